This design comes from an exercise in tuning for small area, a short achievable clock period and few clock cycles on the open sky130 flow, not from production work. At most, simulation tests tie the RTL to the original design; equivalence was not proved. The runs stand in the order in which they began. Some may have run side by side, so a run need not build on the results above it, and the first need not be the original design. Some runs may be left out. An edit can pass the tests and still lose a function that they never use. Only the layout flow was run in runs 4 to 9, 13 and 15; the RTL was not checked for function there. No activity file was given, so power comes from the tool's default toggle rates.

<file path="design/flow/run.sh">
#!/bin/bash
# synth_recipe.tcl (not shown) runs the flow's synth.tcl, then flattens the netlist and writes it again
# the make line also repeats each setting of config.mk as NAME=value (left out here)
make -C /OpenROAD-flow-scripts/flow DESIGN_CONFIG=/design/flow/config.mk WORK_HOME=/design/flow/orfs CLKGATE_MAP_FILE= SYNTH_SCRIPT=/design/flow/synth_recipe.tcl finish
</file>
<file path="design/flow/config.mk">
export PLATFORM = sky130hd
export DESIGN_NAME = picoweb_engine
export DESIGN_NICKNAME = picoweb_engine
export VERILOG_FILES = /design/flow/design.v
export SDC_FILE = /design/flow/constraint.sdc
export NUM_CORES = 4
export LEC_CHECK = 0
export CAP_MARGIN = 20
export CORE_MARGIN = 2
export CORE_UTILIZATION = 40
export SLEW_MARGIN = 20
</file>
<file path="design/flow/constraint.sdc">
create_clock -name core_clock -period 10.0 [get_ports {clk}]
set_input_delay 2.0000 -clock core_clock [delete_from_list [all_inputs] [get_ports {clk}]]
set_output_delay 2.0000 -clock core_clock [all_outputs]
set_load 0.01 [all_outputs]
</file>
<file path="design/flow/design.v">
module picoweb_engine (
    input  wire        clk,
    input  wire        rst,
    input  wire        cmd_valid,
    output wire        cmd_ready,
    input  wire [1:0]  cmd_op,       
    input  wire [7:0]  cmd_type,     
    input  wire [7:0]  cmd_ctx,      
    input  wire [15:0] cmd_len,      
    input  wire [15:0] cmd_addr,     
    input  wire [5:0]  rx_len,       
    output wire [4:0]  rx_addr,
    input  wire [7:0]  rx_data,
    output wire [15:0] pay_addr,
    input  wire [7:0]  pay_data,
    output wire        tx_valid,
    output wire [7:0]  tx_data,
    output wire        ev_valid,
    output wire [1:0]  ev_kind,      
    output wire [7:0]  ev_type,
    output wire [7:0]  ev_ctx,
    output wire [7:0]  ev_data,
    output wire        rsp_valid,
    output wire [2:0]  rsp_status
);
    localparam PSIZE    = 32;
    localparam BODY_MAX = 24;
    localparam MARKER   = 8'hA5;
    localparam T_NOOP = 8'd0, T_PING = 8'd2, T_PONG = 8'd4, T_ACK = 8'd6,
               T_REJECT = 8'd8, T_START = 8'd10, T_END = 8'd12;
    localparam OP_TICK = 2'd0, OP_SUBMIT = 2'd1, OP_REGISTER = 2'd2, OP_PING = 2'd3;
    localparam ST_OK = 3'd0, ST_REFUSED_TYPE = 3'd2, ST_REFUSED_FULL = 3'd4;
    localparam E_IDLE = 2'd0, E_AWAIT = 2'd1, E_SENDING = 2'd2, E_RECV = 2'd3;
    localparam S_READY   = 4'd0,
               S_SCAN    = 4'd1,
               S_DECIDE  = 4'd2,
               S_DELIVER = 4'd3,
               S_FILL    = 4'd4,
               S_CKS     = 4'd5,
               S_TX      = 4'd6,
               S_POST    = 4'd7,
               S_FLUSH   = 4'd8,
               S_PONG    = 4'd9,
               S_RESP    = 4'd10,
               S_MARK    = 4'd11;
    reg [3:0]  seq_st;
    reg [1:0]  estate;
    reg [2:0]  status;
    reg [7:0]  q_type [0:3];
    reg [7:0]  q_ctx  [0:3];
    reg [15:0] q_len  [0:3];
    reg [15:0] q_addr [0:3];
    reg [1:0]  q_head;
    reg [2:0]  q_count;
    reg [15:0] h_cursor;
    reg [7:0]  h_seq;
    reg [7:0]  pp_ctx   [0:3];
    reg [3:0]  pp_valid;
    reg [8*PSIZE-1:0] txbuf;
    reg [8*PSIZE-1:0] last;
    reg        last_valid;
    reg [5:0]  rxl;
    reg [5:0]  idx;
    reg [7:0]  f_type, f_seq, f_ctx, f_len, f_cks, f_acc;
    reg        do_fill;
    reg        in_tick;
    reg        pop_pending;
    reg [4:0]  fill_n;
    integer i;
    reg pp_flushing;
    always @(posedge clk) begin
        if (rst)
            pp_flushing <= 1'b0;
        else if (seq_st == S_FLUSH)
            pp_flushing <= 1'b1;
        else if (seq_st == S_RESP)
            pp_flushing <= 1'b0;
    end
    wire [15:0] h_len   = q_len[q_head];
    wire [15:0] h_rem   = h_len - h_cursor;
    wire [4:0]  h_k     = (h_rem > BODY_MAX) ? BODY_MAX[4:0] : h_rem[4:0];
    wire        synthetic = (rxl < 6'd8) || (f_len < 8'd8) || (f_len > {2'b00, rxl});
    wire        cks_ok    = (f_acc == f_cks);
    wire [6:0]  f_kind    = f_type[7:1];
    reg  [7:0]  xor_all;
    always @(*) begin
        xor_all = 8'h00;
        for (i = 0; i < PSIZE; i = i + 1)
            xor_all = xor_all ^ txbuf[8*i +: 8];
    end
    reg  [1:0]  pp_first;
    always @(*) begin
        pp_first = 2'd0;
        for (i = 3; i >= 0; i = i - 1)
            if (pp_valid[i]) pp_first = i[1:0];
    end
    reg  [1:0]  pp_slot;
    reg         pp_hit, pp_free;
    always @(*) begin
        pp_slot = 2'd0;
        pp_hit  = 1'b0;
        pp_free = 1'b0;
        for (i = 3; i >= 0; i = i - 1)
            if (!pp_valid[i]) begin
                pp_slot = i[1:0];
                pp_free = 1'b1;
            end
        for (i = 3; i >= 0; i = i - 1)
            if (pp_valid[i] && pp_ctx[i] == f_ctx) begin
                pp_slot = i[1:0];
                pp_hit  = 1'b1;
            end
    end
    assign cmd_ready  = (seq_st == S_READY);
    assign rx_addr    = idx[4:0];
    assign pay_addr   = (seq_st == S_FILL) ? q_addr[q_head] + h_cursor + {11'd0, idx[4:0]} : 16'd0;
    assign tx_valid   = (seq_st == S_TX);
    assign tx_data    = txbuf[8*idx[4:0] +: 8];
    assign ev_valid   = (seq_st == S_DELIVER) || (seq_st == S_FLUSH) || (seq_st == S_MARK);
    assign ev_kind    = (seq_st == S_DELIVER) ? 2'd0 : (seq_st == S_MARK) ? 2'd1 : 2'd2;
    assign ev_type    = (seq_st == S_FLUSH) ? 8'd0 : f_type;
    assign ev_ctx     = (seq_st == S_FLUSH) ? 8'd0 : f_ctx;
    assign ev_data    = (seq_st == S_DELIVER) ? rx_data : (seq_st == S_MARK) ? MARKER : 8'd0;
    assign rsp_valid  = (seq_st == S_RESP);
    assign rsp_status = status;
    task build_header(input [7:0] t, input [7:0] s, input [7:0] c, input [7:0] n);
        begin
            txbuf <= {{(8*PSIZE-32){1'b0}}, n, c, s, t};
        end
    endtask
    always @(posedge clk) begin
        if (rst) begin
            seq_st      <= S_READY;
            estate      <= E_IDLE;
            status      <= ST_OK;
            q_head      <= 2'd0;
            q_count     <= 3'd0;
            h_cursor    <= 16'd0;
            h_seq       <= 8'd0;
            pp_valid    <= 4'd0;
            last_valid  <= 1'b0;
            idx         <= 6'd0;
            do_fill     <= 1'b0;
            in_tick     <= 1'b0;
            pop_pending <= 1'b0;
        end else begin
            case (seq_st)
            S_READY: begin
                idx     <= 6'd0;
                status  <= ST_OK;
                in_tick <= 1'b0;
                if (cmd_valid) begin
                    case (cmd_op)
                    OP_TICK: begin
                        rxl     <= (rx_len > PSIZE) ? PSIZE[5:0] : rx_len;
                        f_type  <= 8'd0;
                        f_seq   <= 8'd0;
                        f_ctx   <= 8'd0;
                        f_len   <= 8'd0;
                        f_cks   <= 8'd0;
                        f_acc   <= 8'd0;
                        in_tick <= 1'b1;
                        seq_st  <= S_SCAN;
                    end
                    OP_SUBMIT: begin
                        if (cmd_type[7:1] < 7'd7)
                            status <= ST_REFUSED_TYPE;
                        else if (q_count == 3'd4)
                            status <= ST_REFUSED_FULL;
                        else begin
                            q_type[q_head + q_count[1:0]] <= {cmd_type[7:1], 1'b0};
                            q_ctx [q_head + q_count[1:0]] <= cmd_ctx;
                            q_len [q_head + q_count[1:0]] <= cmd_len;
                            q_addr[q_head + q_count[1:0]] <= cmd_addr;
                            q_count <= q_count + 3'd1;
                        end
                        seq_st <= S_RESP;
                    end
                    OP_REGISTER: begin
                        seq_st <= S_RESP;
                    end
                    OP_PING: begin
                        build_header(T_PING | 8'd1, 8'd0, 8'd0, 8'd8);
                        do_fill <= 1'b0;
                        seq_st  <= S_CKS;
                    end
                    endcase
                end
            end
            S_SCAN: begin
                if (idx >= rxl) begin
                    seq_st <= S_DECIDE;
                end else begin
                    case (idx)
                    6'd0: f_type <= rx_data;
                    6'd1: f_seq  <= rx_data;
                    6'd2: f_ctx  <= rx_data;
                    6'd3: f_len  <= rx_data;
                    6'd4: f_cks  <= rx_data;
                    default: ;
                    endcase
                    if (idx != 6'd4 && (idx < 6'd4 || {2'b00, idx} < f_len))
                        f_acc <= f_acc ^ rx_data;
                    idx <= idx + 6'd1;
                end
            end
            S_DECIDE: begin
                idx <= 6'd0;
                do_fill    <= 1'b0;
                if (synthetic || (f_type[0] == 1'b0 && cks_ok && f_kind == 7'd0)) begin
                    if (q_count == 3'd0) begin
                        build_header(T_NOOP | 8'd1, 8'd0, 8'd0, 8'd8);
                        seq_st <= S_CKS;
                    end else if (estate == E_IDLE) begin
                        build_header(T_START | 8'd1, h_seq, q_ctx[q_head], 8'd11);
                        txbuf[8*8 +: 8]  <= q_type[q_head] | 8'd1;
                        txbuf[8*9 +: 8]  <= h_rem[15:8];
                        txbuf[8*10 +: 8] <= h_rem[7:0];
                        estate <= E_AWAIT;
                        seq_st <= S_CKS;
                    end else begin
                        seq_st <= S_POST;
                    end
                end else if (f_type[0] == 1'b1) begin
                    seq_st <= S_POST;
                end else if (!cks_ok) begin
                    build_header(T_REJECT | 8'd1, f_seq, f_ctx, 8'd9);
                    txbuf[8*8 +: 8] <= f_type;
                    seq_st <= S_CKS;
                end else begin
                    case (f_kind)
                    7'd1: begin  
                        if (pp_hit || pp_free) begin
                            pp_valid[pp_slot] <= 1'b1;
                            pp_ctx[pp_slot]   <= f_ctx;
                        end
                        seq_st <= S_POST;
                    end
                    7'd2: begin  
                        seq_st <= S_MARK;
                    end
                    7'd3: begin  
                        case (estate)
                        E_IDLE: begin
                            build_header(T_NOOP | 8'd1, 8'd0, 8'd0, 8'd8);
                            seq_st <= S_CKS;
                        end
                        E_AWAIT: begin
                            estate <= E_SENDING;
                            seq_st <= S_POST;
                        end
                        E_SENDING: begin
                            if (h_rem != 16'd0) begin
                                build_header(q_type[q_head] | 8'd1, h_seq, q_ctx[q_head],
                                             8'd8 + {3'd0, h_k});
                                fill_n  <= h_k;
                                do_fill <= 1'b1;
                                seq_st  <= S_FILL;
                            end else begin
                                build_header(T_END | 8'd1, h_seq, q_ctx[q_head], 8'd8);
                                pop_pending <= 1'b1;
                                estate <= E_IDLE;
                                seq_st <= S_CKS;
                            end
                        end
                        default: seq_st <= S_POST;
                        endcase
                    end
                    7'd4: begin  
                        if (last_valid) begin
                            txbuf <= last;
                            seq_st <= S_TX;
                        end else begin
                            seq_st <= S_POST;
                        end
                    end
                    7'd5: begin  
                        build_header(T_ACK | 8'd1, f_seq, f_ctx, 8'd8);
                        estate <= E_RECV;
                        seq_st <= S_CKS;
                    end
                    7'd6: begin  
                        build_header(T_ACK | 8'd1, f_seq, f_ctx, 8'd8);
                        estate <= E_IDLE;
                        seq_st <= S_CKS;
                    end
                    default: begin  
                        if (estate == E_RECV && f_len >= 8'd9) begin
                            build_header(T_ACK | 8'd1, f_seq, f_ctx, 8'd8);
                            idx    <= 6'd8;
                            seq_st <= S_DELIVER;
                        end else begin
                            seq_st <= S_POST;
                        end
                    end
                    endcase
                end
            end
            S_DELIVER: begin
                if ({2'b00, idx} == f_len - 8'd1) begin
                    idx    <= 6'd0;
                    seq_st <= S_CKS;
                end else begin
                    idx <= idx + 6'd1;
                end
            end
            S_MARK: begin
                seq_st <= S_POST;
            end
            S_FILL: begin
                if (idx[4:0] == fill_n) begin
                    idx    <= 6'd0;
                    seq_st <= S_CKS;
                end else begin
                    txbuf[8*(8 + idx[4:0]) +: 8] <= pay_data;
                    idx <= idx + 6'd1;
                end
            end
            S_CKS: begin
                txbuf[8*4 +: 8] <= xor_all;
                idx      <= 6'd0;
                if (do_fill) begin
                    h_cursor <= h_cursor + {11'd0, fill_n};
                    h_seq    <= h_seq + 8'd1;
                    do_fill  <= 1'b0;
                end
                seq_st <= S_TX;
            end
            S_TX: begin
                if (idx == 6'd0) begin
                    last <= txbuf;
                    last_valid <= 1'b1;
                end
                if (idx == PSIZE - 1) begin
                    idx <= 6'd0;
                    if (pop_pending) begin
                        pop_pending <= 1'b0;
                        q_head   <= q_head + 2'd1;
                        q_count  <= q_count - 3'd1;
                        h_cursor <= 16'd0;
                        h_seq    <= 8'd0;
                    end
                    if (!in_tick)
                        seq_st <= S_RESP;
                    else if (pp_flushing)
                        seq_st <= S_PONG;
                    else
                        seq_st <= S_POST;
                end else begin
                    idx <= idx + 6'd1;
                end
            end
            S_POST: begin
                if (estate == E_IDLE)
                    seq_st <= S_FLUSH;
                else
                    seq_st <= S_RESP;
            end
            S_FLUSH: begin
                seq_st <= S_PONG;
            end
            S_PONG: begin
                if (pp_valid != 4'd0) begin
                    build_header(T_PONG | 8'd1, 8'd0, pp_ctx[pp_first], 8'd8);
                    pp_valid[pp_first] <= 1'b0;
                    seq_st <= S_CKS;
                end else begin
                    seq_st <= S_RESP;
                end
            end
            S_RESP: begin
                in_tick <= 1'b0;
                seq_st  <= S_READY;
            end
            default: seq_st <= S_READY;
            endcase
        end
    end
endmodule
</file>
==> impl_metrics.yaml, run 1 <==
status:
  status: "complete, no violations"
logic_synthesis:
  synth_top_cell_by_area: "edfxtp_1"
  yosysMostFrequentCell: "edfxtp_1"
  syn-instance-count: 3323
  synth_edf_count: 791
  ys_top_cells_by_area: "edfxtp_1 56%, mux4_2 6.7%, xnor2_1 5.6%"
  yosysSeqAreaShare: 0.5836
  async_flop_share: 0
  ys_warn_count: 1
  syn_area_mm2: 0.04255
  ys_seq_elements: 845
  avgSynthCellArea_um2: 12.80
  synth_common_cells: "791 x edfxtp_1, 339 x nand2_1, 273 x xnor2_1, 247 x a32oi_1, 245 x o21ai_0"
  synth_top_area_frac: 0.5582
  synthFlopType: "edfxtp_1"
  ys_types: 77
timing:
  slew_viol_final: 0
  setup_viol: 0
  slew_headroom: 0.2660
  final.min_clock_period_ns: 7.678
  min_period_over_period: 0.7678
  final.setup.tns_ns: 0
  worstMarginPinSlew_ns: 1.100
  fmaxAchievable_ghz: 0.1302
  final_hold_viol_count: 0
  final.setup_skew_ns: 0.03749
  rsz0062_at_grt: "no"
setup_path:
  r2r-end: "fill_n[4]$_DFFE_PP_"
  path_class: "reg -> out"
  reg2reg_depth: 12
  slowest_delay_ns: 0.65
  startpoint_type: "register"
  critPathTopFamily: "compound AO/OA/AOI/OAI gates"
  crit_arrival_ns: 5.68
  cp_max_fo: 26
  crit_path_end_kind: "output port"
  crit_chain: "buf_4 > mux4_2 > fa_1 > fa_1 > a21o_1 > a21oi_1 > o21ba_2 > o21ai_0 > a41oi_1 > a21oi_1 > a31oi_1 > xnor2_1 > nor2_1 > clkdlybuf4s50_1"
  r2r_slack_ns: 4.34
  crit_required_ns: 8.00
  crit_buf_inv: 2
  critPathSlowestCell: "dfxtp_4"
route:
  wirelength_um: 129700
  via_count: 29750
  drt_iter0_markers: 3388
  post_drt_wl_per_cell_um: 26.82
  ant_nets: 0
  drc: 0
  viasPerCell: 6.148
  first_pass_iters: 6
power_and_ir_drop:
  p_leak_nw: 15.33
  p_per_area_mw_per_mm2: 275.5
  irDropWorstVdd_uv: 224.5
clock_tree:
  htree_levels: 3
  cts.repair.resized: 0
  clk_path_buf_depth: 3
  clk_latency_ns: 0.69
  clock-sinks: 845
  clock-root-buffer: "clkbuf_16"
  hold_buffers: 0
  numCtsBuffers: 94
  postCtsSetupBuffers: 0
  path_clk_slew_ns: 0.06
  cts_tree: "built"
finish:
  drive_gt1_frac: 0.1073
  num_antenna_cells: 0
  fin_nets: 3539
  fill_cells: 9556
  areaGrowthSynthToFinish_pct: 13.86
  fin_cells: 4838
  final_core_util: 0.4596
floorplan:
  row_count: 119
  core_area_mm2: 0.1054
  ios: 137
  start_util: 0.4036
  die_x_um: 330.2
  die_area_mm2: 0.1090
  chipHeight_um: 330.2
placed_design:
  place_inst: 4667
  io_buffers: 134
  dp_hpwl_um: 80290
  gp_congestion: 0.8862
global_routing:
  grt_use_total: 0.2353
  grt_pass1_wl_um: 192500
  grt_pass1_vias: 28980
  grt-ovfl-total: 0
  grt_antenna_before_repair: 2
  grt_max_degree: 178
hold_path:
  hold_path_class: "reg -> reg"
  hold_end: "status[1]$_SDFFE_PP0P_"
  hold_depth: 2
  hp-start: "status[1]$_SDFFE_PP0P_"
job:
  max_cap_violations: 0
## logic make-up after synthesis
family / Yosys count / share of synthesized area
fa+ha+maj: 92 / 0.02864
other cells: 1 / 0.00008813
xor+xnor: 363 / 0.07472
compound gates: 816 / 0.1341
buf+inv: 297 / 0.02752
simple gates: 778 / 0.08316
mux: 131 / 0.06816
flops: 845 / 0.5836
## final cells by class
cell class,count,area [µm²],area share
Sequential cell,845,24850,0.5129
Clock buffer,118,2556,0.05276
Inverter,63,236.5,0.004881
Multi-Input combinational cell,2181,16700,0.3448
Timing Repair Buffer,187,1777,0.03667
Clock inverter,53,585.6,0.01209
Tap cell,1391,1740,0.03592
## through the flow
step,power (W),hold WS [ns],cell area [µm²],setup WS [ns]
after floorplan,0.008395,0.4462,42560,1.073
after global placement,0.009697,0.4524,45290,2.919
after detailed placement,0.009747,0.4553,45290,2.917
after CTS,0.01332,0.4664,48440,2.151
after global routing,0.01389,0.5053,48450,1.893
final,0.01335,0.4624,48450,2.322
## per-layer routing
layer  vias to the layer above  part of all wire  GRT usage
met4                         2             0.029    0.06915
met1                     14960              0.42     0.3319
met5                         -          0.000092          0
met2                      1562              0.46     0.3649
li1                      13000                 -          -
met3                       223             0.095    0.05153
## where the power goes
group          leakage, nW  switching [W]  internal (W)  total (W)
Clock                 1.53        0.00148       0.00207    0.00355
Sequential            7.72       0.000723       0.00470    0.00542
Combinational         6.08        0.00244       0.00193    0.00437
Total                 15.3        0.00465       0.00870     0.0133
## cells in the final DEF (no fill, tap or decap), types with 40 or more instances in the layout
master           Yosys  layout
xor2_1              90      90
edfxtp_1           791     791
buf_4                7      50
xnor2_1            273     273
nor3_1              49      40
a21oi_1             93      92
nand3_1             45      45
ha_1                83      83
mux4_2             127     127
nor2_1             164     154
clkdlybuf4s50_1      0     134
o21ai_0            245     245
clkbuf_16            0      97
nand2_1            339     338
inv_1               61      61
a32oi_1            247     247
dfxtp_1             54      49
## registers in the layout, summed over array words and instances (netlist names), 5 cells and up, named ones only
name,flops
f_len,8
q_ctx,32
h_seq,8
rxl,6
f_acc,8
pp_ctx,32
h_cursor,16
f_seq,8
f_cks,8
last,256
q_addr,64
txbuf,256
fill_n,5
idx,6
q_type,28
q_len,64
f_ctx,8
f_type,8
## worst max-delay path by stage
stage                     startpoint                  to  slack [ns]  cells past startpoint
after detailed placement    register        pay_addr[15]        2.92                     14
after CTS                   register        pay_addr[15]        2.15                     14
after global routing        register        pay_addr[15]        1.89                     14
after floorplan                  rst  txbuf[0]$_DFFE_PP_        1.07                      5
final                       register        pay_addr[15]        2.32                     14
after global placement      register        pay_addr[15]        2.92                     14
## worst reg2reg max path: cells and delay by family, from the launching register on
| family | cells | cell delay, ns |
|---|---|---|
| buffers and inverters | 1 | 0.56 |
| AOI/OAI and AO/OA | 6 | 2.29 |
| DFF | 1 | 0.65 |
| muxes | 1 | 0.64 |
| and+or+nand+nor | 3 | 0.78 |
| adders and majority gates | 1 | 0.38 |
Testbench counts, summed over its fixed seeds: cycles 177,383.
==> run 2, diff against run 1 <==
==> design/flow/design.v (replaced) <==
module picoweb_engine (
    input  wire        clk,
    input  wire        rst,
    input  wire        cmd_valid,
    output wire        cmd_ready,
    input  wire [1:0]  cmd_op,       
    input  wire [7:0]  cmd_type,     
    input  wire [7:0]  cmd_ctx,      
    input  wire [15:0] cmd_len,      
    input  wire [15:0] cmd_addr,     
    input  wire [5:0]  rx_len,       
    output wire [4:0]  rx_addr,
    input  wire [7:0]  rx_data,
    output wire [15:0] pay_addr,
    input  wire [7:0]  pay_data,
    output wire        tx_valid,
    output wire [7:0]  tx_data,
    output wire        ev_valid,
    output wire [1:0]  ev_kind,      
    output wire [7:0]  ev_type,
    output wire [7:0]  ev_ctx,
    output wire [7:0]  ev_data,
    output wire        rsp_valid,
    output wire [2:0]  rsp_status
);
    localparam MARKER = 8'hA5;
    localparam OP_TICK = 2'd0, OP_SUBMIT = 2'd1, OP_REGISTER = 2'd2, OP_PING = 2'd3;
    localparam E_IDLE = 2'd0, E_AWAIT = 2'd1, E_SENDING = 2'd2, E_RECV = 2'd3;
    localparam S_IDLE = 3'd0,    
               S_RD   = 3'd1,    
               S_DEC  = 3'd2,    
               S_PAY  = 3'd3,    
               S_TX   = 3'd4,    
               S_FLS  = 3'd5,    
               S_RSP  = 3'd6;    
    localparam A_NONE = 3'd0, A_NOOP = 3'd1, A_START = 3'd2, A_REJ = 3'd3,
               A_ACK = 3'd4, A_END = 3'd5, A_DATA = 3'd6, A_RESEND = 3'd7;
    localparam L_NOOP = 3'd0, L_PING = 3'd1, L_PONG = 3'd2, L_ACK = 3'd3,
               L_REJ = 3'd4, L_START = 3'd5, L_END = 3'd6, L_DATA = 3'd7;
    reg [2:0]  st;
    reg        rdy;
    reg        rspv;
    reg [1:0]  stat;             
    reg [1:0]  estate;
    reg [6:0]  q_type [0:3];
    reg [7:0]  q_ctx  [0:3];
    reg [15:0] q_len  [0:3];
    reg [15:0] q_addr [0:3];
    reg [2:0]  q_n;
    reg [7:0]  h_seq;
    reg [7:0]  pp [0:3];
    reg [2:0]  pp_n;
    reg [6:0]  d_type;           
    reg [7:0]  d_seq, d_ctx, d_cks;
    reg [4:0]  d_blen;           
    reg [7:0]  d_b0, d_b1, d_b2;  
    reg        d_pay;
    reg        last_valid;
    reg        txv;
    reg [7:0]  txd;
    reg [4:0]  tpos;             
    reg [15:0] paddr;
    reg        flushing;         
    reg [4:0]  raddr;
    reg [5:0]  rxl;
    reg        syn;
    reg [7:0]  acc;
    reg [7:0]  f_type, f_ctx;
    reg [5:0]  f_len;
    reg        bodyon;
    reg        evv;
    reg [1:0]  evk;
    reg [7:0]  evd;
    reg        flp;              
    integer i;
    assign cmd_ready  = rdy;
    assign rx_addr    = raddr;
    assign pay_addr   = paddr;
    assign tx_valid   = txv;
    assign tx_data    = txd;
    assign ev_valid   = evv;
    assign ev_kind    = evk;
    assign ev_type    = f_type;
    assign ev_ctx     = f_ctx;
    assign ev_data    = evd;
    assign rsp_valid  = rspv;
    assign rsp_status = {stat, 1'b0};
    wire [15:0] h_rem = q_len[0];
    wire [4:0]  h_k   = (h_rem > 16'd24) ? 5'd24 : h_rem[4:0];
    wire        ok      = (acc == 8'd0);
    wire [6:0]  kind    = f_type[7:1];
    wire        is_noop = syn || (!f_type[0] && ok && kind == 7'd0);
    reg [2:0] act;
    reg [1:0] est_n;
    reg       rec, mark, body, pop;
    always @(*) begin
        act   = A_NONE;
        est_n = estate;
        rec   = 1'b0;
        mark  = 1'b0;
        body  = 1'b0;
        pop   = 1'b0;
        if (is_noop) begin
            if (q_n == 3'd0)
                act = A_NOOP;
            else if (estate == E_IDLE) begin
                act   = A_START;
                est_n = E_AWAIT;
            end
        end else if (f_type[0]) begin
        end else if (!ok) begin
            act = A_REJ;
        end else begin
            case (kind)
            7'd1: rec = 1'b1;
            7'd2: mark = 1'b1;
            7'd3: begin
                case (estate)
                E_IDLE:    act = A_NOOP;
                E_AWAIT:   est_n = E_SENDING;
                E_SENDING: begin
                    if (h_rem != 16'd0)
                        act = A_DATA;
                    else begin
                        act   = A_END;
                        pop   = 1'b1;
                        est_n = E_IDLE;
                    end
                end
                default: ;
                endcase
            end
            7'd4: if (last_valid) act = A_RESEND;
            7'd5: begin act = A_ACK; est_n = E_RECV; end
            7'd6: begin act = A_ACK; est_n = E_IDLE; end
            default: begin
                if (estate == E_RECV && f_len >= 6'd9) begin
                    act  = A_ACK;
                    body = 1'b1;
                end
            end
            endcase
        end
    end
    wire flush = (est_n == E_IDLE);
    reg pp_hit;
    always @(*) begin
        pp_hit = 1'b0;
        for (i = 0; i < 4; i = i + 1)
            if (pp_n > i && pp[i] == f_ctx) pp_hit = 1'b1;
    end
    reg [2:0] ld;
    always @(*) begin
        case (st)
        S_IDLE:  ld = L_PING;
        S_PAY:   ld = L_DATA;
        S_DEC:   case (act)
                 A_START: ld = L_START;
                 A_REJ:   ld = L_REJ;
                 A_ACK:   ld = L_ACK;
                 A_END:   ld = L_END;
                 default: ld = L_NOOP;
                 endcase
        default: ld = L_PONG;
        endcase
    end
    reg [6:0] n_type;
    reg [7:0] n_seq, n_ctx, n_b0, n_b1, n_b2, n_cks;
    reg [4:0] n_blen;
    reg       n_pay;
    always @(*) begin
        n_type = 7'd0; n_seq = 8'd0; n_ctx = 8'd0; n_blen = 5'd0;
        n_b0 = 8'd0; n_b1 = 8'd0; n_b2 = 8'd0; n_pay = 1'b0;
        case (ld)
        L_NOOP: n_type = 7'd0;
        L_PING: n_type = 7'd1;
        L_PONG: begin n_type = 7'd2; n_ctx = pp[0]; end
        L_ACK:  begin n_type = 7'd3; n_seq = rx_data; n_ctx = f_ctx; end
        L_REJ:  begin n_type = 7'd4; n_seq = rx_data; n_ctx = f_ctx; n_blen = 5'd1; n_b0 = f_type; end
        L_START: begin
            n_type = 7'd5; n_seq = h_seq; n_ctx = q_ctx[0]; n_blen = 5'd3;
            n_b0 = {q_type[0], 1'b1}; n_b1 = h_rem[15:8]; n_b2 = h_rem[7:0];
        end
        L_END:  begin n_type = 7'd6; n_seq = h_seq; n_ctx = q_ctx[0]; end
        L_DATA: begin
            n_type = q_type[0]; n_seq = h_seq; n_ctx = q_ctx[0]; n_blen = h_k; n_pay = 1'b1;
            n_b0 = acc ^ pay_data; n_b1 = q_addr[0][15:8]; n_b2 = q_addr[0][7:0];
        end
        endcase
        n_cks = {n_type, 1'b1} ^ n_seq ^ n_ctx ^ (8'd8 + {3'd0, n_blen}) ^ n_b0
              ^ (n_pay ? 8'd0 : (n_b1 ^ n_b2));
    end
    wire [4:0] nx    = tpos + 5'd1;
    wire [4:0] nj    = nx - 5'd8;
    reg  [7:0] nbyte;
    always @(*) begin
        case (nx)
        5'd1: nbyte = d_seq;
        5'd2: nbyte = d_ctx;
        5'd3: nbyte = 8'd8 + {3'd0, d_blen};
        5'd4: nbyte = d_cks;
        5'd5, 5'd6, 5'd7: nbyte = 8'd0;
        default: begin
            if (nx < 5'd8 || nj >= d_blen)
                nbyte = 8'd0;
            else if (d_pay)
                nbyte = pay_data;
            else if (nj == 5'd0)
                nbyte = d_b0;
            else if (nj == 5'd1)
                nbyte = d_b1;
            else
                nbyte = d_b2;
        end
        endcase
    end
    task load_frame;
        begin
            d_type <= n_type; d_seq <= n_seq; d_ctx <= n_ctx; d_cks <= n_cks;
            d_blen <= n_blen; d_b0 <= n_b0; d_b1 <= n_b1; d_b2 <= n_b2; d_pay <= n_pay;
            last_valid <= 1'b1;
            txd  <= {n_type, 1'b1};
            txv  <= 1'b1;
            tpos <= 5'd0;
            st   <= S_TX;
        end
    endtask
    task pop_pong;
        begin
            for (i = 0; i < 3; i = i + 1) pp[i] <= pp[i+1];
            pp_n <= pp_n - 3'd1;
        end
    endtask
    task flush_event;
        begin
            evv    <= 1'b1;
            evk    <= 2'd2;
            evd    <= 8'd0;
            f_type <= 8'd0;
            f_ctx  <= 8'd0;
        end
    endtask
    always @(posedge clk) begin
        if (rst) begin
            st         <= S_IDLE;
            rdy        <= 1'b1;
            rspv       <= 1'b0;
            stat       <= 2'd0;
            estate     <= E_IDLE;
            q_n        <= 3'd0;
            h_seq      <= 8'd0;
            pp_n       <= 3'd0;
            last_valid <= 1'b0;
            txv        <= 1'b0;
            evv        <= 1'b0;
            bodyon     <= 1'b0;
            flushing   <= 1'b0;
            flp        <= 1'b0;
            raddr      <= 5'd3;
        end else begin
            evv <= 1'b0;
            if (bodyon) begin
                evv   <= 1'b1;
                evk   <= 2'd0;
                evd   <= rx_data;
                raddr <= raddr + 5'd1;
                if ({1'b0, raddr} + 6'd1 == f_len) bodyon <= 1'b0;
            end
            case (st)
            S_IDLE: begin
                if (cmd_valid) begin
                    rdy  <= 1'b0;
                    stat <= 2'd0;
                    case (cmd_op)
                    OP_TICK: begin
                        rxl   <= (rx_len > 6'd32) ? 6'd32 : rx_len;
                        acc   <= 8'd0;
                        syn   <= (rx_len < 6'd8);
                        st    <= (rx_len < 6'd8) ? S_DEC : S_RD;
                        raddr <= (rx_len < 6'd8) ? 5'd1 : 5'd3;
                    end
                    OP_SUBMIT: begin
                        if (cmd_type[7:1] < 7'd7)
                            stat <= 2'd1;
                        else if (q_n == 3'd4)
                            stat <= 2'd2;
                        else begin
                            for (i = 0; i < 4; i = i + 1)
                                if (q_n == i) begin
                                    q_type[i] <= cmd_type[7:1];
                                    q_ctx[i]  <= cmd_ctx;
                                    q_len[i]  <= cmd_len;
                                    q_addr[i] <= cmd_addr;
                                end
                            q_n <= q_n + 3'd1;
                        end
                        rspv <= 1'b1;
                        st   <= S_RSP;
                    end
                    OP_REGISTER: begin
                        rspv <= 1'b1;
                        st   <= S_RSP;
                    end
                    OP_PING: begin
                        flushing <= 1'b0;
                        load_frame;
                    end
                    endcase
                end
            end
            S_RD: begin
                acc <= acc ^ rx_data;
                case (raddr)
                5'd0: f_type <= rx_data;
                5'd2: f_ctx  <= rx_data;
                5'd3: f_len  <= rx_data[5:0];
                default: ;
                endcase
                if (raddr == 5'd3 && (rx_data < 8'd8 || rx_data > {2'b00, rxl})) begin
                    syn   <= 1'b1;
                    raddr <= 5'd1;
                    st    <= S_DEC;
                end else if (raddr == 5'd0 && rx_data[0]) begin
                    raddr <= 5'd1;
                    st    <= S_DEC;
                end else if (raddr >= 5'd4 && {1'b0, raddr} + 6'd1 == f_len) begin
                    raddr <= 5'd1;
                    st    <= S_DEC;
                end else if (raddr == 5'd3)
                    raddr <= 5'd0;
                else if (raddr == 5'd2)
                    raddr <= 5'd4;
                else
                    raddr <= raddr + 5'd1;
            end
            S_DEC: begin
                estate   <= est_n;
                flushing <= flush;
                if (pop) begin
                    for (i = 0; i < 3; i = i + 1) begin
                        q_type[i] <= q_type[i+1];
                        q_ctx[i]  <= q_ctx[i+1];
                        q_len[i]  <= q_len[i+1];
                        q_addr[i] <= q_addr[i+1];
                    end
                    q_n   <= q_n - 3'd1;
                    h_seq <= 8'd0;
                end
                if (rec && !pp_hit && pp_n != 3'd4) begin
                    for (i = 0; i < 4; i = i + 1)
                        if (pp_n == i) pp[i] <= f_ctx;
                    pp_n <= pp_n + 3'd1;
                end
                if (body) begin
                    bodyon <= 1'b1;
                    raddr  <= 5'd8;
                end
                case (act)
                A_NONE: begin
                    if (mark) begin
                        evv <= 1'b1;
                        evk <= 2'd1;
                        evd <= MARKER;
                        flp <= flush;
                    end else if (flush)
                        flush_event;
                    if (flush && (mark || rec || pp_n != 3'd0))
                        st <= S_FLS;
                    else begin
                        rspv <= 1'b1;
                        st   <= S_RSP;
                    end
                end
                A_DATA: begin
                    paddr <= q_addr[0];
                    tpos  <= 5'd0;
                    acc   <= 8'd0;
                    st    <= S_PAY;
                end
                A_RESEND: begin
                    if (flush) flush_event;
                    txd  <= {d_type, 1'b1};
                    txv  <= 1'b1;
                    tpos <= 5'd0;
                    st   <= S_TX;
                end
                default: begin
                    if (flush) flush_event;
                    load_frame;
                end
                endcase
            end
            S_PAY: begin
                acc   <= acc ^ pay_data;
                paddr <= paddr + 16'd1;
                tpos  <= tpos + 5'd1;
                if (tpos + 5'd1 == h_k) begin
                    load_frame;
                    q_len[0]  <= h_rem - {11'd0, h_k};
                    q_addr[0] <= q_addr[0] + {11'd0, h_k};
                    h_seq     <= h_seq + 8'd1;
                end
            end
            S_FLS: begin
                if (flp) begin
                    flp <= 1'b0;
                    flush_event;
                end
                if (pp_n != 3'd0) begin
                    pop_pong;
                    load_frame;
                end else begin
                    rspv <= 1'b1;
                    st   <= S_RSP;
                end
            end
            S_TX: begin
                if (tpos == 5'd31) begin
                    if (flushing && pp_n != 3'd0) begin
                        pop_pong;
                        load_frame;
                    end else
                        txv <= 1'b0;
                end else begin
                    tpos <= nx;
                    txd  <= nbyte;
                    if (tpos == 5'd6)
                        paddr <= {d_b1, d_b2};
                    else
                        paddr <= paddr + 16'd1;
                    if (tpos == 5'd30 && !(flushing && pp_n != 3'd0))
                        rspv <= 1'b1;
                end
            end
            default: ;
            endcase
            if (rspv) begin
                rspv     <= 1'b0;
                rdy      <= 1'b1;
                st       <= S_IDLE;
                flushing <= 1'b0;
            end
        end
    end
endmodule
==> impl_metrics.yaml, run 2 <==
status:
  status: "complete, no violations"
logic_synthesis:
  synthFlopType: "edfxtp_1"
  yosysSeqAreaShare: 0.5539
  synth_common_cells: "486 x nand2_1, 357 x edfxtp_1, 121 x o21ai_0, 110 x nor2_1, 93 x a21oi_1"
  ys_warn_count: 6
  synth_top_area_frac: 0.5208
  synth_edf_count: 357
  ys_seq_elements: 391
  ys_top_cells_by_area: "edfxtp_1 52%, nand2_1 8.9%, dfxtp_1 3.3%"
  synth_top_cell_by_area: "edfxtp_1"
  ys_types: 94
  async_flop_share: 0
  avgSynthCellArea_um2: 10.34
  yosysMostFrequentCell: "nand2_1"
  syn-instance-count: 1991
  syn_area_mm2: 0.02058
timing:
  final.setup_skew_ns: 0.03766
  fmaxAchievable_ghz: 0.2057
  min_period_over_period: 0.4862
  rsz0062_at_grt: "no"
  final.min_clock_period_ns: 4.862
  fin_ws_ns: 5.138
  worstMarginPinSlew_ns: 1.095
  final_hold_viol_count: 0
  setup_viol: 0
  final.setup.tns_ns: 0
  slew_headroom: 0.2657
  slew_viol_final: 0
  whs_ns: 0.4816
placed_design:
  gp_congestion: 0.9355
  place_ws_ns: 4.648
  io_buffers: 134
  dp_hpwl_um: 42680
  place_inst: 2717
floorplan:
  die_x_um: 230.9
  chipHeight_um: 230.9
  row_count: 83
  ios: 137
  start_util: 0.4029
  die_area_mm2: 0.05329
  core_area_mm2: 0.05109
route:
  post_drt_wl_per_cell_um: 21.49
  wirelength_um: 60170
  viasPerCell: 5.588
  drt_iter0_markers: 1375
  ant_nets: 0
  via_count: 15650
  drc: 0
  first_pass_iters: 6
clock_tree:
  clock-root-buffer: "clkbuf_16"
  cts_tree: "built"
  clk_path_buf_depth: 3
  clock-sinks: 391
  cts.repair.resized: 0
  numCtsBuffers: 45
  htree_levels: 2
  hold_buffers: 0
  clk_latency_ns: 0.60
  postCtsSetupBuffers: 0
  path_clk_slew_ns: 0.06
global_routing:
  grt-ovfl-total: 0
  grt_antenna_before_repair: 1
  grt_use_met2: 0.3679
  grt_use_total: 0.2240
  grtUsageMet3: 0.02890
  globalRouteMet1Util: 0.3019
  grt_max_degree: 89
  grt_pass1_vias: 15240
  grt_pass1_wl_um: 91450
  grt.busiest_layer: "met2"
setup_path:
  critPathTopFamily: "compound AO/OA/AOI/OAI gates"
  startpoint_type: "input port"
  crit_arrival_ns: 5.37
  crit_chain: "clkdlybuf4s50_1 > ha_1 > nor2b_1 > o21a_1 > o21a_1 > o21ai_0 > a21oi_1 > a211oi_1 > inv_1 > a211o_1 > a21oi_1"
  path_class: "in -> reg"
  crit_buf_inv: 2
  cp_max_fo: 7
  critPathSlowestCell: "a211oi_1"
  slowest_delay_ns: 0.93
  crit_required_ns: 10.51
  crit_path_end_kind: "register"
power_and_ir_drop:
  p_seq_frac: 0.399
  p_clk_frac: 0.295
  irDropWorstVdd_uv: 148.2
  p_per_area_mw_per_mm2: 241.9
  p_total_w: 0.005830
  p_switching_w: 0.002039
  p_leak_nw: 8.795
  comb_power_share: 0.306
  switching_share: 0.3498
  p_int_w: 0.003790
finish:
  drive_gt1_frac: 0.06509
  areaGrowthSynthToFinish_pct: 17.05
  fin_cells: 2800
  fill_cells: 4754
  num_antenna_cells: 0
  reg_top3: "q_addr: 64 flops, q_len: 64 flops"
  mostFrequentLayoutCells: "485 x nand2_1, 357 x edfxtp_1, 134 x clkdlybuf4s50_1"
  final_common_cell: "nand2_1"
  fin_nets: 2212
job:
  max_cap_violations: 0
hold_path:
  hold_path_class: "reg -> reg"
-- run 2: cell count changes after synthesis, sizes merged, moves of 18 or more --
cell / before / now
buf: 60 / 20
nand2: 340 / 487
nor2: 165 / 115
ha: 83 / 51
a32oi: 247 / 3
mux2i: 4 / 22
clkbuf: 174 / 87
dfxtp: 54 / 34
xor2: 90 / 68
o21ai: 246 / 124
xnor2: 273 / 51
mux4: 127 / 0
edfxtp: 791 / 357
-- run 2: worst register-to-register path, delay by kind of cell, from the launching register on --
kind | cells | cell delay [ns]
AO/OA/AOI/OAI | 4 | 1.99
XOR/XNOR | 2 | 0.61
flip-flops | 1 | 0.52
AND/OR/NAND/NOR | 2 | 1.27
-- run 2: power groups by stage --
stage	Clock [W]	Combinational, W	Sequential (W)
6_report	0.00172	0.00179	0.00233
5_1_grt	0.00182	0.00196	0.00235
4_1_cts	0.00175	0.00177	0.00232
3_5_place_dp	0	0.00176	0.00236
3_3_place_gp	0	0.00174	0.00235
2_1_floorplan	0	0.00118	0.00230
-- run 2: layer usage --
metal	up-vias	part of all wire
met5	-	0
met4	0	0.036
met3	99	0.062
met2	577	0.47
met1	7578	0.43
li1	7393	-
-- run 2: kinds of logic (layout without fill, tap and decap cells) --
group	count (synthesis)	after routing	share of synthesized area
DFF	391	391	0.5539
AOI/OAI and AO/OA	423	423	0.1395
xor gates and xnor gates	123	123	0.05501
adders and majority gates	52	52	0.03197
muxes	23	23	0.01124
buffers and inverters	159	288	0.03094
other	2	2	0.0003648
and+or+nand+nor	818	818	0.1771
-- run 2: final cells by class --
cell class	count	area (µm²)	area share
Clock inverter	28	360.3	0.01496
Inverter	52	195.2	0.008101
Multi-Input combinational cell	1441	8616	0.3576
Timing Repair Buffer	154	1491	0.06190
Tap cell	680	850.8	0.03531
Sequential cell	391	11400	0.4732
Clock buffer	54	1180	0.04897
-- run 2: per-stage QoR --
step,util,cell area [µm²]
after floorplan,-,20580
after global placement,0.4410,22530
after detailed placement,0.4410,22530
after CTS,0.4711,24070
after global routing,0.4716,24090
final,0.4716,24090
-- run 2: path summary, 6_finish.rpt --
check                                    startpoint                  end  slack, ns  cells past startpoint
worst max-delay path                     rx_data[1]  raddr[3]$_SDFF_PP0_       5.14                     11
worst min-delay path               rdy$_SDFFE_PP1P_     rdy$_SDFFE_PP1P_       0.48                      1
worst max register to register  f_type[4]$_DFFE_PP_   d_cks[1]$_DFFE_PP_       5.38                      8
worst min register to register     rdy$_SDFFE_PP1P_     rdy$_SDFFE_PP1P_       0.48                      1
Testbench counts for the RTL of run 2, summed over its fixed seeds: cycles 104,820.
==> run 3, diff against run 2 <==
--- a/design/flow/design.v
+++ b/design/flow/design.v
@@ -68,6 +68,7 @@
     reg [7:0]  f_type, f_ctx;
     reg [5:0]  f_len;
     reg        bodyon;
+    reg        early;            
     reg        evv;
     reg [1:0]  evk;
     reg [7:0]  evd;
@@ -89,59 +90,81 @@
     wire [4:0]  h_k   = (h_rem > 16'd24) ? 5'd24 : h_rem[4:0];
     wire        ok      = (acc == 8'd0);
     wire [6:0]  kind    = f_type[7:1];
-    wire        is_noop = syn || (!f_type[0] && ok && kind == 7'd0);
-    reg [2:0] act;
-    reg [1:0] est_n;
-    reg       rec, mark, body, pop;
+    wire        own     = !syn && f_type[0];
+    wire        bad     = !syn && !f_type[0] && !ok;
+    reg [2:0] act_g;
+    reg [1:0] est_g;
+    reg       rec_g, mark_g, body_g, pop_g;
     always @(*) begin
-        act   = A_NONE;
-        est_n = estate;
-        rec   = 1'b0;
-        mark  = 1'b0;
-        body  = 1'b0;
-        pop   = 1'b0;
-        if (is_noop) begin
+        act_g  = A_NONE;
+        est_g  = estate;
+        rec_g  = 1'b0;
+        mark_g = 1'b0;
+        body_g = 1'b0;
+        pop_g  = 1'b0;
+        if (syn || kind == 7'd0) begin
             if (q_n == 3'd0)
-                act = A_NOOP;
+                act_g = A_NOOP;
             else if (estate == E_IDLE) begin
-                act   = A_START;
-                est_n = E_AWAIT;
+                act_g = A_START;
+                est_g = E_AWAIT;
             end
-        end else if (f_type[0]) begin
-        end else if (!ok) begin
-            act = A_REJ;
         end else begin
             case (kind)
-            7'd1: rec = 1'b1;
-            7'd2: mark = 1'b1;
+            7'd1: rec_g = 1'b1;
+            7'd2: mark_g = 1'b1;
             7'd3: begin
                 case (estate)
-                E_IDLE:    act = A_NOOP;
-                E_AWAIT:   est_n = E_SENDING;
+                E_IDLE:    act_g = A_NOOP;
+                E_AWAIT:   est_g = E_SENDING;
                 E_SENDING: begin
                     if (h_rem != 16'd0)
-                        act = A_DATA;
+                        act_g = A_DATA;
                     else begin
-                        act   = A_END;
-                        pop   = 1'b1;
-                        est_n = E_IDLE;
+                        act_g = A_END;
+                        pop_g = 1'b1;
+                        est_g = E_IDLE;
                     end
                 end
                 default: ;
                 endcase
             end
-            7'd4: if (last_valid) act = A_RESEND;
-            7'd5: begin act = A_ACK; est_n = E_RECV; end
-            7'd6: begin act = A_ACK; est_n = E_IDLE; end
+            7'd4: if (last_valid) act_g = A_RESEND;
+            7'd5: begin act_g = A_ACK; est_g = E_RECV; end
+            7'd6: begin act_g = A_ACK; est_g = E_IDLE; end
             default: begin
                 if (estate == E_RECV && f_len >= 6'd9) begin
-                    act  = A_ACK;
-                    body = 1'b1;
+                    act_g  = A_ACK;
+                    body_g = 1'b1;
                 end
             end
             endcase
         end
     end
+    wire       skip  = own || bad;
+    wire [2:0] act   = own ? A_NONE : bad ? A_REJ : act_g;
+    wire [1:0] est_n = skip ? estate : est_g;
+    wire       rec   = !skip && rec_g;
+    wire       mark  = !skip && mark_g;
+    wire       body  = !skip && body_g;
+    wire       pop   = !skip && pop_g;
+    wire       ok_now   = (acc == rx_data);
+    wire [2:0] act_e    = ok_now ? act_g : A_REJ;
+    wire       flush_e  = ok_now ? (est_g == E_IDLE) : (estate == E_IDLE);
+    wire       frame_e  = (act_e != A_NONE) && (act_e != A_DATA);
+    wire       done_e   = ok_now && act_g == A_NONE && !rec_g &&
+                          (flush_e ? (!mark_g && pp_n == 3'd0) : 1'b1);
+    reg  [6:0] type_e;
+    always @(*) begin
+        case (act_e)
+        A_NOOP:   type_e = 7'd0;
+        A_ACK:    type_e = 7'd3;
+        A_REJ:    type_e = 7'd4;
+        A_START:  type_e = 7'd5;
+        A_END:    type_e = 7'd6;
+        default:  type_e = d_type;
+        endcase
+    end
     wire flush = (est_n == E_IDLE);
     reg pp_hit;
     always @(*) begin
@@ -276,6 +299,7 @@
                         rxl   <= (rx_len > 6'd32) ? 6'd32 : rx_len;
                         acc   <= 8'd0;
                         syn   <= (rx_len < 6'd8);
+                        early <= 1'b0;
                         st    <= (rx_len < 6'd8) ? S_DEC : S_RD;
                         raddr <= (rx_len < 6'd8) ? 5'd1 : 5'd3;
                     end
@@ -316,6 +340,7 @@
                 5'd3: f_len  <= rx_data[5:0];
                 default: ;
                 endcase
+                early <= 1'b0;
                 if (raddr == 5'd3 && (rx_data < 8'd8 || rx_data > {2'b00, rxl})) begin
                     syn   <= 1'b1;
                     raddr <= 5'd1;
@@ -323,11 +348,31 @@
                 end else if (raddr == 5'd0 && rx_data[0]) begin
                     raddr <= 5'd1;
                     st    <= S_DEC;
-                end else if (raddr >= 5'd4 && {1'b0, raddr} + 6'd1 == f_len) begin
-                    raddr <= 5'd1;
+                end else if (raddr == 5'd1) begin
                     st    <= S_DEC;
-                end else if (raddr == 5'd3)
+                    early <= frame_e;
+                    if (frame_e) begin
+                        txv  <= 1'b1;
+                        txd  <= {type_e, 1'b1};
+                        tpos <= 5'd0;
+                    end
+                    if (done_e) begin
+                        if (mark_g) begin
+                            evv <= 1'b1;
+                            evk <= 2'd1;
+                            evd <= MARKER;
+                        end else if (flush_e)
+                            flush_event;
+                        estate <= est_g;
+                        rspv   <= 1'b1;
+                        st     <= S_RSP;
+                    end
+                end else if (raddr >= 5'd4 && {1'b0, raddr} + 6'd1 == f_len)
+                    raddr <= 5'd1;
+                else if (raddr == 5'd3)
                     raddr <= 5'd0;
+                else if (raddr == 5'd0)
+                    raddr <= 5'd2;
                 else if (raddr == 5'd2)
                     raddr <= 5'd4;
                 else
@@ -379,14 +424,23 @@
                 end
                 A_RESEND: begin
                     if (flush) flush_event;
-                    txd  <= {d_type, 1'b1};
-                    txv  <= 1'b1;
-                    tpos <= 5'd0;
+                    if (early) begin
+                        txd  <= d_seq;
+                        tpos <= 5'd1;
+                    end else begin
+                        txd  <= {d_type, 1'b1};
+                        txv  <= 1'b1;
+                        tpos <= 5'd0;
+                    end
                     st   <= S_TX;
                 end
                 default: begin
                     if (flush) flush_event;
                     load_frame;
+                    if (early) begin
+                        txd  <= n_seq;
+                        tpos <= 5'd1;
+                    end
                 end
                 endcase
             end
==> design/flow/flow/run.sh (new file) <==
#!/bin/bash
# Standard ORFS layout of the design, with repair_timing aiming for extra setup
# slack. The constraints (constraint.sdc) are the standard flow's, unchanged.
set -euo pipefail
export SETUP_SLACK_MARGIN=${MARGIN:-6.5}
bash standard.sh finish > flow_finish.log 2>&1
==> design/flow/standard.sh (new file) <==
#!/bin/bash
# synth_recipe.tcl (not shown) runs the flow's synth.tcl, then flattens the netlist and writes it again
# the make line also repeats each setting of config.mk as NAME=value (left out here)
make -C /OpenROAD-flow-scripts/flow DESIGN_CONFIG=/design/flow/config.mk WORK_HOME=/design/flow/orfs CLKGATE_MAP_FILE= SYNTH_SCRIPT=/design/flow/synth_recipe.tcl "${@:-finish}"
removed: design/flow/run.sh
==> impl_metrics.yaml, run 3 <==
logic_synthesis:
  ys_seq_elements: 392
  avgSynthCellArea_um2: 9.992
  synth_top_area_frac: 0.5002
  yosysSeqAreaShare: 0.5318
  yosysMostFrequentCell: "nand2_1"
  ys_warn_count: 6
  async_flop_share: 0
  ys_types: 89
  syn_area_mm2: 0.02149
  synth_top_cell_by_area: "edfxtp_1"
  ys_top_cells_by_area: "edfxtp_1 50%, nand2_1 9.1%, xnor2_1 3.3%"
  synth_edf_count: 358
  syn-instance-count: 2151
  synth_common_cells: "523 x nand2_1, 358 x edfxtp_1, 126 x a21oi_1, 114 x nor2_1, 109 x clkbuf_1"
  synthFlopType: "edfxtp_1"
global_routing:
  globalRouteMet1Util: 0.3360
  grt_use_total: 0.2536
  grt.busiest_layer: "met2"
  grt_max_degree: 84
  grt_pass1_wl_um: 108900
  grt_pass1_vias: 17780
  grtUsageMet3: 0.04587
  grt_antenna_before_repair: 2
  grt-ovfl-total: 0
  grt_use_met2: 0.4156
timing:
  final.setup_skew_ns: 0.01920
  min_period_over_period: 0.4041
  whs_ns: 0.4530
  worstMarginPinSlew_ns: 1.035
  setup_viol: 0
  final_hold_viol_count: 0
  fmaxAchievable_ghz: 0.2475
  slew_headroom: 0.3093
  slew_viol_final: 0
  final.setup.tns_ns: 0
  final.min_clock_period_ns: 4.041
  rsz0062_at_grt: "yes"
floorplan:
  die_area_mm2: 0.05560
  ios: 137
  core_area_mm2: 0.05287
  start_util: 0.4066
  chipHeight_um: 235.8
  die_x_um: 235.8
  row_count: 84
setup_path:
  r2r_slack_ns: 6.04
  crit_arrival_ns: 4.39
  reg2reg_depth: 11
  crit_required_ns: 10.35
  r2r-end: "f_type[4]$_SDFFCE_PN0P_"
  reg2reg_from: "f_type[5]$_SDFFCE_PN0P_"
  cp_max_fo: 8
  startpoint_type: "input port"
  crit_path_end_kind: "register"
  path_class: "in -> reg"
clock_tree:
  clock-sinks: 392
  clk_path_buf_depth: 3
  hold_buffers: 0
  htree_levels: 2
  clock-root-buffer: "clkbuf_16"
  clk_latency_ns: 0.60
  cts_tree: "built"
  path_clk_slew_ns: 0.06
  numCtsBuffers: 45
route:
  first_pass_iters: 5
  drt_iter0_markers: 1896
  post_drt_wl_per_cell_um: 22.87
  ant_nets: 0
  via_count: 18260
  wirelength_um: 71650
  drc: 0
  viasPerCell: 5.827
job:
  max_cap_violations: 0
finish:
  drive_gt1_frac: 0.1955
  mostFrequentLayoutCells: "514 x nand2_1, 358 x edfxtp_1, 147 x buf_4"
  reg_top3: "q_addr: 64 flops, q_len: 64 flops"
  fin_nets: 2540
  num_antenna_cells: 0
  areaGrowthSynthToFinish_pct: 29.76
  final_common_cell: "nand2_1"
  stdcell_area_mm2: 0.02789
hold_path:
  hp-start: "rdy$_SDFFE_PP1P_"
  hold_depth: 2
  hold_end: "rdy$_SDFFE_PP1P_"
  hold_path_class: "reg -> reg"
power_and_ir_drop:
  p_per_area_mw_per_mm2: 245.0
  irDropWorstVdd_uv: 210.0
  p_leak_nw: 10.55
placed_design:
  dp_hpwl_um: 46690
  io_buffers: 134
  gp_congestion: 0.9224
  placed_area_mm2: 0.02378
status:
  status: "complete, no violations"
[run 3: metal layers]
metal | routed length, µm | part of all wire
met1 | 30110 | 0.42
met2 | 33130 | 0.46
met3 | 5157 | 0.072
met4 | 3239 | 0.045
met5 | 11 | 0.00015
[run 3: layout make-up]
cell class	count	area, µm²
clock inverters	22	267.8
clock buffers	58	1206
fillers	4686	24980
inverters	56	221.5
flip-flops and latches	392	11450
repair buffers	333	3199
multi-input cells	1584	10690
well taps	688	860.8
[run 3: cells by family after synthesis]
| family | count (synthesis) | synth area share |
|---|---|---|
| compound gates | 483 | 0.1516 |
| xor+xnor | 134 | 0.05717 |
| fa+ha+maj | 53 | 0.03120 |
| buf+inv | 179 | 0.03202 |
| flops | 392 | 0.5318 |
| mux | 29 | 0.01351 |
| other cells | 1 | 0.0001745 |
| simple gates | 880 | 0.1824 |
[run 3: worst max-delay path by stage]
stage               startpoint                       to  cells past startpoint
detailed placement  rx_data[0]         txd[5]$_DFFE_PP_                     12
finish              rx_data[7]  f_type[4]$_SDFFCE_PN0P_                     11
global route        rx_data[1]  f_type[6]$_SDFFCE_PN0P_                     13
global placement    rx_data[0]         txd[4]$_DFFE_PP_                     12
floorplan            cmd_op[0]        d_b0[0]$_DFFE_PP_                      5
CTS                 rx_data[1]  f_type[4]$_SDFFCE_PN0P_                     13
[run 3: critical path, stage by stage]
cell and delay (ns):
buf_2 0.29, xnor2_2 0.15, nand4_1 0.10, buf_4 0.18
nor3_4 0.17, o311ai_4 0.14, or2_1 0.27, or4b_4 0.52
o211ai_1 0.24, buf_4 0.29, a21oi_2 0.04
[run 3: timing repair]
item	in CTS	in global routing
setup endpoints to repair	506	376
setup buffers	134	33
pin swaps	77	40
gates resized for setup	309	62
gates cloned	11	0
[run 3: stage by stage]
| step | instances | utilization | setup slack [ns] | power (W) |
|---|---|---|---|---|
| 2_1_floorplan | 2152 | - | 5.002 | 0.003835 |
| 3_3_place_gp | 2875 | 0.4497 | 4.318 | 0.004519 |
| 3_5_place_dp | 2875 | 0.4498 | 4.278 | 0.004556 |
| 4_1_cts | 3100 | 0.5178 | 6.012 | 0.006710 |
| 5_1_grt | 3133 | 0.5275 | 5.931 | 0.007155 |
| 6_report | 3133 | 0.5275 | 5.959 | 0.006832 |
[run 3: power breakdown]
| part | total (W) | switching, W | internal [W] | leakage [nW] |
|---|---|---|---|---|
| Clock | 0.00169 | 0.000702 | 0.000985 | 0.718 |
| Combinational | 0.00281 | 0.00169 | 0.00112 | 6.27 |
| Sequential | 0.00234 | 0.000171 | 0.00217 | 3.56 |
| Total | 0.00683 | 0.00256 | 0.00427 | 10.6 |
Testbench counts for the RTL of run 3, summed over its fixed seeds: cycles 102,281.
==> run 4, diff against run 3 <==
==> design/flow/design.v (replaced) <==
module picoweb_engine (
    input  wire        clk,
    input  wire        rst,
    input  wire        cmd_valid,
    output wire        cmd_ready,
    input  wire [1:0]  cmd_op,       
    input  wire [7:0]  cmd_type,     
    input  wire [7:0]  cmd_ctx,      
    input  wire [15:0] cmd_len,      
    input  wire [15:0] cmd_addr,     
    input  wire [5:0]  rx_len,       
    output wire [4:0]  rx_addr,
    input  wire [7:0]  rx_data,
    output wire [15:0] pay_addr,
    input  wire [7:0]  pay_data,
    output wire        tx_valid,
    output wire [7:0]  tx_data,
    output wire        ev_valid,
    output wire [1:0]  ev_kind,      
    output wire [7:0]  ev_type,
    output wire [7:0]  ev_ctx,
    output wire [7:0]  ev_data,
    output wire        rsp_valid,
    output wire [2:0]  rsp_status
);
    localparam MARKER = 8'hA5;
    localparam OP_TICK = 2'd0, OP_SUBMIT = 2'd1, OP_REGISTER = 2'd2, OP_PING = 2'd3;
    localparam E_IDLE = 2'd0, E_AWAIT = 2'd1, E_SENDING = 2'd2, E_RECV = 2'd3;
    localparam S_IDLE = 3'd0,    
               S_RD   = 3'd1,    
               S_DEC  = 3'd2,    
               S_PAY  = 3'd3,    
               S_TX   = 3'd4,    
               S_FLS  = 3'd5,    
               S_RSP  = 3'd6;    
    localparam A_NONE = 3'd0, A_NOOP = 3'd1, A_START = 3'd2, A_REJ = 3'd3,
               A_ACK = 3'd4, A_END = 3'd5, A_DATA = 3'd6, A_RESEND = 3'd7;
    reg [2:0]  st;
    reg        rdy;
    reg        rspv;
    reg [1:0]  stat;             
    reg [1:0]  estate;
    reg [6:0]  q_type [0:3];
    reg [7:0]  q_ctx  [0:3];
    reg [15:0] q_len  [0:3];
    reg [15:0] q_addr [0:3];
    reg [2:0]  q_n;
    reg [7:0]  h_seq;
    reg [7:0]  pp [0:3];
    reg [2:0]  pp_n;
    reg [6:0]  d_type;           
    reg [7:0]  d_seq, d_ctx, d_cks;
    reg [4:0]  d_blen;           
    reg [7:0]  d_b0, d_b1, d_b2;  
    reg        d_pay;
    reg        last_valid;
    reg        txv;
    reg [7:0]  txd;
    reg [4:0]  tpos;             
    reg [15:0] paddr;
    reg        flushing;         
    reg [4:0]  raddr;
    reg        syn;              
    reg [7:0]  acc;
    reg [7:0]  f_type, f_seq, f_ctx;
    reg [5:0]  f_len;            
    reg        bodyon;
    reg        evv;
    reg [1:0]  evk;
    reg [7:0]  evd;
    reg        flp;              
    integer i;
    assign cmd_ready  = rdy;
    assign rx_addr    = raddr;
    assign pay_addr   = paddr;
    assign tx_valid   = txv;
    assign tx_data    = txd;
    assign ev_valid   = evv;
    assign ev_kind    = evk;
    assign ev_type    = f_type;
    assign ev_ctx     = f_ctx;
    assign ev_data    = evd;
    assign rsp_valid  = rspv;
    assign rsp_status = {stat, 1'b0};
    wire [15:0] h_rem = q_len[0];
    wire        h_big = (h_rem > 16'd24);
    wire [4:0]  h_k   = h_big ? 5'd24 : h_rem[4:0];
    wire        ok      = (acc == 8'd0);
    wire [6:0]  kind    = f_type[7:1];
    wire        is_noop = syn || (!f_type[0] && ok && kind == 7'd0);
    reg [2:0] act;
    reg [1:0] est_n;
    reg       rec, mark, body, pop;
    always @(*) begin
        act   = A_NONE;
        est_n = estate;
        rec   = 1'b0;
        mark  = 1'b0;
        body  = 1'b0;
        pop   = 1'b0;
        if (is_noop) begin
            if (q_n == 3'd0)
                act = A_NOOP;
            else if (estate == E_IDLE) begin
                act   = A_START;
                est_n = E_AWAIT;
            end
        end else if (f_type[0]) begin
        end else if (!ok) begin
            act = A_REJ;
        end else begin
            case (kind)
            7'd1: rec = 1'b1;
            7'd2: mark = 1'b1;
            7'd3: begin
                case (estate)
                E_IDLE:    act = A_NOOP;
                E_AWAIT:   est_n = E_SENDING;
                E_SENDING: begin
                    if (h_rem != 16'd0)
                        act = A_DATA;
                    else begin
                        act   = A_END;
                        pop   = 1'b1;
                        est_n = E_IDLE;
                    end
                end
                default: ;
                endcase
            end
            7'd4: if (last_valid) act = A_RESEND;
            7'd5: begin act = A_ACK; est_n = E_RECV; end
            7'd6: begin act = A_ACK; est_n = E_IDLE; end
            default: begin
                if (estate == E_RECV && f_len >= 6'd9) begin
                    act  = A_ACK;
                    body = 1'b1;
                end
            end
            endcase
        end
    end
    wire flush = (est_n == E_IDLE);
    reg pp_hit;
    always @(*) begin
        pp_hit = 1'b0;
        for (i = 0; i < 4; i = i + 1)
            if (pp_n > i && pp[i] == f_ctx) pp_hit = 1'b1;
    end
    reg [6:0] n_type;
    reg [7:0] n_seq, n_ctx, n_b0, n_b1, n_b2, n_cks;
    reg [4:0] n_blen;
    always @(*) begin
        n_type = 7'd0; n_seq = 8'd0; n_ctx = 8'd0; n_blen = 5'd0;
        n_b0 = 8'd0; n_b1 = 8'd0; n_b2 = 8'd0;
        if (st == S_IDLE)
            n_type = 7'd1;                               
        else if (st != S_DEC) begin
            n_type = 7'd2;                               
            n_ctx  = pp[0];
        end else begin
            case (act)
            A_ACK: begin n_type = 7'd3; n_seq = f_seq; n_ctx = f_ctx; end
            A_REJ: begin
                n_type = 7'd4; n_seq = f_seq; n_ctx = f_ctx; n_blen = 5'd1; n_b0 = f_type;
            end
            A_START: begin
                n_type = 7'd5; n_seq = h_seq; n_ctx = q_ctx[0]; n_blen = 5'd3;
                n_b0 = {q_type[0], 1'b1}; n_b1 = h_rem[15:8]; n_b2 = h_rem[7:0];
            end
            A_END: begin n_type = 7'd6; n_seq = h_seq; n_ctx = q_ctx[0]; end
            default: n_type = 7'd0;                      
            endcase
        end
        n_cks = {n_type, 1'b1} ^ n_seq ^ n_ctx ^ {3'd0, n_blen[4:3] + 2'd1, n_blen[2:0]}
              ^ n_b0 ^ n_b1 ^ n_b2;
    end
    wire [7:0] data_hx = {q_type[0], 1'b1} ^ h_seq ^ q_ctx[0] ^ (8'd8 + {3'd0, h_k});
    wire [4:0] nx    = tpos + 5'd1;
    wire [4:0] nj    = nx - 5'd8;
    reg  [7:0] nbyte;
    always @(*) begin
        case (nx)
        5'd1: nbyte = d_seq;
        5'd2: nbyte = d_ctx;
        5'd3: nbyte = 8'd8 + {3'd0, d_blen};
        5'd4: nbyte = d_cks;
        5'd5, 5'd6, 5'd7: nbyte = 8'd0;
        default: begin
            if (nj >= d_blen)
                nbyte = 8'd0;
            else if (d_pay)
                nbyte = pay_data;
            else if (nj == 5'd0)
                nbyte = d_b0;
            else if (nj == 5'd1)
                nbyte = d_b1;
            else
                nbyte = d_b2;
        end
        endcase
    end
    task start_tx(input [6:0] t);
        begin
            last_valid <= 1'b1;
            txd  <= {t, 1'b1};
            txv  <= 1'b1;
            tpos <= 5'd0;
            st   <= S_TX;
        end
    endtask
    task load_frame;
        begin
            d_type <= n_type; d_seq <= n_seq; d_ctx <= n_ctx; d_cks <= n_cks;
            d_blen <= n_blen; d_b0 <= n_b0; d_b1 <= n_b1; d_b2 <= n_b2; d_pay <= 1'b0;
            start_tx(n_type);
        end
    endtask
    task pop_pong;
        begin
            for (i = 0; i < 3; i = i + 1) pp[i] <= pp[i+1];
            pp_n <= pp_n - 3'd1;
        end
    endtask
    wire pay_last = (st == S_PAY) && (tpos + 5'd1 == h_k);
    wire q_sh     = (st == S_DEC) && pop;
    always @(posedge clk) begin
        for (i = 0; i < 3; i = i + 1) begin
            if ((rdy && q_n == i) || q_sh) begin
                q_type[i] <= rdy ? cmd_type[7:1] : q_type[i+1];
                q_ctx[i]  <= rdy ? cmd_ctx       : q_ctx[i+1];
            end
            if ((rdy && q_n == i) || q_sh || (i == 0 && pay_last)) begin
                q_len[i]  <= rdy ? cmd_len  : (i == 0 && st == S_PAY) ? h_rem - {11'd0, h_k} : q_len[i+1];
                q_addr[i] <= rdy ? cmd_addr : (i == 0 && st == S_PAY) ? paddr + 16'd1        : q_addr[i+1];
            end
        end
        if (rdy && q_n == 3'd3) begin
            q_type[3] <= cmd_type[7:1];
            q_ctx[3]  <= cmd_ctx;
            q_len[3]  <= cmd_len;
            q_addr[3] <= cmd_addr;
        end
    end
    always @(posedge clk) begin
        if (rst) begin
            st         <= S_IDLE;
            rdy        <= 1'b1;
            rspv       <= 1'b0;
            stat       <= 2'd0;
            estate     <= E_IDLE;
            q_n        <= 3'd0;
            h_seq      <= 8'd0;
            pp_n       <= 3'd0;
            last_valid <= 1'b0;
            txv        <= 1'b0;
            evv        <= 1'b0;
            bodyon     <= 1'b0;
            flushing   <= 1'b0;
            flp        <= 1'b0;
            raddr      <= 5'd3;
        end else begin
            evv <= 1'b0;
            if (bodyon) begin
                evv   <= 1'b1;
                evk   <= 2'd0;
                evd   <= rx_data;
                raddr <= raddr + 5'd1;
                if ({1'b0, raddr} + 6'd1 == f_len) bodyon <= 1'b0;
            end
            if (flp && st != S_DEC) begin
                flp    <= 1'b0;
                evv    <= 1'b1;
                evk    <= 2'd2;
                evd    <= 8'd0;
                f_type <= 8'd0;
                f_ctx  <= 8'd0;
            end
            case (st)
            S_IDLE: begin
                raddr <= 5'd3;
                acc   <= 8'd0;
                f_len <= (rx_len > 6'd32) ? 6'd32 : rx_len;
                syn   <= (rx_len < 6'd8);
                if (cmd_valid) begin
                    rdy  <= 1'b0;
                    stat <= 2'd0;
                    case (cmd_op)
                    OP_TICK: begin
                        st <= (rx_len < 6'd8) ? S_DEC : S_RD;
                    end
                    OP_SUBMIT: begin
                        if (cmd_type[7:1] < 7'd7)
                            stat <= 2'd1;
                        else if (q_n == 3'd4)
                            stat <= 2'd2;
                        else
                            q_n <= q_n + 3'd1;
                        rspv <= 1'b1;
                        st   <= S_RSP;
                    end
                    OP_REGISTER: begin
                        rspv <= 1'b1;
                        st   <= S_RSP;
                    end
                    OP_PING: begin
                        flushing <= 1'b0;
                        load_frame;
                    end
                    endcase
                end
            end
            S_RD: begin
                acc <= acc ^ rx_data;
                case (raddr)
                5'd0: f_type <= rx_data;
                5'd1: f_seq  <= rx_data;
                5'd2: f_ctx  <= rx_data;
                5'd3: begin
                    f_len <= rx_data[5:0];
                    syn   <= (rx_data < 8'd8) || (rx_data > {2'b00, f_len});
                end
                default: ;
                endcase
                if (raddr == 5'd0 && (syn || rx_data[0]))
                    st <= S_DEC;
                else if (raddr >= 5'd4 && {1'b0, raddr} + 6'd1 == f_len)
                    st <= S_DEC;
                if (raddr == 5'd3)
                    raddr <= 5'd0;
                else if (raddr == 5'd2)
                    raddr <= 5'd4;
                else
                    raddr <= raddr + 5'd1;
            end
            S_DEC: begin
                estate   <= est_n;
                flushing <= flush;
                flp      <= flush;
                if (pop) begin
                    q_n   <= q_n - 3'd1;
                    h_seq <= 8'd0;
                end
                if (rec && !pp_hit && pp_n != 3'd4) begin
                    for (i = 0; i < 4; i = i + 1)
                        if (pp_n == i) pp[i] <= f_ctx;
                    pp_n <= pp_n + 3'd1;
                end
                raddr  <= 5'd8;
                bodyon <= body;
                if (mark) begin
                    evv <= 1'b1;
                    evk <= 2'd1;
                    evd <= MARKER;
                end
                case (act)
                A_NONE: begin
                    if (flush)
                        st <= S_FLS;
                    else begin
                        rspv <= 1'b1;
                        st   <= S_RSP;
                    end
                end
                A_DATA: begin
                    paddr <= q_addr[0];
                    tpos  <= 5'd0;
                    acc   <= data_hx;
                    st    <= S_PAY;
                end
                A_RESEND: start_tx(d_type);
                default:  load_frame;
                endcase
            end
            S_PAY: begin
                acc   <= acc ^ pay_data;
                paddr <= paddr + 16'd1;
                tpos  <= tpos + 5'd1;
                if (tpos + 5'd1 == h_k) begin
                    d_type <= q_type[0];
                    d_seq  <= h_seq;
                    d_ctx  <= q_ctx[0];
                    d_cks  <= acc ^ pay_data;
                    d_blen <= h_k;
                    d_b1   <= q_addr[0][15:8];
                    d_b2   <= q_addr[0][7:0];
                    d_pay  <= 1'b1;
                    start_tx(q_type[0]);
                    h_seq     <= h_seq + 8'd1;
                end
            end
            S_FLS: begin
                if (pp_n != 3'd0) begin
                    pop_pong;
                    load_frame;
                end else begin
                    rspv <= 1'b1;
                    st   <= S_RSP;
                end
            end
            S_TX: begin
                if (tpos == 5'd31) begin
                    if (flushing && pp_n != 3'd0) begin
                        pop_pong;
                        load_frame;
                    end else
                        txv <= 1'b0;
                end else begin
                    tpos <= nx;
                    txd  <= nbyte;
                    if (tpos == 5'd6)
                        paddr <= {d_b1, d_b2};
                    else
                        paddr <= paddr + 16'd1;
                    if (tpos == 5'd30 && !(flushing && pp_n != 3'd0))
                        rspv <= 1'b1;
                end
            end
            default: ;
            endcase
            if (rspv) begin
                rspv     <= 1'b0;
                rdy      <= 1'b1;
                st       <= S_IDLE;
                flushing <= 1'b0;
            end
        end
    end
endmodule
==> design/flow/flow/run.sh (replaced) <==
#!/bin/bash
# Standard ORFS layout of the design, with repair_timing aiming for extra setup
# slack. The constraints (constraint.sdc) are the standard flow's, unchanged.
set -euo pipefail
export SETUP_SLACK_MARGIN=${MARGIN:-6.0}
bash standard.sh finish > flow_finish.log 2>&1
==> impl_metrics.yaml, run 4 <==
logic_synthesis:
  synth_common_cells: "359 x edfxtp_1, 265 x nand2_1, 249 x o21ai_0, 143 x inv_1, 122 x nor2_1"
  synthFlopType: "edfxtp_1"
  synth_edf_count: 359
  ys_types: 85
  ys_seq_elements: 393
  async_flop_share: 0
  synth_top_area_frac: 0.5247
  syn_area_mm2: 0.02055
  syn-instance-count: 1985
  avgSynthCellArea_um2: 10.35
  synth_top_cell_by_area: "edfxtp_1"
  ys_warn_count: 6
  ys_top_cells_by_area: "edfxtp_1 52%, o21ai_0 6.1%, nand2_1 4.8%"
  yosysSeqAreaShare: 0.5578
  yosysMostFrequentCell: "edfxtp_1"
timing:
  final_hold_viol_count: 0
  setup_viol: 0
  whs_ns: 0.4556
  final.min_clock_period_ns: 3.951
  min_period_over_period: 0.3951
  slew_viol_final: 0
  slew_headroom: 0.2875
  final.setup.tns_ns: 0
  fmaxAchievable_ghz: 0.2531
  final.setup_skew_ns: 0.02438
  worstMarginPinSlew_ns: 1.066
  rsz0062_at_grt: "yes"
setup_path:
  crit_path_end_kind: "output port"
  critPathTopFamily: "flip-flops"
  crit_arrival_ns: 1.95
  crit_required_ns: 8.00
  startpoint_type: "register"
  critPathSlowestCell: "edfxtp_1"
  crit_buf_inv: 1
  slowest_delay_ns: 0.71
  path_class: "reg -> out"
  cp_max_fo: 14
  crit_chain: "clkdlybuf4s50_1"
global_routing:
  grt_pass1_vias: 15350
  grt-ovfl-total: 0
  grt_max_degree: 105
  grt_pass1_wl_um: 92920
  grt_use_total: 0.2285
  grt_antenna_before_repair: 1
power_and_ir_drop:
  p_leak_nw: 8.770
  p_switching_w: 0.002399
  p_per_area_mw_per_mm2: 264.2
  comb_power_share: 0.329
  irDropWorstVdd_uv: 136.9
  p_clk_frac: 0.245
  p_seq_frac: 0.426
  switching_share: 0.3750
  p_int_w: 0.003999
clock_tree:
  cts_tree: "built"
  path_clk_slew_ns: 0.06
  clk_latency_ns: 0.59
  clk_path_buf_depth: 3
  clock-sinks: 393
  hold_buffers: 0
  numCtsBuffers: 45
  htree_levels: 2
  clock-root-buffer: "clkbuf_16"
placed_design:
  gp_congestion: 0.9362
  dp_hpwl_um: 42980
  io_buffers: 134
route:
  ant_nets: 0
  via_count: 15910
  drc: 0
  wirelength_um: 61590
  post_drt_wl_per_cell_um: 21.91
  drt_iter0_markers: 1757
  first_pass_iters: 6
  viasPerCell: 5.659
finish:
  drive_gt1_frac: 0.07985
  reg_top3: "q_addr: 64 flops, q_len: 64 flops"
  fin_nets: 2215
  areaGrowthSynthToFinish_pct: 17.86
  final_core_util: 0.4740
  mostFrequentLayoutCells: "359 x edfxtp_1, 262 x nand2_1, 247 x o21ai_0"
  fill_cells: 4797
  multi_input_area_mm2: 0.008257
  ff_latch_area_mm2: 0.01146
  final_common_cell: "edfxtp_1"
floorplan:
  ios: 137
  core_area_mm2: 0.05109
  die_area_mm2: 0.05320
  die_x_um: 230.6
  start_util: 0.4021
  chipHeight_um: 230.6
  row_count: 83
job:
  max_cap_violations: 0
status:
  status: "complete, no violations"
hold_path:
  hold_path_class: "reg -> reg"
run 4: path summary, 6_finish.rpt:
check | from | to | slack (ns) | depth (start not counted)
setup reg to reg | acc[0]$_DFFE_PP_ | d_cks[1]$_DFFE_PP_ | 6.12 | 12
hold / removal | last_valid$_SDFFE_PP0P_ | last_valid$_SDFFE_PP0P_ | 0.46 | 2
hold reg to reg | last_valid$_SDFFE_PP0P_ | last_valid$_SDFFE_PP0P_ | 0.46 | 2
setup / recovery | f_type[3]$_DFFE_PN_ | ev_type[3] | 6.05 | 1
run 4: stage by stage:
| stage | std cells | total power (W) | area (µm²) | setup slack, ns |
|---|---|---|---|---|
| floorplan | 1985 | 0.003918 | 20600 | 5.580 |
| global placement | 2708 | 0.004685 | 22510 | 5.289 |
| detailed placement | 2708 | 0.004733 | 22520 | 5.309 |
| CTS | 2800 | 0.006360 | 24050 | 5.993 |
| global route | 2809 | 0.006724 | 24210 | 5.981 |
| finish | 2811 | 0.006398 | 24220 | 6.049 |
run 4: logic make-up after synthesis:
kind of cell,after synthesis,share of synthesized area
AND/OR/NAND/NOR,592,0.1332
multiplexers,30,0.01474
adder cells (fa/ha/maj),45,0.02740
other,2,0.0003655
buffers and inverters,261,0.04926
AO/OA/AOI/OAI,539,0.1642
flip-flops,393,0.5578
XOR/XNOR,123,0.05310
run 4: repair_timing:
item / in CTS / in global routing
cloned: 1 / 0
endpoints found under the setup margin: 108 / 128
pin swaps: 3 / 4
setup buffers: 10 / 9
resized for setup: 15 / 20
run 4: power groups by stage:
stage                     Combinational, W  Clock [W]  Sequential [W]
final                              0.00211    0.00157         0.00272
after global routing               0.00231    0.00167         0.00275
after CTS                          0.00204    0.00160         0.00272
after detailed placement           0.00196          0         0.00278
after global placement             0.00192          0         0.00277
after floorplan                    0.00140          0         0.00252
run 4: layout make-up:
| cell class | count | share of cell area |
|---|---|---|
| diodes | 2 | 0.0002067 |
| clock buffers | 61 | 0.04939 |
| clock inverters | 20 | 0.007595 |
| inverters | 145 | 0.02247 |
| multi-input cells | 1332 | 0.3409 |
| flip-flops and latches | 393 | 0.4734 |
| well taps | 680 | 0.03513 |
| repair buffers | 178 | 0.07083 |
run 4: per-layer routing:
metal / vias up / routed length [µm] / global-route usage
li1: 7427 / - / -
met1: 7766 / 27520 / 0.3212
met2: 612 / 28100 / 0.3599
met3: 103 / 4188 / 0.03693
met4: 0 / 1780 / 0.07641
met5: - / 0 / 0
==> run 5, diff against run 4 <==
==> design/flow/flow/run.sh (replaced) <==
#!/bin/bash
# Standard ORFS layout of the design, with repair_timing aiming for extra setup
# slack. The constraints (constraint.sdc) are the standard flow's, unchanged.
set -euo pipefail
export SETUP_SLACK_MARGIN=${MARGIN:-6.5}
bash standard.sh finish > flow_finish.log 2>&1
==> impl_metrics.yaml, run 5 <==
setup_path:
  path_class: "reg -> reg"
  r2r_slack_ns: 6.36
  crit_buf_inv: 1
  cp_max_fo: 7
  crit_chain: "or4_4 > o211ai_1 > buf_4 > a211oi_4 > o22ai_2 > nand2_2 > nor2_4 > a31oi_1 > xnor2_1 > xnor3_1 > mux2_1"
  crit_arrival_ns: 3.95
  crit_required_ns: 10.31
  slowest_delay_ns: 0.64
  critPathSlowestCell: "or4_4"
  startpoint_type: "register"
  crit_path_end_kind: "register"
  critPathTopFamily: "simple AND/OR/NAND/NOR gates"
power_and_ir_drop:
  comb_power_share: 0.353
  irDropWorstVdd_uv: 139.2
  p_leak_nw: 9.394
  p_clk_frac: 0.253
  p_int_w: 0.004219
  p_per_area_mw_per_mm2: 265.6
  p_seq_frac: 0.394
  switching_share: 0.3731
  p_switching_w: 0.002511
clock_tree:
  clock-sinks: 393
  clock-root-buffer: "clkbuf_16"
  clk_latency_ns: 0.60
  clk_path_buf_depth: 3
  path_clk_slew_ns: 0.06
  numCtsBuffers: 46
  cts_tree: "built"
  htree_levels: 2
timing:
  min_period_over_period: 0.3636
  setup_viol: 0
  final.min_clock_period_ns: 3.636
  fmaxAchievable_ghz: 0.2750
  whs_ns: 0.4664
  final.setup_skew_ns: 0.04231
  rsz0062_at_grt: "yes"
  final_hold_viol_count: 0
  fin_ws_ns: 6.364
  slew_headroom: 0.2882
  worstMarginPinSlew_ns: 1.068
  final.setup.tns_ns: 0
  slew_viol_final: 0
logic_synthesis:
  synthFlopType: "edfxtp_1"
  avgSynthCellArea_um2: 10.35
  synth_top_area_frac: 0.5247
  ys_types: 85
  syn-instance-count: 1985
  syn_area_mm2: 0.02055
  yosysSeqAreaShare: 0.5578
  synth_top_cell_by_area: "edfxtp_1"
  yosysMostFrequentCell: "edfxtp_1"
  ys_top_cells_by_area: "edfxtp_1 52%, o21ai_0 6.1%, nand2_1 4.8%"
  synth_common_cells: "359 x edfxtp_1, 265 x nand2_1, 249 x o21ai_0, 143 x inv_1, 122 x nor2_1"
  async_flop_share: 0
  ys_seq_elements: 393
  synth_edf_count: 359
  ys_warn_count: 6
route:
  ant_nets: 0
  drc: 0
  first_pass_iters: 8
  wirelength_um: 63130
  via_count: 16320
  post_drt_wl_per_cell_um: 21.81
  viasPerCell: 5.636
  drt_iter0_markers: 1710
finish:
  final_common_cell: "edfxtp_1"
  drive_gt1_frac: 0.1458
  mostFrequentLayoutCells: "359 x edfxtp_1, 260 x nand2_1, 241 x o21ai_0"
  num_antenna_cells: 0
  areaGrowthSynthToFinish_pct: 23.33
  final_core_util: 0.4960
  fin_nets: 2297
  fill_cells: 4650
  reg_top3: "q_addr: 64 flops, q_len: 64 flops"
global_routing:
  grt_pass1_wl_um: 95370
  grt_antenna_before_repair: 1
  grt-ovfl-total: 0
  grt_use_total: 0.2341
  grt_max_degree: 93
  grt_pass1_vias: 15800
placed_design:
  gp_congestion: 0.9376
  place_ws_ns: 5.221
  dp_hpwl_um: 42630
  io_buffers: 134
job:
  max_cap_violations: 0
floorplan:
  start_util: 0.4021
  core_area_mm2: 0.05109
  ios: 137
  chipHeight_um: 230.6
  die_area_mm2: 0.05320
  die_x_um: 230.6
  row_count: 83
hold_path:
  hold_path_class: "reg -> reg"
status:
  status: "complete, no violations"
## run 5: cell counts after synthesis
Identical to the previous run, type by type.
## run 5: area by class of cell
class / count / area [µm²] / share of cell area
Sequential cell: 393 / 11470 / 0.4528
Multi-Input combinational cell: 1332 / 8606 / 0.3396
Timing Repair Buffer: 258 / 2312 / 0.09124
Clock buffer: 50 / 1176 / 0.04641
Tap cell: 680 / 850.8 / 0.03357
Inverter: 145 / 548.0 / 0.02163
Clock inverter: 36 / 367.9 / 0.01452
Timing Repair inverter: 1 / 7.507 / 0.0002962
## run 5: worst register-to-register path: stages (launching register included)
cell and delay (ns):
edfxtp_1 0.44, or4_4 0.64, o211ai_1 0.20, buf_4 0.17, a211oi_4 0.05, o22ai_2 0.24, nand2_2 0.21, nor2_4 0.24
a31oi_1 0.09, xnor2_1 0.33, xnor3_1 0.42, mux2_1 0.33
## run 5: logic make-up (layout without fill, tap and decap cells)
kind of cell | count (synthesis) | count (layout) | synth area share
xor gates and xnor gates | 123 | 123 | 0.05310
DFF | 393 | 393 | 0.5578
adders and majority gates | 45 | 45 | 0.02740
muxes | 30 | 30 | 0.01474
and+or+nand+nor | 592 | 593 | 0.1332
buffers and inverters | 261 | 490 | 0.04926
other | 2 | 2 | 0.0003655
AOI/OAI and AO/OA | 539 | 539 | 0.1642
## run 5: metal layers
metal / track usage / up-vias / share of wire
met5: 0 / - / 0
met4: 0.08448 / 0 / 0.032
met3: 0.04521 / 127 / 0.078
met2: 0.3668 / 624 / 0.45
met1: 0.3235 / 7973 / 0.44
li1: - / 7592 / -
## run 5: final timing paths
check                          start                      end  depth (start not counted)
max              f_type[5]$_DFFE_PN_       d_cks[3]$_DFFE_PP_                         11
min          last_valid$_SDFFE_PP0P_  last_valid$_SDFFE_PP0P_                          2
max reg2reg      f_type[5]$_DFFE_PN_       d_cks[3]$_DFFE_PP_                         11
min reg2reg  last_valid$_SDFFE_PP0P_  last_valid$_SDFFE_PP0P_                          2
## run 5: power groups by stage
| stage | Combinational, W | Clock [W] | Sequential, W |
|---|---|---|---|
| 2_1_floorplan | 0.00141 | 0 | 0.00252 |
| 3_3_place_gp | 0.00190 | 0 | 0.00277 |
| 3_5_place_dp | 0.00194 | 0 | 0.00278 |
| 4_1_cts | 0.00218 | 0.00173 | 0.00267 |
| 5_1_grt | 0.00258 | 0.00180 | 0.00268 |
| 6_report | 0.00237 | 0.00170 | 0.00265 |
## run 5: per-stage QoR
step           power (W)  instance area, µm²  std cells
2_1_floorplan   0.003923               20630       1985
3_3_place_gp    0.004675               22520       2705
3_5_place_dp    0.004718               22530       2705
4_1_cts         0.006586               24820       2853
5_1_grt         0.007068               25340       2895
6_report        0.006731               25340       2895
## run 5: timing repair
action	in CTS	in global routing
cloned	3	1
pin swaps	23	24
setup buffers	59	41
setup endpoints to repair	360	228
hold buffers	0	0
gates resized for setup	134	57
==> run 6, diff against run 5 <==
==> design/flow/design.v (replaced) <==
module picoweb_engine (
    input  wire        clk,
    input  wire        rst,
    input  wire        cmd_valid,
    output wire        cmd_ready,
    input  wire [1:0]  cmd_op,       
    input  wire [7:0]  cmd_type,     
    input  wire [7:0]  cmd_ctx,      
    input  wire [15:0] cmd_len,      
    input  wire [15:0] cmd_addr,     
    input  wire [5:0]  rx_len,       
    output wire [4:0]  rx_addr,
    input  wire [7:0]  rx_data,
    output wire [15:0] pay_addr,
    input  wire [7:0]  pay_data,
    output wire        tx_valid,
    output wire [7:0]  tx_data,
    output wire        ev_valid,
    output wire [1:0]  ev_kind,      
    output wire [7:0]  ev_type,
    output wire [7:0]  ev_ctx,
    output wire [7:0]  ev_data,
    output wire        rsp_valid,
    output wire [2:0]  rsp_status
);
    localparam MARKER = 8'hA5;
    localparam OP_TICK = 2'd0, OP_SUBMIT = 2'd1, OP_REGISTER = 2'd2, OP_PING = 2'd3;
    localparam E_IDLE = 2'd0, E_AWAIT = 2'd1, E_SENDING = 2'd2, E_RECV = 2'd3;
    localparam S_IDLE = 3'd0,    
               S_RD   = 3'd1,    
               S_DEC  = 3'd2,    
               S_PAY  = 3'd3,    
               S_TX   = 3'd4,    
               S_FLS  = 3'd5,    
               S_RSP  = 3'd6;    
    localparam A_NONE = 3'd0, A_NOOP = 3'd1, A_START = 3'd2, A_REJ = 3'd3,
               A_ACK = 3'd4, A_END = 3'd5, A_DATA = 3'd6, A_RESEND = 3'd7;
    reg [2:0]  st;
    reg        rdy;
    reg        rspv;
    reg [1:0]  estate;
    reg [2:0]  q_n;
    reg [7:0]  h_seq;
    reg [2:0]  pp_n;
    reg        last_valid;
    reg        txv;
    reg        evv;
    reg        bodyon;
    reg        flushing;         
    reg        flp;              
    reg [6:0]  q_type [0:3];
    reg [7:0]  q_ctx  [0:3];
    reg [15:0] q_len  [0:3];
    reg [15:0] q_addr [0:3];
    reg [7:0]  pp [0:3];
    reg [6:0]  d_type;           
    reg [7:0]  d_seq, d_ctx, d_cks;
    reg [4:0]  d_blen;           
    reg [7:0]  d_b0, d_b1, d_b2;  
    reg        d_pay;
    reg [7:0]  txd;
    reg [4:0]  tpos;             
    reg [15:0] paddr;
    reg [4:0]  raddr;
    reg        syn;              
    reg [7:0]  acc;              
    reg [7:0]  f_type, f_seq, f_ctx;
    reg [5:0]  f_len;            
    reg [2:0]  f_kc;             
    reg [1:0]  stat;             
    reg [1:0]  evk;
    integer i;
    assign cmd_ready  = rdy;
    assign rx_addr    = raddr;
    assign pay_addr   = paddr;
    assign tx_valid   = txv;
    assign tx_data    = txd;
    assign ev_valid   = evv;
    assign ev_kind    = evk;
    assign ev_type    = f_type;
    assign ev_ctx     = f_ctx;
    assign ev_data    = acc;
    assign rsp_valid  = rspv;
    assign rsp_status = {stat, 1'b0};
    wire in_rd  = (st == S_RD);
    wire in_dec = (st == S_DEC);
    wire in_pay = (st == S_PAY);
    wire in_tx  = (st == S_TX);
    wire in_fls = (st == S_FLS);
    wire accept = rdy && cmd_valid;
    wire [15:0] h_rem = q_len[0];
    wire [4:0]  h_k   = (h_rem > 16'd24) ? 5'd24 : h_rem[4:0];
    wire        ok      = (acc == 8'd0);
    wire        own     = f_type[0];
    wire        is_noop = syn || (!own && ok && f_kc == 3'd0);
    reg [2:0] act;
    reg [1:0] est_n;
    reg       rec, mark, body, pop;
    always @(*) begin
        act   = A_NONE;
        est_n = estate;
        rec   = 1'b0;
        mark  = 1'b0;
        body  = 1'b0;
        pop   = 1'b0;
        if (is_noop) begin
            if (q_n == 3'd0)
                act = A_NOOP;
            else if (estate == E_IDLE) begin
                act   = A_START;
                est_n = E_AWAIT;
            end
        end else if (own) begin
        end else if (!ok) begin
            act = A_REJ;
        end else begin
            case (f_kc)
            3'd1: rec = 1'b1;
            3'd2: mark = 1'b1;
            3'd3: begin
                case (estate)
                E_IDLE:    act = A_NOOP;
                E_AWAIT:   est_n = E_SENDING;
                E_SENDING: begin
                    if (h_rem != 16'd0)
                        act = A_DATA;
                    else begin
                        act   = A_END;
                        pop   = 1'b1;
                        est_n = E_IDLE;
                    end
                end
                default: ;
                endcase
            end
            3'd4: if (last_valid) act = A_RESEND;
            3'd5: begin act = A_ACK; est_n = E_RECV; end
            3'd6: begin act = A_ACK; est_n = E_IDLE; end
            default: begin
                if (estate == E_RECV && f_len >= 6'd9) begin
                    act  = A_ACK;
                    body = 1'b1;
                end
            end
            endcase
        end
    end
    wire flush = (est_n == E_IDLE);
    reg pp_hit;
    always @(*) begin
        pp_hit = 1'b0;
        for (i = 0; i < 4; i = i + 1)
            if (pp_n > i && pp[i] == f_ctx) pp_hit = 1'b1;
    end
    wire pp_rec = in_dec && rec && !pp_hit && pp_n != 3'd4;
    wire pay_last  = in_pay && (tpos == 5'd0);
    wire more_pong = (pp_n != 3'd0) && (in_fls || (in_tx && tpos == 5'd31 && flushing));
    wire ld_ping   = accept && cmd_op == OP_PING;
    wire ld_dec    = in_dec && act != A_NONE && act != A_DATA && act != A_RESEND;
    wire ld        = ld_ping || ld_dec || more_pong || pay_last;
    wire [7:0] cks_ack   = 8'h0F ^ f_seq ^ f_ctx;
    wire [7:0] cks_rej   = f_seq ^ f_ctx ^ f_type;
    wire [7:0] cks_start = h_seq ^ q_ctx[0] ^ {q_type[0], 1'b1} ^ h_rem[15:8] ^ h_rem[7:0];
    wire [7:0] cks_end   = 8'h05 ^ h_seq ^ q_ctx[0];
    wire [7:0] cks_pong  = 8'h0D ^ pp[0];
    reg [6:0] n_type;
    reg [7:0] n_seq, n_ctx, n_b0, n_b1, n_b2, n_cks;
    reg [4:0] n_blen;
    reg       n_pay;
    always @(*) begin
        n_type = 7'd0; n_seq = 8'd0; n_ctx = 8'd0; n_blen = 5'd0; n_cks = 8'h09;
        n_b0 = 8'd0; n_b1 = 8'd0; n_b2 = 8'd0; n_pay = 1'b0;
        case (st)
        S_IDLE: begin n_type = 7'd1; n_cks = 8'h0B; end      
        S_PAY: begin                                         
            n_type = q_type[0]; n_seq = h_seq; n_ctx = q_ctx[0]; n_blen = h_k;
            n_b1 = q_addr[0][15:8]; n_b2 = q_addr[0][7:0]; n_pay = 1'b1;
            n_cks = acc ^ pay_data;
        end
        S_DEC: begin
            case (act)
            A_ACK: begin
                n_type = 7'd3; n_seq = f_seq; n_ctx = f_ctx; n_cks = cks_ack;
            end
            A_REJ: begin
                n_type = 7'd4; n_seq = f_seq; n_ctx = f_ctx; n_blen = 5'd1; n_b0 = f_type;
                n_cks = cks_rej;
            end
            A_START: begin
                n_type = 7'd5; n_seq = h_seq; n_ctx = q_ctx[0]; n_blen = 5'd3;
                n_b0 = {q_type[0], 1'b1}; n_b1 = h_rem[15:8]; n_b2 = h_rem[7:0];
                n_cks = cks_start;
            end
            A_END: begin
                n_type = 7'd6; n_seq = h_seq; n_ctx = q_ctx[0]; n_cks = cks_end;
            end
            default: ;                                       
            endcase
        end
        default: begin n_type = 7'd2; n_ctx = pp[0]; n_cks = cks_pong; end  
        endcase
    end
    wire [7:0] data_hx = {q_type[0], 1'b1} ^ h_seq ^ q_ctx[0] ^ (8'd8 + {3'd0, h_k});
    wire [4:0] nx    = tpos + 5'd1;
    wire [4:0] nj    = nx - 5'd8;
    reg  [7:0] nbyte;
    always @(*) begin
        case (nx)
        5'd1: nbyte = d_seq;
        5'd2: nbyte = d_ctx;
        5'd3: nbyte = 8'd8 + {3'd0, d_blen};
        5'd4: nbyte = d_cks;
        5'd5, 5'd6, 5'd7: nbyte = 8'd0;
        default: begin
            if (nj >= d_blen)
                nbyte = 8'd0;
            else if (d_pay)
                nbyte = pay_data;
            else if (nj == 5'd0)
                nbyte = d_b0;
            else if (nj == 5'd1)
                nbyte = d_b1;
            else
                nbyte = d_b2;
        end
        endcase
    end
    always @(posedge clk) begin
        if (rst) begin
            st         <= S_IDLE;
            rdy        <= 1'b1;
            rspv       <= 1'b0;
            estate     <= E_IDLE;
            q_n        <= 3'd0;
            h_seq      <= 8'd0;
            pp_n       <= 3'd0;
            last_valid <= 1'b0;
            txv        <= 1'b0;
            evv        <= 1'b0;
            bodyon     <= 1'b0;
            flushing   <= 1'b0;
            flp        <= 1'b0;
        end else begin
            evv <= bodyon || (flp && !in_dec) || (in_dec && mark);
            if (bodyon && {1'b0, raddr} + 6'd1 == f_len) bodyon <= 1'b0;
            if (flp && !in_dec) flp <= 1'b0;
            if (ld) begin
                last_valid <= 1'b1;
                txv        <= 1'b1;
                st         <= S_TX;
            end
            if (more_pong)
                pp_n <= pp_n - 3'd1;
            if (pp_rec)
                pp_n <= pp_n + 3'd1;
            case (st)
            S_IDLE: begin
                if (cmd_valid) begin
                    rdy <= 1'b0;
                    case (cmd_op)
                    OP_TICK:
                        st <= (rx_len < 6'd8) ? S_DEC : S_RD;
                    OP_SUBMIT: begin
                        if (cmd_type[7:1] >= 7'd7 && q_n != 3'd4)
                            q_n <= q_n + 3'd1;
                        rspv <= 1'b1;
                        st   <= S_RSP;
                    end
                    OP_REGISTER: begin
                        rspv <= 1'b1;
                        st   <= S_RSP;
                    end
                    OP_PING:
                        flushing <= 1'b0;
                    endcase
                end
            end
            S_RD: begin
                if (raddr == 5'd0 && (syn || rx_data[0]))
                    st <= S_DEC;
                else if (raddr >= 5'd4 && {1'b0, raddr} + 6'd1 == f_len)
                    st <= S_DEC;
            end
            S_DEC: begin
                estate   <= est_n;
                flushing <= flush;
                flp      <= flush;
                bodyon   <= body;
                if (pop) begin
                    q_n   <= q_n - 3'd1;
                    h_seq <= 8'd0;
                end
                case (act)
                A_NONE: begin
                    if (flush)
                        st <= S_FLS;
                    else begin
                        rspv <= 1'b1;
                        st   <= S_RSP;
                    end
                end
                A_DATA:   st  <= S_PAY;
                A_RESEND: begin
                    txv <= 1'b1;
                    st  <= S_TX;
                end
                default: ;
                endcase
            end
            S_PAY:
                if (pay_last) h_seq <= h_seq + 8'd1;
            S_FLS:
                if (pp_n == 3'd0) begin
                    rspv <= 1'b1;
                    st   <= S_RSP;
                end
            S_TX: begin
                if (tpos == 5'd31) begin
                    if (!more_pong) txv <= 1'b0;
                end else if (tpos == 5'd30 && !(flushing && pp_n != 3'd0))
                    rspv <= 1'b1;
            end
            default: ;
            endcase
            if (rspv) begin
                rspv     <= 1'b0;
                rdy      <= 1'b1;
                st       <= S_IDLE;
                flushing <= 1'b0;
            end
        end
    end
    wire q_sh = in_dec && pop;
    always @(posedge clk) begin
        for (i = 0; i < 3; i = i + 1) begin
            if ((rdy && q_n == i) || q_sh) begin
                q_type[i] <= rdy ? cmd_type[7:1] : q_type[i+1];
                q_ctx[i]  <= rdy ? cmd_ctx       : q_ctx[i+1];
            end
            if ((rdy && q_n == i) || q_sh || (i == 0 && pay_last)) begin
                q_len[i]  <= rdy ? cmd_len  : (i == 0 && in_pay) ? h_rem - {11'd0, h_k} : q_len[i+1];
                q_addr[i] <= rdy ? cmd_addr : (i == 0 && in_pay) ? paddr + 16'd1        : q_addr[i+1];
            end
        end
        if (rdy && q_n == 3'd3) begin
            q_type[3] <= cmd_type[7:1];
            q_ctx[3]  <= cmd_ctx;
            q_len[3]  <= cmd_len;
            q_addr[3] <= cmd_addr;
        end
    end
    always @(posedge clk) begin
        for (i = 0; i < 4; i = i + 1)
            if ((pp_rec && pp_n == i) || (more_pong && i < 3))
                pp[i] <= in_dec ? f_ctx : pp[(i + 1) % 4];
    end
    always @(posedge clk) begin
        if (ld) begin
            d_type <= n_type; d_seq <= n_seq; d_ctx <= n_ctx; d_cks <= n_cks;
            d_blen <= n_blen; d_b0 <= n_b0; d_b1 <= n_b1; d_b2 <= n_b2; d_pay <= n_pay;
        end
    end
    always @(posedge clk) begin
        if (bodyon) begin
            evk   <= 2'd0;
            acc   <= rx_data;
            raddr <= raddr + 5'd1;
        end
        if (flp && !in_dec) begin
            evk    <= 2'd2;
            acc    <= 8'd0;
            f_type <= 8'd0;
            f_ctx  <= 8'd0;
        end
        if (ld) begin
            txd  <= {n_type, 1'b1};
            tpos <= 5'd0;
        end else if (in_dec && act == A_RESEND) begin
            txd  <= {d_type, 1'b1};
            tpos <= 5'd0;
        end else if (in_tx) begin
            tpos <= nx;
            txd  <= nbyte;
            if (tpos == 5'd6)
                paddr <= {d_b1, d_b2};
            else
                paddr <= paddr + 16'd1;
        end
        case (st)
        S_IDLE: begin
            raddr <= 5'd3;
            acc   <= 8'd0;
            f_len <= (rx_len > 6'd32) ? 6'd32 : rx_len;
            syn   <= (rx_len < 6'd8);
            stat  <= (cmd_op != OP_SUBMIT)    ? 2'd0 :
                     (cmd_type[7:1] < 7'd7)   ? 2'd1 :
                     (q_n == 3'd4)            ? 2'd2 : 2'd0;
        end
        S_RD: begin
            acc <= acc ^ rx_data;
            case (raddr)
            5'd0: f_type <= rx_data;
            5'd1: begin
                f_seq <= rx_data;
                f_kc  <= (f_type[7:1] < 7'd7) ? f_type[3:1] : 3'd7;
            end
            5'd2: f_ctx <= rx_data;
            5'd3: begin
                f_len <= rx_data[5:0];
                syn   <= (rx_data < 8'd8) || (rx_data > {2'b00, f_len});
            end
            default: ;
            endcase
            if (raddr == 5'd3)
                raddr <= 5'd0;
            else if (raddr == 5'd2)
                raddr <= 5'd4;
            else
                raddr <= raddr + 5'd1;
        end
        S_DEC: begin
            raddr <= 5'd8;
            if (mark) begin
                evk <= 2'd1;
                acc <= MARKER;
            end
            if (act == A_DATA) begin
                paddr <= q_addr[0];
                tpos  <= h_k - 5'd1;
                acc   <= data_hx;
            end
        end
        S_PAY: begin
            acc   <= acc ^ pay_data;
            paddr <= paddr + 16'd1;
            if (!pay_last) tpos <= tpos - 5'd1;
        end
        default: ;
        endcase
    end
endmodule
==> impl_metrics.yaml, run 6 <==
logic_synthesis:
  yosysMostFrequentCell: "edfxtp_1"
  synth_top_cell_by_area: "edfxtp_1"
  synth_top_area_frac: 0.4536
  syn-instance-count: 2089
  ys_warn_count: 6
  ys_types: 80
  synth_common_cells: "313 x edfxtp_1, 244 x nand2_1, 226 x o21ai_0, 157 x inv_1, 147 x nor2_1"
  syn_area_mm2: 0.02072
  yosysSeqAreaShare: 0.5260
  synthFlopType: "edfxtp_1"
  ys_top_cells_by_area: "edfxtp_1 45%, dfxtp_1 7.2%, o21ai_0 5.5%"
  avgSynthCellArea_um2: 9.920
  ys_seq_elements: 388
  async_flop_share: 0
  synth_edf_count: 313
finish:
  fin_nets: 2343
  mostFrequentLayoutCells: "313 x edfxtp_1, 243 x nand2_1, 223 x o21ai_0"
  fill_cells: 4794
  areaGrowthSynthToFinish_pct: 19.64
  drive_gt1_frac: 0.1099
  stdcell_area_mm2: 0.02479
  final_common_cell: "edfxtp_1"
  reg_top3: "q_addr: 64 flops, q_len: 64 flops"
timing:
  slew_headroom: 0.4108
  setup_viol: 0
  min_period_over_period: 0.3476
  final.min_clock_period_ns: 3.476
  final.setup.tns_ns: 0
  final.setup_skew_ns: 0.02018
  final_hold_viol_count: 0
  slew_viol_final: 0
  fmaxAchievable_ghz: 0.2877
  rsz0062_at_grt: "yes"
  worstMarginPinSlew_ns: 0.8757
job:
  max_cap_violations: 0
setup_path:
  r2r-end: "d_cks[1]$_DFFE_PP_"
  startpoint: "q_len[0][10]$_DFFE_PP_"
  critPathSlowestCell: "or4_1"
  r2r_slack_ns: 6.52
  reg2reg_depth: 7
  crit_chain: "or4_1 > or3_1 > o211a_1 > a2bb2oi_1 > nor2_1 > nand2_1 > a222oi_1"
  crit_required_ns: 10.30
  path_class: "reg -> reg"
  slowest_delay_ns: 0.63
  crit_arrival_ns: 3.78
  startpoint_type: "register"
  crit_end: "d_cks[1]$_DFFE_PP_"
  cp_max_fo: 7
  crit_path_end_kind: "register"
  reg2reg_from: "q_len[0][10]$_DFFE_PP_"
hold_path:
  hold_path_class: "reg -> reg"
placed_design:
  dp_hpwl_um: 47390
  placed_area_mm2: 0.02268
  io_buffers: 134
  gp_congestion: 0.9298
route:
  via_count: 16810
  drc: 0
  viasPerCell: 5.724
  post_drt_wl_per_cell_um: 22.85
  first_pass_iters: 6
  drt_iter0_markers: 1818
  wirelength_um: 67120
  ant_nets: 0
floorplan:
  die_x_um: 231.6
  ios: 137
  core_area_mm2: 0.05130
  chipHeight_um: 231.6
  row_count: 83
  die_area_mm2: 0.05364
  start_util: 0.4039
power_and_ir_drop:
  irDropWorstVdd_uv: 121.1
  p_leak_nw: 9.513
  p_per_area_mw_per_mm2: 288.9
global_routing:
  grt_pass1_vias: 15770
  grt_antenna_before_repair: 0
  grt_use_total: 0.2485
  grt-ovfl-total: 0
  grt_max_degree: 130
  grt_pass1_wl_um: 100500
clock_tree:
  clock-sinks: 388
  clock-root-buffer: "clkbuf_16"
  hold_buffers: 0
  cts_tree: "built"
  numCtsBuffers: 44
  path_clk_slew_ns: 0.06
  clk_path_buf_depth: 3
  clk_latency_ns: 0.59
  htree_levels: 2
status:
  status: "complete, no violations"
==> run 6: worst min-delay path by stage <==
stage | to | slack [ns] | cells after the start | start
after floorplan | last_valid$_SDFFE_PP0P_ | 0.42 | 2 | last_valid$_SDFFE_PP0P_
after global placement | evk[0]$_DFF_P_ | 0.45 | 1 | evk[0]$_DFF_P_
after detailed placement | evk[0]$_DFF_P_ | 0.44 | 1 | evk[0]$_DFF_P_
after CTS | evk[0]$_DFF_P_ | 0.45 | 1 | evk[0]$_DFF_P_
after global routing | last_valid$_SDFFE_PP0P_ | 0.48 | 2 | last_valid$_SDFFE_PP0P_
final | evk[0]$_DFF_P_ | 0.45 | 1 | evk[0]$_DFF_P_
==> run 6: metal layers <==
layer | track usage | share of wire
met1 | 0.3601 | 0.44
met2 | 0.3802 | 0.45
met3 | 0.03310 | 0.074
met4 | 0.08954 | 0.035
met5 | 0 | 0
==> run 6: kinds of logic (layout without fill, tap and decap cells) <==
kind of cell             Yosys count  in the layout  synth area share
AND/OR/NAND/NOR                  627            628            0.1426
AO/OA/AOI/OAI                    566            567            0.1711
other                              2              3         0.0003624
adder cells (fa/ha/maj)           47             47           0.02838
XOR/XNOR                         141            141           0.05959
buffers and inverters            277            442           0.05193
flip-flops                       388            388            0.5260
multiplexers                      41             41           0.02011
==> run 6: timing repair <==
item / in CTS / in global routing
pin swaps: 3 / 4
setup endpoints to repair: 214 / 202
cloned: 3 / 1
setup buffers: 27 / 12
gates resized for setup: 135 / 29
==> run 6: report_power, final <==
part	switching, W	total, W	internal (W)	leakage, nW
combinational	0.00171	0.00274	0.00103	5.22
sequential	0.000461	0.00276	0.00230	3.57
clock	0.000682	0.00165	0.000972	0.725
total	0.00286	0.00716	0.00431	9.51
==> run 6: layout make-up <==
type / instances / area [µm²] / area share
antenna: 1 / 2.502 / 0.0001009
clock buffer: 59 / 1229 / 0.04956
clock inverter: 22 / 249.0 / 0.01004
inverter: 158 / 600.6 / 0.02423
multi-input combinational: 1426 / 9004 / 0.3632
sequential: 388 / 10980 / 0.4431
tap: 680 / 850.8 / 0.03432
timing repair buffer: 202 / 1864 / 0.07520
timing repair inverter: 1 / 7.507 / 0.0003028
==> run 6: stage by stage <==
| stage | util | total power [W] | setup WS (ns) | hold WS, ns | std cells |
|---|---|---|---|---|---|
| global route | 0.4832 | 0.007500 | 6.489 | 0.4773 | 2936 |
| global placement | 0.4422 | 0.005218 | 4.268 | 0.4458 | 2812 |
| finish | 0.4832 | 0.007162 | 6.524 | 0.4540 | 2937 |
| floorplan | - | 0.004196 | 5.713 | 0.4203 | 2089 |
| CTS | 0.4793 | 0.007074 | 6.500 | 0.4542 | 2923 |
| detailed placement | 0.4422 | 0.005245 | 4.243 | 0.4402 | 2812 |
==> run 6: critical path: cells and delay by family (launching register included) <==
kind,cells,cell delay (ns)
AO/OA/AOI/OAI,3,1.00
flip-flops,1,0.57
AND/OR/NAND/NOR,4,1.62
==> run 7, diff against run 6 <==
==> design/flow/flow/run.sh (replaced) <==
#!/bin/bash
# Standard ORFS layout of the design, with repair_timing aiming for extra setup
# slack. The constraints (constraint.sdc) are the standard flow's, unchanged.
set -euo pipefail
export SETUP_SLACK_MARGIN=${MARGIN:-7.0}
bash standard.sh finish > flow_finish.log 2>&1
==> impl_metrics.yaml, run 7 <==
power_and_ir_drop:
  p_total_w: 0.007841
  irDropWorstVdd_uv: 216.7
  p_per_area_mw_per_mm2: 293.0
  p_leak_nw: 10.38
setup_path:
  cp_common_cell: "buf_12"
  crit_chain: "buf_8 > ha_4 > nand3_4 > and3_4 > o211ai_1 > o21ai_4 > buf_12 > clkinvlp_4 > buf_6 > buf_12 > buf_16"
  path_class: "in -> reg"
  crit_required_ns: 10.36
  crit_path_end_kind: "register"
  r2r_slack_ns: 6.71
  crit_arrival_ns: 3.68
  slowest_delay_ns: 0.23
  critPathTopFamily: "buffers and inverters"
  startpoint_type: "input port"
  crit_buf_inv: 6
  cp_max_fo: 5
  critPathSlowestCell: "o21ai_4"
placed_design:
  io_buffers: 134
  dp_hpwl_um: 47600
  gp_congestion: 0.9370
clock_tree:
  cts_tree: "built"
  clk_path_buf_depth: 3
  path_clk_slew_ns: 0.06
  numCtsBuffers: 44
  clock-root-buffer: "clkbuf_16"
  htree_levels: 2
  clk_latency_ns: 0.60
  clock-sinks: 388
timing:
  final.min_clock_period_ns: 3.316
  final_hold_viol_count: 0
  min_period_over_period: 0.3316
  worstMarginPinSlew_ns: 1.027
  final.setup.tns_ns: 0
  slew_headroom: 0.3129
  final.setup_skew_ns: 0.03061
  slew_viol_final: 0
  setup_viol: 0
  fmaxAchievable_ghz: 0.3016
  rsz0062_at_grt: "yes"
logic_synthesis:
  synth_compound_area_frac: 0.1711
  avgSynthCellArea_um2: 9.920
  ys_top_cells_by_area: "edfxtp_1 45%, dfxtp_1 7.2%, o21ai_0 5.5%"
  yosysMostFrequentCell: "edfxtp_1"
  synth_top_area_frac: 0.4536
  ys_types: 80
  async_flop_share: 0
  synthSimpleGateAreaFrac: 0.1426
  syn-instance-count: 2089
  synth.area.mux_share: 0.02011
  syn_area_mm2: 0.02072
  synth_edf_count: 313
  ys_seq_elements: 388
  synth_fa_ha_area_frac: 0.02838
  synthFlopType: "edfxtp_1"
  synth_top_cell_by_area: "edfxtp_1"
  synth_comb_area_leader: "compound AO/OA/AOI/OAI gates"
  yosysSeqAreaShare: 0.5260
  ys_warn_count: 6
  synth_common_cells: "313 x edfxtp_1, 244 x nand2_1, 226 x o21ai_0, 157 x inv_1, 147 x nor2_1"
  synth_xor_area_frac: 0.05959
hold_path:
  hold_path_class: "reg -> reg"
finish:
  fill_cells: 4621
  mostFrequentLayoutCells: "313 x edfxtp_1, 241 x nand2_1, 213 x o21ai_0"
  final_common_cell: "edfxtp_1"
  reg_top3: "q_addr: 64 flops, q_len: 64 flops"
  num_antenna_cells: 0
  fin_nets: 2475
  areaGrowthSynthToFinish_pct: 29.16
  drive_gt1_frac: 0.2174
route:
  drc: 0
  via_count: 17660
  post_drt_wl_per_cell_um: 23.14
  ant_nets: 0
  drt_iter0_markers: 1912
  wirelength_um: 70960
  first_pass_iters: 6
  viasPerCell: 5.759
global_routing:
  grt_pass1_vias: 16890
  grt_pass1_wl_um: 105700
  grt_max_degree: 117
  grt-ovfl-total: 0
  grt_antenna_before_repair: 0
  grt_use_total: 0.2602
status:
  status: "complete, no violations"
floorplan:
  ios: 137
  start_util: 0.4039
  die_x_um: 231.6
  row_count: 83
  core_area_mm2: 0.05130
  chipHeight_um: 231.6
  die_area_mm2: 0.05364
job:
  max_cap_violations: 0
run 7: cell count changes in the layout (fill, tap and decap cells not counted), sizes merged:
| cell | before | now |
|---|---|---|
| bufinv | 4 | 2 |
| or3 | 15 | 16 |
| nand3 | 43 | 44 |
| dlygate4sd2 | 47 | 6 |
| clkdlybuf4s50 | 81 | 55 |
| diode | 1 | 0 |
| buf | 69 | 263 |
| inv | 157 | 156 |
| clkinv | 15 | 18 |
| clkinvlp | 5 | 4 |
| clkdlybuf4s15 | 0 | 3 |
run 7: timing repair:
item,in CTS,in global routing
hold buffers,0,0
hold endpoints to repair,0,0
gates resized for setup,535,81
pin swaps,32,31
setup buffers,117,43
gates cloned,13,2
setup endpoints to repair,412,307
run 7: area by class of cell:
| class | instances | area [µm²] | share of cell area |
|---|---|---|---|
| clock buffer | 59 | 1179 | 0.04404 |
| clock inverter | 21 | 226.5 | 0.008462 |
| inverter | 158 | 598.1 | 0.02235 |
| multi-input combinational | 1428 | 9585 | 0.3581 |
| sequential | 388 | 11060 | 0.4133 |
| tap | 680 | 850.8 | 0.03179 |
| timing repair buffer | 332 | 3257 | 0.1217 |
| timing repair inverter | 1 | 7.507 | 0.0002805 |
run 7: cell families after synthesis:
family                   count (synthesis)
multiplexers                            41
buffers and inverters                  277
AO/OA/AOI/OAI                          566
AND/OR/NAND/NOR                        627
XOR/XNOR                               141
other                                    2
flip-flops                             388
adder cells (fa/ha/maj)                 47
run 7: routing by layer:
metal	track usage	vias to the layer above	wire, µm
met5	0	-	0
met4	0.1008	0	2938
met3	0.04786	175	6037
met2	0.3992	833	31620
met1	0.3647	8549	30370
li1	-	8105	-
run 7: path summary, 6_finish.rpt:
kind	end	depth (start not counted)	from
min reg2reg	evk[0]$_DFF_P_	1	evk[0]$_DFF_P_
max	d_seq[5]$_DFFE_PP_	11	cmd_op[0]
min	evk[0]$_DFF_P_	1	evk[0]$_DFF_P_
max reg2reg	d_ctx[6]$_DFFE_PP_	12	f_kc[1]$_SDFFCE_PP1P_
run 7: power by group:
part           total, W  internal [W]  switching, W  leakage (nW)
clock network   0.00158      0.000892      0.000693         0.673
logic           0.00355       0.00152       0.00203          6.13
registers       0.00271       0.00232      0.000387          3.58
total           0.00784       0.00473       0.00311          10.4
run 7: stage by stage:
stage,setup slack [ns],std cells,hold slack [ns],instance area (µm²),util
after floorplan,5.758,2089,0.4203,20880,-
after global routing,6.668,3067,0.4676,26760,0.5217
final,6.684,3067,0.4609,26760,0.5217
after CTS,6.737,3022,0.4619,26060,0.5079
after detailed placement,4.534,2812,0.4483,22790,0.4443
after global placement,4.579,2812,0.4415,22790,0.4442
==> run 8, diff against run 7 <==
==> design/flow/flow/run.sh (replaced) <==
#!/bin/bash
# Standard ORFS layout of the design (standard.sh, its constraint.sdc
# unchanged), with these changes to how the layout is made:
#  - repair_timing aims for extra setup slack (SETUP_SLACK_MARGIN),
#  - the port buffers are buf_2 cells (repair may resize them),
#  - clock tree synthesis inserts no dummy loads.
set -euo pipefail
export SETUP_SLACK_MARGIN=${MARGIN:-6.8}
export BUFFER_PORTS_ARGS="-buffer_cell sky130_fd_sc_hd__buf_2"
export CTS_ARGS="-sink_clustering_enable -repair_clock_nets -dont_use_dummy_load"
bash standard.sh finish > flow_finish.log 2>&1
==> impl_metrics.yaml, run 8 <==
clock_tree:
  clk_latency_ns: 0.59
  clk_path_buf_depth: 3
  htree_levels: 2
  hold_buffers: 0
  path_clk_slew_ns: 0.06
  cts_tree: "built"
  numCtsBuffers: 46
  clock-root-buffer: "clkbuf_16"
  clock-sinks: 388
timing:
  min_period_over_period: 0.3214
  final.setup.tns_ns: 0
  worstMarginPinSlew_ns: 1.064
  slew_viol_final: 0
  rsz0062_at_grt: "yes"
  final_hold_viol_count: 0
  final.min_clock_period_ns: 3.214
  final.setup_skew_ns: 0.06622
  fmaxAchievable_ghz: 0.3111
  whs_ns: 0.4809
  slew_headroom: 0.2879
  setup_viol: 0
logic_synthesis:
  async_flop_share: 0
  synth_top_area_frac: 0.4536
  avgSynthCellArea_um2: 9.920
  ys_types: 80
  synthFlopType: "edfxtp_1"
  yosysSeqAreaShare: 0.5260
  ys_seq_elements: 388
  ys_warn_count: 6
  syn-instance-count: 2089
  synth_edf_count: 313
  synth_common_cells: "313 x edfxtp_1, 244 x nand2_1, 226 x o21ai_0, 157 x inv_1, 147 x nor2_1"
  synth_top_cell_by_area: "edfxtp_1"
  ys_top_cells_by_area: "edfxtp_1 45%, dfxtp_1 7.2%, o21ai_0 5.5%"
  yosysMostFrequentCell: "edfxtp_1"
  syn_area_mm2: 0.02072
finish:
  mostFrequentLayoutCells: "313 x edfxtp_1, 244 x nand2_1, 223 x o21ai_0"
  areaGrowthSynthToFinish_pct: 17.87
  reg_top3: "q_addr: 64 flops, q_len: 64 flops"
  fin_nets: 2382
  final_core_util: 0.4761
  drive_gt1_frac: 0.1794
  final_common_cell: "edfxtp_1"
  num_antenna_cells: 0
status:
  status: "complete, no violations"
setup_path:
  crit_arrival_ns: 3.64
  cp_max_fo: 9
  slowest_delay_ns: 0.41
  critPathSlowestCell: "a2111o_1"
  crit_chain: "buf_8 > ha_4 > nand3_4 > and3_4 > o211ai_1 > o21ai_4 > buf_12 > nand2_1 > a2111o_1"
  crit_required_ns: 10.43
  path_class: "in -> reg"
  crit_path_end_kind: "register"
  startpoint_type: "input port"
placed_design:
  gp_congestion: 0.9241
  io_buffers: 134
  dp_hpwl_um: 47320
route:
  first_pass_iters: 6
  drc: 0
  via_count: 16890
  top_layer: "met4"
  post_drt_wl_per_cell_um: 23.18
  viasPerCell: 5.750
  wirelength_um: 68110
  route.met2.wl_um: 30050
  wl_met1_um: 29610
  drt_iter0_markers: 1746
  met3_length_um: 5275
  ant_nets: 0
global_routing:
  grt_pass1_vias: 16070
  grt-ovfl-total: 0
  grt_use_total: 0.2486
  grt_antenna_before_repair: 1
  grt_max_degree: 116
  grt_pass1_wl_um: 101100
power_and_ir_drop:
  irDropWorstVdd_uv: 154.0
  p_leak_nw: 9.480
  p_per_area_mw_per_mm2: 288.4
job:
  max_cap_violations: 0
floorplan:
  core_area_mm2: 0.05130
  row_count: 83
  ios: 137
  chipHeight_um: 231.6
  die_x_um: 231.6
  start_util: 0.4039
  die_area_mm2: 0.05364
hold_path:
  hold_path_class: "reg -> reg"
==> run 8: cell type report <==
type / instances / area [µm²]
fillers: 4790 / 26880
inverters: 158 / 601.8
repair buffers: 240 / 1693
well taps: 680 / 850.8
multi-input cells: 1426 / 9149
clock buffers: 46 / 1151
flip-flops and latches: 388 / 10980
==> run 8: worst paths after layout <==
| check | start | endpoint | slack, ns | depth (start not counted) |
|---|---|---|---|---|
| worst max-delay path | cmd_op[1] | txd[0]$_SDFFE_PP1N_ | 6.79 | 9 |
| worst max register to register | q_len[0][11]$_DFFE_PP_ | d_ctx[1]$_DFFE_PP_ | 6.79 | 8 |
| worst min register to register | evk[0]$_DFF_P_ | evk[0]$_DFF_P_ | 0.48 | 1 |
| worst min-delay path | evk[0]$_DFF_P_ | evk[0]$_DFF_P_ | 0.48 | 1 |
==> run 8: logic make-up after synthesis <==
kind of cell / after synthesis / share of synthesized area
muxes: 41 / 0.02011
DFF: 388 / 0.5260
xor gates and xnor gates: 141 / 0.05959
and+or+nand+nor: 627 / 0.1426
adders and majority gates: 47 / 0.02838
AOI/OAI and AO/OA: 566 / 0.1711
buffers and inverters: 277 / 0.05193
other: 2 / 0.0003624
==> run 8: layer usage <==
metal | vias to the layer above | track usage
li1 | 7853 | -
met5 | - | 0
met2 | 735 | 0.3740
met3 | 176 | 0.04208
met1 | 8129 | 0.3532
met4 | 0 | 0.1062
==> run 8: per-stage QoR <==
step / cell area (µm²) / total power [W] / instances / setup slack, ns
2_1_floorplan: 20810 / 0.004213 / 2089 / 5.758
3_3_place_gp: 22040 / 0.005112 / 2810 / 5.475
3_5_place_dp: 22050 / 0.005151 / 2810 / 5.426
4_1_cts: 23920 / 0.006856 / 2898 / 6.696
5_1_grt: 24420 / 0.007378 / 2938 / 6.750
6_report: 24420 / 0.007043 / 2938 / 6.786
==> run 8: critical path, delay by kind of cell <==
kind                       cells  cell delay [ns]
AOI/OAI and AO/OA              3             0.77
adders and majority gates      1             0.16
buffers and inverters          2             0.27
and+or+nand+nor                3             0.43
==> run 8: power by group <==
part           total [W]  switching [W]  leakage (nW)  internal [W]
registers        0.00275       0.000444          3.57       0.00231
logic            0.00289        0.00178          5.35       0.00111
clock network    0.00141       0.000606         0.567      0.000801
==> run 8: repair_timing <==
action,CTS,global route
pin swaps,8,14
endpoints found under the setup margin,292,234
gates resized for setup,99,35
cloned,5,3
setup buffers,37,37
==> run 9, diff against run 8 <==
--- a/design/flow/flow/run.sh
+++ b/design/flow/flow/run.sh
@@ -5,7 +5,7 @@
 #  - the port buffers are buf_2 cells (repair may resize them),
 #  - clock tree synthesis inserts no dummy loads.
 set -euo pipefail
-export SETUP_SLACK_MARGIN=${MARGIN:-6.8}
+export SETUP_SLACK_MARGIN=${MARGIN:-6.5}
 export BUFFER_PORTS_ARGS="-buffer_cell sky130_fd_sc_hd__buf_2"
 export CTS_ARGS="-sink_clustering_enable -repair_clock_nets -dont_use_dummy_load"
 bash standard.sh finish > flow_finish.log 2>&1
==> impl_metrics.yaml, run 9 <==
finish:
  drive_gt1_frac: 0.1422
  areaGrowthSynthToFinish_pct: 14.20
  final_core_util: 0.4613
  final_common_cell: "edfxtp_1"
  ff_latch_area_mm2: 0.01091
  mostFrequentLayoutCells: "313 x edfxtp_1, 244 x nand2_1, 224 x o21ai_0"
  fin_nets: 2339
  multi_input_area_mm2: 0.008976
  reg_top3: "q_addr: 64 flops, q_len: 64 flops"
  stdcell_area_mm2: 0.02367
  fill_cells: 4876
placed_design:
  gp_congestion: 0.9368
  place_ws_ns: 4.660
  placed_area_mm2: 0.02200
  io_buffers: 134
  dp_hpwl_um: 46920
logic_synthesis:
  synth_edf_count: 313
  async_flop_share: 0
  ys_top_cells_by_area: "edfxtp_1 45%, dfxtp_1 7.2%, o21ai_0 5.5%"
  yosysMostFrequentCell: "edfxtp_1"
  synth_top_cell_by_area: "edfxtp_1"
  avgSynthCellArea_um2: 9.920
  ys_seq_elements: 388
  syn_area_mm2: 0.02072
  synth_common_cells: "313 x edfxtp_1, 244 x nand2_1, 226 x o21ai_0, 157 x inv_1, 147 x nor2_1"
  yosysSeqAreaShare: 0.5260
  synth_top_area_frac: 0.4536
  ys_types: 80
  ys_warn_count: 6
  syn-instance-count: 2089
  synthFlopType: "edfxtp_1"
setup_path:
  reg2reg_from: "q_len[0][10]$_DFFE_PP_"
  r2r-end: "d_seq[3]$_DFFE_PP_"
  slowest_delay_ns: 0.68
  critPathSlowestCell: "dfxtp_1"
  crit_buf_inv: 1
  critPathTopFamily: "flip-flops"
  crit_path_end_kind: "output port"
  startpoint: "f_ctx[1]$_DFF_P_"
  crit_chain: "buf_2"
  reg2reg_depth: 9
  cp_max_fo: 8
  crit_end: "ev_ctx[1]"
  crit_required_ns: 8.00
  crit_arrival_ns: 1.48
  r2r_slack_ns: 6.55
  startpoint_type: "register"
  path_class: "reg -> out"
  critical_path_depth: 1
clock_tree:
  htree_levels: 2
  clock-sinks: 388
  path_clk_slew_ns: 0.05
  numCtsBuffers: 44
  hold_buffers: 0
  clock-root-buffer: "clkbuf_16"
  clk_latency_ns: 0.58
  cts_tree: "built"
  clk_path_buf_depth: 3
global_routing:
  grt_use_total: 0.2444
  grt_pass1_wl_um: 99190
  grt_max_degree: 105
  grt-ovfl-total: 0
  grt_antenna_before_repair: 2
  grt_pass1_vias: 15830
route:
  wirelength_um: 66570
  drt_iter0_markers: 1765
  first_pass_iters: 6
  via_count: 16650
  ant_nets: 0
  viasPerCell: 5.750
  drc: 0
  post_drt_wl_per_cell_um: 22.99
floorplan:
  row_count: 83
  start_util: 0.4039
  ios: 137
  die_x_um: 231.6
  chipHeight_um: 231.6
  core_area_mm2: 0.05130
  die_area_mm2: 0.05364
power_and_ir_drop:
  p_per_area_mw_per_mm2: 284.7
  irDropWorstVdd_uv: 112.0
  p_leak_nw: 9.185
timing:
  slew_headroom: 0.3254
  setup_viol: 0
  fmaxAchievable_ghz: 0.2877
  worstMarginPinSlew_ns: 1.007
  fin_ws_ns: 6.524
  final.setup.tns_ns: 0
  slew_viol_final: 0
  final.setup_skew_ns: 0.04451
  final_hold_viol_count: 0
  whs_ns: 0.4569
  final.min_clock_period_ns: 3.476
  rsz0062_at_grt: "yes"
  min_period_over_period: 0.3476
status:
  status: "complete, no violations"
hold_path:
  hp-start: "evk[0]$_DFF_P_"
  hold_path_class: "reg -> reg"
job:
  max_cap_violations: 0
-- run 9: cell counts after synthesis --
No cell type changed its count.
-- run 9: metrics by stage --
stage	power [W]	cells
floorplan	0.004196	2089
global placement	0.005099	2809
detailed placement	0.005128	2809
CTS	0.006614	2867
global route	0.007064	2895
finish	0.006738	2896
-- run 9: routing by layer --
layer | routed length, µm | global-route usage | vias to the layer above | share of wire
li1 | - | - | 7765 | -
met1 | 29120 | 0.3452 | 7952 | 0.44
met2 | 29570 | 0.3744 | 777 | 0.44
met3 | 5299 | 0.04306 | 159 | 0.080
met4 | 2575 | 0.09255 | 0 | 0.039
met5 | 0 | 0 | - | 0
-- run 9: area by class of cell --
cell class | count | area share
multi-input cells | 1425 | 0.3793
flip-flops and latches | 388 | 0.4610
diodes | 1 | 0.0001057
repair inverters | 1 | 0.0003172
clock buffers | 44 | 0.04653
well taps | 680 | 0.03595
repair buffers | 199 | 0.05139
inverters | 158 | 0.02538
-- run 9: worst reg2reg max path, delay by kind of cell, from the launching register on --
| family | cells | cell delay, ns |
|---|---|---|
| and+or+nand+nor | 4 | 1.68 |
| AOI/OAI and AO/OA | 3 | 0.68 |
| DFF | 1 | 0.43 |
| buffers and inverters | 2 | 0.40 |
-- run 9: worst min path at each step --
stage,slack [ns],depth (start not counted),to
4_1_cts,0.45,1,evk[0]$_DFF_P_
2_1_floorplan,0.42,2,last_valid$_SDFFE_PP0P_
3_5_place_dp,0.44,1,evk[0]$_DFF_P_
3_3_place_gp,0.43,1,evk[0]$_DFF_P_
6_report,0.46,1,evk[0]$_DFF_P_
5_1_grt,0.49,1,evk[0]$_DFF_P_
-- run 9: logic make-up (layout without fill, tap and decap cells) --
logic type | count (synthesis) | count (layout) | share of synthesized area
AND/OR/NAND/NOR | 627 | 627 | 0.1426
flip-flops | 388 | 388 | 0.5260
AO/OA/AOI/OAI | 566 | 567 | 0.1711
adder cells (fa/ha/maj) | 47 | 47 | 0.02838
XOR/XNOR | 141 | 141 | 0.05959
other | 2 | 3 | 0.0003624
multiplexers | 41 | 41 | 0.02011
buffers and inverters | 277 | 402 | 0.05193
-- run 9: repair_timing --
item | 4_1_cts | 5_1_grt
cloned | 2 | 0
setup buffers | 12 | 28
gates resized for setup | 25 | 20
pin swaps | 2 | 2
endpoints found under the setup margin | 171 | 127
-- run 9: power breakdown --
group	internal, W	total [W]	switching [W]
sequential	0.00228	0.00278	0.000491
combinational	0.000915	0.00259	0.00167
clock	0.000769	0.00137	0.000605
==> run 10, diff against run 9 <==
--- a/design/flow/design.v
+++ b/design/flow/design.v
@@ -48,16 +48,15 @@
     reg        bodyon;
     reg        flushing;         
     reg        flp;              
+    reg        pingld;           
     reg [6:0]  q_type [0:3];
     reg [7:0]  q_ctx  [0:3];
     reg [15:0] q_len  [0:3];
     reg [15:0] q_addr [0:3];
     reg [7:0]  pp [0:3];
-    reg [6:0]  d_type;           
+    reg [2:0]  d_code;           
     reg [7:0]  d_seq, d_ctx, d_cks;
-    reg [4:0]  d_blen;           
-    reg [7:0]  d_b0, d_b1, d_b2;  
-    reg        d_pay;
+    reg [7:0]  d_b0;             
     reg [7:0]  txd;
     reg [4:0]  tpos;             
     reg [15:0] paddr;
@@ -155,51 +154,48 @@
     wire pp_rec = in_dec && rec && !pp_hit && pp_n != 3'd4;
     wire pay_last  = in_pay && (tpos == 5'd0);
     wire more_pong = (pp_n != 3'd0) && (in_fls || (in_tx && tpos == 5'd31 && flushing));
-    wire ld_ping   = accept && cmd_op == OP_PING;
     wire ld_dec    = in_dec && act != A_NONE && act != A_DATA && act != A_RESEND;
-    wire ld        = ld_ping || ld_dec || more_pong || pay_last;
+    wire ld        = ld_dec || more_pong || pay_last;     
+    wire ld_d      = ld || pingld;                         
     wire [7:0] cks_ack   = 8'h0F ^ f_seq ^ f_ctx;
     wire [7:0] cks_rej   = f_seq ^ f_ctx ^ f_type;
     wire [7:0] cks_start = h_seq ^ q_ctx[0] ^ {q_type[0], 1'b1} ^ h_rem[15:8] ^ h_rem[7:0];
     wire [7:0] cks_end   = 8'h05 ^ h_seq ^ q_ctx[0];
     wire [7:0] cks_pong  = 8'h0D ^ pp[0];
-    reg [6:0] n_type;
-    reg [7:0] n_seq, n_ctx, n_b0, n_b1, n_b2, n_cks;
-    reg [4:0] n_blen;
-    reg       n_pay;
+    reg [2:0] n_code;
+    reg [7:0] n_seq, n_ctx, n_b0, n_cks;
     always @(*) begin
-        n_type = 7'd0; n_seq = 8'd0; n_ctx = 8'd0; n_blen = 5'd0; n_cks = 8'h09;
-        n_b0 = 8'd0; n_b1 = 8'd0; n_b2 = 8'd0; n_pay = 1'b0;
-        case (st)
-        S_IDLE: begin n_type = 7'd1; n_cks = 8'h0B; end      
+        n_code = 3'd0; n_seq = 8'd0; n_ctx = 8'd0; n_cks = 8'h09; n_b0 = 8'd0;
+        if (pingld) begin n_code = 3'd1; n_cks = 8'h0B; end  
+        else case (st)
         S_PAY: begin                                         
-            n_type = q_type[0]; n_seq = h_seq; n_ctx = q_ctx[0]; n_blen = h_k;
-            n_b1 = q_addr[0][15:8]; n_b2 = q_addr[0][7:0]; n_pay = 1'b1;
+            n_code = 3'd7; n_seq = h_seq; n_ctx = q_ctx[0]; n_b0 = {3'd0, h_k};
             n_cks = acc ^ pay_data;
         end
         S_DEC: begin
             case (act)
             A_ACK: begin
-                n_type = 7'd3; n_seq = f_seq; n_ctx = f_ctx; n_cks = cks_ack;
+                n_code = 3'd3; n_seq = f_seq; n_ctx = f_ctx; n_cks = cks_ack;
             end
             A_REJ: begin
-                n_type = 7'd4; n_seq = f_seq; n_ctx = f_ctx; n_blen = 5'd1; n_b0 = f_type;
-                n_cks = cks_rej;
+                n_code = 3'd4; n_seq = f_seq; n_ctx = f_ctx; n_b0 = f_type; n_cks = cks_rej;
             end
             A_START: begin
-                n_type = 7'd5; n_seq = h_seq; n_ctx = q_ctx[0]; n_blen = 5'd3;
-                n_b0 = {q_type[0], 1'b1}; n_b1 = h_rem[15:8]; n_b2 = h_rem[7:0];
-                n_cks = cks_start;
+                n_code = 3'd5; n_seq = h_seq; n_ctx = q_ctx[0]; n_cks = cks_start;
             end
             A_END: begin
-                n_type = 7'd6; n_seq = h_seq; n_ctx = q_ctx[0]; n_cks = cks_end;
+                n_code = 3'd6; n_seq = h_seq; n_ctx = q_ctx[0]; n_cks = cks_end;
             end
             default: ;                                       
             endcase
         end
-        default: begin n_type = 7'd2; n_ctx = pp[0]; n_cks = cks_pong; end  
+        default: begin n_code = 3'd2; n_ctx = pp[0]; n_cks = cks_pong; end  
         endcase
     end
+    wire [7:0] n_tbyte = (n_code == 3'd7) ? {q_type[0], 1'b1} : {4'd0, n_code, 1'b1};
+    wire [7:0] d_tbyte = (d_code == 3'd7) ? {q_type[0], 1'b1} : {4'd0, d_code, 1'b1};
+    wire [4:0] d_blen  = (d_code == 3'd7) ? d_b0[4:0] :
+                         (d_code == 3'd4) ? 5'd1 : (d_code == 3'd5) ? 5'd3 : 5'd0;
     wire [7:0] data_hx = {q_type[0], 1'b1} ^ h_seq ^ q_ctx[0] ^ (8'd8 + {3'd0, h_k});
     wire [4:0] nx    = tpos + 5'd1;
     wire [4:0] nj    = nx - 5'd8;
@@ -214,14 +210,16 @@
         default: begin
             if (nj >= d_blen)
                 nbyte = 8'd0;
-            else if (d_pay)
+            else if (d_code == 3'd7)
                 nbyte = pay_data;
-            else if (nj == 5'd0)
+            else if (d_code == 3'd4)
                 nbyte = d_b0;
+            else if (nj == 5'd0)
+                nbyte = {q_type[0], 1'b1};
             else if (nj == 5'd1)
-                nbyte = d_b1;
+                nbyte = h_rem[15:8];
             else
-                nbyte = d_b2;
+                nbyte = h_rem[7:0];
         end
         endcase
     end
@@ -240,7 +238,9 @@
             bodyon     <= 1'b0;
             flushing   <= 1'b0;
             flp        <= 1'b0;
+            pingld     <= 1'b0;
         end else begin
+            pingld <= 1'b0;
             evv <= bodyon || (flp && !in_dec) || (in_dec && mark);
             if (bodyon && {1'b0, raddr} + 6'd1 == f_len) bodyon <= 1'b0;
             if (flp && !in_dec) flp <= 1'b0;
@@ -270,8 +270,13 @@
                         rspv <= 1'b1;
                         st   <= S_RSP;
                     end
-                    OP_PING:
-                        flushing <= 1'b0;
+                    OP_PING: begin
+                        flushing   <= 1'b0;
+                        pingld     <= 1'b1;
+                        last_valid <= 1'b1;
+                        txv        <= 1'b1;
+                        st         <= S_TX;
+                    end
                     endcase
                 end
             end
@@ -355,9 +360,8 @@
                 pp[i] <= in_dec ? f_ctx : pp[(i + 1) % 4];
     end
     always @(posedge clk) begin
-        if (ld) begin
-            d_type <= n_type; d_seq <= n_seq; d_ctx <= n_ctx; d_cks <= n_cks;
-            d_blen <= n_blen; d_b0 <= n_b0; d_b1 <= n_b1; d_b2 <= n_b2; d_pay <= n_pay;
+        if (ld_d) begin
+            d_code <= n_code; d_seq <= n_seq; d_ctx <= n_ctx; d_cks <= n_cks; d_b0 <= n_b0;
         end
     end
     always @(posedge clk) begin
@@ -373,21 +377,23 @@
             f_ctx  <= 8'd0;
         end
         if (ld) begin
-            txd  <= {n_type, 1'b1};
+            txd  <= n_tbyte;
             tpos <= 5'd0;
         end else if (in_dec && act == A_RESEND) begin
-            txd  <= {d_type, 1'b1};
+            txd  <= d_tbyte;
             tpos <= 5'd0;
         end else if (in_tx) begin
             tpos <= nx;
-            txd  <= nbyte;
+            txd  <= pingld ? 8'h00 : nbyte;
             if (tpos == 5'd6)
-                paddr <= {d_b1, d_b2};
+                paddr <= q_addr[0] - {11'd0, d_b0[4:0]};
             else
                 paddr <= paddr + 16'd1;
         end
         case (st)
         S_IDLE: begin
+            txd   <= 8'h03;              
+            tpos  <= 5'd0;
             raddr <= 5'd3;
             acc   <= 8'd0;
             f_len <= (rx_len > 6'd32) ? 6'd32 : rx_len;
--- a/design/flow/flow/run.sh
+++ b/design/flow/flow/run.sh
@@ -5,7 +5,7 @@
 #  - the port buffers are buf_2 cells (repair may resize them),
 #  - clock tree synthesis inserts no dummy loads.
 set -euo pipefail
-export SETUP_SLACK_MARGIN=${MARGIN:-6.5}
+export SETUP_SLACK_MARGIN=${MARGIN:-6.8}
 export BUFFER_PORTS_ARGS="-buffer_cell sky130_fd_sc_hd__buf_2"
 export CTS_ARGS="-sink_clustering_enable -repair_clock_nets -dont_use_dummy_load"
 bash standard.sh finish > flow_finish.log 2>&1
==> impl_metrics.yaml, run 10 <==
floorplan:
  ios: 137
  start_util: 0.4032
  chipHeight_um: 228.4
  core_area_mm2: 0.04997
  row_count: 82
  die_x_um: 228.4
  die_area_mm2: 0.05218
logic_synthesis:
  syn_area_mm2: 0.02015
  async_flop_share: 0
  ys_top_cells_by_area: "edfxtp_1 42%, dfxtp_1 8.2%, o21ai_0 5.1%"
  synth_edf_count: 280
  synth_common_cells: "280 x edfxtp_1, 267 x nand2_1, 205 x o21ai_0, 156 x inv_1, 147 x nor2_1"
  ys_seq_elements: 363
  synth_top_area_frac: 0.4173
  yosysMostFrequentCell: "edfxtp_1"
  avgSynthCellArea_um2: 9.682
  yosysSeqAreaShare: 0.4998
  syn-instance-count: 2081
  ys_warn_count: 6
  synthFlopType: "edfxtp_1"
  ys_types: 93
  synth_top_cell_by_area: "edfxtp_1"
finish:
  fill_cells: 4735
  drive_gt1_frac: 0.1703
  stdcell_area_mm2: 0.02332
  mostFrequentLayoutCells: "280 x edfxtp_1, 264 x nand2_1, 202 x o21ai_0"
  fin_cells: 2904
  fin_nets: 2361
  multi_input_area_mm2: 0.009325
  ff_latch_area_mm2: 0.01012
  areaGrowthSynthToFinish_pct: 15.74
  reg_top3: "q_addr: 64 flops, q_len: 64 flops"
  final_common_cell: "edfxtp_1"
clock_tree:
  cts_tree: "built"
  numCtsBuffers: 42
  clk_path_buf_depth: 3
  path_clk_slew_ns: 0.06
  htree_levels: 2
  hold_buffers: 0
  clock-root-buffer: "clkbuf_16"
  clock-sinks: 363
  clk_latency_ns: 0.57
job:
  max_cap_violations: 0
setup_path:
  crit_buf_inv: 1
  crit_arrival_ns: 1.18
  critPathSlowestCell: "dfxtp_4"
  crit_path_end_kind: "output port"
  crit_end: "ev_type[0]"
  reg2reg_from: "st[1]$_SDFF_PP0_"
  r2r-end: "q_len[0][0]$_DFFE_PP_"
  startpoint: "f_type[0]$_DFF_P_"
  crit_required_ns: 8.00
  critical_path_depth: 1
  startpoint_type: "register"
  reg2reg_depth: 8
  slowest_delay_ns: 0.46
  path_class: "reg -> out"
  crit_chain: "buf_2"
  critPathTopFamily: "flip-flops"
  cp_max_fo: 9
  r2r_slack_ns: 6.83
global_routing:
  grt-ovfl-total: 0
  grt_pass1_wl_um: 98450
  grt_max_degree: 114
  grt_pass1_vias: 15620
  grt_antenna_before_repair: 0
  grt_use_total: 0.2479
timing:
  final.min_clock_period_ns: 3.179
  fmaxAchievable_ghz: 0.3146
  final.setup.tns_ns: 0
  rsz0062_at_grt: "yes"
  final.setup_skew_ns: 0.06134
  setup_viol: 0
  worstMarginPinSlew_ns: 0.9532
  min_period_over_period: 0.3179
  final_hold_viol_count: 0
  slew_viol_final: 0
  slew_headroom: 0.3645
placed_design:
  place_inst: 2797
  placed_area_mm2: 0.02143
  gp_congestion: 0.9407
  dp_hpwl_um: 47320
  io_buffers: 134
route:
  first_pass_iters: 6
  viasPerCell: 5.683
  ant_nets: 0
  via_count: 16500
  drc: 0
  post_drt_wl_per_cell_um: 22.61
  wirelength_um: 65670
  drt_iter0_markers: 1740
status:
  status: "complete, no violations"
power_and_ir_drop:
  p_per_area_mw_per_mm2: 256.2
  p_leak_nw: 9.063
  irDropWorstVdd_uv: 123.1
  p_total_w: 0.005974
hold_path:
  hold_path_class: "reg -> reg"
[run 10: changes by cell type after synthesis, moves of 11 or more]
cell / delta
a31oi_1: -14
edfxtp_1: -33
xor2_1: -11
nand2_1: +23
xnor2_1: +20
o21ai_0: -21
[run 10: final cells by class]
| type | count | share of cell area |
|---|---|---|
| Tap cell | 672 | 0.03606 |
| Timing Repair Buffer | 222 | 0.05923 |
| Antenna cell | 1 | 0.0001073 |
| Clock buffer | 42 | 0.04507 |
| Inverter | 157 | 0.02554 |
| Multi-Input combinational cell | 1447 | 0.3999 |
| Sequential cell | 363 | 0.4341 |
[run 10: worst min path at each step]
stage                               start  depth (start not counted)  slack [ns]                    end
finish                     evk[0]$_DFF_P_                          2        0.45         evk[0]$_DFF_P_
global placement           evk[0]$_DFF_P_                          2        0.42         evk[0]$_DFF_P_
detailed placement         evk[0]$_DFF_P_                          2        0.44         evk[0]$_DFF_P_
CTS                        evk[0]$_DFF_P_                          2        0.45         evk[0]$_DFF_P_
global route               evk[0]$_DFF_P_                          2        0.49         evk[0]$_DFF_P_
floorplan           last_valid$_SDFF_PP0_                          2        0.44  last_valid$_SDFF_PP0_
[run 10: metal layers]
layer / GRT usage / wire length (µm)
met3: 0.04179 / 5058
met2: 0.3844 / 29310
met1: 0.3504 / 29260
met4: 0.08701 / 2049
met5: 0 / 0
[run 10: logic make-up (layout without fill, tap and decap cells)]
group | count (synthesis) | after routing | share of synthesized area
AOI/OAI and AO/OA | 557 | 557 | 0.1799
DFF | 363 | 363 | 0.4998
and+or+nand+nor | 655 | 655 | 0.1548
other | 2 | 3 | 0.0003727
adders and majority gates | 53 | 53 | 0.03329
muxes | 30 | 30 | 0.01503
buffers and inverters | 271 | 421 | 0.05167
xor gates and xnor gates | 150 | 150 | 0.06521
[run 10: worst register-to-register path: stages, from the launching register on]
cell and delay, ns:
dfxtp_2 0.70, nand2b_1 0.11, buf_4 0.28, nor2_2 0.15, nand3_1 0.25, nor3_1 0.22
buf_4 0.25, a21o_2 0.35, or2_4 0.50
[run 10: metrics by stage]
step                  util  hold WS, ns  worst slack [ns]
floorplan                -       0.4401             6.616
global placement    0.4287       0.4247             6.134
detailed placement  0.4288       0.4406             6.079
CTS                 0.4590       0.4518             6.800
global route        0.4667       0.4852             6.669
finish              0.4667       0.4497             6.821
[run 10: report_power, final]
part / internal, W / leakage (nW) / switching (W)
sequential: 0.00197 / 3.30 / 0.000374
combinational: 0.000919 / 5.25 / 0.00143
clock: 0.000734 / 0.518 / 0.000553
[run 10: repair_timing]
item | CTS | global route
pin swaps | 8 | 8
setup endpoints to repair | 236 | 150
setup buffers | 32 | 32
resized for setup | 63 | 33
Testbench counts for the RTL of run 10, summed over its fixed seeds: cycles 105,091.
==> run 11, diff against run 10 <==
--- a/design/flow/flow/run.sh
+++ b/design/flow/flow/run.sh
@@ -5,7 +5,7 @@
 #  - the port buffers are buf_2 cells (repair may resize them),
 #  - clock tree synthesis inserts no dummy loads.
 set -euo pipefail
-export SETUP_SLACK_MARGIN=${MARGIN:-6.8}
+export SETUP_SLACK_MARGIN=${MARGIN:-7.0}
 export BUFFER_PORTS_ARGS="-buffer_cell sky130_fd_sc_hd__buf_2"
 export CTS_ARGS="-sink_clustering_enable -repair_clock_nets -dont_use_dummy_load"
 bash standard.sh finish > flow_finish.log 2>&1
==> impl_metrics.yaml, run 11 <==
timing:
  final_hold_viol_count: 0
  final.setup_skew_ns: 0.08490
  final.min_clock_period_ns: 3.163
  fin_ws_ns: 6.837
  whs_ns: 0.4376
  fmaxAchievable_ghz: 0.3162
  final.setup.tns_ns: 0
  min_period_over_period: 0.3163
  slew_headroom: 0.3598
  worstMarginPinSlew_ns: 0.9603
  setup_viol: 0
  rsz0062_at_grt: "yes"
  slew_viol_final: 0
logic_synthesis:
  synth_top_cell_by_area: "edfxtp_1"
  synth_top_area_frac: 0.4173
  ys_top_cells_by_area: "edfxtp_1 42%, dfxtp_1 8.2%, o21ai_0 5.1%"
  synth_edf_count: 280
  syn-instance-count: 2081
  ys_warn_count: 6
  async_flop_share: 0
  ys_seq_elements: 363
  yosysMostFrequentCell: "edfxtp_1"
  ys_types: 93
  synthFlopType: "edfxtp_1"
  avgSynthCellArea_um2: 9.682
  yosysSeqAreaShare: 0.4998
  synth_common_cells: "280 x edfxtp_1, 267 x nand2_1, 205 x o21ai_0, 156 x inv_1, 147 x nor2_1"
  syn_area_mm2: 0.02015
global_routing:
  grt_pass1_vias: 15870
  grt_use_total: 0.2540
  grt_antenna_before_repair: 2
  grt_max_degree: 118
  grt-ovfl-total: 0
  grt_pass1_wl_um: 100500
clock_tree:
  path_clk_slew_ns: 0.06
  clock-sinks: 363
  clk_latency_ns: 0.59
  htree_levels: 2
  clk_path_buf_depth: 3
  clock-root-buffer: "clkbuf_16"
  numCtsBuffers: 43
  cts_tree: "built"
finish:
  fin_nets: 2427
  mostFrequentLayoutCells: "280 x edfxtp_1, 262 x nand2_1, 200 x o21ai_0"
  reg_top3: "q_addr: 64 flops, q_len: 64 flops"
  drive_gt1_frac: 0.2203
  areaGrowthSynthToFinish_pct: 22.02
  final_common_cell: "edfxtp_1"
floorplan:
  start_util: 0.4032
  chipHeight_um: 228.4
  core_area_mm2: 0.04997
  die_area_mm2: 0.05218
  die_x_um: 228.4
  row_count: 82
  ios: 137
route:
  viasPerCell: 5.627
  ant_nets: 0
  post_drt_wl_per_cell_um: 22.78
  drt_iter0_markers: 1585
  first_pass_iters: 5
  via_count: 16720
  wirelength_um: 67680
  drc: 0
setup_path:
  startpoint_type: "register"
  crit_chain: "buf_2"
  crit_required_ns: 8.00
  slowest_delay_ns: 0.42
  crit_path_end_kind: "output port"
  cp_max_fo: 2
  crit_buf_inv: 1
  path_class: "reg -> out"
  crit_arrival_ns: 1.16
  critPathSlowestCell: "edfxtp_1"
  critPathTopFamily: "flip-flops"
job:
  max_cap_violations: 0
hold_path:
  hold_path_class: "reg -> reg"
power_and_ir_drop:
  p_leak_nw: 9.564
  irDropWorstVdd_uv: 159.5
  p_per_area_mw_per_mm2: 258.6
  p_total_w: 0.006359
placed_design:
  dp_hpwl_um: 47730
  io_buffers: 134
  gp_congestion: 0.9516
  place_ws_ns: 6.165
status:
  status: "complete, no violations"
-- run 11: final timing paths --
path / to / start / depth (start not counted) / slack [ns]
max: rx_addr[3] / raddr[3]$_DFFE_PP_ / 1 / 6.84
min: evk[0]$_DFF_P_ / evk[0]$_DFF_P_ / 2 / 0.44
max reg2reg: d_cks[4]$_SDFFCE_PP0P_ / acc[0]$_DFF_P_ / 11 / 7.01
min reg2reg: evk[0]$_DFF_P_ / evk[0]$_DFF_P_ / 2 / 0.44
-- run 11: where the power goes --
| part | switching (W) | internal (W) | leakage, nW |
|---|---|---|---|
| clock | 0.000581 | 0.000750 | 0.530 |
| sequential | 0.000270 | 0.00199 | 3.32 |
| combinational | 0.00162 | 0.00115 | 5.72 |
-- run 11: cell families after synthesis --
logic type / after synthesis / synth area share
other cells: 2 / 0.0003727
flops: 363 / 0.4998
compound gates: 557 / 0.1799
simple gates: 655 / 0.1548
fa+ha+maj: 53 / 0.03329
buf+inv: 271 / 0.05167
mux: 30 / 0.01503
xor+xnor: 150 / 0.06521
-- run 11: area by class of cell --
type / count / area (µm²)
fillers: 4612 / 25380
flip-flops and latches: 363 / 10250
multi-input cells: 1448 / 9560
repair buffers: 286 / 2253
clock buffers: 43 / 1076
well taps: 672 / 840.8
inverters: 157 / 601.8
diodes: 2 / 5.005
-- run 11: what timing repair did --
action | 4_1_cts | 5_1_grt
setup buffers | 92 | 36
setup endpoints to repair | 327 | 292
gates cloned | 1 | 0
pin swaps | 21 | 27
hold buffers | 0 | 0
resized for setup | 226 | 62
-- run 11: per-stage QoR --
| step | std cells | instance area (µm²) | util |
|---|---|---|---|
| 3_3_place_gp | 2796 | 21420 | 0.4286 |
| 5_1_grt | 2969 | 24580 | 0.4919 |
| 2_1_floorplan | 2081 | 20160 | - |
| 3_5_place_dp | 2797 | 21440 | 0.4290 |
| 6_report | 2971 | 24580 | 0.4920 |
| 4_1_cts | 2933 | 24040 | 0.4812 |
-- run 11: routing by layer --
metal	wire length (µm)	part of all wire	GRT usage	vias to the layer above
li1	-	-	-	7906
met4	2600	0.038	0.1017	2
met5	13	0.00019	0	-
met1	29120	0.43	0.3451	7985
met2	29980	0.44	0.3901	690
met3	5968	0.088	0.06163	136
==> run 12, diff against run 11 <==
--- a/design/flow/config.mk
+++ b/design/flow/config.mk
@@ -7,5 +7,5 @@
 export LEC_CHECK = 0
 export CAP_MARGIN = 20
 export CORE_MARGIN = 2
-export CORE_UTILIZATION = 40
+export CORE_UTILIZATION = 60
 export SLEW_MARGIN = 20
==> impl_metrics.yaml, run 12 <==
status:
  status: "complete, no violations"
setup_path:
  slowest_delay_ns: 0.40
  crit_arrival_ns: 1.08
  crit_path_end_kind: "output port"
  reg2reg_depth: 11
  startpoint: "raddr[3]$_DFFE_PP_"
  startpoint_type: "register"
  crit_chain: "buf_2"
  crit_buf_inv: 1
  critical_path_depth: 1
  critPathSlowestCell: "edfxtp_1"
  r2r_slack_ns: 6.96
  reg2reg_from: "q_len[0][14]$_DFFE_PP_"
  r2r-end: "d_cks[2]$_SDFFCE_PP0P_"
  path_class: "reg -> out"
  crit_end: "rx_addr[3]"
  critPathTopFamily: "flip-flops"
  crit_required_ns: 8.00
  cp_max_fo: 2
floorplan:
  row_count: 67
  chipHeight_um: 187.3
  die_x_um: 187.3
  die_area_mm2: 0.03506
  start_util: 0.6054
  ios: 137
  core_area_mm2: 0.03328
logic_synthesis:
  synth_edf_count: 280
  ys_warn_count: 6
  avgSynthCellArea_um2: 9.682
  ys_types: 93
  yosysSeqAreaShare: 0.4998
  synth_common_cells: "280 x edfxtp_1, 267 x nand2_1, 205 x o21ai_0, 156 x inv_1, 147 x nor2_1"
  synth_top_area_frac: 0.4173
  syn_area_mm2: 0.02015
  ys_top_cells_by_area: "edfxtp_1 42%, dfxtp_1 8.2%, o21ai_0 5.1%"
  synth_top_cell_by_area: "edfxtp_1"
  async_flop_share: 0
  ys_seq_elements: 363
  yosysMostFrequentCell: "edfxtp_1"
  syn-instance-count: 2081
  synthFlopType: "edfxtp_1"
finish:
  stdcell_area_mm2: 0.02430
  reg_top3: "q_addr: 64 flops, q_len: 64 flops"
  areaGrowthSynthToFinish_pct: 20.61
  drive_gt1_frac: 0.2216
  mostFrequentLayoutCells: "280 x edfxtp_1, 262 x nand2_1, 202 x o21ai_0"
  fin_nets: 2445
  final_common_cell: "edfxtp_1"
timing:
  final.setup.tns_ns: 0
  setup_viol: 0
  worstMarginPinSlew_ns: 0.9873
  rsz0062_at_grt: "yes"
  final.setup_skew_ns: 0.05447
  slew_viol_final: 0
  min_period_over_period: 0.3077
  final_hold_viol_count: 0
  final.min_clock_period_ns: 3.077
  fmaxAchievable_ghz: 0.3250
  slew_headroom: 0.3367
global_routing:
  grt_antenna_before_repair: 1
  grt-ovfl-total: 0
  grt_max_degree: 92
  grt_use_total: 0.3664
  grt_pass1_wl_um: 98240
  grt_pass1_vias: 16420
route:
  viasPerCell: 6.361
  drc: 0
  drt_iter0_markers: 1874
  via_count: 17580
  first_pass_iters: 5
  post_drt_wl_per_cell_um: 24.02
  wirelength_um: 66400
  ant_nets: 0
power_and_ir_drop:
  p_per_area_mw_per_mm2: 259.0
  p_int_w: 0.003838
  switching_share: 0.3901
  comb_power_share: 0.445
  p_leak_nw: 9.607
  irDropWorstVdd_uv: 173.3
  p_switching_w: 0.002455
  p_seq_frac: 0.358
  p_clk_frac: 0.198
clock_tree:
  numCtsBuffers: 40
  clock-root-buffer: "clkbuf_16"
  clk_path_buf_depth: 3
  hold_buffers: 0
  cts_tree: "built"
  path_clk_slew_ns: 0.06
  clock-sinks: 363
  clk_latency_ns: 0.55
  htree_levels: 2
placed_design:
  placed_area_mm2: 0.02113
  io_buffers: 134
  gp_congestion: 1.007
  dp_hpwl_um: 44490
hold_path:
  hold_path_class: "reg -> reg"
  hold_depth: 2
job:
  max_cap_violations: 0
run 12: cell counts after synthesis:
No cell type changed its count.
run 12: power groups by stage:
| stage | clock [W] | combinational, W | sequential [W] |
|---|---|---|---|
| finish | 0.00124 | 0.00280 | 0.00225 |
| detailed placement | 0 | 0.00194 | 0.00240 |
| global placement | 0 | 0.00190 | 0.00239 |
| CTS | 0.00125 | 0.00249 | 0.00223 |
| global route | 0.00130 | 0.00298 | 0.00227 |
| floorplan | 0 | 0.00146 | 0.00219 |
run 12: kinds of logic (layout without fill, tap and decap cells):
group | count (synthesis) | in the layout | synth area share
adder cells (fa/ha/maj) | 53 | 53 | 0.03329
AO/OA/AOI/OAI | 557 | 559 | 0.1799
AND/OR/NAND/NOR | 655 | 658 | 0.1548
multiplexers | 30 | 30 | 0.01503
buffers and inverters | 271 | 500 | 0.05167
XOR/XNOR | 150 | 150 | 0.06521
flip-flops | 363 | 363 | 0.4998
other | 2 | 3 | 0.0003727
run 12: cell type report:
| cell class | count | area [µm²] |
|---|---|---|
| Fill cell | 2444 | 8980 |
| Multi-Input combinational cell | 1452 | 9642 |
| Inverter | 157 | 599.3 |
| Clock buffer | 40 | 1001 |
| Sequential cell | 363 | 10240 |
| Timing Repair Buffer | 303 | 2257 |
| Antenna cell | 1 | 2.502 |
| Tap cell | 448 | 560.5 |
run 12: per-stage QoR:
stage / setup slack (ns) / util / instances / power, W / hold WS (ns)
2_1_floorplan: 6.616 / - / 2081 / 0.003643 / 0.4401
3_3_place_gp: 6.021 / 0.6344 / 2569 / 0.004288 / 0.4325
3_5_place_dp: 5.943 / 0.6350 / 2570 / 0.004337 / 0.4315
4_1_cts: 6.908 / 0.7050 / 2707 / 0.005974 / 0.4408
5_1_grt: 6.851 / 0.7301 / 2763 / 0.006548 / 0.4618
6_report: 6.923 / 0.7302 / 2764 / 0.006293 / 0.4452
run 12: worst min path at each step:
stage,startpoint,to
after floorplan,last_valid$_SDFF_PP0_,last_valid$_SDFF_PP0_
after global placement,evk[0]$_DFF_P_,evk[0]$_DFF_P_
after detailed placement,evk[0]$_DFF_P_,evk[0]$_DFF_P_
after CTS,evk[0]$_DFF_P_,evk[0]$_DFF_P_
after global routing,evk[0]$_DFF_P_,evk[0]$_DFF_P_
final,evk[0]$_DFF_P_,evk[0]$_DFF_P_
run 12: per-layer routing:
layer,global-route usage,up-vias,routed length (µm)
met5,0,-,13
li1,-,7954,-
met2,0.5572,984,29580
met1,0.5278,8481,27200
met4,0.1129,2,2251
met3,0.07899,161,7362
run 12: repair_timing:
item	in CTS	in global routing
gates resized for setup	170	84
pin swaps	24	32
setup endpoints to repair	354	290
setup buffers	94	54
gates cloned	3	2
==> run 13, diff against run 12 <==
--- a/design/flow/design.v
+++ b/design/flow/design.v
@@ -364,11 +364,16 @@
             d_code <= n_code; d_seq <= n_seq; d_ctx <= n_ctx; d_cks <= n_cks; d_b0 <= n_b0;
         end
     end
+    wire [4:0] raddr_inc = raddr + 5'd1;
+    wire [4:0] raddr_n   = (st == S_IDLE) ? 5'd3 :
+                           (st == S_DEC)  ? 5'd8 :
+                           (st == S_RD && raddr == 5'd3) ? 5'd0 :
+                           (st == S_RD && raddr == 5'd2) ? 5'd4 : raddr_inc;
+    always @(posedge clk) raddr <= raddr_n;
     always @(posedge clk) begin
         if (bodyon) begin
             evk   <= 2'd0;
             acc   <= rx_data;
-            raddr <= raddr + 5'd1;
         end
         if (flp && !in_dec) begin
             evk    <= 2'd2;
@@ -394,7 +399,6 @@
         S_IDLE: begin
             txd   <= 8'h03;              
             tpos  <= 5'd0;
-            raddr <= 5'd3;
             acc   <= 8'd0;
             f_len <= (rx_len > 6'd32) ? 6'd32 : rx_len;
             syn   <= (rx_len < 6'd8);
@@ -417,15 +421,8 @@
             end
             default: ;
             endcase
-            if (raddr == 5'd3)
-                raddr <= 5'd0;
-            else if (raddr == 5'd2)
-                raddr <= 5'd4;
-            else
-                raddr <= raddr + 5'd1;
         end
         S_DEC: begin
-            raddr <= 5'd8;
             if (mark) begin
                 evk <= 2'd1;
                 acc <= MARKER;
--- a/design/flow/flow/run.sh
+++ b/design/flow/flow/run.sh
@@ -5,7 +5,7 @@
 #  - the port buffers are buf_2 cells (repair may resize them),
 #  - clock tree synthesis inserts no dummy loads.
 set -euo pipefail
-export SETUP_SLACK_MARGIN=${MARGIN:-7.0}
+export SETUP_SLACK_MARGIN=${MARGIN:-6.8}
 export BUFFER_PORTS_ARGS="-buffer_cell sky130_fd_sc_hd__buf_2"
 export CTS_ARGS="-sink_clustering_enable -repair_clock_nets -dont_use_dummy_load"
 bash standard.sh finish > flow_finish.log 2>&1
--- a/design/flow/config.mk
+++ b/design/flow/config.mk
@@ -7,5 +7,5 @@
 export LEC_CHECK = 0
 export CAP_MARGIN = 20
 export CORE_MARGIN = 2
-export CORE_UTILIZATION = 60
+export CORE_UTILIZATION = 40
 export SLEW_MARGIN = 20
==> impl_metrics.yaml, run 13 <==
timing:
  final.setup.tns_ns: 0
  slew_headroom: 0.3137
  final.setup_skew_ns: 0.06805
  worstMarginPinSlew_ns: 1.029
  min_period_over_period: 0.3225
  final_hold_viol_count: 0
  rsz0062_at_grt: "yes"
  slew_viol_final: 0
  setup_viol: 0
  final.min_clock_period_ns: 3.225
  fmaxAchievable_ghz: 0.3101
  fin_ws_ns: 6.775
setup_path:
  crit_arrival_ns: 3.57
  crit_required_ns: 10.35
  path_class: "reg -> reg"
  startpoint_type: "register"
  crit_chain: "nor4_4 > a21oi_2 > o31a_1 > buf_4 > nor3_4 > buf_4 > nand2_4 > a31oi_1 > a2111oi_2 > o21ai_2"
  crit_buf_inv: 2
  r2r_slack_ns: 6.78
  critPathSlowestCell: "edfxtp_1"
  crit_path_end_kind: "register"
  slowest_delay_ns: 0.49
  cp_common_cell: "buf_4"
  cp_max_fo: 9
  critPathTopFamily: "compound AO/OA/AOI/OAI gates"
finish:
  num_antenna_cells: 0
  final_core_util: 0.4726
  areaGrowthSynthToFinish_pct: 16.47
  fin_cells: 2939
  final_common_cell: "edfxtp_1"
  reg_top3: "q_addr: 64 flops, q_len: 64 flops"
  drive_gt1_frac: 0.1831
  stdcell_area_mm2: 0.02376
  fin_nets: 2397
  mostFrequentLayoutCells: "275 x edfxtp_1, 210 x o21ai_0, 200 x nand2_1"
route:
  viasPerCell: 5.802
  via_count: 17050
  ant_nets: 0
  drc: 0
  drt_iter0_markers: 1783
  first_pass_iters: 6
  wirelength_um: 67720
  post_drt_wl_per_cell_um: 23.04
clock_tree:
  numCtsBuffers: 42
  cts_tree: "built"
  clock-root-buffer: "clkbuf_16"
  clock-sinks: 363
  hold_buffers: 0
  clk_path_buf_depth: 3
  clk_latency_ns: 0.58
  htree_levels: 2
  path_clk_slew_ns: 0.06
placed_design:
  io_buffers: 134
  place_ws_ns: 5.779
  placed_area_mm2: 0.02162
  place_inst: 2826
  dp_hpwl_um: 47090
  gp_congestion: 0.9543
global_routing:
  grt_use_total: 0.2488
  grt_pass1_vias: 16010
  grt_max_degree: 124
  grt_antenna_before_repair: 2
  grt-ovfl-total: 0
  grt_pass1_wl_um: 100200
logic_synthesis:
  yosysSeqAreaShare: 0.4911
  synth_top_cell_by_area: "edfxtp_1"
  syn-instance-count: 2120
  ys_top_cells_by_area: "edfxtp_1 40%, dfxtp_1 8.6%, o21ai_0 5.3%"
  synthFlopType: "edfxtp_1"
  yosysMostFrequentCell: "edfxtp_1"
  async_flop_share: 0
  synth_edf_count: 275
  syn_area_mm2: 0.02040
  ys_warn_count: 6
  ys_types: 96
  ys_seq_elements: 363
  synth_common_cells: "275 x edfxtp_1, 216 x o21ai_0, 205 x nand2_1, 166 x inv_1, 154 x nor2_1"
  avgSynthCellArea_um2: 9.624
  synth_top_area_frac: 0.4048
floorplan:
  start_util: 0.4058
  core_area_mm2: 0.05027
  ios: 137
  die_area_mm2: 0.05283
  die_x_um: 229.8
  row_count: 82
  chipHeight_um: 229.8
status:
  status: "complete, no violations"
hold_path:
  hold_path_class: "reg -> reg"
power_and_ir_drop:
  p_leak_nw: 9.132
  irDropWorstVdd_uv: 130.5
  p_per_area_mw_per_mm2: 235.6
job:
  max_cap_violations: 0
==> run 13: kinds of logic (layout without fill, tap and decap cells) <==
family          Yosys count  in the layout  share of synthesized area
simple gates            626            628                     0.1496
compound gates          602            602                     0.1891
flops                   363            363                     0.4911
buf+inv                 290            435                    0.05556
xor+xnor                152            152                    0.06525
fa+ha+maj                53             53                    0.03287
mux                      32             32                    0.01613
other cells               2              2                  0.0003681
==> run 13: worst paths after layout <==
path                    startpoint                     end  cells after the start
min reg2reg    txd[6]$_SDFFE_PP0P_     txd[6]$_SDFFE_PP0P_                      2
max          q_len[0][5]$_DFFE_PP_  d_cks[3]$_SDFFCE_PP1P_                     10
max reg2reg  q_len[0][5]$_DFFE_PP_  d_cks[3]$_SDFFCE_PP1P_                     10
min            txd[6]$_SDFFE_PP0P_     txd[6]$_SDFFE_PP0P_                      2
==> run 13: layer usage <==
metal	GRT usage	wire length, µm	vias to the layer above
li1	-	-	7938
met4	0.1107	2863	0
met5	0	0	-
met3	0.04080	5230	147
met1	0.3523	29860	8221
met2	0.3739	29770	745
==> run 13: final cells by class <==
| cell class | instances | area [µm²] |
|---|---|---|
| clock buffers | 42 | 1051 |
| fillers | 4736 | 26510 |
| inverters | 167 | 630.6 |
| multi-input cells | 1469 | 9701 |
| flip-flops and latches | 363 | 10120 |
| well taps | 672 | 840.8 |
| repair buffers | 225 | 1411 |
| repair inverters | 1 | 5.005 |
==> run 13: stage by stage <==
| stage | hold WS, ns | power, W |
|---|---|---|
| after CTS | 0.4726 | 0.005454 |
| after floorplan | 0.4497 | 0.003309 |
| after global placement | 0.4352 | 0.003952 |
| after detailed placement | 0.4592 | 0.003976 |
| after global routing | 0.4975 | 0.005847 |
| final | 0.4785 | 0.005598 |
==> run 13: power by group <==
group	leakage [nW]	internal, W	switching (W)
Sequential	3.30	0.00192	0.000314
Clock	0.518	0.000734	0.000572
Combinational	5.32	0.000786	0.00127
==> run 13: repair_timing <==
| item | in CTS | in global routing |
|---|---|---|
| gates cloned | 1 | 3 |
| endpoints found under the setup margin | 292 | 114 |
| setup buffers | 32 | 35 |
| endpoints found under the hold margin | 0 | 0 |
| pin swaps | 10 | 12 |
| gates resized for setup | 109 | 40 |
==> run 13: worst register-to-register path, delay by kind of cell, from the launching register on <==
kind / cells / cell delay (ns)
AOI/OAI and AO/OA: 5 / 1.26
buffers and inverters: 2 / 0.40
DFF: 1 / 0.49
and+or+nand+nor: 3 / 0.84
==> run 14, diff against run 13 <==
--- a/design/flow/design.v
+++ b/design/flow/design.v
@@ -55,7 +55,8 @@
     reg [15:0] q_addr [0:3];
     reg [7:0]  pp [0:3];
     reg [2:0]  d_code;           
-    reg [7:0]  d_seq, d_ctx, d_cks;
+    reg [7:0]  d_seq, d_ctx;
+    reg [7:0]  d_cks;            
     reg [7:0]  d_b0;             
     reg [7:0]  txd;
     reg [4:0]  tpos;             
@@ -63,7 +64,7 @@
     reg [4:0]  raddr;
     reg        syn;              
     reg [7:0]  acc;              
-    reg [7:0]  f_type, f_seq, f_ctx;
+    reg [7:0]  f_type, f_ctx;    
     reg [5:0]  f_len;            
     reg [2:0]  f_kc;             
     reg [1:0]  stat;             
@@ -87,6 +88,7 @@
     wire in_tx  = (st == S_TX);
     wire in_fls = (st == S_FLS);
     wire accept = rdy && cmd_valid;
+    wire rd_last = in_rd && raddr >= 5'd4 && {1'b0, raddr} + 6'd1 == f_len;
     wire [15:0] h_rem = q_len[0];
     wire [4:0]  h_k   = (h_rem > 16'd24) ? 5'd24 : h_rem[4:0];
     wire        ok      = (acc == 8'd0);
@@ -157,46 +159,44 @@
     wire ld_dec    = in_dec && act != A_NONE && act != A_DATA && act != A_RESEND;
     wire ld        = ld_dec || more_pong || pay_last;     
     wire ld_d      = ld || pingld;                         
-    wire [7:0] cks_ack   = 8'h0F ^ f_seq ^ f_ctx;
-    wire [7:0] cks_rej   = f_seq ^ f_ctx ^ f_type;
-    wire [7:0] cks_start = h_seq ^ q_ctx[0] ^ {q_type[0], 1'b1} ^ h_rem[15:8] ^ h_rem[7:0];
-    wire [7:0] cks_end   = 8'h05 ^ h_seq ^ q_ctx[0];
-    wire [7:0] cks_pong  = 8'h0D ^ pp[0];
     reg [2:0] n_code;
-    reg [7:0] n_seq, n_ctx, n_b0, n_cks;
+    reg [7:0] n_seq, n_ctx, n_b0;
     always @(*) begin
-        n_code = 3'd0; n_seq = 8'd0; n_ctx = 8'd0; n_cks = 8'h09; n_b0 = 8'd0;
-        if (pingld) begin n_code = 3'd1; n_cks = 8'h0B; end  
+        n_code = 3'd0; n_seq = 8'd0; n_ctx = 8'd0; n_b0 = 8'd0;
+        if (pingld) n_code = 3'd1;                           
         else case (st)
         S_PAY: begin                                         
             n_code = 3'd7; n_seq = h_seq; n_ctx = q_ctx[0]; n_b0 = {3'd0, h_k};
-            n_cks = acc ^ pay_data;
         end
         S_DEC: begin
             case (act)
             A_ACK: begin
-                n_code = 3'd3; n_seq = f_seq; n_ctx = f_ctx; n_cks = cks_ack;
+                n_code = 3'd3; n_seq = rx_data; n_ctx = f_ctx;
             end
             A_REJ: begin
-                n_code = 3'd4; n_seq = f_seq; n_ctx = f_ctx; n_b0 = f_type; n_cks = cks_rej;
+                n_code = 3'd4; n_seq = rx_data; n_ctx = f_ctx; n_b0 = f_type;
             end
             A_START: begin
-                n_code = 3'd5; n_seq = h_seq; n_ctx = q_ctx[0]; n_cks = cks_start;
+                n_code = 3'd5; n_seq = h_seq; n_ctx = q_ctx[0];
             end
             A_END: begin
-                n_code = 3'd6; n_seq = h_seq; n_ctx = q_ctx[0]; n_cks = cks_end;
+                n_code = 3'd6; n_seq = h_seq; n_ctx = q_ctx[0];
             end
             default: ;                                       
             endcase
         end
-        default: begin n_code = 3'd2; n_ctx = pp[0]; n_cks = cks_pong; end  
+        default: begin n_code = 3'd2; n_ctx = pp[0]; end     
         endcase
     end
     wire [7:0] n_tbyte = (n_code == 3'd7) ? {q_type[0], 1'b1} : {4'd0, n_code, 1'b1};
     wire [7:0] d_tbyte = (d_code == 3'd7) ? {q_type[0], 1'b1} : {4'd0, d_code, 1'b1};
     wire [4:0] d_blen  = (d_code == 3'd7) ? d_b0[4:0] :
                          (d_code == 3'd4) ? 5'd1 : (d_code == 3'd5) ? 5'd3 : 5'd0;
-    wire [7:0] data_hx = {q_type[0], 1'b1} ^ h_seq ^ q_ctx[0] ^ (8'd8 + {3'd0, h_k});
+    wire [7:0] d_lbyte = 8'd8 + {3'd0, d_blen};
+    wire [7:0] d_bodyx = (d_code == 3'd7) ? d_cks :
+                         (d_code == 3'd4) ? d_b0 :
+                         (d_code == 3'd5) ? ({q_type[0], 1'b1} ^ h_rem[15:8] ^ h_rem[7:0]) : 8'd0;
+    wire [7:0] d_cksum = d_tbyte ^ d_seq ^ d_ctx ^ d_lbyte ^ d_bodyx;
     wire [4:0] nx    = tpos + 5'd1;
     wire [4:0] nj    = nx - 5'd8;
     reg  [7:0] nbyte;
@@ -204,8 +204,8 @@
         case (nx)
         5'd1: nbyte = d_seq;
         5'd2: nbyte = d_ctx;
-        5'd3: nbyte = 8'd8 + {3'd0, d_blen};
-        5'd4: nbyte = d_cks;
+        5'd3: nbyte = d_lbyte;
+        5'd4: nbyte = d_cksum;
         5'd5, 5'd6, 5'd7: nbyte = 8'd0;
         default: begin
             if (nj >= d_blen)
@@ -283,7 +283,7 @@
             S_RD: begin
                 if (raddr == 5'd0 && (syn || rx_data[0]))
                     st <= S_DEC;
-                else if (raddr >= 5'd4 && {1'b0, raddr} + 6'd1 == f_len)
+                else if (rd_last)
                     st <= S_DEC;
             end
             S_DEC: begin
@@ -360,13 +360,16 @@
                 pp[i] <= in_dec ? f_ctx : pp[(i + 1) % 4];
     end
     always @(posedge clk) begin
+        if (pay_last)
+            d_cks <= acc ^ pay_data;
         if (ld_d) begin
-            d_code <= n_code; d_seq <= n_seq; d_ctx <= n_ctx; d_cks <= n_cks; d_b0 <= n_b0;
+            d_code <= n_code; d_seq <= n_seq; d_ctx <= n_ctx; d_b0 <= n_b0;
         end
     end
     wire [4:0] raddr_inc = raddr + 5'd1;
     wire [4:0] raddr_n   = (st == S_IDLE) ? 5'd3 :
                            (st == S_DEC)  ? 5'd8 :
+                           rd_last        ? 5'd1 :
                            (st == S_RD && raddr == 5'd3) ? 5'd0 :
                            (st == S_RD && raddr == 5'd2) ? 5'd4 : raddr_inc;
     always @(posedge clk) raddr <= raddr_n;
@@ -410,10 +413,7 @@
             acc <= acc ^ rx_data;
             case (raddr)
             5'd0: f_type <= rx_data;
-            5'd1: begin
-                f_seq <= rx_data;
-                f_kc  <= (f_type[7:1] < 7'd7) ? f_type[3:1] : 3'd7;
-            end
+            5'd1: f_kc <= (f_type[7:1] < 7'd7) ? f_type[3:1] : 3'd7;
             5'd2: f_ctx <= rx_data;
             5'd3: begin
                 f_len <= rx_data[5:0];
@@ -430,7 +430,7 @@
             if (act == A_DATA) begin
                 paddr <= q_addr[0];
                 tpos  <= h_k - 5'd1;
-                acc   <= data_hx;
+                acc   <= 8'd0;
             end
         end
         S_PAY: begin
--- a/design/flow/config.mk
+++ b/design/flow/config.mk
@@ -7,5 +7,5 @@
 export LEC_CHECK = 0
 export CAP_MARGIN = 20
 export CORE_MARGIN = 2
-export CORE_UTILIZATION = 40
+export CORE_UTILIZATION = 60
 export SLEW_MARGIN = 20
==> impl_metrics.yaml, run 14 <==
power_and_ir_drop:
  comb_power_share: 0.385
  p_switching_w: 0.002129
  p_per_area_mw_per_mm2: 245.4
  p_total_w: 0.005588
  p_leak_nw: 9.037
  p_int_w: 0.003459
  p_seq_frac: 0.398
  p_clk_frac: 0.217
  switching_share: 0.3810
  irDropWorstVdd_uv: 177.9
route:
  post_drt_wl_per_cell_um: 22.64
  drc: 0
  met3_length_um: 5541
  drt_iter0_markers: 2050
  via_count: 16580
  ant_nets: 0
  wl_met1_um: 26210
  viasPerCell: 6.267
  top_layer: "met4"
  route.met2.wl_um: 26480
  first_pass_iters: 5
  wirelength_um: 59920
floorplan:
  chipHeight_um: 184.7
  die_x_um: 184.7
  start_util: 0.6049
  core_area_mm2: 0.03237
  ios: 137
  row_count: 66
  die_area_mm2: 0.03410
setup_path:
  slowest_delay_ns: 0.60
  path_class: "reg -> reg"
  critPathSlowestCell: "or4_4"
  crit_arrival_ns: 3.61
  cp_max_fo: 5
  crit_path_end_kind: "register"
  crit_required_ns: 10.39
  startpoint_type: "register"
  crit_chain: "or4_4 > nor4_4 > buf_4 > a311oi_4 > o31a_4 > buf_12 > a211oi_4 > nor2_2 > o21ai_2 > nor3_1 > a211o_1"
logic_synthesis:
  async_flop_share: 0
  synthFlopType: "edfxtp_1"
  ys_types: 88
  yosysMostFrequentCell: "nand2_1"
  syn-instance-count: 2066
  ys_warn_count: 6
  synth_edf_count: 267
  synth_common_cells: "291 x nand2_1, 267 x edfxtp_1, 221 x o21ai_0, 159 x inv_1, 137 x nor2_1"
  synth_top_area_frac: 0.4095
  syn_area_mm2: 0.01958
  ys_top_cells_by_area: "edfxtp_1 41%, dfxtp_1 9.0%, o21ai_0 5.6%"
  avgSynthCellArea_um2: 9.478
  ys_seq_elements: 355
  synth_top_cell_by_area: "edfxtp_1"
  yosysSeqAreaShare: 0.4994
global_routing:
  grt_pass1_vias: 15080
  grt_antenna_before_repair: 1
  grt_pass1_wl_um: 88720
  grt_max_degree: 107
  grt_use_total: 0.3416
  grt-ovfl-total: 0
timing:
  final.setup_skew_ns: 0.04185
  setup_viol: 0
  final.min_clock_period_ns: 3.211
  slew_headroom: 0.2231
  slew_viol_final: 0
  min_period_over_period: 0.3211
  rsz0062_at_grt: "yes"
  fmaxAchievable_ghz: 0.3114
  final_hold_viol_count: 0
  worstMarginPinSlew_ns: 1.164
  final.setup.tns_ns: 0
finish:
  fin_cells: 2646
  multi_input_area_mm2: 0.009458
  reg_top3: "q_addr: 64 flops, q_len: 64 flops"
  ff_latch_area_mm2: 0.009833
  final_common_cell: "nand2_1"
  num_antenna_cells: 0
  drive_gt1_frac: 0.1865
  fin_nets: 2333
  areaGrowthSynthToFinish_pct: 16.31
  mostFrequentLayoutCells: "285 x nand2_1, 267 x edfxtp_1, 214 x o21ai_0"
  fill_cells: 2528
placed_design:
  place_inst: 2545
  dp_hpwl_um: 41600
  io_buffers: 134
  gp_congestion: 0.9610
status:
  status: "complete, no violations"
clock_tree:
  htree_levels: 2
  path_clk_slew_ns: 0.06
  cts_tree: "built"
  clock-root-buffer: "clkbuf_16"
  clk_latency_ns: 0.53
  clk_path_buf_depth: 3
  numCtsBuffers: 39
  clock-sinks: 355
  hold_buffers: 0
job:
  max_cap_violations: 0
hold_path:
  hold_path_class: "reg -> reg"
[run 14: cell types whose count changed after synthesis, moves of 12 or more]
cell | previous run | this run
nand2_1 | 205 | 291
a21o_1 | 38 | 11
nor3_1 | 41 | 60
nor2_1 | 154 | 137
xor2_1 | 69 | 55
a31oi_1 | 22 | 10
o22ai_1 | 17 | 5
[run 14: area by class of cell]
cell class,count,area share
timing repair buffer,213,0.05939
tap,442,0.02428
sequential,355,0.4317
multi-input combinational,1438,0.4153
inverter,159,0.02648
clock buffer,39,0.04285
[run 14: power by group through the flow]
| stage | Combinational [W] | Clock (W) | Sequential (W) |
|---|---|---|---|
| 2_1_floorplan | 0.00127 | 0 | 0.00208 |
| 3_3_place_gp | 0.00165 | 0 | 0.00224 |
| 4_1_cts | 0.00185 | 0.00122 | 0.00220 |
| 6_report | 0.00215 | 0.00121 | 0.00222 |
| 5_1_grt | 0.00232 | 0.00127 | 0.00224 |
| 3_5_place_dp | 0.00169 | 0 | 0.00225 |
[run 14: what timing repair did]
item                                    CTS  global route
pin swaps                                16            38
gates cloned                              1             4
endpoints found under the setup margin  265           202
setup buffers                            23            34
resized for setup                        84            84
[run 14: path summary, 6_finish.rpt]
path / from / endpoint / slack [ns] / cells past startpoint
worst min-delay path: evk[1]$_DFF_P_ / evk[1]$_DFF_P_ / 0.46 / 2
worst max-delay path: q_len[0][7]$_DFFE_PP_ / txd[1]$_SDFFE_PP1P_ / 6.79 / 11
worst max register to register: q_len[0][7]$_DFFE_PP_ / txd[1]$_SDFFE_PP1P_ / 6.79 / 11
worst min register to register: evk[1]$_DFF_P_ / evk[1]$_DFF_P_ / 0.46 / 2
[run 14: logic make-up after synthesis]
logic type / count (synthesis) / synth area share
adder cells (fa/ha/maj): 52 / 0.03361
buffers and inverters: 278 / 0.05489
other: 2 / 0.0003835
flip-flops: 355 / 0.4994
XOR/XNOR: 138 / 0.06524
multiplexers: 25 / 0.01329
AND/OR/NAND/NOR: 695 / 0.1666
AO/OA/AOI/OAI: 521 / 0.1666
[run 14: stage by stage]
step	hold slack, ns	worst slack (ns)	util	instance area, µm²
global placement	0.4331	5.856	0.6354	20570
CTS	0.4513	6.701	0.6813	22050
floorplan	0.4297	6.542	-	19620
detailed placement	0.4410	5.768	0.6354	20570
global route	0.4778	6.669	0.7036	22780
finish	0.4599	6.789	0.7036	22780
[run 14: routing by layer]
metal / vias to the layer above / global-route usage
met4: 0 / 0.09302
met5: - / 0
li1: 7609 / -
met2: 835 / 0.5126
met3: 106 / 0.04703
met1: 8033 / 0.5204
[run 14: critical path, delay by kind of cell, from the launching register on]
kind            cells  cell delay (ns)
simple gates        4             1.07
flops               1             0.39
compound gates      5             1.27
buf+inv             2             0.35
Testbench counts for the RTL of run 14, summed over its fixed seeds: cycles 105,091.
==> run 15, diff against run 14 <==
--- a/design/flow/design.v
+++ b/design/flow/design.v
@@ -90,7 +90,8 @@
     wire accept = rdy && cmd_valid;
     wire rd_last = in_rd && raddr >= 5'd4 && {1'b0, raddr} + 6'd1 == f_len;
     wire [15:0] h_rem = q_len[0];
-    wire [4:0]  h_k   = (h_rem > 16'd24) ? 5'd24 : h_rem[4:0];
+    reg  [4:0]  h_k;
+    reg         h_nz;
     wire        ok      = (acc == 8'd0);
     wire        own     = f_type[0];
     wire        is_noop = syn || (!own && ok && f_kc == 3'd0);
@@ -123,7 +124,7 @@
                 E_IDLE:    act = A_NOOP;
                 E_AWAIT:   est_n = E_SENDING;
                 E_SENDING: begin
-                    if (h_rem != 16'd0)
+                    if (h_nz)
                         act = A_DATA;
                     else begin
                         act   = A_END;
@@ -336,6 +337,13 @@
         end
     end
     wire q_sh = in_dec && pop;
+    wire [15:0] qlen0_d = rdy ? cmd_len : in_pay ? h_rem - {11'd0, h_k} : q_len[1];
+    always @(posedge clk) begin
+        if ((rdy && q_n == 3'd0) || q_sh || pay_last) begin
+            h_k  <= (qlen0_d > 16'd24) ? 5'd24 : qlen0_d[4:0];
+            h_nz <= (qlen0_d != 16'd0);
+        end
+    end
     always @(posedge clk) begin
         for (i = 0; i < 3; i = i + 1) begin
             if ((rdy && q_n == i) || q_sh) begin
@@ -343,7 +351,7 @@
                 q_ctx[i]  <= rdy ? cmd_ctx       : q_ctx[i+1];
             end
             if ((rdy && q_n == i) || q_sh || (i == 0 && pay_last)) begin
-                q_len[i]  <= rdy ? cmd_len  : (i == 0 && in_pay) ? h_rem - {11'd0, h_k} : q_len[i+1];
+                q_len[i]  <= (i == 0) ? qlen0_d : rdy ? cmd_len : q_len[i+1];
                 q_addr[i] <= rdy ? cmd_addr : (i == 0 && in_pay) ? paddr + 16'd1        : q_addr[i+1];
             end
         end
==> design/flow/flow/run.sh (replaced) <==
#!/bin/bash
# Standard ORFS layout of the design (standard.sh, its constraint.sdc
# unchanged), with these changes to how the layout is made:
#  - repair_timing aims for extra setup slack (SETUP_SLACK_MARGIN),
#  - the port buffers are buf_2 cells (repair may resize them),
#  - clock tree synthesis inserts no dummy loads, and clusters more sinks per buffer.
set -euo pipefail
export SETUP_SLACK_MARGIN=${MARGIN:-6.8}
export BUFFER_PORTS_ARGS="-buffer_cell sky130_fd_sc_hd__buf_2"
export CTS_ARGS="-sink_clustering_enable -repair_clock_nets -dont_use_dummy_load -sink_clustering_size ${CTS_SIZE:-20} -sink_clustering_max_diameter ${CTS_DIAM:-100}"
bash standard.sh finish > flow_finish.log 2>&1
==> impl_metrics.yaml, run 15 <==
timing:
  fmaxAchievable_ghz: 0.3034
  worstMarginPinSlew_ns: 1.090
  slew_headroom: 0.2680
  whs_ns: 0.4439
  min_period_over_period: 0.3296
  final.setup.tns_ns: 0
  final.setup_skew_ns: 0.07127
  setup_viol: 0
  rsz0062_at_grt: "yes"
  slew_viol_final: 0
  final.min_clock_period_ns: 3.296
  final_hold_viol_count: 0
floorplan:
  die_area_mm2: 0.03476
  chipHeight_um: 186.4
  core_area_mm2: 0.03262
  die_x_um: 186.4
  row_count: 66
  start_util: 0.6123
  ios: 137
logic_synthesis:
  ys_top_cells_by_area: "edfxtp_1 41%, dfxtp_1 8.8%, o21ai_0 5.2%"
  synth_compound_area_frac: 0.1636
  ys_seq_elements: 361
  avgSynthCellArea_um2: 9.606
  synth_xor_area_frac: 0.06559
  synth_comb_area_leader: "simple AND/OR/NAND/NOR gates"
  yosysSeqAreaShare: 0.4987
  syn_area_mm2: 0.01997
  synthSimpleGateAreaFrac: 0.1697
  synthFlopType: "edfxtp_1"
  ys_types: 96
  synth_edf_count: 273
  yosysMostFrequentCell: "edfxtp_1"
  synth_common_cells: "273 x edfxtp_1, 266 x nand2_1, 207 x o21ai_0, 165 x inv_1, 129 x nor2_1"
  async_flop_share: 0
  synth_top_area_frac: 0.4105
  synth_top_cell_by_area: "edfxtp_1"
  synth_fa_ha_area_frac: 0.03646
  synth.area.mux_share: 0.01165
  ys_warn_count: 6
  syn-instance-count: 2079
clock_tree:
  clk_path_buf_depth: 3
  path_clk_slew_ns: 0.08
  clock-sinks: 361
  numCtsBuffers: 22
  clk_latency_ns: 0.56
  htree_levels: 1
  clock-root-buffer: "clkbuf_16"
  cts_tree: "built"
  hold_buffers: 0
route:
  ant_nets: 0
  viasPerCell: 6.231
  via_count: 16290
  wirelength_um: 56890
  first_pass_iters: 7
  drc: 0
  post_drt_wl_per_cell_um: 21.76
  drt_iter0_markers: 1887
power_and_ir_drop:
  p_switching_w: 0.002239
  p_leak_nw: 8.793
  p_per_area_mw_per_mm2: 249.7
  p_seq_frac: 0.435
  p_int_w: 0.003272
  p_clk_frac: 0.156
  irDropWorstVdd_uv: 169.0
  comb_power_share: 0.409
  switching_share: 0.4063
placed_design:
  gp_congestion: 0.9559
  dp_hpwl_um: 39460
  io_buffers: 134
setup_path:
  crit_required_ns: 10.31
  startpoint_type: "input port"
  path_class: "in -> reg"
  cp_max_fo: 5
  crit_path_end_kind: "register"
  crit_arrival_ns: 3.61
finish:
  mostFrequentLayoutCells: "273 x edfxtp_1, 263 x nand2_1, 200 x o21ai_0"
  areaGrowthSynthToFinish_pct: 10.52
  fin_nets: 2305
  final_common_cell: "edfxtp_1"
  reg_top3: "q_addr: 64 flops, q_len: 64 flops"
  fill_cells: 2584
  drive_gt1_frac: 0.1548
global_routing:
  grt_antenna_before_repair: 2
  grt_use_total: 0.3204
  grt_pass1_vias: 15210
  grt-ovfl-total: 0
  grt_pass1_wl_um: 87570
  grt_max_degree: 95
status:
  status: "complete, no violations"
hold_path:
  hold_path_class: "reg -> reg"
job:
  max_cap_violations: 0
==> run 15: changes by cell type after synthesis, moves of 7 or more <==
cell and change:
nor2_1 -8, o31ai_1 +12, clkbuf_1 -15, nand3_1 +15, xor2_1 +11, nand2_1 -25, o21ai_0 -14, a31oi_1 +7
or3_1 +7, or4_1 +9, nor3_1 -9, a21oi_1 -10
==> run 15: power groups by stage <==
stage               sequential (W)  combinational (W)  clock (W)
detailed placement         0.00244            0.00200          0
global route               0.00242            0.00245   0.000923
floorplan                  0.00224            0.00151          0
finish                     0.00240            0.00225   0.000862
global placement           0.00243            0.00196          0
CTS                        0.00237            0.00214   0.000869
==> run 15: cell families after synthesis <==
| group | after synthesis |
|---|---|
| other cells | 1 |
| mux | 22 |
| fa+ha+maj | 57 |
| simple gates | 703 |
| xor+xnor | 143 |
| compound gates | 512 |
| flops | 361 |
| buf+inv | 280 |
==> run 15: stage by stage <==
stage | utilization | setup WS (ns) | area (µm²) | power, W | cells
after floorplan | - | 6.345 | 20010 | 0.003746 | 2079
after global placement | 0.6413 | 5.993 | 20920 | 0.004395 | 2559
after detailed placement | 0.6415 | 5.938 | 20920 | 0.004441 | 2559
after global routing | 0.6766 | 6.663 | 22070 | 0.005786 | 2614
final | 0.6767 | 6.704 | 22070 | 0.005511 | 2615
after CTS | 0.6684 | 6.678 | 21800 | 0.005380 | 2599
==> run 15: critical path: stages <==
cell	delay [ns]
buf_8	0.10
nand2_8	0.07
nand3_2	0.07
or4_1	0.42
and3_4	0.17
a21oi_2	0.10
nand4_1	0.19
buf_4	0.20
or3_1	0.29
==> run 15: repair_timing <==
item	CTS	global route
gates cloned	1	1
pin swaps	3	9
setup buffers	17	13
endpoints found under the setup margin	172	152
hold endpoints to repair	0	0
gates resized for setup	53	56
==> run 15: final cells by class <==
cell class	count	area, µm²	area share
Tap cell	442	553.0	0.02506
Antenna cell	2	5.005	0.0002267
Sequential cell	361	10020	0.4541
Timing Repair Buffer	183	1096	0.04966
Clock buffer	22	550.5	0.02494
Multi-Input combinational cell	1439	9218	0.4176
Inverter	166	626.9	0.02840
==> run 15: per-layer routing <==
layer | global-route usage | vias up | share of wire
met5 | 0 | - | 0
met4 | 0.1132 | 0 | 0.037
met3 | 0.03517 | 108 | 0.080
met2 | 0.4960 | 746 | 0.45
met1 | 0.4705 | 7826 | 0.43
li1 | - | 7613 | -
==> run 15: worst paths after layout <==
path,startpoint,end,slack (ns),cells past startpoint
max,cmd_len[7],h_k[4]$_SDFFCE_PN1P_,6.70,9
min,evk[1]$_DFF_P_,evk[1]$_DFF_P_,0.44,2
max reg2reg,st[0]$_SDFF_PP0_,h_k[4]$_SDFFCE_PN1P_,6.74,10
min reg2reg,evk[1]$_DFF_P_,evk[1]$_DFF_P_,0.44,2
==> run 16, diff against run 15 <==
--- a/design/flow/design.v
+++ b/design/flow/design.v
@@ -90,8 +90,7 @@
     wire accept = rdy && cmd_valid;
     wire rd_last = in_rd && raddr >= 5'd4 && {1'b0, raddr} + 6'd1 == f_len;
     wire [15:0] h_rem = q_len[0];
-    reg  [4:0]  h_k;
-    reg         h_nz;
+    wire [4:0]  h_k   = (h_rem > 16'd24) ? 5'd24 : h_rem[4:0];
     wire        ok      = (acc == 8'd0);
     wire        own     = f_type[0];
     wire        is_noop = syn || (!own && ok && f_kc == 3'd0);
@@ -124,7 +123,7 @@
                 E_IDLE:    act = A_NOOP;
                 E_AWAIT:   est_n = E_SENDING;
                 E_SENDING: begin
-                    if (h_nz)
+                    if (h_rem != 16'd0)
                         act = A_DATA;
                     else begin
                         act   = A_END;
@@ -337,13 +336,6 @@
         end
     end
     wire q_sh = in_dec && pop;
-    wire [15:0] qlen0_d = rdy ? cmd_len : in_pay ? h_rem - {11'd0, h_k} : q_len[1];
-    always @(posedge clk) begin
-        if ((rdy && q_n == 3'd0) || q_sh || pay_last) begin
-            h_k  <= (qlen0_d > 16'd24) ? 5'd24 : qlen0_d[4:0];
-            h_nz <= (qlen0_d != 16'd0);
-        end
-    end
     always @(posedge clk) begin
         for (i = 0; i < 3; i = i + 1) begin
             if ((rdy && q_n == i) || q_sh) begin
@@ -351,7 +343,7 @@
                 q_ctx[i]  <= rdy ? cmd_ctx       : q_ctx[i+1];
             end
             if ((rdy && q_n == i) || q_sh || (i == 0 && pay_last)) begin
-                q_len[i]  <= (i == 0) ? qlen0_d : rdy ? cmd_len : q_len[i+1];
+                q_len[i]  <= rdy ? cmd_len  : (i == 0 && in_pay) ? h_rem - {11'd0, h_k} : q_len[i+1];
                 q_addr[i] <= rdy ? cmd_addr : (i == 0 && in_pay) ? paddr + 16'd1        : q_addr[i+1];
             end
         end
==> impl_metrics.yaml, run 16 <==
status:
  status: "complete, no violations"
logic_synthesis:
  avgSynthCellArea_um2: 9.478
  async_flop_share: 0
  synth_top_area_frac: 0.4095
  synthFlopType: "edfxtp_1"
  ys_warn_count: 6
  yosysSeqAreaShare: 0.4994
  synth_edf_count: 267
  synth_xor_area_frac: 0.06524
  synth_top_cell_by_area: "edfxtp_1"
  ys_top_cells_by_area: "edfxtp_1 41%, dfxtp_1 9.0%, o21ai_0 5.6%"
  ys_seq_elements: 355
  synth_comb_area_leader: "simple AND/OR/NAND/NOR gates"
  ys_types: 88
  synth_common_cells: "291 x nand2_1, 267 x edfxtp_1, 221 x o21ai_0, 159 x inv_1, 137 x nor2_1"
  syn-instance-count: 2066
  synthSimpleGateAreaFrac: 0.1666
  yosysMostFrequentCell: "nand2_1"
  synth_compound_area_frac: 0.1666
  synth.area.mux_share: 0.01329
  syn_area_mm2: 0.01958
  synth_fa_ha_area_frac: 0.03361
global_routing:
  grt-ovfl-total: 0
  grt_antenna_before_repair: 1
  grt_pass1_vias: 14960
  grt_max_degree: 107
  grt_pass1_wl_um: 88200
  grt_use_total: 0.3393
clock_tree:
  numCtsBuffers: 22
  path_clk_slew_ns: 0.09
  htree_levels: 1
  cts_tree: "built"
  clock-root-buffer: "clkbuf_16"
  clock-sinks: 355
  clk_path_buf_depth: 3
  clk_latency_ns: 0.54
  hold_buffers: 0
placed_design:
  dp_hpwl_um: 41600
  gp_congestion: 0.9610
  io_buffers: 134
  placed_area_mm2: 0.02057
timing:
  final.setup_skew_ns: 0.04232
  slew_viol_final: 0
  slew_headroom: 0.3537
  whs_ns: 0.4659
  final.min_clock_period_ns: 3.238
  min_period_over_period: 0.3238
  worstMarginPinSlew_ns: 0.9681
  setup_viol: 0
  final_hold_viol_count: 0
  fmaxAchievable_ghz: 0.3089
  final.setup.tns_ns: 0
  rsz0062_at_grt: "yes"
floorplan:
  row_count: 66
  chipHeight_um: 184.7
  ios: 137
  die_area_mm2: 0.03410
  core_area_mm2: 0.03237
  start_util: 0.6049
  die_x_um: 184.7
setup_path:
  reg2reg_depth: 9
  crit_required_ns: 10.45
  crit_path_end_kind: "register"
  crit_arrival_ns: 3.69
  path_class: "reg -> reg"
  startpoint_type: "register"
  crit_chain: "or4_4 > o41a_1 > o31a_1 > nor3_4 > o21a_2 > o21ai_2 > a311oi_2 > a211oi_1 > nor3_1"
  r2r_slack_ns: 6.76
  r2r-end: "txd[5]$_SDFFE_PP0P_"
  critPathSlowestCell: "or4_4"
  cp_max_fo: 5
  reg2reg_from: "q_len[0][11]$_DFFE_PP_"
  slowest_delay_ns: 0.60
power_and_ir_drop:
  p_total_w: 0.005087
  p_leak_nw: 8.710
  irDropWorstVdd_uv: 150.9
  p_per_area_mw_per_mm2: 230.6
hold_path:
  hp-start: "evk[1]$_DFF_P_"
  hold_end: "evk[1]$_DFF_P_"
  hold_depth: 2
  hold_path_class: "reg -> reg"
finish:
  areaGrowthSynthToFinish_pct: 12.66
  final_core_util: 0.6815
  reg_top3: "q_addr: 64 flops, q_len: 64 flops"
  final_common_cell: "nand2_1"
  fin_nets: 2303
  drive_gt1_frac: 0.1711
  fill_cells: 2638
  mostFrequentLayoutCells: "284 x nand2_1, 267 x edfxtp_1, 214 x o21ai_0"
  num_antenna_cells: 0
  stdcell_area_mm2: 0.02206
route:
  drt_iter0_markers: 1905
  via_count: 16420
  post_drt_wl_per_cell_um: 22.45
  drc: 0
  ant_nets: 0
  first_pass_iters: 6
  wirelength_um: 58730
  viasPerCell: 6.278
job:
  max_cap_violations: 0
-- run 16: changes by cell type after synthesis, moves of 10 or more --
cell / change
a21oi_1: +10
o21ai_0: +14
xor2_1: -11
clkbuf_1: +15
nand2_1: +25
o31ai_1: -12
nand3_1: -15
-- run 16: kinds of logic after synthesis --
group | Yosys count
flip-flops | 355
AND/OR/NAND/NOR | 695
XOR/XNOR | 138
other | 2
buffers and inverters | 278
multiplexers | 25
adder cells (fa/ha/maj) | 52
AO/OA/AOI/OAI | 521
-- run 16: how the worst max path moves through the flow --
stage	startpoint	end	slack (ns)	cells past startpoint
final	q_len[0][11]$_DFFE_PP_	txd[5]$_SDFFE_PP0P_	6.76	9
after global routing	q_len[0][11]$_DFFE_PP_	txd[6]$_SDFFE_PP0P_	6.68	9
after CTS	tpos[1]$_DFF_P_	paddr[15]$_DFF_P_	6.75	13
after detailed placement	tpos[0]$_DFF_P_	txd[1]$_SDFFE_PP1P_	5.77	14
after global placement	tpos[0]$_DFF_P_	txd[1]$_SDFFE_PP1P_	5.86	14
after floorplan	rx_data[1]	syn$_DFFE_PP_	6.54	10
-- run 16: area by class of cell --
cell class	count	area (µm²)	share of cell area
inverter	159	603.1	0.02734
tap	442	553.0	0.02507
sequential	355	9854	0.4467
multi-input combinational	1434	9243	0.4190
clock buffer	22	550.5	0.02496
timing repair buffer	204	1256	0.05694
-- run 16: report_power, final --
part | switching [W] | internal [W]
clock network | 0.000467 | 0.000391
registers | 0.000328 | 0.00188
logic | 0.00120 | 0.000822
total | 0.00199 | 0.00310
-- run 16: metal layers --
metal | vias to the layer above | part of all wire | global-route usage
met5 | - | 0 | 0
met4 | 0 | 0.025 | 0.08794
met3 | 92 | 0.084 | 0.03893
met2 | 753 | 0.45 | 0.5162
met1 | 8049 | 0.44 | 0.5177
li1 | 7528 | - | -
-- run 16: stage by stage --
step                      worst slack (ns)  std cells
final                                6.762       2616
after global routing                 6.679       2616
after CTS                            6.746       2588
after detailed placement             5.768       2545
after global placement               5.856       2545
after floorplan                      6.542       2066
-- run 16: worst max-delay path, delay by kind of cell (launching register included) --
kind             cells  cell delay, ns
AND/OR/NAND/NOR      3            1.08
AO/OA/AOI/OAI        6            1.61
flip-flops           1            0.46
-- run 16: what timing repair did --
item,CTS,global route
hold endpoints to repair,0,0
gates cloned,1,0
pin swaps,7,13
setup buffers,20,28
gates resized for setup,100,53
setup endpoints to repair,289,190
Testbench counts for the RTL of run 16, summed over its fixed seeds: cycles 105,091.
==> run 17, diff against run 16 <==
==> design/flow/flow/run.sh (replaced) <==
#!/bin/bash
# Standard ORFS layout of the design (standard.sh, its constraint.sdc
# unchanged), with these changes to how the layout is made:
#  - repair_timing aims for extra setup slack (SETUP_SLACK_MARGIN),
#  - the port buffers are buf_1 cells (repair may resize them),
#  - clock tree synthesis inserts no dummy loads, and clusters more sinks per buffer.
set -euo pipefail
export SETUP_SLACK_MARGIN=${MARGIN:-6.8}
export BUFFER_PORTS_ARGS="-buffer_cell sky130_fd_sc_hd__buf_1"
export CTS_ARGS="-sink_clustering_enable -repair_clock_nets -dont_use_dummy_load -sink_clustering_size ${CTS_SIZE:-20} -sink_clustering_max_diameter ${CTS_DIAM:-100}"
bash standard.sh finish > flow_finish.log 2>&1
==> impl_metrics.yaml, run 17 <==
status:
  status: "complete, no violations"
power_and_ir_drop:
  p_total_w: 0.005185
  p_leak_nw: 8.475
  p_per_area_mw_per_mm2: 233.6
  irDropWorstVdd_uv: 151.7
clock_tree:
  clock-root-buffer: "clkbuf_16"
  clock-sinks: 355
  cts_tree: "built"
  numCtsBuffers: 22
  htree_levels: 1
  hold_buffers: 0
  path_clk_slew_ns: 0.09
  clk_latency_ns: 0.55
  clk_path_buf_depth: 3
logic_synthesis:
  ys_top_cells_by_area: "edfxtp_1 41%, dfxtp_1 9.0%, o21ai_0 5.6%"
  avgSynthCellArea_um2: 9.478
  async_flop_share: 0
  synth_top_cell_by_area: "edfxtp_1"
  synth_edf_count: 267
  synthSimpleGateAreaFrac: 0.1666
  syn_area_mm2: 0.01958
  ys_seq_elements: 355
  synth_xor_area_frac: 0.06524
  synth_fa_ha_area_frac: 0.03361
  synth_top_area_frac: 0.4095
  synth_comb_area_leader: "simple AND/OR/NAND/NOR gates"
  ys_warn_count: 6
  yosysSeqAreaShare: 0.4994
  yosysMostFrequentCell: "nand2_1"
  synth.area.mux_share: 0.01329
  synthFlopType: "edfxtp_1"
  syn-instance-count: 2066
  ys_types: 88
  synth_common_cells: "291 x nand2_1, 267 x edfxtp_1, 221 x o21ai_0, 159 x inv_1, 137 x nor2_1"
  synth_compound_area_frac: 0.1666
finish:
  num_antenna_cells: 0
  fin_nets: 2332
  drive_gt1_frac: 0.1294
  stdcell_area_mm2: 0.02220
  areaGrowthSynthToFinish_pct: 13.35
  mostFrequentLayoutCells: "283 x nand2_1, 267 x edfxtp_1, 213 x o21ai_0"
  reg_top3: "q_addr: 64 flops, q_len: 64 flops"
  final_core_util: 0.6857
  final_common_cell: "nand2_1"
placed_design:
  io_buffers: 134
  placed_area_mm2: 0.02043
  place_ws_ns: 5.828
  dp_hpwl_um: 41240
  gp_congestion: 0.9690
floorplan:
  die_area_mm2: 0.03410
  core_area_mm2: 0.03237
  die_x_um: 184.7
  start_util: 0.6049
  ios: 137
  row_count: 66
  chipHeight_um: 184.7
route:
  wirelength_um: 58760
  first_pass_iters: 6
  drc: 0
  post_drt_wl_per_cell_um: 22.22
  via_count: 16530
  ant_nets: 0
  viasPerCell: 6.250
  drt_iter0_markers: 1857
global_routing:
  grt_pass1_vias: 14840
  grt_pass1_wl_um: 88510
  grt_antenna_before_repair: 0
  grt_use_total: 0.3413
  grt_max_degree: 130
  grt-ovfl-total: 0
hold_path:
  hold_path_class: "reg -> reg"
timing:
  final.setup.tns_ns: 0
  final.setup_skew_ns: 0.04195
  setup_viol: 0
  worstMarginPinSlew_ns: 1.053
  slew_viol_final: 0
  slew_headroom: 0.2970
  fmaxAchievable_ghz: 0.3076
  final.min_clock_period_ns: 3.251
  final_hold_viol_count: 0
  min_period_over_period: 0.3251
  rsz0062_at_grt: "yes"
  fin_ws_ns: 6.749
setup_path:
  slowest_delay_ns: 0.23
  path_class: "in -> reg"
  critPathTopFamily: "compound AO/OA/AOI/OAI gates"
  critPathSlowestCell: "ha_4"
  crit_arrival_ns: 3.54
  crit_path_end_kind: "register"
  cp_max_fo: 2
  crit_required_ns: 10.29
  crit_buf_inv: 2
  crit_chain: "buf_1 > buf_6 > ha_4 > nor2b_4 > o21a_1 > o21a_1 > o21ai_1 > nand2b_1 > a21oi_2 > a31oi_1 > nor4_1 > o21ai_1"
  startpoint_type: "input port"
job:
  max_cap_violations: 0
==> run 17: what timing repair did <==
action,4_1_cts,5_1_grt
gates resized for setup,103,75
cloned,3,1
endpoints found under the setup margin,275,165
pin swaps,9,29
setup buffers,24,47
==> run 17: cell type report <==
class / count / area, µm²
Clock buffer: 22 / 550.5
Timing Repair Buffer: 230 / 1296
Inverter: 159 / 600.6
Fill cell: 2597 / 10170
Sequential cell: 355 / 9864
Multi-Input combinational cell: 1437 / 9331
Tap cell: 442 / 553.0
==> run 17: worst paths after layout <==
check,startpoint,to,slack (ns),depth (start not counted)
setup / recovery,rx_data[1],syn$_DFFE_PP_,6.75,12
hold / removal,evk[1]$_DFF_P_,evk[1]$_DFF_P_,0.45,2
setup reg to reg,q_len[0][11]$_DFFE_PP_,txd[3]$_SDFFE_PP0P_,6.79,11
hold reg to reg,evk[1]$_DFF_P_,evk[1]$_DFF_P_,0.45,2
==> run 17: logic make-up (layout without fill, tap and decap cells) <==
| logic type | after synthesis | after routing |
|---|---|---|
| flip-flops | 355 | 355 |
| AO/OA/AOI/OAI | 521 | 521 |
| multiplexers | 25 | 25 |
| XOR/XNOR | 138 | 138 |
| other | 2 | 2 |
| buffers and inverters | 278 | 411 |
| adder cells (fa/ha/maj) | 52 | 52 |
| AND/OR/NAND/NOR | 695 | 699 |
==> run 17: per-stage QoR <==
stage / instances / hold slack (ns)
after floorplan: 2066 / 0.4297
after global placement: 2547 / 0.4325
after detailed placement: 2548 / 0.4373
after CTS: 2597 / 0.4530
after global routing: 2645 / 0.4690
final: 2645 / 0.4515
==> run 17: power by group <==
| group | internal [W] | switching, W | leakage, nW |
|---|---|---|---|
| Sequential | 0.00188 | 0.000317 | 3.22 |
| Clock | 0.000391 | 0.000470 | 0.271 |
| Combinational | 0.000880 | 0.00124 | 4.98 |
| Total | 0.00315 | 0.00203 | 8.48 |
==> run 17: worst min-delay path: stages, from the launching register on <==
cell and delay (ns):
dfxtp_1 0.32, nand2_1 0.05, nand2_1 0.04
==> run 17: per-layer routing <==
metal  global-route usage  vias up  wire length [µm]
li1                     -     7590                 -
met1               0.5179     7999             25450
met2               0.4992      810             25600
met3              0.05631      133              5738
met4               0.1102        0              1979
met5                    0        -                 0
==> run 18, diff against run 17 <==
==> design/flow/flow/run.sh (replaced) <==
#!/bin/bash
# Standard ORFS layout of the design (standard.sh, its constraint.sdc
# unchanged), with these changes to how the layout is made:
#  - repair_timing aims for extra setup slack (SETUP_SLACK_MARGIN),
#  - the port buffers are buf_2 cells (repair may resize them),
#  - clock tree synthesis inserts no dummy loads, and clusters more sinks per buffer.
set -euo pipefail
export SETUP_SLACK_MARGIN=${MARGIN:-6.8}
export BUFFER_PORTS_ARGS="-buffer_cell sky130_fd_sc_hd__buf_2"
export CTS_ARGS="-sink_clustering_enable -repair_clock_nets -dont_use_dummy_load -sink_clustering_size ${CTS_SIZE:-20} -sink_clustering_max_diameter ${CTS_DIAM:-100}"
bash standard.sh finish > flow_finish.log 2>&1
--- a/design/flow/config.mk
+++ b/design/flow/config.mk
@@ -5,7 +5,7 @@
 export SDC_FILE = /design/flow/constraint.sdc
 export NUM_CORES = 4
 export LEC_CHECK = 0
-export CAP_MARGIN = 20
+export CAP_MARGIN = 5
 export CORE_MARGIN = 2
 export CORE_UTILIZATION = 60
-export SLEW_MARGIN = 20
+export SLEW_MARGIN = 5
==> impl_metrics.yaml, run 18 <==
global_routing:
  grt_pass1_wl_um: 88200
  grt-ovfl-total: 0
  grt_antenna_before_repair: 1
  grt_use_total: 0.3393
  grt_pass1_vias: 14960
  grt_max_degree: 107
job:
  max_cap_violations: 0
clock_tree:
  path_clk_slew_ns: 0.09
  numCtsBuffers: 22
  hold_buffers: 0
  clk_latency_ns: 0.54
  cts_tree: "built"
  clock-root-buffer: "clkbuf_16"
  htree_levels: 1
  clk_path_buf_depth: 3
  clock-sinks: 355
hold_path:
  hold_path_class: "reg -> reg"
  hold_depth: 2
placed_design:
  io_buffers: 134
  place_ws_ns: 5.768
  placed_area_mm2: 0.02057
  gp_congestion: 0.9610
  dp_hpwl_um: 41600
route:
  drc: 0
  wirelength_um: 58730
  ant_nets: 0
  first_pass_iters: 6
  post_drt_wl_per_cell_um: 22.45
  drt_iter0_markers: 1905
  via_count: 16420
  viasPerCell: 6.278
logic_synthesis:
  ys_warn_count: 6
  yosysMostFrequentCell: "nand2_1"
  ys_types: 88
  synthFlopType: "edfxtp_1"
  avgSynthCellArea_um2: 9.478
  yosysSeqAreaShare: 0.4994
  syn_area_mm2: 0.01958
  synth_top_area_frac: 0.4095
  synth_top_cell_by_area: "edfxtp_1"
  synth_edf_count: 267
  ys_top_cells_by_area: "edfxtp_1 41%, dfxtp_1 9.0%, o21ai_0 5.6%"
  syn-instance-count: 2066
  ys_seq_elements: 355
  async_flop_share: 0
  synth_common_cells: "291 x nand2_1, 267 x edfxtp_1, 221 x o21ai_0, 159 x inv_1, 137 x nor2_1"
power_and_ir_drop:
  p_seq_frac: 0.434
  p_per_area_mw_per_mm2: 230.6
  switching_share: 0.3916
  p_switching_w: 0.001992
  p_leak_nw: 8.710
  irDropWorstVdd_uv: 150.9
  p_int_w: 0.003095
  p_clk_frac: 0.169
  comb_power_share: 0.397
setup_path:
  startpoint_type: "register"
  crit_arrival_ns: 3.69
  path_class: "reg -> reg"
  cp_max_fo: 5
  crit_required_ns: 10.45
  crit_path_end_kind: "register"
  reg2reg_depth: 9
finish:
  num_antenna_cells: 0
  stdcell_area_mm2: 0.02206
  drive_gt1_frac: 0.1711
  reg_top3: "q_addr: 64 flops, q_len: 64 flops"
  areaGrowthSynthToFinish_pct: 12.66
  ff_latch_area_mm2: 0.009854
  fill_cells: 2638
  final_common_cell: "nand2_1"
  fin_nets: 2303
  mostFrequentLayoutCells: "284 x nand2_1, 267 x edfxtp_1, 214 x o21ai_0"
  multi_input_area_mm2: 0.009243
timing:
  final.setup.tns_ns: 0
  fmaxAchievable_ghz: 0.3089
  final.min_clock_period_ns: 3.238
  worstMarginPinSlew_ns: 0.9681
  rsz0062_at_grt: "yes"
  final.setup_skew_ns: 0.04232
  fin_ws_ns: 6.762
  slew_viol_final: 0
  final_hold_viol_count: 0
  slew_headroom: 0.3537
  setup_viol: 0
  min_period_over_period: 0.3238
status:
  status: "complete, no violations"
floorplan:
  row_count: 66
  chipHeight_um: 184.7
  die_area_mm2: 0.03410
  ios: 137
  start_util: 0.6049
  core_area_mm2: 0.03237
  die_x_um: 184.7
[run 18: cell counts after synthesis]
No cell type changed its count.
[run 18: worst paths after layout]
kind | start | to | slack, ns
worst max-delay path | q_len[0][11]$_DFFE_PP_ | txd[5]$_SDFFE_PP0P_ | 6.76
worst min-delay path | evk[1]$_DFF_P_ | evk[1]$_DFF_P_ | 0.47
worst max register to register | q_len[0][11]$_DFFE_PP_ | txd[5]$_SDFFE_PP0P_ | 6.76
worst min register to register | evk[1]$_DFF_P_ | evk[1]$_DFF_P_ | 0.47
[run 18: power groups by stage]
stage | clock network, W | registers, W | logic, W
CTS | 0.000867 | 0.00220 | 0.00184
detailed placement | 0 | 0.00225 | 0.00169
finish | 0.000858 | 0.00221 | 0.00202
floorplan | 0 | 0.00208 | 0.00127
global placement | 0 | 0.00224 | 0.00165
global route | 0.000912 | 0.00223 | 0.00218
[run 18: worst max-delay path, stage by stage, from the launching register on]
cell and delay [ns]:
edfxtp_1 0.46, or4_4 0.60, o41a_1 0.50, o31a_1 0.37, nor3_4 0.28, o21a_2 0.24, o21ai_2 0.14, a311oi_2 0.26
a211oi_1 0.10, nor3_1 0.20
[run 18: per-stage QoR]
stage	hold slack, ns	instances	total power (W)	util
after CTS	0.4556	2588	0.004904	0.6674
after global placement	0.4331	2545	0.003888	0.6354
after detailed placement	0.4410	2545	0.003939	0.6354
after floorplan	0.4297	2066	0.003350	-
final	0.4659	2616	0.005087	0.6815
after global routing	0.4823	2616	0.005325	0.6815
[run 18: layout make-up]
class | instances | share of cell area
Inverter | 159 | 0.02734
Clock buffer | 22 | 0.02496
Sequential cell | 355 | 0.4467
Multi-Input combinational cell | 1434 | 0.4190
Tap cell | 442 | 0.02507
Timing Repair Buffer | 204 | 0.05694
[run 18: kinds of logic after synthesis]
logic type / after synthesis / share of synthesized area
xor gates and xnor gates: 138 / 0.06524
DFF: 355 / 0.4994
and+or+nand+nor: 695 / 0.1666
adders and majority gates: 52 / 0.03361
muxes: 25 / 0.01329
other: 2 / 0.0003835
AOI/OAI and AO/OA: 521 / 0.1666
buffers and inverters: 278 / 0.05489
[run 18: repair_timing]
| item | in CTS | in global routing |
|---|---|---|
| endpoints found under the setup margin | 289 | 190 |
| gates resized for setup | 100 | 53 |
| pin swaps | 7 | 13 |
| setup buffers | 20 | 28 |
| endpoints found under the hold margin | 0 | 0 |
| cloned | 1 | 0 |
[run 18: metal layers]
metal  vias up  GRT usage  routed length [µm]
li1       7528          -                   -
met4         0    0.08794                1470
met2       753     0.5162               26270
met3        92    0.03893                4929
met5         -          0                   0
met1      8049     0.5177               26070
==> run 19, diff against run 18 <==
--- a/design/flow/flow/run.sh
+++ b/design/flow/flow/run.sh
@@ -5,7 +5,7 @@
 #  - the port buffers are buf_2 cells (repair may resize them),
 #  - clock tree synthesis inserts no dummy loads, and clusters more sinks per buffer.
 set -euo pipefail
-export SETUP_SLACK_MARGIN=${MARGIN:-6.8}
+export SETUP_SLACK_MARGIN=${MARGIN:-6.9}
 export BUFFER_PORTS_ARGS="-buffer_cell sky130_fd_sc_hd__buf_2"
 export CTS_ARGS="-sink_clustering_enable -repair_clock_nets -dont_use_dummy_load -sink_clustering_size ${CTS_SIZE:-20} -sink_clustering_max_diameter ${CTS_DIAM:-100}"
 bash standard.sh finish > flow_finish.log 2>&1
--- a/design/flow/config.mk
+++ b/design/flow/config.mk
@@ -5,7 +5,7 @@
 export SDC_FILE = /design/flow/constraint.sdc
 export NUM_CORES = 4
 export LEC_CHECK = 0
-export CAP_MARGIN = 5
+export CAP_MARGIN = 20
 export CORE_MARGIN = 2
 export CORE_UTILIZATION = 60
-export SLEW_MARGIN = 5
+export SLEW_MARGIN = 20
==> impl_metrics.yaml, run 19 <==
clock_tree:
  numCtsBuffers: 21
  clk_latency_ns: 0.55
  path_clk_slew_ns: 0.09
  cts_tree: "built"
  clock-sinks: 355
  hold_buffers: 0
  clk_path_buf_depth: 3
  clock-root-buffer: "clkbuf_16"
  htree_levels: 1
logic_synthesis:
  synth_top_cell_by_area: "edfxtp_1"
  ys_top_cells_by_area: "edfxtp_1 41%, dfxtp_1 9.0%, o21ai_0 5.6%"
  ys_warn_count: 6
  synth_comb_area_leader: "simple AND/OR/NAND/NOR gates"
  yosysSeqAreaShare: 0.4994
  async_flop_share: 0
  synth_top_area_frac: 0.4095
  synthFlopType: "edfxtp_1"
  synth.area.mux_share: 0.01329
  synth_fa_ha_area_frac: 0.03361
  yosysMostFrequentCell: "nand2_1"
  avgSynthCellArea_um2: 9.478
  synth_xor_area_frac: 0.06524
  synth_edf_count: 267
  synth_compound_area_frac: 0.1666
  ys_types: 88
  ys_seq_elements: 355
  syn-instance-count: 2066
  syn_area_mm2: 0.01958
  synthSimpleGateAreaFrac: 0.1666
  synth_common_cells: "291 x nand2_1, 267 x edfxtp_1, 221 x o21ai_0, 159 x inv_1, 137 x nor2_1"
global_routing:
  grt_antenna_before_repair: 1
  grt_pass1_wl_um: 88460
  grt_max_degree: 130
  grt_pass1_vias: 14940
  grt-ovfl-total: 0
  grt_use_total: 0.3403
floorplan:
  ios: 137
  core_area_mm2: 0.03237
  chipHeight_um: 184.7
  die_area_mm2: 0.03410
  row_count: 66
  start_util: 0.6049
  die_x_um: 184.7
finish:
  fin_cells: 2687
  fill_cells: 2472
  final_core_util: 0.7092
  num_antenna_cells: 0
  reg_top3: "q_addr: 64 flops, q_len: 64 flops"
  drive_gt1_frac: 0.2209
  final_common_cell: "nand2_1"
  fin_nets: 2374
  mostFrequentLayoutCells: "282 x nand2_1, 267 x edfxtp_1, 211 x o21ai_0"
  areaGrowthSynthToFinish_pct: 17.24
setup_path:
  path_class: "reg -> reg"
  startpoint_type: "register"
  crit_required_ns: 10.44
  cp_max_fo: 6
  crit_arrival_ns: 3.61
  r2r_slack_ns: 6.84
  crit_path_end_kind: "register"
timing:
  setup_viol: 0
  fin_ws_ns: 6.836
  final.min_clock_period_ns: 3.164
  worstMarginPinSlew_ns: 1.296
  fmaxAchievable_ghz: 0.3161
  final.setup.tns_ns: 0
  rsz0062_at_grt: "yes"
  slew_headroom: 0.1329
  slew_viol_final: 0
  final_hold_viol_count: 0
  final.setup_skew_ns: 0.03924
  min_period_over_period: 0.3164
power_and_ir_drop:
  p_leak_nw: 9.151
  irDropWorstVdd_uv: 162.4
  p_per_area_mw_per_mm2: 232.7
placed_design:
  place_ws_ns: 5.855
  gp_congestion: 0.9694
  io_buffers: 134
  dp_hpwl_um: 40450
  place_inst: 2540
job:
  max_cap_violations: 0
route:
  post_drt_wl_per_cell_um: 22.12
  first_pass_iters: 6
  ant_nets: 0
  drc: 0
  viasPerCell: 6.214
  wirelength_um: 59440
  drt_iter0_markers: 2069
  via_count: 16700
status:
  status: "complete, no violations"
hold_path:
  hold_path_class: "reg -> reg"
==> run 19: cell types whose count changed in the layout (fill, tap and decap cells not counted), moves of 4 or more <==
cell | previous run | this run
a221oi_2 | 2 | 8
nor3_1 | 55 | 50
nor3_2 | 4 | 10
dfxtp_1 | 54 | 36
a21oi_2 | 4 | 8
dfxtp_4 | 13 | 33
a21oi_1 | 95 | 89
a221oi_1 | 16 | 9
buf_4 | 67 | 132
==> run 19: repair_timing <==
action                     4_1_cts  5_1_grt
setup buffers                   70       52
setup endpoints to repair      313      139
hold endpoints to repair         0        0
resized for setup              172       76
pin swaps                       30       30
cloned                           3        1
==> run 19: kinds of logic (layout without fill, tap and decap cells) <==
group,count (synthesis),count (layout)
and+or+nand+nor,695,699
AOI/OAI and AO/OA,521,521
DFF,355,355
buffers and inverters,278,453
xor gates and xnor gates,138,138
adders and majority gates,52,52
muxes,25,25
other,2,2
==> run 19: final cells by class <==
cell class	instances	area, µm²	share of cell area
Sequential cell	355	9927	0.4324
Timing Repair Buffer	273	1805	0.07865
Tap cell	442	553.0	0.02409
Clock buffer	21	525.5	0.02289
Multi-Input combinational cell	1437	9540	0.4156
Inverter	159	605.6	0.02638
==> run 19: per-layer routing <==
metal,vias up,part of all wire,global-route usage
li1,7687,-,-
met1,8012,0.43,0.5164
met2,882,0.44,0.5020
met3,115,0.099,0.05572
met4,2,0.031,0.1006
met5,-,0.00022,0
==> run 19: worst max-delay path: stages, from the launching register on <==
cell and delay, ns:
edfxtp_1 0.43, or4_4 0.59, o41a_1 0.51, o31a_1 0.33
nor3_4 0.20, buf_4 0.15, a211oi_4 0.10, nand2b_4 0.23
a211oi_2 0.19, nor3_2 0.09, a211o_1 0.27
==> run 19: metrics by stage <==
stage | hold slack [ns] | total power (W) | instance area, µm²
2_1_floorplan | 0.4297 | 0.003351 | 19630
3_3_place_gp | 0.4312 | 0.003890 | 20540
3_5_place_dp | 0.4335 | 0.003930 | 20540
4_1_cts | 0.4477 | 0.005084 | 22220
5_1_grt | 0.4743 | 0.005575 | 22960
6_report | 0.4767 | 0.005342 | 22960
==> run 19: worst paths after layout <==
kind / start / endpoint / depth (start not counted)
min: rspv$_SDFF_PP0_ / st[2]$_SDFF_PP0_ / 1
min reg2reg: rspv$_SDFF_PP0_ / st[2]$_SDFF_PP0_ / 1
max: q_len[0][9]$_DFFE_PP_ / txd[1]$_SDFFE_PP1P_ / 10
max reg2reg: q_len[0][9]$_DFFE_PP_ / txd[1]$_SDFFE_PP1P_ / 10
==> run 19: where the power goes <==
group,switching [W],internal [W]
registers,0.000261,0.00190
logic,0.00138,0.000966
clock network,0.000467,0.000374
total,0.00211,0.00324
==> run 20, diff against run 19 <==
--- a/design/flow/flow/run.sh
+++ b/design/flow/flow/run.sh
@@ -5,7 +5,7 @@
 #  - the port buffers are buf_2 cells (repair may resize them),
 #  - clock tree synthesis inserts no dummy loads, and clusters more sinks per buffer.
 set -euo pipefail
-export SETUP_SLACK_MARGIN=${MARGIN:-6.9}
+export SETUP_SLACK_MARGIN=${MARGIN:-6.8}
 export BUFFER_PORTS_ARGS="-buffer_cell sky130_fd_sc_hd__buf_2"
 export CTS_ARGS="-sink_clustering_enable -repair_clock_nets -dont_use_dummy_load -sink_clustering_size ${CTS_SIZE:-20} -sink_clustering_max_diameter ${CTS_DIAM:-100}"
 bash standard.sh finish > flow_finish.log 2>&1
--- a/design/flow/config.mk
+++ b/design/flow/config.mk
@@ -7,5 +7,5 @@
 export LEC_CHECK = 0
 export CAP_MARGIN = 20
 export CORE_MARGIN = 2
-export CORE_UTILIZATION = 60
+export CORE_UTILIZATION = 72
 export SLEW_MARGIN = 20
==> impl_metrics.yaml, run 20 <==
status:
  status: "complete, no violations"
route:
  viasPerCell: 6.985
  post_drt_wl_per_cell_um: 24.60
  via_count: 17620
  drc: 0
  ant_nets: 0
  wirelength_um: 62060
  drt_iter0_markers: 3356
  first_pass_iters: 8
clock_tree:
  hold_buffers: 0
  clk_path_buf_depth: 3
  path_clk_slew_ns: 0.09
  htree_levels: 1
  numCtsBuffers: 21
  cts_tree: "built"
  clock-root-buffer: "clkbuf_16"
  clock-sinks: 355
  clk_latency_ns: 0.55
timing:
  final.setup_skew_ns: 0.02231
  final.setup.tns_ns: 0
  final.min_clock_period_ns: 3.704
  slew_headroom: 0.3684
  worstMarginPinSlew_ns: 0.9402
  final_hold_viol_count: 0
  rsz0062_at_grt: "yes"
  setup_viol: 0
  min_period_over_period: 0.3704
  fmaxAchievable_ghz: 0.2700
  slew_viol_final: 0
global_routing:
  grt_pass1_vias: 16030
  grt-ovfl-total: 0
  grt_antenna_before_repair: 0
  grt_max_degree: 107
  grt_use_total: 0.4136
  grt_pass1_wl_um: 90530
logic_synthesis:
  ys_warn_count: 6
  synth_common_cells: "291 x nand2_1, 267 x edfxtp_1, 221 x o21ai_0, 159 x inv_1, 137 x nor2_1"
  ys_types: 88
  synth_edf_count: 267
  yosysSeqAreaShare: 0.4994
  syn_area_mm2: 0.01958
  synth_top_cell_by_area: "edfxtp_1"
  async_flop_share: 0
  syn-instance-count: 2066
  avgSynthCellArea_um2: 9.478
  ys_top_cells_by_area: "edfxtp_1 41%, dfxtp_1 9.0%, o21ai_0 5.6%"
  yosysMostFrequentCell: "nand2_1"
  synthFlopType: "edfxtp_1"
  synth_top_area_frac: 0.4095
  ys_seq_elements: 355
setup_path:
  crit_path_end_kind: "register"
  path_class: "reg -> reg"
  startpoint_type: "register"
  crit_arrival_ns: 3.95
  cp_max_fo: 7
  crit_required_ns: 10.24
finish:
  reg_top3: "q_addr: 64 flops, q_len: 64 flops"
  fin_nets: 2311
  areaGrowthSynthToFinish_pct: 12.38
  drive_gt1_frac: 0.1760
  multi_input_area_mm2: 0.009294
  num_antenna_cells: 0
  final_common_cell: "nand2_1"
  mostFrequentLayoutCells: "284 x nand2_1, 267 x edfxtp_1, 213 x o21ai_0"
  fill_cells: 1555
  ff_latch_area_mm2: 0.009841
floorplan:
  core_area_mm2: 0.02680
  ios: 137
  die_area_mm2: 0.02853
  start_util: 0.7306
  die_x_um: 168.9
  row_count: 60
  chipHeight_um: 168.9
job:
  max_cap_violations: 0
power_and_ir_drop:
  p_leak_nw: 8.760
  p_per_area_mw_per_mm2: 235.8
  p_total_w: 0.005188
  irDropWorstVdd_uv: 200.7
placed_design:
  io_buffers: 134
  dp_hpwl_um: 40680
  gp_congestion: 1.084
hold_path:
  hold_path_class: "reg -> reg"
==> run 20: cell count changes in the layout (fill, tap and decap cells not counted), moves of 3 or more <==
cell     previous run  this run
nor2_4              8         5
buf_4             132        73
dfxtp_1            36        59
a21oi_1            89        92
o41ai_4             3         0
dfxtp_4            33        10
a21oi_2             8         5
==> run 20: through the flow <==
step | setup WS (ns) | area (µm²) | hold WS (ns) | utilization | instances
after floorplan | 6.542 | 19620 | 0.4297 | - | 2066
after global placement | 5.829 | 20400 | 0.4290 | 0.7613 | 2440
after detailed placement | 5.888 | 20400 | 0.4543 | 0.7613 | 2440
after CTS | 6.709 | 21430 | 0.4781 | 0.7996 | 2490
after global routing | 6.357 | 22000 | 0.4962 | 0.8211 | 2523
final | 6.296 | 22000 | 0.4766 | 0.8211 | 2523
==> run 20: layout make-up <==
cell class                 count  share of cell area
clock buffer                  21             0.02388
inverter                     159             0.02752
multi-input combinational   1436              0.4224
timing repair buffer         211             0.05965
sequential                   355              0.4472
tap                          341             0.01939
==> run 20: critical path, cell delays in order (launching register included) <==
cell and delay, ns:
edfxtp_1 0.51, or4_4 0.23, nor4_4 0.04, buf_6 0.16, buf_4 0.16, nand2_8 0.10, nand2_4 0.07, ha_4 0.18
nor3_1 0.32, inv_1 0.15, a211o_1 0.35, buf_4 0.16, o41ai_1 0.44, nand3b_1 0.22, o21ai_0 0.15, o21ai_1 0.14
==> run 20: worst paths after layout <==
check | cells after the start | slack (ns) | end | start
worst max-delay path | 15 | 6.30 | q_len[0][10]$_DFFE_PP_ | q_len[0][14]$_DFFE_PP_
worst min register to register | 1 | 0.48 | evk[0]$_DFF_P_ | flp$_SDFFE_PP0P_
worst max register to register | 15 | 6.30 | q_len[0][10]$_DFFE_PP_ | q_len[0][14]$_DFFE_PP_
worst min-delay path | 1 | 0.48 | evk[0]$_DFF_P_ | flp$_SDFFE_PP0P_
==> run 20: kinds of logic after synthesis <==
family / after synthesis / synth area share
xor gates and xnor gates: 138 / 0.06524
muxes: 25 / 0.01329
buffers and inverters: 278 / 0.05489
AOI/OAI and AO/OA: 521 / 0.1666
and+or+nand+nor: 695 / 0.1666
other: 2 / 0.0003835
adders and majority gates: 52 / 0.03361
DFF: 355 / 0.4994
==> run 20: layer usage <==
layer  global-route usage  part of all wire  up-vias
met5                    0                 0        -
met2               0.6338              0.44     1466
met3              0.07038              0.13      304
met1               0.5945              0.37     8289
met4               0.1638             0.052        0
li1                     -                 -     7563
==> run 20: repair_timing <==
action | in CTS | in global routing
endpoints found under the setup margin | 253 | 164
hold endpoints to repair | 0 | 0
gates resized for setup | 80 | 80
setup buffers | 27 | 32
pin swaps | 11 | 32
cloned | 2 | 1
==> run 20: where the power goes <==
part	leakage, nW	switching (W)	internal (W)
Combinational	5.28	0.00129	0.000859
Sequential	3.22	0.000328	0.00188
Clock	0.259	0.000463	0.000374
==> run 21, diff against run 20 <==
--- a/design/flow/flow/run.sh
+++ b/design/flow/flow/run.sh
@@ -5,7 +5,7 @@
 #  - the port buffers are buf_2 cells (repair may resize them),
 #  - clock tree synthesis inserts no dummy loads, and clusters more sinks per buffer.
 set -euo pipefail
-export SETUP_SLACK_MARGIN=${MARGIN:-6.8}
+export SETUP_SLACK_MARGIN=${MARGIN:-6.7}
 export BUFFER_PORTS_ARGS="-buffer_cell sky130_fd_sc_hd__buf_2"
 export CTS_ARGS="-sink_clustering_enable -repair_clock_nets -dont_use_dummy_load -sink_clustering_size ${CTS_SIZE:-20} -sink_clustering_max_diameter ${CTS_DIAM:-100}"
 bash standard.sh finish > flow_finish.log 2>&1
--- a/design/flow/config.mk
+++ b/design/flow/config.mk
@@ -7,5 +7,5 @@
 export LEC_CHECK = 0
 export CAP_MARGIN = 20
 export CORE_MARGIN = 2
-export CORE_UTILIZATION = 72
+export CORE_UTILIZATION = 60
 export SLEW_MARGIN = 20
==> impl_metrics.yaml, run 21 <==
logic_synthesis:
  syn_area_mm2: 0.01958
  syn-instance-count: 2066
  synth_top_area_frac: 0.4095
  ys_seq_elements: 355
  yosysMostFrequentCell: "nand2_1"
  yosysSeqAreaShare: 0.4994
  synth_top_cell_by_area: "edfxtp_1"
  synth_common_cells: "291 x nand2_1, 267 x edfxtp_1, 221 x o21ai_0, 159 x inv_1, 137 x nor2_1"
  synthFlopType: "edfxtp_1"
  synth_edf_count: 267
  ys_types: 88
  ys_warn_count: 6
  async_flop_share: 0
  avgSynthCellArea_um2: 9.478
  ys_top_cells_by_area: "edfxtp_1 41%, dfxtp_1 9.0%, o21ai_0 5.6%"
timing:
  slew_headroom: 0.1008
  final_hold_viol_count: 0
  final.setup.tns_ns: 0
  final.setup_skew_ns: 0.04517
  slew_viol_final: 0
  final.min_clock_period_ns: 3.288
  whs_ns: 0.4549
  setup_viol: 0
  rsz0062_at_grt: "yes"
  fmaxAchievable_ghz: 0.3042
  worstMarginPinSlew_ns: 1.344
  min_period_over_period: 0.3288
clock_tree:
  hold_buffers: 0
  numCtsBuffers: 22
  cts_tree: "built"
  clk_latency_ns: 0.56
  path_clk_slew_ns: 0.09
  clk_path_buf_depth: 3
  clock-sinks: 355
  clock-root-buffer: "clkbuf_16"
  htree_levels: 1
global_routing:
  grt_pass1_wl_um: 86760
  grt_pass1_vias: 14930
  grt_max_degree: 129
  grt_antenna_before_repair: 2
  grt-ovfl-total: 0
  grt_use_total: 0.3349
placed_design:
  io_buffers: 134
  gp_congestion: 0.9599
  dp_hpwl_um: 40890
setup_path:
  slowest_delay_ns: 0.55
  startpoint_type: "register"
  crit_required_ns: 8.00
  critPathTopFamily: "flip-flops"
  crit_buf_inv: 1
  critPathSlowestCell: "dfxtp_2"
  crit_path_end_kind: "output port"
  crit_arrival_ns: 1.29
  cp_max_fo: 9
  crit_chain: "buf_2"
  path_class: "reg -> out"
route:
  ant_nets: 0
  drt_iter0_markers: 1885
  viasPerCell: 6.245
  drc: 0
  post_drt_wl_per_cell_um: 22.34
  wirelength_um: 58130
  via_count: 16250
  first_pass_iters: 7
floorplan:
  die_x_um: 184.7
  start_util: 0.6049
  row_count: 66
  ios: 137
  die_area_mm2: 0.03410
  chipHeight_um: 184.7
  core_area_mm2: 0.03237
job:
  max_cap_violations: 0
power_and_ir_drop:
  p_per_area_mw_per_mm2: 231.0
  irDropWorstVdd_uv: 171.0
  p_leak_nw: 8.606
finish:
  drive_gt1_frac: 0.1524
  mostFrequentLayoutCells: "285 x nand2_1, 267 x edfxtp_1, 215 x o21ai_0"
  final_common_cell: "nand2_1"
  fin_nets: 2288
  reg_top3: "q_addr: 64 flops, q_len: 64 flops"
  areaGrowthSynthToFinish_pct: 11.42
hold_path:
  hold_path_class: "reg -> reg"
status:
  status: "complete, no violations"
run 21: changes by cell type in the layout (fill, tap and decap cells not counted), sizes merged:
cell,delta
buf,-22
diode,+1
or3,-2
clkbuf,+1
run 21: cell families after synthesis:
family / synth area share
adders and majority gates: 0.03361
AOI/OAI and AO/OA: 0.1666
other: 0.0003835
buffers and inverters: 0.05489
and+or+nand+nor: 0.1666
xor gates and xnor gates: 0.06524
muxes: 0.01329
DFF: 0.4994
run 21: path summary, 6_finish.rpt:
kind	cells past startpoint	endpoint	from	slack, ns
hold reg to reg	2	evk[1]$_DFF_P_	evk[1]$_DFF_P_	0.45
setup / recovery	1	ev_type[0]	f_type[0]$_DFF_P_	6.71
setup reg to reg	7	d_b0[0]$_SDFFCE_PP0P_	q_len[0][12]$_DFFE_PP_	6.74
hold / removal	2	evk[1]$_DFF_P_	evk[1]$_DFF_P_	0.45
run 21: layout make-up:
class                           count  area, µm²
Inverter                          159      603.1
Antenna cell                        1      2.502
Multi-Input combinational cell   1434       9165
Fill cell                        2643      10550
Clock buffer                       22      550.5
Timing Repair Buffer              189       1137
Sequential cell                   355       9806
Tap cell                          442      553.0
run 21: power by group:
| part | total [W] | internal, W | switching [W] |
|---|---|---|---|
| clock network | 0.000867 | 0.000391 | 0.000477 |
| registers | 0.00220 | 0.00187 | 0.000328 |
| logic | 0.00198 | 0.000784 | 0.00119 |
run 21: worst register-to-register path, cell delays in order, from the launching register on:
cell and delay (ns):
edfxtp_1 0.45, or4_4 0.61, o41a_1 0.49, o31a_1 0.34, nor3_4 0.33, a211oi_2 0.15, or3_1 0.36, buf_6 0.22
run 21: repair_timing:
item,CTS,global route
gates cloned,0,1
setup buffers,20,14
setup endpoints to repair,239,175
pin swaps,4,17
gates resized for setup,57,54
run 21: metrics by stage:
step	utilization	instances	instance area (µm²)	total power, W	setup slack [ns]
after floorplan	-	2066	19590	0.003345	6.474
after global placement	0.6342	2544	20530	0.003878	5.875
after detailed placement	0.6342	2544	20530	0.003921	5.877
after CTS	0.6626	2586	21450	0.004893	6.618
after global routing	0.6740	2602	21820	0.005263	6.652
final	0.6740	2602	21820	0.005041	6.712
run 21: routing by layer:
layer / vias to the layer above / global-route usage / wire, µm
met4: 2 / 0.09524 / 1651
met3: 102 / 0.05967 / 5526
met5: - / 0 / 9
li1: 7511 / - / -
met1: 7812 / 0.5022 / 25410
met2: 822 / 0.4989 / 25540
==> run 22, diff against run 21 <==
--- a/design/flow/flow/run.sh
+++ b/design/flow/flow/run.sh
@@ -7,5 +7,5 @@
 set -euo pipefail
 export SETUP_SLACK_MARGIN=${MARGIN:-6.7}
 export BUFFER_PORTS_ARGS="-buffer_cell sky130_fd_sc_hd__buf_2"
-export CTS_ARGS="-sink_clustering_enable -repair_clock_nets -dont_use_dummy_load -sink_clustering_size ${CTS_SIZE:-20} -sink_clustering_max_diameter ${CTS_DIAM:-100}"
+export CTS_ARGS="-sink_clustering_enable -repair_clock_nets -dont_use_dummy_load -sink_clustering_size ${CTS_SIZE:-25} -sink_clustering_max_diameter ${CTS_DIAM:-110}"
 bash standard.sh finish > flow_finish.log 2>&1
==> impl_metrics.yaml, run 22 <==
global_routing:
  grt_pass1_vias: 14880
  grt-ovfl-total: 0
  grt_pass1_wl_um: 86530
  grt_use_total: 0.3337
  grt_max_degree: 129
  grt_antenna_before_repair: 2
setup_path:
  crit_required_ns: 8.00
  critPathSlowestCell: "dfxtp_2"
  startpoint_type: "register"
  crit_buf_inv: 1
  crit_arrival_ns: 1.28
  reg2reg_depth: 11
  crit_path_end_kind: "output port"
  r2r_slack_ns: 6.75
  slowest_delay_ns: 0.55
  r2r-end: "tpos[2]$_DFF_P_"
  crit_chain: "buf_2"
  path_class: "reg -> out"
  reg2reg_from: "q_len[0][7]$_DFFE_PP_"
  cp_max_fo: 9
  critPathTopFamily: "flip-flops"
logic_synthesis:
  ys_seq_elements: 355
  async_flop_share: 0
  synth_edf_count: 267
  ys_top_cells_by_area: "edfxtp_1 41%, dfxtp_1 9.0%, o21ai_0 5.6%"
  ys_warn_count: 6
  syn-instance-count: 2066
  synth_top_cell_by_area: "edfxtp_1"
  yosysSeqAreaShare: 0.4994
  synth_top_area_frac: 0.4095
  synthFlopType: "edfxtp_1"
  yosysMostFrequentCell: "nand2_1"
  syn_area_mm2: 0.01958
  synth_common_cells: "291 x nand2_1, 267 x edfxtp_1, 221 x o21ai_0, 159 x inv_1, 137 x nor2_1"
  ys_types: 88
  avgSynthCellArea_um2: 9.478
clock_tree:
  cts_tree: "built"
  hold_buffers: 0
  path_clk_slew_ns: 0.10
  clk_latency_ns: 0.53
  numCtsBuffers: 18
  clk_path_buf_depth: 3
  clock-sinks: 355
  htree_levels: 1
  clock-root-buffer: "clkbuf_16"
finish:
  fill_cells: 2618
  multi_input_area_mm2: 0.009225
  reg_top3: "q_addr: 64 flops, q_len: 64 flops"
  fin_nets: 2301
  ff_latch_area_mm2: 0.009806
  final_common_cell: "nand2_1"
  fin_cells: 2615
  mostFrequentLayoutCells: "284 x nand2_1, 267 x edfxtp_1, 215 x o21ai_0"
  drive_gt1_frac: 0.1621
  areaGrowthSynthToFinish_pct: 11.91
power_and_ir_drop:
  irDropWorstVdd_uv: 168.3
  p_leak_nw: 8.665
  p_per_area_mw_per_mm2: 229.9
timing:
  final.min_clock_period_ns: 3.278
  fmaxAchievable_ghz: 0.3051
  final_hold_viol_count: 0
  setup_viol: 0
  rsz0062_at_grt: "yes"
  final.setup.tns_ns: 0
  min_period_over_period: 0.3278
  slew_headroom: 0.1375
  slew_viol_final: 0
  worstMarginPinSlew_ns: 1.289
  final.setup_skew_ns: 0.03369
route:
  first_pass_iters: 5
  drt_iter0_markers: 2025
  via_count: 16330
  post_drt_wl_per_cell_um: 22.30
  wirelength_um: 58320
  drc: 0
  viasPerCell: 6.243
  ant_nets: 0
placed_design:
  gp_congestion: 0.9599
  io_buffers: 134
  dp_hpwl_um: 40890
  place_inst: 2544
job:
  max_cap_violations: 0
floorplan:
  die_area_mm2: 0.03410
  ios: 137
  chipHeight_um: 184.7
  die_x_um: 184.7
  core_area_mm2: 0.03237
  row_count: 66
  start_util: 0.6049
hold_path:
  hp-start: "evk[1]$_DFF_P_"
  hold_path_class: "reg -> reg"
  hold_end: "evk[1]$_DFF_P_"
  hold_depth: 2
status:
  status: "complete, no violations"
-- run 22: how the worst max path moves through the flow --
stage | start | to | slack (ns) | cells past startpoint
finish | f_type[0]$_DFF_P_ | ev_type[0] | 6.72 | 1
global route | f_kc[0]$_SDFFCE_PP1P_ | acc[3]$_DFF_P_ | 6.64 | 9
detailed placement | tpos[0]$_DFF_P_ | paddr[0]$_DFF_P_ | 5.88 | 11
global placement | d_code[1]$_DFFE_PP_ | txd[1]$_SDFFE_PP1P_ | 5.87 | 12
floorplan | rx_data[1] | syn$_DFFE_PP_ | 6.47 | 10
CTS | st[1]$_SDFF_PP0_ | q_len[0][3]$_DFFE_PP_ | 6.62 | 7
-- run 22: repair_timing --
action	CTS	global route
setup buffers	19	32
cloned	0	1
gates resized for setup	57	63
pin swaps	4	21
setup endpoints to repair	255	164
-- run 22: kinds of logic after synthesis --
family / share of synthesized area
compound gates: 0.1666
xor+xnor: 0.06524
fa+ha+maj: 0.03361
buf+inv: 0.05489
flops: 0.4994
mux: 0.01329
other cells: 0.0003835
simple gates: 0.1666
-- run 22: power breakdown --
part | switching (W) | leakage [nW] | internal, W | total, W
combinational | 0.00122 | 5.23 | 0.000840 | 0.00206
clock | 0.000456 | 0.222 | 0.000324 | 0.000780
sequential | 0.000329 | 3.21 | 0.00187 | 0.00220
-- run 22: per-layer routing --
| metal | vias to the layer above | track usage | wire length (µm) |
|---|---|---|---|
| met5 | - | 0 | 9 |
| met4 | 2 | 0.09683 | 1667 |
| met3 | 102 | 0.06283 | 6050 |
| met2 | 826 | 0.4935 | 25410 |
| met1 | 7865 | 0.5005 | 25190 |
| li1 | 7531 | - | - |
-- run 22: final cells by class --
class	count	share of cell area
well taps	442	0.02524
clock buffers	18	0.02056
inverters	159	0.02752
diodes	1	0.0001142
flip-flops and latches	355	0.4475
repair buffers	206	0.05812
multi-input cells	1434	0.4210
-- run 22: through the flow --
stage | total power (W) | setup WS [ns] | hold WS, ns | area [µm²] | utilization
floorplan | 0.003345 | 6.474 | 0.4297 | 19590 | -
global placement | 0.003878 | 5.875 | 0.4317 | 20530 | 0.6342
detailed placement | 0.003921 | 5.877 | 0.4419 | 20530 | 0.6342
CTS | 0.004797 | 6.615 | 0.4580 | 21340 | 0.6591
global route | 0.005265 | 6.637 | 0.4880 | 21910 | 0.6769
finish | 0.005037 | 6.722 | 0.4569 | 21910 | 0.6769

==> afterwards: timing with drivers on the ports <==
No port has a modelled driver above. Below, the same layouts with a new extraction and two added sets of constraints. Step 1 sets driving cells, clkbuf_16 on the clock port and buf_2 on the other inputs (assumed; they add their load-dependent delay and slew). Step 2, shift: input delay + t, output delay - t, t = (earliest + latest rising clock arrival at the registers) / 2. This alone moves slack from input paths to output paths. Slacks: ideal / step 1 / step 2; pairs: ideal / step 1.
run | t (ns) | setup slack, ns | hold slack, ns | worst data-port slew with drivers (ns)
run 1 | 0.742 | 2.322 / 2.252 / 2.994 | 0.462 / 0.462 / 0.462 | 0.08
run 2 | 0.642 | 5.138 / 5.164 / 4.522 | 0.482 / 0.482 / 0.482 | 0.06
run 3 | 0.651 | 5.959 / 5.991 / 5.341 | 0.453 / 0.453 / 0.453 | 0.05
run 4 | 0.639 | 6.049 / 5.989 / 5.525 | 0.456 / 0.456 / 0.456 | 0.05
run 5 | 0.631 | 6.364 / 6.364 / 5.909 | 0.466 / 0.466 / 0.466 | 0.05
run 6 | 0.633 | 6.524 / 6.474 / 5.947 | 0.454 / 0.454 / 0.454 | 0.08
run 7 | 0.637 | 6.684 / 6.694 / 6.058 | 0.461 / 0.461 / 0.461 | 0.07
run 8 | 0.616 | 6.786 / 6.768 / 6.170 | 0.481 / 0.481 / 0.481 | 0.10
run 9 | 0.613 | 6.524 / 6.469 / 6.001 | 0.457 / 0.457 / 0.457 | 0.10
run 10 | 0.599 | 6.821 / 6.765 / 6.280 | 0.450 / 0.450 / 0.450 | 0.06
run 11 | 0.616 | 6.837 / 6.774 / 6.437 | 0.438 / 0.438 / 0.438 | 0.06
run 12 | 0.580 | 6.923 / 6.866 / 6.439 | 0.445 / 0.445 / 0.445 | 0.08
run 13 | 0.608 | 6.775 / 6.764 / 6.287 | 0.478 / 0.478 / 0.478 | 0.07
run 14 | 0.562 | 6.789 / 6.748 / 6.249 | 0.460 / 0.460 / 0.460 | 0.06
run 15 | 0.581 | 6.704 / 6.719 / 6.138 | 0.444 / 0.444 / 0.444 | 0.09
run 16 | 0.575 | 6.762 / 6.756 / 6.294 | 0.466 / 0.466 / 0.466 | 0.06
run 17 | 0.580 | 6.749 / 6.754 / 6.203 | 0.451 / 0.451 / 0.451 | 0.07
run 18 | 0.575 | 6.762 / 6.756 / 6.294 | 0.466 / 0.466 / 0.466 | 0.06
run 19 | 0.585 | 6.836 / 6.836 / 6.370 | 0.477 / 0.477 / 0.477 | 0.06
run 20 | 0.587 | 6.296 / 6.296 / 6.290 | 0.477 / 0.477 / 0.477 | 0.06
run 21 | 0.589 | 6.712 / 6.659 / 6.222 | 0.455 / 0.455 / 0.455 | 0.06
run 22 | 0.567 | 6.722 / 6.669 / 6.247 | 0.457 / 0.457 / 0.457 | 0.06
After both steps setup and hold are still met in every run listed. For run 7, which loses most, drivers alone change the setup slack by +0.010 ns; drivers and shift together by -0.626 ns.
